From an optimization exercise on the open Yosys and OpenROAD flow, aimed at a short achievable clock period and few clock cycles per item; shortcuts taken in it are not production practice.
The RTL was checked by simulation tests, not by an equivalence proof against the original design.
The runs stand in the order in which they began. Some may have run side by side, so a run need not build on the results above it, and the first need not be the original design.
Not every run is shown, and edits may drop behaviour that the tests do not exercise.

==> flow/design.v <==
module rhu_div #(
    parameter RW = 25,       
    parameter QW = 24        
) (
    input  wire [RW-1:0]   r,
    input  wire [QW-1:0]   qn,
    input  wire [RW-1:0]   d,
    input  wire [RW+1:0]   d3,
    output wire [RW-1:0]   r_o,
    output wire [QW-1:0]   qn_o
);
    wire [RW+1:0] r4 = {r, qn[QW-1:QW-2]};
    wire [RW+2:0] t1 = {1'b0, r4} - {3'b0, d};
    wire [RW+2:0] t2 = {1'b0, r4} - {2'b0, d, 1'b0};
    wire [RW+2:0] t3 = {1'b0, r4} - {1'b0, d3};
    wire          c1 = !t1[RW+2];
    wire          c2 = !t2[RW+2];
    wire          c3 = !t3[RW+2];
    assign r_o  = c3 ? t3[RW-1:0] : c2 ? t2[RW-1:0] : c1 ? t1[RW-1:0] : r4[RW-1:0];
    assign qn_o = {qn[QW-3:0], c2, c3 | (c1 & !c2)};
endmodule
module motor_ui_core (
    input  wire        clk,
    input  wire        rst,             
    input  wire        op_valid,
    input  wire [15:0] op_word,
    output wire        op_ready,
    output reg         done,
    output reg  [15:0] result,
    output reg         refused,
    output reg  [3:0]  col_drive,
    output reg  [13:0] duty_hb,
    output reg  [13:0] duty_boost,
    output reg  [13:0] duty_buck,
    output reg         pwm_out_en,
    output reg  [31:0] rpm,
    output reg         running,
    output reg         vth,
    output reg  [16:0] sp_volt,
    output reg  [16:0] sp_speed,
    output reg  [16:0] sp_max,
    output reg  [1:0]  cur_row,
    output reg  [2:0]  cur_col,
    output reg  [19:0] dig_buf,         
    output reg         digit_entered
);
    localparam [11:0] THRESH_RAW  = 12'd1229;
    localparam [13:0] DUTY_FULL   = 14'd10000;
    localparam [16:0] BATT_CV     = 17'd900;
    localparam [16:0] CEIL_CV     = 17'd2400;
    localparam RD = 10;
    localparam PC_START = 4'd9;      
    reg        in_v;
    reg [15:0] in_w;
    reg        ready_q;
    assign op_ready = ready_q;
    wire accept = op_valid && ready_q && !rst;
    reg [127:0] hist;          
    reg [9:0]   qslot0, qslot1;
    reg         qin, qout;
    reg         sp_state;
    reg [31:0]  elapsed;
    reg [3:0]   pc_cnt;        
    reg [13:0]  pc_buck, pc_boost, pc_hb;
    wire [15:0] w   = in_w;
    wire [3:0]  opc = w[15:12];
    wire is_scan  = (opc == 4'h1) && (w[11:4] == 8'd0);
    wire is_speed = (opc == 4'h2);
    wire is_ctrl  = (opc == 4'h3) && (w[11:0] == 12'd0);
    wire is_edge  = (opc == 4'h4) && (w[11:0] == 12'd0);
    wire is_pop   = (opc == 4'h5) && (w[11:0] == 12'd0);
    wire is_key   = (opc == 4'h6) && (w[11:8] == 4'd0);
    wire is_reset = (opc == 4'h7) && (w[11:0] == 12'd0);
    wire is_legal = is_scan | is_speed | is_ctrl | is_edge | is_pop | is_key | is_reset;
    wire stall = is_ctrl && (pc_cnt != 4'd0);
    wire exec  = in_v && !stall;
    function [7:0] keymap;
        input [3:0] k;
        begin
            case (k)
                4'd0:  keymap = "1";
                4'd1:  keymap = "4";
                4'd2:  keymap = "7";
                4'd3:  keymap = "*";
                4'd4:  keymap = "2";
                4'd5:  keymap = "5";
                4'd6:  keymap = "8";
                4'd7:  keymap = "0";
                4'd8:  keymap = "3";
                4'd9:  keymap = "6";
                4'd10: keymap = "9";
                4'd11: keymap = "#";
                4'd12: keymap = "A";
                4'd13: keymap = "B";
                4'd14: keymap = "C";
                default: keymap = "D";
            endcase
        end
    endfunction
    wire [1:0] scan_col = {col_drive[3] | col_drive[2], col_drive[3] | col_drive[1]};
    reg [31:0] scan_h;
    reg [9:0]  scan_q0, scan_q1;
    reg        scan_qin;
    reg [7:0]  h_new;
    reg [3:0]  k_idx;
    integer    ri;
    always @* begin
        scan_q0  = qslot0;
        scan_q1  = qslot1;
        scan_qin = qin;
        for (ri = 0; ri < 4; ri = ri + 1) begin
            k_idx = {scan_col, ri[1:0]};
            h_new = {hist[8*k_idx +: 7], w[ri]};
            scan_h[8*ri +: 8] = h_new;
            if (h_new == 8'h01 || h_new == 8'hFE) begin
                if (scan_qin == 1'b0) begin
                    if (!scan_q0[9]) begin
                        scan_q0  = {1'b1, (h_new == 8'h01), keymap(k_idx)};
                        scan_qin = 1'b1;
                    end
                end else begin
                    if (!scan_q1[9]) begin
                        scan_q1  = {1'b1, (h_new == 8'h01), keymap(k_idx)};
                        scan_qin = 1'b0;
                    end
                end
            end
        end
    end
    wire        e_sat    = (elapsed == 32'hFFFF_FFFF);
    wire [31:0] elapsed_inc = e_sat ? elapsed : elapsed + 32'd1;
    wire        above    = (w[11:0] >= THRESH_RAW);
    wire        rising   = !sp_state && above;
    wire        e_big    = (elapsed >= 32'd12000000);    
    wire        e_stall  = (elapsed >= 32'd1000);        
    wire        e_table  = (elapsed < RD);
    reg [22:0] rpm_tab;
    always @* begin
        case (elapsed[3:0])
            4'd0: rpm_tab = (12000000 + 1) / 2;
            4'd1: rpm_tab = (12000000 + 2) / 4;
            4'd2: rpm_tab = (12000000 + 3) / 6;
            4'd3: rpm_tab = (12000000 + 4) / 8;
            4'd4: rpm_tab = (12000000 + 5) / 10;
            4'd5: rpm_tab = (12000000 + 6) / 12;
            4'd6: rpm_tab = (12000000 + 7) / 14;
            4'd7: rpm_tab = (12000000 + 8) / 16;
            4'd8: rpm_tab = (12000000 + 9) / 18;
            default: rpm_tab = (12000000 + 10) / 20;
        endcase
    end
    reg  [24:0] rp_n0, rp_d0;
    reg  [26:0] rp_d30;
    reg  [24:0] rp_r  [1:RD];
    reg  [19:0] rp_qn [1:RD];
    reg  [24:0] rp_d  [1:RD];
    reg  [26:0] rp_d3 [1:RD];
    wire [24:0] rp_r_n  [1:RD];
    wire [19:0] rp_qn_n [1:RD];
    genvar g;
    generate
        for (g = 1; g <= RD; g = g + 1) begin : g_rp
            if (g == 1) begin : g_first
                rhu_div #(.RW(25), .QW(20)) u_step (
                    .r({20'd0, rp_n0[24:20]}), .qn(rp_n0[19:0]), .d(rp_d0), .d3(rp_d30),
                    .r_o(rp_r_n[g]), .qn_o(rp_qn_n[g])
                );
            end else begin : g_rest
                rhu_div #(.RW(25), .QW(20)) u_step (
                    .r(rp_r[g-1]), .qn(rp_qn[g-1]), .d(rp_d[g-1]), .d3(rp_d3[g-1]),
                    .r_o(rp_r_n[g]), .qn_o(rp_qn_n[g])
                );
            end
        end
    endgenerate
    wire [31:0] rpm_rise = e_big ? 32'd0 : e_table ? {9'd0, rpm_tab} : {12'd0, rp_qn[RD]};
    wire [7:0] code     = w[7:0];
    wire       k_digit  = (code >= 8'h30) && (code <= 8'h39);
    wire       k_up     = (code == 8'h41);
    wire       k_down   = (code == 8'h42);
    wire       k_left   = (code == 8'h43);
    wire       k_right  = (code == 8'h44);
    wire       k_commit = (code == 8'h23);
    wire       k_star   = (code == 8'h2A);
    wire [16:0] commit_val = dig_buf[3:0] * 17'd10000 + dig_buf[7:4] * 17'd1000
                           + dig_buf[11:8] * 17'd100 + dig_buf[15:12] * 17'd10
                           + {13'd0, dig_buf[19:16]};
    wire v_low   = (sp_volt <= BATT_CV);
    wire v_mid   = !v_low && (sp_volt <= CEIL_CV);
    wire v_high  = (sp_volt > CEIL_CV);
    wire hb_zero = v_high || (sp_max == 17'd0);
    wire commit_now = exec && is_key && k_commit;
    wire [3:0] pc_cnt_n = commit_now ? PC_START : (pc_cnt != 4'd0) ? pc_cnt - 4'd1 : 4'd0;
    wire in_ctrl_n = accept ? ((op_word[15:12] == 4'h3) && (op_word[11:0] == 12'd0))
                            : (in_v && stall);
    always @(posedge clk) begin
        if (rst) begin
            in_v    <= 1'b0;
            ready_q <= 1'b1;
        end else begin
            if (accept) begin
                in_v <= 1'b1;
                in_w <= op_word;
            end else if (exec) begin
                in_v <= 1'b0;
            end
            ready_q <= !(in_ctrl_n && (pc_cnt_n != 4'd0));
        end
    end
    wire rp_restart = exec && ((is_speed && rising) || is_reset);
    wire rp_advance = exec && is_speed && !rising && !e_sat;
    integer t;
    always @(posedge clk) begin
        if (rst || (exec && is_reset)) begin
            hist          <= 128'd0;
            col_drive     <= 4'b0001;
            qslot0        <= 10'd0;
            qslot1        <= 10'd0;
            qin           <= 1'b0;
            qout          <= 1'b0;
            sp_state      <= 1'b0;
            elapsed       <= 32'd0;
            rpm           <= 32'd0;
            cur_row       <= 2'd0;
            cur_col       <= 3'd0;
            dig_buf       <= 20'd0;
            digit_entered <= 1'b0;
            sp_volt       <= 17'd0;
            sp_speed      <= 17'd0;
            sp_max        <= 17'd0;
            running       <= 1'b0;
            vth           <= 1'b0;
            duty_hb       <= 14'd0;
            duty_boost    <= 14'd0;
            duty_buck     <= 14'd0;
            pwm_out_en    <= 1'b0;
            done          <= !rst;
            result        <= 16'd0;
            refused       <= 1'b0;
        end else begin
            done    <= exec;
            if (exec) begin
                result  <= 16'd0;
                refused <= !is_legal;
                if (is_scan) begin
                    hist[32*scan_col +: 32] <= scan_h;
                    qslot0    <= scan_q0;
                    qslot1    <= scan_q1;
                    qin       <= scan_qin;
                    col_drive <= {col_drive[2:0], col_drive[3]};
                end
                if (is_speed) begin
                    if (rising) begin
                        rpm      <= rpm_rise;
                        elapsed  <= 32'd0;
                        sp_state <= 1'b1;
                    end else begin
                        elapsed  <= elapsed_inc;
                        sp_state <= sp_state && above;
                        if (!(sp_state && above) && e_stall)
                            rpm <= 32'd0;
                    end
                end
                if (is_ctrl) begin
                    vth <= v_high;
                    if (running) begin
                        duty_hb    <= pc_hb;
                        duty_boost <= pc_boost;
                        duty_buck  <= pc_buck;
                        pwm_out_en <= 1'b1;
                    end else begin
                        duty_hb    <= 14'd0;
                        duty_boost <= 14'd0;
                        duty_buck  <= 14'd0;
                        pwm_out_en <= 1'b0;
                    end
                    if (digit_entered) begin
                        if (cur_col != 3'd4)
                            cur_col <= cur_col + 3'd1;
                        digit_entered <= 1'b0;
                    end
                end
                if (is_edge || (is_key && k_star)) begin
                    if (running)
                        running <= 1'b0;
                    else if (!vth)
                        running <= 1'b1;
                end
                if (is_pop) begin
                    if (qout == 1'b0) begin
                        if (qslot0[9]) begin
                            result <= {6'd0, qslot0};
                            qslot0 <= 10'd0;
                            qout   <= 1'b1;
                        end
                    end else begin
                        if (qslot1[9]) begin
                            result <= {6'd0, qslot1};
                            qslot1 <= 10'd0;
                            qout   <= 1'b0;
                        end
                    end
                end
                if (is_key) begin
                    if (k_digit) begin
                        dig_buf[4*cur_col +: 4] <= code[3:0];
                        digit_entered <= 1'b1;
                    end else if (k_up) begin
                        if (cur_row != 2'd0)
                            cur_row <= cur_row - 2'd1;
                    end else if (k_down) begin
                        if (cur_row != 2'd2)
                            cur_row <= cur_row + 2'd1;
                    end else if (k_left) begin
                        if (cur_col != 3'd0)
                            cur_col <= cur_col - 3'd1;
                    end else if (k_right) begin
                        if (cur_col != 3'd4)
                            cur_col <= cur_col + 3'd1;
                    end else if (k_commit) begin
                        case (cur_row)
                            2'd0:    sp_volt  <= commit_val;
                            2'd1:    sp_speed <= commit_val;
                            default: sp_max   <= commit_val;
                        endcase
                        dig_buf       <= 20'd0;
                        cur_row       <= (cur_row == 2'd2) ? 2'd0 : cur_row + 2'd1;
                        cur_col       <= 3'd0;
                        digit_entered <= 1'b0;
                    end
                end
            end
        end
    end
    always @(posedge clk) begin
        if (rst || rp_restart) begin
            rp_n0  <= 25'd12000000 + RD + 1;
            rp_d0  <= 2 * (RD + 1);
            rp_d30 <= 6 * (RD + 1);
        end else if (rp_advance) begin
            rp_n0  <= rp_n0 + 25'd1;
            rp_d0  <= rp_d0 + 25'd2;
            rp_d30 <= rp_d30 + 27'd6;
        end
        if (rp_advance) begin
            rp_r[1]  <= rp_r_n[1];
            rp_qn[1] <= rp_qn_n[1];
            rp_d[1]  <= rp_d0;
            rp_d3[1] <= rp_d30;
            for (t = 2; t <= RD; t = t + 1) begin
                rp_r[t]  <= rp_r_n[t];
                rp_qn[t] <= rp_qn_n[t];
                rp_d[t]  <= rp_d[t-1];
                rp_d3[t] <= rp_d3[t-1];
            end
        end
    end
    reg  [12:0] pa_r;
    reg  [13:0] pa_qn;
    reg  [12:0] pa_d;
    reg  [14:0] pa_d3;
    reg  [17:0] pb_r;
    reg  [13:0] pb_qn;
    reg  [17:0] pb_d;
    reg  [19:0] pb_d3;
    reg         pb_ovf;
    wire [12:0] pa_r_n;
    wire [13:0] pa_qn_n;
    wire [17:0] pb_r_n;
    wire [13:0] pb_qn_n;
    rhu_div #(.RW(13), .QW(14)) u_pa (
        .r(pa_r), .qn(pa_qn), .d(pa_d), .d3(pa_d3), .r_o(pa_r_n), .qn_o(pa_qn_n)
    );
    rhu_div #(.RW(18), .QW(14)) u_pb (
        .r(pb_r), .qn(pb_qn), .d(pb_d), .d3(pb_d3), .r_o(pb_r_n), .qn_o(pb_qn_n)
    );
    wire [24:0] pa_num = v_low ? sp_volt * 25'd20000 + 25'd900
                               : sp_volt * 25'd20001 - 25'd18000000;
    wire [30:0] pb_num = sp_speed * 31'd20000 + {14'd0, sp_max};
    always @(posedge clk) begin
        if (rst || (exec && is_reset)) begin
            pc_cnt   <= 4'd0;
            pc_buck  <= 14'd0;
            pc_boost <= 14'd0;
            pc_hb    <= 14'd0;
        end else begin
            pc_cnt <= pc_cnt_n;
            if (pc_cnt == PC_START) begin
                pa_r   <= {2'd0, pa_num[24:14]};
                pa_qn  <= pa_num[13:0];
                pa_d   <= v_low ? 13'd1800 : {sp_volt[11:0], 1'b0};
                pa_d3  <= v_low ? 15'd5400 : {2'd0, sp_volt[11:0], 1'b0} + {1'd0, sp_volt[11:0], 2'd0};
                pb_r   <= {1'b0, pb_num[30:14]};
                pb_qn  <= pb_num[13:0];
                pb_d   <= {sp_max, 1'b0};
                pb_d3  <= {2'd0, sp_max, 1'b0} + {1'd0, sp_max, 2'd0};
                pb_ovf <= 1'b0;
            end else if (pc_cnt > 4'd1) begin
                if (pc_cnt == PC_START - 4'd1)
                    pb_ovf <= (pb_r >= pb_d);
                pa_r  <= pa_r_n;
                pa_qn <= pa_qn_n;
                pb_r  <= pb_r_n;
                pb_qn <= pb_qn_n;
            end else if (pc_cnt == 4'd1) begin
                pc_buck  <= v_low ? pa_qn : v_mid ? DUTY_FULL : 14'd0;
                pc_boost <= v_mid ? pa_qn : 14'd0;
                pc_hb    <= hb_zero ? 14'd0 : (pb_ovf || pb_qn > DUTY_FULL) ? DUTY_FULL : pb_qn;
            end
        end
    end
endmodule
==> flow/run.sh <==
#!/bin/bash
# synth_recipe.tcl (not shown) runs the flow's synth.tcl, then flattens the netlist and writes it again
# the make line also repeats each setting of config.mk as NAME=value (left out here)
make -C /OpenROAD-flow-scripts/flow DESIGN_CONFIG=/design/flow/config.mk WORK_HOME=/design/flow/orfs CLKGATE_MAP_FILE= SYNTH_SCRIPT=/design/flow/synth_recipe.tcl finish
==> flow/config.mk <==
export PLATFORM = sky130hd
export DESIGN_NAME = motor_ui_core
export DESIGN_NICKNAME = motor_ui_core
export VERILOG_FILES = /design/flow/design.v
export SDC_FILE = /design/flow/constraint.sdc
export NUM_CORES = 4
export LEC_CHECK = 0
export CAP_MARGIN = 20
export CORE_MARGIN = 2
export CORE_UTILIZATION = 40
export SLEW_MARGIN = 20
==> flow/constraint.sdc <==
create_clock -name core_clock -period 10.0 [get_ports {clk}]
set_input_delay 2.0000 -clock core_clock [delete_from_list [all_inputs] [get_ports {clk}]]
set_output_delay 2.0000 -clock core_clock [all_outputs]
set_load 0.01 [all_outputs]
==> flow_summary_export.csv, run 1 <==
group,metric,value,unit
run_status,status,"timing/DRC/antenna clean",
timing,clock_skew,97.6,ps
detailed_routing,top_layer,"met5",
setup_path,crit_chain,"inv_1, fa_1, inv_1, ha_1, ha_1, ha_1, inv_1, fa_1, inv_1, ha_1, a21boi_0, or4b_2, a211oi_1, o2111ai_1, nor4_1, nand2_1, and4bb_2, xnor2_1, a311oi_1",
detailed_routing,wl,295,mm
timing,slew_headroom,0.256,
setup_path,slowest_stage,"nor4_1",
timing,setup_tns,0,ps
setup_path,rr_worst_depth,19,
timing,finalCriticalPeriod,6970,ps
yosys,synth_seq_area_share,0.380,
timing,fmax,143,MHz
layout,nFillCells,24500,
timing,drv_slew,0,
clock_tree,clockBufferDepth,3,
clock_tree,cts_tree,"done",
yosys,yosysUniqueCellTypes,109,
timing,report.final.hold_viol_count,0,
layout,final_cell_mix,"1138 x ha_1, 1089 x inv_1, 1002 x edfxtp_1",
detailed_routing,routedWlPerCell,20.0,µm
global_route,antenna_found_initial,5,
job,max_cap_violations,0,
setup_path,worstReg2RegEnd,"pa_r[10]",
clock_tree,cts_root_buf,"clkbuf_16",
floorplan,fp.dieArea,264000,µm²
detailed_routing,met2WireLength,138,mm
yosys,syn_inst,11100,
clock_tree,cts_hold_buf,0,
placement,io_buffers,180,
setup_path,crit_type,"reg2reg",
timing,worst_pin_slew,1110,ps
setup_path,reg2reg_setup_slack,3030,ps
setup_path,path_delay_family,"adder cells",
hold_path,hold_class,"reg2reg",
detailed_routing,remaining_drc_errors,0,
floorplan,rows,187,
yosys,synthArstFlopShare,0,
clock_tree,post_cts_buffers,0,
setup_path,required,10540,ps
global_route,gr-total-overflow,0,
detailed_routing,antenna_left,0,
floorplan,coreArea,259000,µm²
detailed_routing,viasPerCell,5.55,
clock_tree,cts_buffers,164,
timing,rsz0062_at_grt,"false",
global_route,grt_pass1_vias,81500,
detailed_routing,wl_met1,135,mm
yosys,synth_edf_count,1002,
clock_tree,clk_pin_slew,60,ps
setup_path,cp-startpoint,"sp_volt[5]",
setup_path,crit_path_end,"pa_r[10]",
placement,place_hpwl,231,mm
layout,nNetsFinal,12500,
floorplan,io_pins,196,
layout,drive_gt1_frac,0.0498,
floorplan,chipWidth,514,µm
clock_tree,clock_latency,880,ps
yosys,syn_area_per_cell,9.41,µm²
layout,layout_commonest_cell,"ha_1",
floorplan,dieHeight,514,µm
yosys,synth_ff_type,"edfxtp_1",
setup_path,worstSetupEndpointType,"register",
global_route,grt_start_max_net_pins,174,
setup_path,timing.rr.start,"sp_volt[5]",
global_route,grt_pass1_wl,462,mm
detailed_routing,drtPass1Iterations,6,
placement,gp_congestion,0.899,
setup_path,path_buf_inv,4,
setup_path,arrival,7510,ps
setup_path,path_depth,19,
clock_tree,post_cts_resized,0,
yosys,ys_warn_count,9,
floorplan,initial_utilization,0.402,
clock_tree,cts.sinks,1474,
yosys,synthesis.area,104000,µm²
setup_path,start_kind,"register",
layout,layout-area-overhead-vs-synth,11.0,%
setup_path,slowest_delay,800,ps
global_route,grt_usage,0.219,
yosys,ys_ff_latch,1474,
detailed_routing,drt_iter0_drc,5754,
timing,finalSetupViolations,0,
timing,timing.final.crit_share,0.697,
detailed_routing,dr_wl_met3,13.2,mm
clock_tree,h-tree-depth,4,
detailed_routing,num_vias,81900,
setup_path,critPathMaxFanout,13,
==> how the worst min path moves through the flow <==
stage / start / to / slack [ps] / cells after the start
after floorplan: rp_qn[9][8] / rp_qn[10][10] / 400 / 0
after global placement: rp_qn[4][18] / rp_r[5][0] / 400 / 0
after detailed placement: rp_qn[9][13] / rp_qn[10][15] / 400 / 0
after CTS: rp_qn[2][12] / rp_qn[3][14] / 390 / 0
after global routing: rp_qn[4][17] / rp_qn[5][19] / 410 / 0
final: rp_qn[2][12] / rp_qn[3][14] / 400 / 0
==> synth_stat cells, drive strengths merged, types with 22 or more instances <==
library cell / count / share of area
a22oi: 151 / 0.011
or3: 97 / 0.0058
nand2: 835 / 0.030
ha: 1138 / 0.14
o31ai: 74 / 0.0053
o21ai: 674 / 0.032
o21a: 163 / 0.012
nor3: 233 / 0.011
o21bai: 65 / 0.0047
o41ai: 28 / 0.0024
a21oi: 782 / 0.038
o22ai: 36 / 0.0023
xor2: 251 / 0.021
edfxtp: 1002 / 0.29
a32oi: 28 / 0.0024
o31a: 44 / 0.0037
nand3: 267 / 0.013
a21o: 199 / 0.014
a21boi: 41 / 0.0030
o2111ai: 22 / 0.0019
xnor2: 419 / 0.035
inv: 1093 / 0.039
or2: 45 / 0.0027
dfxtp: 472 / 0.091
nor2: 897 / 0.032
nand2b: 140 / 0.0084
clkbuf: 269 / 0.0097
o211ai: 111 / 0.0081
buf: 59 / 0.0041
and2: 59 / 0.0035
a211oi: 144 / 0.010
a31oi: 100 / 0.0063
fa: 179 / 0.034
and3: 78 / 0.0047
and4: 23 / 0.0020
mux2: 46 / 0.0050
a211o: 26 / 0.0022
mux2i: 137 / 0.013
nand4: 73 / 0.0044
nor4: 67 / 0.0041
nor2b: 157 / 0.0094
==> worst reg2reg max path: stages (launching register included) <==
cell,delay (ps)
dfxtp_1,790
inv_1,400
fa_1,580
inv_1,50
ha_1,270
ha_1,280
ha_1,270
inv_1,50
fa_1,490
inv_1,40
ha_1,330
a21boi_0,200
or4b_2,750
a211oi_1,360
o2111ai_1,320
nor4_1,800
nand2_1,150
and4bb_2,340
xnor2_1,110
a311oi_1,100
==> flip-flops by register name (all words and copies together) (netlist names), 23 cells and up <==
name	count
rp_qn	191
rp_r	225
rp_n0	25
rp_d	216
rp_d30	26
hist	112
rpm	23
elapsed	32
rp_d0	24
rp_d3	234
==> layout make-up <==
cell class / count / area [µm²] / share of cell area
flip-flops and latches: 1474 / 39500 / 0.342
diodes: 3 / 7.51 / 0.0000649
clock buffers: 215 / 4530 / 0.0392
inverters: 1096 / 4130 / 0.0357
well taps: 3402 / 4260 / 0.0368
clock inverters: 90 / 1080 / 0.00933
multi-input cells: 8180 / 59400 / 0.514
repair buffers: 292 / 2700 / 0.0233
==> per-stage QoR <==
step            util  cell area, µm²  std cells  hold slack [ps]  setup slack [ps]
2_1_floorplan      -          104000      11100              400              1290
5_1_grt        0.446          116000      14800              406              2650
3_3_place_gp   0.424          110000      14400              401              3170
6_report       0.446          116000      14800              399              3030
3_5_place_dp   0.424          110000      14400              405              3120
4_1_cts        0.446          116000      14700              387              3060
==> routing by layer <==
| metal | up-vias | track usage |
|---|---|---|
| met3 | 407 | 0.0281 |
| met4 | 4 | 0.0676 |
| met5 | - | 0 |
| li1 | 40200 | - |
| met2 | 1939 | 0.367 |
| met1 | 39400 | 0.294 |
==> cells by family (layout without fill, tap and decap cells) <==
family,Yosys count,count (layout),share of synthesized area
buffers and inverters,1424,1693,0.0534
AND/OR/NAND/NOR,3049,3049,0.138
flip-flops,1474,1474,0.380
XOR/XNOR,671,671,0.0566
adder cells (fa/ha/maj),1317,1317,0.171
multiplexers,183,183,0.0182
AO/OA/AOI/OAI,2945,2945,0.183
other,1,18,0.0000360
Testbench counts, summed over its fixed seeds: cycles 24,268, ops 24,000.
Power of run 1 is not shown: the default activity estimate is doubtful for this run.
==> run 2: changes to the inputs <==
--- a/flow/design.v
+++ b/flow/design.v
@@ -19,6 +19,22 @@
     assign r_o  = c3 ? t3[RW-1:0] : c2 ? t2[RW-1:0] : c1 ? t1[RW-1:0] : r4[RW-1:0];
     assign qn_o = {qn[QW-3:0], c2, c3 | (c1 & !c2)};
 endmodule
+module rhu_div2 #(
+    parameter RW = 25,
+    parameter QW = 19
+) (
+    input  wire [RW-1:0]   r,
+    input  wire [QW-1:0]   qn,
+    input  wire [RW-1:0]   d,
+    output wire [RW-1:0]   r_o,
+    output wire [QW-1:0]   qn_o
+);
+    wire [RW:0]   r2 = {r, qn[QW-1]};
+    wire [RW+1:0] t  = {1'b0, r2} - {2'b0, d};
+    wire          c  = !t[RW+1];
+    assign r_o  = c ? t[RW-1:0] : r2[RW-1:0];
+    assign qn_o = {qn[QW-2:0], c};
+endmodule
 module motor_ui_core (
     input  wire        clk,
     input  wire        rst,             
@@ -48,10 +64,13 @@
     localparam [13:0] DUTY_FULL   = 14'd10000;
     localparam [16:0] BATT_CV     = 17'd900;
     localparam [16:0] CEIL_CV     = 17'd2400;
-    localparam RD = 10;
-    localparam PC_START = 4'd9;      
+    localparam RD = 19;
+    localparam [3:0] PC_START = 4'd10;    
+    localparam [1:0] DV_WAIT  = 2'd2;     
     reg        in_v;
     reg [15:0] in_w;
+    reg        in_spd;         
+    reg        in_abv;         
     reg        ready_q;
     assign op_ready = ready_q;
     wire accept = op_valid && ready_q && !rst;
@@ -60,8 +79,11 @@
     reg         qin, qout;
     reg         sp_state;
     reg [31:0]  elapsed;
+    reg         e_sat;         
     reg [3:0]   pc_cnt;        
     reg [13:0]  pc_buck, pc_boost, pc_hb;
+    reg [1:0]   dv_cnt;        
+    reg         f_vlow, f_vmid, f_vhigh, f_max0;    
     wire [15:0] w   = in_w;
     wire [3:0]  opc = w[15:12];
     wire is_scan  = (opc == 4'h1) && (w[11:4] == 8'd0);
@@ -72,7 +94,15 @@
     wire is_key   = (opc == 4'h6) && (w[11:8] == 4'd0);
     wire is_reset = (opc == 4'h7) && (w[11:0] == 12'd0);
     wire is_legal = is_scan | is_speed | is_ctrl | is_edge | is_pop | is_key | is_reset;
-    wire stall = is_ctrl && (pc_cnt != 4'd0);
+    wire [7:0] code     = w[7:0];
+    wire       k_digit  = (code >= 8'h30) && (code <= 8'h39);
+    wire       k_up     = (code == 8'h41);
+    wire       k_down   = (code == 8'h42);
+    wire       k_left   = (code == 8'h43);
+    wire       k_right  = (code == 8'h44);
+    wire       k_commit = (code == 8'h23);
+    wire       k_star   = (code == 8'h2A);
+    wire stall = (is_ctrl && (pc_cnt != 4'd0)) || (is_key && k_commit && (dv_cnt != 2'd0));
     wire exec  = in_v && !stall;
     function [7:0] keymap;
         input [3:0] k;
@@ -127,88 +157,82 @@
             end
         end
     end
-    wire        e_sat    = (elapsed == 32'hFFFF_FFFF);
     wire [31:0] elapsed_inc = e_sat ? elapsed : elapsed + 32'd1;
-    wire        above    = (w[11:0] >= THRESH_RAW);
-    wire        rising   = !sp_state && above;
+    wire        rising   = !sp_state && in_abv;
     wire        e_big    = (elapsed >= 32'd12000000);    
     wire        e_stall  = (elapsed >= 32'd1000);        
     wire        e_table  = (elapsed < RD);
     reg [22:0] rpm_tab;
+    integer    ti;
     always @* begin
-        case (elapsed[3:0])
-            4'd0: rpm_tab = (12000000 + 1) / 2;
-            4'd1: rpm_tab = (12000000 + 2) / 4;
-            4'd2: rpm_tab = (12000000 + 3) / 6;
-            4'd3: rpm_tab = (12000000 + 4) / 8;
-            4'd4: rpm_tab = (12000000 + 5) / 10;
-            4'd5: rpm_tab = (12000000 + 6) / 12;
-            4'd6: rpm_tab = (12000000 + 7) / 14;
-            4'd7: rpm_tab = (12000000 + 8) / 16;
-            4'd8: rpm_tab = (12000000 + 9) / 18;
-            default: rpm_tab = (12000000 + 10) / 20;
-        endcase
+        rpm_tab = 23'd0;
+        for (ti = 0; ti < RD; ti = ti + 1)
+            if (elapsed[4:0] == ti)
+                rpm_tab = (12000000 + (ti + 1)) / (2 * (ti + 1));
     end
     reg  [24:0] rp_n0, rp_d0;
-    reg  [26:0] rp_d30;
     reg  [24:0] rp_r  [1:RD];
-    reg  [19:0] rp_qn [1:RD];
+    reg  [18:0] rp_qn [1:RD];
     reg  [24:0] rp_d  [1:RD];
-    reg  [26:0] rp_d3 [1:RD];
     wire [24:0] rp_r_n  [1:RD];
-    wire [19:0] rp_qn_n [1:RD];
+    wire [18:0] rp_qn_n [1:RD];
     genvar g;
     generate
         for (g = 1; g <= RD; g = g + 1) begin : g_rp
             if (g == 1) begin : g_first
-                rhu_div #(.RW(25), .QW(20)) u_step (
-                    .r({20'd0, rp_n0[24:20]}), .qn(rp_n0[19:0]), .d(rp_d0), .d3(rp_d30),
+                rhu_div2 #(.RW(25), .QW(19)) u_step (
+                    .r({19'd0, rp_n0[24:19]}), .qn(rp_n0[18:0]), .d(rp_d0),
                     .r_o(rp_r_n[g]), .qn_o(rp_qn_n[g])
                 );
             end else begin : g_rest
-                rhu_div #(.RW(25), .QW(20)) u_step (
-                    .r(rp_r[g-1]), .qn(rp_qn[g-1]), .d(rp_d[g-1]), .d3(rp_d3[g-1]),
+                rhu_div2 #(.RW(25), .QW(19)) u_step (
+                    .r(rp_r[g-1]), .qn(rp_qn[g-1]), .d(rp_d[g-1]),
                     .r_o(rp_r_n[g]), .qn_o(rp_qn_n[g])
                 );
             end
         end
     endgenerate
-    wire [31:0] rpm_rise = e_big ? 32'd0 : e_table ? {9'd0, rpm_tab} : {12'd0, rp_qn[RD]};
-    wire [7:0] code     = w[7:0];
-    wire       k_digit  = (code >= 8'h30) && (code <= 8'h39);
-    wire       k_up     = (code == 8'h41);
-    wire       k_down   = (code == 8'h42);
-    wire       k_left   = (code == 8'h43);
-    wire       k_right  = (code == 8'h44);
-    wire       k_commit = (code == 8'h23);
-    wire       k_star   = (code == 8'h2A);
-    wire [16:0] commit_val = dig_buf[3:0] * 17'd10000 + dig_buf[7:4] * 17'd1000
-                           + dig_buf[11:8] * 17'd100 + dig_buf[15:12] * 17'd10
-                           + {13'd0, dig_buf[19:16]};
-    wire v_low   = (sp_volt <= BATT_CV);
-    wire v_mid   = !v_low && (sp_volt <= CEIL_CV);
-    wire v_high  = (sp_volt > CEIL_CV);
-    wire hb_zero = v_high || (sp_max == 17'd0);
-    wire commit_now = exec && is_key && k_commit;
-    wire [3:0] pc_cnt_n = commit_now ? PC_START : (pc_cnt != 4'd0) ? pc_cnt - 4'd1 : 4'd0;
-    wire in_ctrl_n = accept ? ((op_word[15:12] == 4'h3) && (op_word[11:0] == 12'd0))
-                            : (in_v && stall);
+    wire [31:0] rpm_rise = e_big ? 32'd0 : e_table ? {9'd0, rpm_tab} : {13'd0, rp_qn[RD]};
+    reg  [16:0] dv_hi;
+    reg  [9:0]  dv_lo;
+    reg  [16:0] dig_val;
+    always @(posedge clk) begin
+        dv_hi   <= dig_buf[3:0] * 17'd10000 + dig_buf[7:4] * 17'd1000;
+        dv_lo   <= dig_buf[11:8] * 10'd100 + dig_buf[15:12] * 10'd10 + {6'd0, dig_buf[19:16]};
+        dig_val <= dv_hi + {7'd0, dv_lo};
+    end
+    wire dig_change = exec && (is_reset || (is_key && (k_digit || k_commit)));
+    wire [3:0] pc_cnt_n = (exec && is_key && k_commit) ? PC_START
+                        : (pc_cnt != 4'd0) ? pc_cnt - 4'd1 : 4'd0;
+    wire [1:0] dv_cnt_n = dig_change ? DV_WAIT : (dv_cnt != 2'd0) ? dv_cnt - 2'd1 : 2'd0;
+    wire op_ctrl   = (op_word[15:12] == 4'h3) && (op_word[11:0] == 12'd0);
+    wire op_commit = (op_word == 16'h6023);
+    wire in_ctrl_n   = accept ? op_ctrl   : (in_v && stall && is_ctrl);
+    wire in_commit_n = accept ? op_commit : (in_v && stall && is_key && k_commit);
     always @(posedge clk) begin
         if (rst) begin
             in_v    <= 1'b0;
             ready_q <= 1'b1;
+            pc_cnt  <= 4'd0;
+            dv_cnt  <= DV_WAIT;
         end else begin
             if (accept) begin
-                in_v <= 1'b1;
-                in_w <= op_word;
+                in_v   <= 1'b1;
+                in_w   <= op_word;
+                in_spd <= (op_word[15:12] == 4'h2);
+                in_abv <= (op_word[11:0] >= THRESH_RAW);
             end else if (exec) begin
                 in_v <= 1'b0;
             end
-            ready_q <= !(in_ctrl_n && (pc_cnt_n != 4'd0));
+            ready_q <= !((in_ctrl_n && (pc_cnt_n != 4'd0)) || (in_commit_n && (dv_cnt_n != 2'd0)));
+            pc_cnt  <= (exec && is_reset) ? 4'd0 : pc_cnt_n;
+            dv_cnt  <= dv_cnt_n;
         end
     end
     wire rp_restart = exec && ((is_speed && rising) || is_reset);
-    wire rp_advance = exec && is_speed && !rising && !e_sat;
+    wire rp_advance = in_v && in_spd && (sp_state || !in_abv) && !e_sat;
+    wire c_vlow  = (dig_val <= BATT_CV);
+    wire c_vhigh = (dig_val > CEIL_CV);
     integer t;
     always @(posedge clk) begin
         if (rst || (exec && is_reset)) begin
@@ -220,6 +244,7 @@
             qout          <= 1'b0;
             sp_state      <= 1'b0;
             elapsed       <= 32'd0;
+            e_sat         <= 1'b0;
             rpm           <= 32'd0;
             cur_row       <= 2'd0;
             cur_col       <= 3'd0;
@@ -228,6 +253,10 @@
             sp_volt       <= 17'd0;
             sp_speed      <= 17'd0;
             sp_max        <= 17'd0;
+            f_vlow        <= 1'b1;
+            f_vmid        <= 1'b0;
+            f_vhigh       <= 1'b0;
+            f_max0        <= 1'b1;
             running       <= 1'b0;
             vth           <= 1'b0;
             duty_hb       <= 14'd0;
@@ -238,7 +267,7 @@
             result        <= 16'd0;
             refused       <= 1'b0;
         end else begin
-            done    <= exec;
+            done <= exec;
             if (exec) begin
                 result  <= 16'd0;
                 refused <= !is_legal;
@@ -253,16 +282,18 @@
                     if (rising) begin
                         rpm      <= rpm_rise;
                         elapsed  <= 32'd0;
+                        e_sat    <= 1'b0;
                         sp_state <= 1'b1;
                     end else begin
                         elapsed  <= elapsed_inc;
-                        sp_state <= sp_state && above;
-                        if (!(sp_state && above) && e_stall)
+                        e_sat    <= e_sat || (elapsed == 32'hFFFF_FFFE);
+                        sp_state <= sp_state && in_abv;
+                        if (!(sp_state && in_abv) && e_stall)
                             rpm <= 32'd0;
                     end
                 end
                 if (is_ctrl) begin
-                    vth <= v_high;
+                    vth <= f_vhigh;
                     if (running) begin
                         duty_hb    <= pc_hb;
                         duty_boost <= pc_boost;
@@ -319,9 +350,17 @@
                             cur_col <= cur_col + 3'd1;
                     end else if (k_commit) begin
                         case (cur_row)
-                            2'd0:    sp_volt  <= commit_val;
-                            2'd1:    sp_speed <= commit_val;
-                            default: sp_max   <= commit_val;
+                            2'd0: begin
+                                sp_volt <= dig_val;
+                                f_vlow  <= c_vlow;
+                                f_vmid  <= !c_vlow && !c_vhigh;
+                                f_vhigh <= c_vhigh;
+                            end
+                            2'd1: sp_speed <= dig_val;
+                            default: begin
+                                sp_max <= dig_val;
+                                f_max0 <= (dig_val == 17'd0);
+                            end
                         endcase
                         dig_buf       <= 20'd0;
                         cur_row       <= (cur_row == 2'd2) ? 2'd0 : cur_row + 2'd1;
@@ -334,27 +373,27 @@
     end
     always @(posedge clk) begin
         if (rst || rp_restart) begin
-            rp_n0  <= 25'd12000000 + RD + 1;
-            rp_d0  <= 2 * (RD + 1);
-            rp_d30 <= 6 * (RD + 1);
+            rp_n0 <= 25'd12000000 + RD + 1;
+            rp_d0 <= 2 * (RD + 1);
         end else if (rp_advance) begin
-            rp_n0  <= rp_n0 + 25'd1;
-            rp_d0  <= rp_d0 + 25'd2;
-            rp_d30 <= rp_d30 + 27'd6;
+            rp_n0 <= rp_n0 + 25'd1;
+            rp_d0 <= rp_d0 + 25'd2;
         end
+    end
+    always @(posedge clk) begin
         if (rp_advance) begin
             rp_r[1]  <= rp_r_n[1];
             rp_qn[1] <= rp_qn_n[1];
             rp_d[1]  <= rp_d0;
-            rp_d3[1] <= rp_d30;
             for (t = 2; t <= RD; t = t + 1) begin
                 rp_r[t]  <= rp_r_n[t];
                 rp_qn[t] <= rp_qn_n[t];
                 rp_d[t]  <= rp_d[t-1];
-                rp_d3[t] <= rp_d3[t-1];
             end
         end
     end
+    reg  [24:0] pv_hi, pv_lo, pv_k;
+    reg  [30:0] ps_hi, ps_lo;
     reg  [12:0] pa_r;
     reg  [13:0] pa_qn;
     reg  [12:0] pa_d;
@@ -374,39 +413,45 @@
     rhu_div #(.RW(18), .QW(14)) u_pb (
         .r(pb_r), .qn(pb_qn), .d(pb_d), .d3(pb_d3), .r_o(pb_r_n), .qn_o(pb_qn_n)
     );
-    wire [24:0] pa_num = v_low ? sp_volt * 25'd20000 + 25'd900
-                               : sp_volt * 25'd20001 - 25'd18000000;
-    wire [30:0] pb_num = sp_speed * 31'd20000 + {14'd0, sp_max};
+    wire [24:0] v25 = {8'd0, sp_volt};
+    wire [30:0] s31 = {14'd0, sp_speed};
+    wire [24:0] pa_num = pv_hi + pv_lo + pv_k;
+    wire [30:0] pb_num = ps_hi + ps_lo;
+    always @(posedge clk) begin
+        if (pc_cnt == PC_START) begin
+            pv_hi <= (v25 << 14) + (v25 << 11) + (v25 << 10);
+            pv_lo <= (v25 << 9) + (v25 << 5) + (f_vlow ? 25'd0 : v25);
+            pv_k  <= f_vlow ? 25'd900 : -25'd18000000;
+            ps_hi <= (s31 << 14) + (s31 << 11) + (s31 << 10);
+            ps_lo <= (s31 << 9) + (s31 << 5) + {14'd0, sp_max};
+        end
+        if (pc_cnt == PC_START - 4'd1) begin
+            pa_r  <= {2'd0, pa_num[24:14]};
+            pa_qn <= pa_num[13:0];
+            pa_d  <= f_vlow ? 13'd1800 : {sp_volt[11:0], 1'b0};
+            pa_d3 <= f_vlow ? 15'd5400 : {2'd0, sp_volt[11:0], 1'b0} + {1'd0, sp_volt[11:0], 2'd0};
+            pb_r  <= {1'b0, pb_num[30:14]};
+            pb_qn <= pb_num[13:0];
+            pb_d  <= {sp_max, 1'b0};
+            pb_d3 <= {2'd0, sp_max, 1'b0} + {1'd0, sp_max, 2'd0};
+        end else if (pc_cnt > 4'd1 && pc_cnt < PC_START) begin
+            if (pc_cnt == PC_START - 4'd2)
+                pb_ovf <= (pb_r >= pb_d);
+            pa_r  <= pa_r_n;
+            pa_qn <= pa_qn_n;
+            pb_r  <= pb_r_n;
+            pb_qn <= pb_qn_n;
+        end
+    end
     always @(posedge clk) begin
         if (rst || (exec && is_reset)) begin
-            pc_cnt   <= 4'd0;
             pc_buck  <= 14'd0;
             pc_boost <= 14'd0;
             pc_hb    <= 14'd0;
-        end else begin
-            pc_cnt <= pc_cnt_n;
-            if (pc_cnt == PC_START) begin
-                pa_r   <= {2'd0, pa_num[24:14]};
-                pa_qn  <= pa_num[13:0];
-                pa_d   <= v_low ? 13'd1800 : {sp_volt[11:0], 1'b0};
-                pa_d3  <= v_low ? 15'd5400 : {2'd0, sp_volt[11:0], 1'b0} + {1'd0, sp_volt[11:0], 2'd0};
-                pb_r   <= {1'b0, pb_num[30:14]};
-                pb_qn  <= pb_num[13:0];
-                pb_d   <= {sp_max, 1'b0};
-                pb_d3  <= {2'd0, sp_max, 1'b0} + {1'd0, sp_max, 2'd0};
-                pb_ovf <= 1'b0;
-            end else if (pc_cnt > 4'd1) begin
-                if (pc_cnt == PC_START - 4'd1)
-                    pb_ovf <= (pb_r >= pb_d);
-                pa_r  <= pa_r_n;
-                pa_qn <= pa_qn_n;
-                pb_r  <= pb_r_n;
-                pb_qn <= pb_qn_n;
-            end else if (pc_cnt == 4'd1) begin
-                pc_buck  <= v_low ? pa_qn : v_mid ? DUTY_FULL : 14'd0;
-                pc_boost <= v_mid ? pa_qn : 14'd0;
-                pc_hb    <= hb_zero ? 14'd0 : (pb_ovf || pb_qn > DUTY_FULL) ? DUTY_FULL : pb_qn;
-            end
+        end else if (pc_cnt == 4'd1) begin
+            pc_buck  <= f_vlow ? pa_qn : f_vmid ? DUTY_FULL : 14'd0;
+            pc_boost <= f_vmid ? pa_qn : 14'd0;
+            pc_hb    <= (f_vhigh || f_max0) ? 14'd0 : (pb_ovf || pb_qn > DUTY_FULL) ? DUTY_FULL : pb_qn;
         end
     end
 endmodule
--- a/flow/config.mk
+++ b/flow/config.mk
@@ -5,7 +5,9 @@
 export SDC_FILE = /design/flow/constraint.sdc
 export NUM_CORES = 4
 export LEC_CHECK = 0
+export ABC_CLOCK_PERIOD_IN_PS = 2500
 export CAP_MARGIN = 20
 export CORE_MARGIN = 2
 export CORE_UTILIZATION = 40
+export SETUP_SLACK_MARGIN = 5
 export SLEW_MARGIN = 20
==> run 2 against run 1 <==
  * Still clean on timing, DRC and antenna
  * Global-route usage shrank 4.7 points
  * Synthesized area is essentially flat
  * Core utilization grew 0.61 points
  * Clock-buffer cell count grew 52
  * Clock skew shrank 33 ps
  * Critical path depth shrank 8
  * Via count shrank 13%
  * Wire length shrank 22%
  * Setup slack gained 2200 ps
  * Cell count shrank 9.6%
  * Register-to-register slack gained 2200 ps
  * Die area is essentially flat
==> flow_summary_export.csv, run 2 <==
group,metric,value,unit
run_status,status,"timing/DRC/antenna clean",
clock_tree,clock_latency,870,ps
clock_tree,cts_tree,"done",
detailed_routing,routedWlPerCell,17.3,µm
detailed_routing,wl,231,mm
yosys,synth_ff_type,"edfxtp_1",
placement,gp_congestion,0.883,
layout,reg_top3,"rp_r x450, rp_d x432, rp_qn x343",
global_route,gr-total-overflow,0,
clock_tree,cts.sinks,1926,
job,max_cap_violations,0,
layout,drive_gt1_frac,0.0779,
detailed_routing,drt_iter0_drc,4559,
setup_path,crit_type,"reg2reg",
global_route,grt_pass1_wl,373,mm
layout,final_cell_mix,"1450 x edfxtp_1, 798 x nor2_1, 791 x ha_1",
setup_path,path_depth,11,
global_route,grt_pass1_vias,71300,
global_route,grt_start_max_net_pins,190,
placement,io_buffers,180,
yosys,synthesis.area,104000,µm²
yosys,ys_ff_latch,1926,
setup_path,slowest_delay,800,ps
layout,layout_commonest_cell,"edfxtp_1",
floorplan,rows,187,
detailed_routing,antenna_left,0,
clock_tree,cts_root_buf,"clkbuf_16",
yosys,syn_inst,9544,
yosys,synth_commonest_cells,"1450 x edfxtp_1, 801 x nor2_1, 791 x ha_1, 767 x inv_1, 683 x nand2_1",
timing,report.final.hold_viol_count,0,
clock_tree,post_cts_buffers,0,
hold_path,hold_depth,0,
floorplan,fp.dieArea,265000,µm²
placement,place_hpwl,168,mm
yosys,synth_top_area_share,0.418,
timing,clock_skew,64.2,ps
setup_path,slowest_stage,"a211oi_1",
timing,setup_tns,0,ps
timing,finalCriticalPeriod,4760,ps
setup_path,arrival,5520,ps
floorplan,coreArea,259000,µm²
clock_tree,h-tree-depth,4,
timing,timing.final.crit_share,0.476,
yosys,synth_top_cells_by_area,"edfxtp_1 42%, ha_1 9.5%, dfxtp_1 9.1%",
yosys,yosysUniqueCellTypes,105,
yosys,synthArstFlopShare,0,
yosys,ys_warn_count,7,
setup_path,path_buf_inv,2,
timing,finalSetupViolations,0,
yosys,synth_seq_area_share,0.509,
layout,regMostFlops,"rp_r",
setup_path,rr_worst_depth,11,
floorplan,dieHeight,514,µm
global_route,grt_usage,0.172,
clock_tree,cts_hold_buf,0,
setup_path,crit_chain,"buf_4, or2_4, inv_4, o32a_1, or4_4, o21ai_2, nand2_1, a211oi_1, mux2_2, a211o_1, a32o_1",
detailed_routing,num_vias,71100,
timing,hold_slack,326,ps
timing,fmax,210,MHz
layout,largest_reg_flops,450,
timing,rsz0062_at_grt,"false",
setup_path,worstSetupEndpointType,"register",
yosys,synth_most_common_cell,"edfxtp_1",
yosys,yosysTopAreaCell,"edfxtp_1",
floorplan,initial_utilization,0.402,
clock_tree,clockBufferDepth,3,
setup_path,path_delay_family,"compound AO/OA/AOI/OAI gates",
hold_path,hold_class,"reg2reg",
global_route,antenna_found_initial,8,
clock_tree,clk_pin_slew,60,ps
yosys,syn_area_per_cell,10.9,µm²
timing,drv_slew,0,
detailed_routing,viasPerCell,5.33,
detailed_routing,remaining_drc_errors,0,
clock_tree,cts_buffers,207,
floorplan,chipWidth,514,µm
setup_path,critPathMaxFanout,34,
detailed_routing,drtPass1Iterations,8,
layout,nNetsFinal,10700,
yosys,synth_edf_count,1450,
setup_path,start_kind,"register",
setup_path,required,10760,ps
layout,layout-area-overhead-vs-synth,12.4,%
floorplan,io_pins,196,
timing,worst_pin_slew,1080,ps
timing,slew_headroom,0.281,
## run 2: final cells by class
class	instances	area, µm²
inverter	771	2900
multi-input combinational	6601	47400
timing repair buffer	255	2470
clock inverter	119	1520
antenna	1	2.50
tap	3402	4260
fill	23500	142000
sequential	1926	53100
clock buffer	267	5580
## run 2: final timing paths
kind | end | slack (ps) | startpoint
setup / recovery | qslot1[8] | 5240 | col_drive[3]
hold / removal | dig_val[2] | 330 | dv_lo[2]
setup reg to reg | qslot1[8] | 5240 | col_drive[3]
hold reg to reg | dig_val[2] | 330 | dv_lo[2]
## run 2: stage by stage
stage           util  area (µm²)  setup WS [ps]  cells
2_1_floorplan      -      104000           4970   9567
3_3_place_gp   0.424      110000           4900  13000
3_5_place_dp   0.424      110000           4850  13000
4_1_cts        0.452      117000           5090  13300
5_1_grt        0.452      117000           5020  13300
6_report       0.452      117000           5240  13300
## run 2: metal layers
layer,vias to the layer above,global-route usage,part of all wire
met2,1399,0.292,0.47
li1,35100,-,-
met4,0,0.0560,0.030
met5,-,0,0
met1,34200,0.223,0.45
met3,393,0.0278,0.046
## run 2: cells by family (layout without fill, tap and decap cells)
kind of cell | after synthesis | in the layout | share of synthesized area
simple gates | 2553 | 2553 | 0.114
compound gates | 2209 | 2209 | 0.139
flops | 1926 | 1926 | 0.509
buf+inv | 1040 | 1412 | 0.0391
fa+ha+maj | 889 | 889 | 0.114
xor+xnor | 589 | 589 | 0.0495
mux | 337 | 337 | 0.0354
other cells | 1 | 25 | 0.0000360
## run 2: repair_timing
| item | CTS | global route |
|---|---|---|
| cloned | 0 | 0 |
| endpoints found under the setup margin | 6 | 39 |
| resized for setup | 2 | 3 |
Testbench counts for the RTL of run 2, summed over its fixed seeds: cycles 24,326, ops 24,000.
Power of run 2 is not shown: the default activity estimate is doubtful for this run.
==> run 3: changes to the inputs <==
==> flow/flow/run.sh (new file) <==
#!/bin/bash
# The standard layout (standard.sh: the standard flow's synthesis and ORFS flow, unchanged)
# with a tighter target for the setup repair: repair_timing works on every
# path with less than SETUP_SLACK_MARGIN ns of slack at the design's clock.
set -euo pipefail
export SETUP_SLACK_MARGIN=6.7
bash standard.sh > standard.log 2>&1
==> flow/standard.sh (new file) <==
#!/bin/bash
# synth_recipe.tcl (not shown) runs the flow's synth.tcl, then flattens the netlist and writes it again
# the make line also repeats each setting of config.mk as NAME=value (left out here)
make -C /OpenROAD-flow-scripts/flow DESIGN_CONFIG=/design/flow/config.mk WORK_HOME=/design/flow/orfs CLKGATE_MAP_FILE= SYNTH_SCRIPT=/design/flow/synth_recipe.tcl "${@:-finish}"
--- a/flow/config.mk
+++ b/flow/config.mk
@@ -9,5 +9,4 @@
 export CAP_MARGIN = 20
 export CORE_MARGIN = 2
 export CORE_UTILIZATION = 40
-export SETUP_SLACK_MARGIN = 5
 export SLEW_MARGIN = 20
removed: flow/run.sh
==> run 3 against run 2 <==
  * Still clean on timing, DRC and antenna
  * Design area up 10%
  * Sequential share of layout area down 3.8 points
  * Clock-buffer cell count down 5
  * First-iteration DRC count up 9.1%
  * Clock skew down 34 ps
  * Wire length up 15%
  * Critical path type unchanged
  * Critical endpoint is now dv_hi[16]
==> flow_summary_export.csv, run 3 <==
group,metric,value,unit
job,max_cap_violations,0,
placement,place_hpwl,171,mm
detailed_routing,num_vias,75800,
floorplan,rows,187,
setup_path,rr_worst_depth,17,
yosys,synth_ff_type,"edfxtp_1",
timing,clock_skew,30.6,ps
clock_tree,cts_tree,"done",
clock_tree,clk_pin_slew,60,ps
clock_tree,cts_root_buf,"clkbuf_16",
floorplan,initial_utilization,0.402,
timing,rsz0062_at_grt,"true",
yosys,yosysUniqueCellTypes,105,
global_route,grt_pass1_vias,75500,
timing,setup_tns,0,ps
timing,slew_headroom,0.190,
detailed_routing,drtPass1Iterations,6,
yosys,synth_top_area_share,0.418,
yosys,syn_inst,9544,
layout,layout-area-overhead-vs-synth,23.9,%
yosys,ys_warn_count,7,
yosys,synthesis.area,104000,µm²
setup_path,worstSetupEndpointType,"register",
setup_path,required,10720,ps
setup_path,timing.rr.start,"dig_buf[6]",
yosys,yosysTopAreaCell,"edfxtp_1",
clock_tree,cts_buffers,205,
yosys,syn_area_per_cell,10.9,µm²
layout,drive_gt1_frac,0.224,
floorplan,io_pins,196,
yosys,synth_most_common_cell,"edfxtp_1",
global_route,antenna_found_initial,1,
placement,gp_congestion,0.864,
floorplan,fp.dieArea,265000,µm²
layout,layout_commonest_cell,"edfxtp_1",
hold_path,hold_class,"reg2reg",
setup_path,arrival,4350,ps
setup_path,critPathMaxFanout,4,
timing,finalSetupViolations,0,
run_status,status,"timing/DRC/antenna clean",
setup_path,reg2reg_setup_slack,6370,ps
clock_tree,clockBufferDepth,3,
timing,finalCriticalPeriod,3630,ps
hold_path,hold_depth,0,
setup_path,crit_type,"reg2reg",
setup_path,cp-startpoint,"dig_buf[6]",
timing,fmax,275,MHz
detailed_routing,viasPerCell,5.42,
hold_path,min_to,"dig_val[0]",
global_route,grt_usage,0.190,
global_route,gr-total-overflow,0,
global_route,grt_pass1_wl,407,mm
clock_tree,h-tree-depth,4,
detailed_routing,routedWlPerCell,19.1,µm
floorplan,dieHeight,514,µm
clock_tree,cts_hold_buf,0,
yosys,synth_seq_area_share,0.509,
layout,final_cell_mix,"1450 x edfxtp_1, 752 x nor2_1, 739 x inv_1",
layout,regMostFlops,"rp_r",
yosys,synth_edf_count,1450,
detailed_routing,drt_iter0_drc,4974,
detailed_routing,remaining_drc_errors,0,
yosys,synth_top_cells_by_area,"edfxtp_1 42%, ha_1 9.5%, dfxtp_1 9.1%",
floorplan,chipWidth,514,µm
layout,nNetsFinal,11300,
placement,io_buffers,180,
layout,largest_reg_flops,450,
global_route,grt_start_max_net_pins,98,
detailed_routing,antenna_left,0,
timing,timing.final.crit_share,0.363,
clock_tree,cts.sinks,1926,
clock_tree,clock_latency,850,ps
hold_path,hp-start,"dv_lo[0]",
yosys,synth_commonest_cells,"1450 x edfxtp_1, 801 x nor2_1, 791 x ha_1, 767 x inv_1, 683 x nand2_1",
timing,worst_pin_slew,1210,ps
timing,report.final.hold_viol_count,0,
timing,drv_slew,0,
detailed_routing,wl,267,mm
setup_path,start_kind,"register",
floorplan,coreArea,259000,µm²
setup_path,worstReg2RegEnd,"dv_hi[16]",
yosys,ys_ff_latch,1926,
layout,reg_top3,"rp_r x450, rp_d x432, rp_qn x343",
yosys,synthArstFlopShare,0,
==> run 3: cells by family (layout without fill, tap and decap cells) <==
kind of cell,after synthesis,count (layout),synth area share
fa+ha+maj,889,889,0.114
compound gates,2209,2225,0.139
xor+xnor,589,589,0.0495
mux,337,337,0.0354
buf+inv,1040,2018,0.0391
other cells,1,26,0.0000360
flops,1926,1926,0.509
simple gates,2553,2558,0.114
==> run 3: metrics by stage <==
stage / hold slack (ps) / cells / util / instance area [µm²] / setup WS, ps
global route: 335 / 14000 / 0.498 / 129000 / 6200
detailed placement: 313 / 13000 / 0.424 / 110000 / 5230
global placement: 317 / 13000 / 0.424 / 110000 / 5210
floorplan: 310 / 9567 / - / 104000 / 5240
CTS: 327 / 13700 / 0.479 / 124000 / 6410
finish: 327 / 14000 / 0.498 / 129000 / 6370
==> run 3: worst max-delay path by stage <==
| stage | to | cells after the start |
|---|---|---|
| 4_1_cts | rp_r[2][5] | 11 |
| 2_1_floorplan | rp_d0[5] | 7 |
| 3_5_place_dp | rp_r[4][12] | 12 |
| 3_3_place_gp | rp_r[4][4] | 12 |
| 6_report | dv_hi[16] | 17 |
| 5_1_grt | dv_hi[16] | 17 |
==> run 3: repair_timing <==
action / in CTS / in global routing
hold endpoints to repair: 0 / 0
cloned: 45 / 28
gates resized for setup: 1787 / 582
pin swaps: 241 / 352
setup buffers: 336 / 217
endpoints found under the setup margin: 1753 / 1086
==> run 3: worst max-delay path: stages, from the launching register on <==
cell,delay (ps)
dfxtp_4,370
buf_6,120
ha_4,250
inv_2,30
fa_1,570
inv_1,60
ha_1,260
a21o_1,220
a21oi_4,200
o21ai_2,80
a21oi_2,200
xnor2_2,150
ha_1,280
a21oi_2,220
o21bai_4,90
a21oi_4,170
nor3b_2,70
xnor2_1,160
==> run 3: routing by layer <==
| metal | GRT usage | up-vias | part of all wire |
|---|---|---|---|
| met2 | 0.335 | 1989 | 0.50 |
| met3 | 0.0271 | 627 | 0.047 |
| met5 | 0 | - | 0 |
| met1 | 0.232 | 36700 | 0.41 |
| met4 | 0.0805 | 0 | 0.046 |
| li1 | - | 36500 | - |
==> run 3: final cells by class <==
cell class	instances	area (µm²)
clock inverters	126	1440
clock buffers	262	5520
well taps	3402	4260
flip-flops and latches	1926	53500
repair inverters	2	18.8
diodes	2	5.00
repair buffers	857	8990
fillers	22200	130000
inverters	771	2940
multi-input cells	6622	52400
Power of run 3 is not shown: the default activity estimate is doubtful for this run.
==> run 4: changes to the inputs <==
--- a/flow/design.v
+++ b/flow/design.v
@@ -71,10 +71,14 @@
     reg [15:0] in_w;
     reg        in_spd;         
     reg        in_abv;         
+    reg        is_scan, is_ctrl, is_edge, is_pop, is_key, is_reset, is_legal;
+    reg        k_digit, k_up, k_down, k_left, k_right, k_commit, k_star;
     reg        ready_q;
     assign op_ready = ready_q;
     wire accept = op_valid && ready_q && !rst;
     reg [127:0] hist;          
+    reg [1:0]   scan_col;
+    reg [3:0]   h_z, h_o;
     reg [9:0]   qslot0, qslot1;
     reg         qin, qout;
     reg         sp_state;
@@ -84,24 +88,18 @@
     reg [13:0]  pc_buck, pc_boost, pc_hb;
     reg [1:0]   dv_cnt;        
     reg         f_vlow, f_vmid, f_vhigh, f_max0;    
-    wire [15:0] w   = in_w;
-    wire [3:0]  opc = w[15:12];
-    wire is_scan  = (opc == 4'h1) && (w[11:4] == 8'd0);
-    wire is_speed = (opc == 4'h2);
-    wire is_ctrl  = (opc == 4'h3) && (w[11:0] == 12'd0);
-    wire is_edge  = (opc == 4'h4) && (w[11:0] == 12'd0);
-    wire is_pop   = (opc == 4'h5) && (w[11:0] == 12'd0);
-    wire is_key   = (opc == 4'h6) && (w[11:8] == 4'd0);
-    wire is_reset = (opc == 4'h7) && (w[11:0] == 12'd0);
-    wire is_legal = is_scan | is_speed | is_ctrl | is_edge | is_pop | is_key | is_reset;
-    wire [7:0] code     = w[7:0];
-    wire       k_digit  = (code >= 8'h30) && (code <= 8'h39);
-    wire       k_up     = (code == 8'h41);
-    wire       k_down   = (code == 8'h42);
-    wire       k_left   = (code == 8'h43);
-    wire       k_right  = (code == 8'h44);
-    wire       k_commit = (code == 8'h23);
-    wire       k_star   = (code == 8'h2A);
+    wire [15:0] w        = in_w;
+    wire        is_speed = in_spd;
+    wire [7:0]  code     = w[7:0];
+    wire [3:0] o_opc    = op_word[15:12];
+    wire       o_scan   = (o_opc == 4'h1) && (op_word[11:4] == 8'd0);
+    wire       o_speed  = (o_opc == 4'h2);
+    wire       o_ctrl   = (o_opc == 4'h3) && (op_word[11:0] == 12'd0);
+    wire       o_edge   = (o_opc == 4'h4) && (op_word[11:0] == 12'd0);
+    wire       o_pop    = (o_opc == 4'h5) && (op_word[11:0] == 12'd0);
+    wire       o_key    = (o_opc == 4'h6) && (op_word[11:8] == 4'd0);
+    wire       o_reset  = (o_opc == 4'h7) && (op_word[11:0] == 12'd0);
+    wire [7:0] o_code   = op_word[7:0];
     wire stall = (is_ctrl && (pc_cnt != 4'd0)) || (is_key && k_commit && (dv_cnt != 2'd0));
     wire exec  = in_v && !stall;
     function [7:0] keymap;
@@ -127,34 +125,37 @@
             endcase
         end
     endfunction
-    wire [1:0] scan_col = {col_drive[3] | col_drive[2], col_drive[3] | col_drive[1]};
     reg [31:0] scan_h;
     reg [9:0]  scan_q0, scan_q1;
     reg        scan_qin;
-    reg [7:0]  h_new;
     reg [3:0]  k_idx;
+    reg        ev, ev_press;
+    reg [3:0]  n_hz, n_ho;
     integer    ri;
     always @* begin
         scan_q0  = qslot0;
         scan_q1  = qslot1;
         scan_qin = qin;
         for (ri = 0; ri < 4; ri = ri + 1) begin
-            k_idx = {scan_col, ri[1:0]};
-            h_new = {hist[8*k_idx +: 7], w[ri]};
-            scan_h[8*ri +: 8] = h_new;
-            if (h_new == 8'h01 || h_new == 8'hFE) begin
+            k_idx    = {scan_col, ri[1:0]};
+            scan_h[8*ri +: 8] = {hist[8*ri +: 7], w[ri]};
+            ev_press = h_z[ri] && w[ri];
+            ev       = ev_press || (h_o[ri] && !w[ri]);
+            if (ev) begin
                 if (scan_qin == 1'b0) begin
                     if (!scan_q0[9]) begin
-                        scan_q0  = {1'b1, (h_new == 8'h01), keymap(k_idx)};
+                        scan_q0  = {1'b1, ev_press, keymap(k_idx)};
                         scan_qin = 1'b1;
                     end
                 end else begin
                     if (!scan_q1[9]) begin
-                        scan_q1  = {1'b1, (h_new == 8'h01), keymap(k_idx)};
+                        scan_q1  = {1'b1, ev_press, keymap(k_idx)};
                         scan_qin = 1'b0;
                     end
                 end
             end
+            n_hz[ri] = (hist[32 + 8*ri +: 7] == 7'h00);
+            n_ho[ri] = (hist[32 + 8*ri +: 7] == 7'h7F);
         end
     end
     wire [31:0] elapsed_inc = e_sat ? elapsed : elapsed + 32'd1;
@@ -196,19 +197,34 @@
     reg  [16:0] dv_hi;
     reg  [9:0]  dv_lo;
     reg  [16:0] dig_val;
+    reg  [16:0] t10000;
+    reg  [13:0] t1000;
+    reg  [9:0]  t100;
+    reg  [6:0]  t10;
+    integer     di;
+    always @* begin
+        t10000 = 17'd0;
+        t1000  = 14'd0;
+        t100   = 10'd0;
+        t10    = 7'd0;
+        for (di = 1; di < 10; di = di + 1) begin
+            if (dig_buf[3:0]   == di) t10000 = di * 10000;
+            if (dig_buf[7:4]   == di) t1000  = di * 1000;
+            if (dig_buf[11:8]  == di) t100   = di * 100;
+            if (dig_buf[15:12] == di) t10    = di * 10;
+        end
+    end
     always @(posedge clk) begin
-        dv_hi   <= dig_buf[3:0] * 17'd10000 + dig_buf[7:4] * 17'd1000;
-        dv_lo   <= dig_buf[11:8] * 10'd100 + dig_buf[15:12] * 10'd10 + {6'd0, dig_buf[19:16]};
+        dv_hi   <= t10000 + {3'd0, t1000};
+        dv_lo   <= t100 + {3'd0, t10} + {6'd0, dig_buf[19:16]};
         dig_val <= dv_hi + {7'd0, dv_lo};
     end
     wire dig_change = exec && (is_reset || (is_key && (k_digit || k_commit)));
     wire [3:0] pc_cnt_n = (exec && is_key && k_commit) ? PC_START
                         : (pc_cnt != 4'd0) ? pc_cnt - 4'd1 : 4'd0;
     wire [1:0] dv_cnt_n = dig_change ? DV_WAIT : (dv_cnt != 2'd0) ? dv_cnt - 2'd1 : 2'd0;
-    wire op_ctrl   = (op_word[15:12] == 4'h3) && (op_word[11:0] == 12'd0);
-    wire op_commit = (op_word == 16'h6023);
-    wire in_ctrl_n   = accept ? op_ctrl   : (in_v && stall && is_ctrl);
-    wire in_commit_n = accept ? op_commit : (in_v && stall && is_key && k_commit);
+    wire in_ctrl_n   = accept ? o_ctrl : (in_v && stall && is_ctrl);
+    wire in_commit_n = accept ? (o_key && (o_code == 8'h23)) : (in_v && stall && is_key && k_commit);
     always @(posedge clk) begin
         if (rst) begin
             in_v    <= 1'b0;
@@ -219,8 +235,22 @@
             if (accept) begin
                 in_v   <= 1'b1;
                 in_w   <= op_word;
-                in_spd <= (op_word[15:12] == 4'h2);
-                in_abv <= (op_word[11:0] >= THRESH_RAW);
+                in_spd   <= o_speed;
+                in_abv   <= (op_word[11:0] >= THRESH_RAW);
+                is_scan  <= o_scan;
+                is_ctrl  <= o_ctrl;
+                is_edge  <= o_edge;
+                is_pop   <= o_pop;
+                is_key   <= o_key;
+                is_reset <= o_reset;
+                is_legal <= o_scan | o_speed | o_ctrl | o_edge | o_pop | o_key | o_reset;
+                k_digit  <= (o_code >= 8'h30) && (o_code <= 8'h39);
+                k_up     <= (o_code == 8'h41);
+                k_down   <= (o_code == 8'h42);
+                k_left   <= (o_code == 8'h43);
+                k_right  <= (o_code == 8'h44);
+                k_commit <= (o_code == 8'h23);
+                k_star   <= (o_code == 8'h2A);
             end else if (exec) begin
                 in_v <= 1'b0;
             end
@@ -237,6 +267,9 @@
     always @(posedge clk) begin
         if (rst || (exec && is_reset)) begin
             hist          <= 128'd0;
+            h_z           <= 4'b1111;
+            h_o           <= 4'b0000;
+            scan_col      <= 2'd0;
             col_drive     <= 4'b0001;
             qslot0        <= 10'd0;
             qslot1        <= 10'd0;
@@ -272,7 +305,10 @@
                 result  <= 16'd0;
                 refused <= !is_legal;
                 if (is_scan) begin
-                    hist[32*scan_col +: 32] <= scan_h;
+                    hist      <= {scan_h, hist[127:32]};
+                    h_z       <= n_hz;
+                    h_o       <= n_ho;
+                    scan_col  <= scan_col + 2'd1;
                     qslot0    <= scan_q0;
                     qslot1    <= scan_q1;
                     qin       <= scan_qin;
@@ -420,8 +456,8 @@
     always @(posedge clk) begin
         if (pc_cnt == PC_START) begin
             pv_hi <= (v25 << 14) + (v25 << 11) + (v25 << 10);
-            pv_lo <= (v25 << 9) + (v25 << 5) + (f_vlow ? 25'd0 : v25);
-            pv_k  <= f_vlow ? 25'd900 : -25'd18000000;
+            pv_lo <= (v25 << 9) + (v25 << 5);
+            pv_k  <= f_vlow ? 25'd900 : v25 - 25'd18000000;
             ps_hi <= (s31 << 14) + (s31 << 11) + (s31 << 10);
             ps_lo <= (s31 << 9) + (s31 << 5) + {14'd0, sp_max};
         end
--- a/flow/flow/run.sh
+++ b/flow/flow/run.sh
@@ -3,5 +3,5 @@
 # with a tighter target for the setup repair: repair_timing works on every
 # path with less than SETUP_SLACK_MARGIN ns of slack at the design's clock.
 set -euo pipefail
-export SETUP_SLACK_MARGIN=6.7
+export SETUP_SLACK_MARGIN=7.0
 bash standard.sh > standard.log 2>&1
==> run 4 against run 3 <==
  * Die area down 1.7%
  * Clock skew rose by 49 ps
  * Synthesized area decreased by 1.7%
  * Setup slack lost 80 ps
  * Clock-buffer cell count is 14 higher
  * Synthesized cell count is 0.52% higher
  * Critical path depth shrank 3
  * Sequential share of layout area decreased by 0.37 points
  * Hold slack better by 0.78 ps
  * Global-route usage up 0.88 points
  * Non-clock buffer count increased by 148
  * Critical path type unchanged
==> flow_summary_export.csv, run 4 <==
group,metric,value,unit
yosys,synth_most_common_cell,"edfxtp_1",
yosys,ys_warn_count,7,
hold_path,hold_class,"reg2reg",
timing,setup_tns,0,ps
detailed_routing,top_layer,"met4",
detailed_routing,met2WireLength,138,mm
setup_path,start_kind,"register",
detailed_routing,wl_met1,111,mm
layout,layout_commonest_cell,"edfxtp_1",
setup_path,worstSetupEndpointType,"register",
yosys,syn_area_per_cell,10.7,µm²
clock_tree,cts.sinks,1945,
setup_path,reg2reg_setup_slack,6290,ps
floorplan,rows,185,
clock_tree,clk_pin_slew,60,ps
run_status,status,"timing/DRC/antenna clean",
detailed_routing,drtPass1Iterations,8,
job,max_cap_violations,0,
timing,rsz0062_at_grt,"true",
timing,finalCriticalPeriod,3710,ps
detailed_routing,remaining_drc_errors,0,
setup_path,slowest_stage,"a2111oi_4",
floorplan,coreArea,254000,µm²
setup_path,timing.rr.start,"pv_lo[6]",
yosys,yosysTopAreaCell,"edfxtp_1",
layout,post-route-util,0.517,
detailed_routing,viasPerCell,5.39,
detailed_routing,routedWlPerCell,19.4,µm
yosys,synthArstFlopShare,0,
yosys,synthesis.area,102000,µm²
timing,drv_slew,0,
layout,final_cell_mix,"1463 x edfxtp_1, 931 x nand2_1, 692 x inv_1",
yosys,synth_seq_area_share,0.523,
global_route,grt_pass1_wl,415,mm
hold_path,min_to,"dig_val[1]",
clock_tree,clock_latency,890,ps
setup_path,crit_chain,"ha_4, ha_2, fa_2, a21o_1, a21o_1, a2111oi_4, o31ai_4, o41ai_2, buf_4, o21ai_4, or4_1, a31oi_2, xnor2_1, o21ai_1",
yosys,yosysUniqueCellTypes,107,
floorplan,initial_utilization,0.403,
global_route,antenna_found_initial,1,
floorplan,io_pins,196,
layout,layout-area-overhead-vs-synth,28.4,%
yosys,synth_top_area_share,0.429,
setup_path,rr_worst_depth,14,
setup_path,slowest_delay,450,ps
clock_tree,clockBufferDepth,3,
timing,report.final.hold_viol_count,0,
yosys,synth_commonest_cells,"1463 x edfxtp_1, 1064 x nand2_1, 799 x a21oi_1, 743 x ha_1, 729 x inv_1",
detailed_routing,num_vias,76200,
layout,nFillCells,21300,
detailed_routing,dr_wl_met3,10.4,mm
setup_path,arrival,4300,ps
yosys,synth_ff_type,"edfxtp_1",
detailed_routing,antenna_left,0,
layout,drive_gt1_frac,0.252,
timing,clock_skew,79.4,ps
detailed_routing,wl,275,mm
global_route,grt_usage,0.199,
global_route,grt_pass1_vias,75300,
yosys,syn_inst,9594,
layout,multi_input_area,51900,µm²
setup_path,worstReg2RegEnd,"pa_r[10]",
layout,largest_reg_flops,450,
layout,seqCellArea,54000,µm²
global_route,grt_start_max_net_pins,177,
detailed_routing,drt_iter0_drc,5130,
setup_path,critPathMaxFanout,3,
yosys,synth_edf_count,1463,
setup_path,cp_common_cell,"a21o_1",
setup_path,crit_type,"reg2reg",
placement,gp_congestion,0.886,
layout,reg_top3,"rp_r x450, rp_d x432, rp_qn x343",
clock_tree,cts_root_buf,"clkbuf_16",
layout,regMostFlops,"rp_r",
hold_path,hp-start,"dv_lo[1]",
global_route,gr-total-overflow,0,
clock_tree,cts_tree,"done",
placement,io_buffers,180,
timing,slew_headroom,0.329,
timing,timing.final.crit_share,0.371,
timing,finalSetupViolations,0,
timing,fmax,270,MHz
layout,nNetsFinal,11400,
yosys,synth_top_cells_by_area,"edfxtp_1 43%, dfxtp_1 9.4%, ha_1 9.1%",
hold_path,hold_depth,0,
floorplan,dieHeight,510,µm
clock_tree,cts_buffers,215,
floorplan,chipWidth,510,µm
clock_tree,h-tree-depth,4,
timing,worst_pin_slew,1000,ps
yosys,ys_ff_latch,1945,
floorplan,fp.dieArea,260000,µm²
placement,place_hpwl,168,mm
setup_path,required,10590,ps
## run 4: changes by cell type in the layout (fill, tap and decap cells not counted), sizes merged, moves of 50 or more
cell,delta
xor2,+50
nand2,+381
nor2,-134
a21oi,+183
o21ai,+181
xnor2,-77
mux2,-128
buf,+151
a22oi,-114
## run 4: area by class of cell
| type | count | area share |
|---|---|---|
| diodes | 3 | 0.0000571 |
| clock buffers | 276 | 0.0449 |
| clock inverters | 128 | 0.0102 |
| inverters | 730 | 0.0210 |
| multi-input cells | 6676 | 0.395 |
| flip-flops and latches | 1945 | 0.411 |
| well taps | 3366 | 0.0320 |
| repair buffers | 1005 | 0.0860 |
| repair inverters | 1 | 0.0000381 |
## run 4: critical path, delay by kind of cell, from the launching register on
kind	cells	cell delay [ps]
compound gates	8	1450
xor+xnor	1	130
fa+ha+maj	3	790
buf+inv	1	190
flops	1	420
simple gates	1	430
## run 4: metal layers
| layer | up-vias | track usage |
|---|---|---|
| met5 | - | 0 |
| met4 | 0 | 0.0958 |
| met3 | 715 | 0.0242 |
| met2 | 1885 | 0.352 |
| met1 | 36900 | 0.240 |
| li1 | 36700 | - |
## run 4: kinds of logic (layout without fill, tap and decap cells)
group / after synthesis / count (layout) / share of synthesized area
other cells: 1 / 27 / 0.0000366
fa+ha+maj: 825 / 825 / 0.107
simple gates: 2692 / 2692 / 0.119
xor+xnor: 562 / 562 / 0.0481
mux: 181 / 181 / 0.0193
compound gates: 2377 / 2392 / 0.145
buf+inv: 1011 / 2140 / 0.0383
flops: 1945 / 1945 / 0.523
## run 4: worst max path at each step
stage | from | endpoint | cells after the start
floorplan | in_abv | rp_d0[5] | 6
finish | pv_lo[6] | pa_r[10] | 14
detailed placement | rst | qslot1[6] | 5
global route | pv_lo[6] | pa_r[10] | 14
global placement | rst | qslot1[6] | 5
CTS | pv_k[6] | pa_r[10] | 14
## run 4: through the flow
step | instance area [µm²] | hold WS [ps] | std cells | setup slack, ps
after floorplan | 103000 | 310 | 9617 | 5360
after global placement | 108000 | 318 | 12900 | 5330
after global routing | 132000 | 337 | 14100 | 6160
after detailed placement | 108000 | 313 | 12900 | 5310
after CTS | 126000 | 328 | 13900 | 6220
final | 132000 | 328 | 14100 | 6290
## run 4: timing repair
action	4_1_cts	5_1_grt
hold buffers	0	0
endpoints found under the hold margin	0	0
pin swaps	371	461
setup buffers	461	227
setup endpoints to repair	1979	844
gates resized for setup	2218	868
gates cloned	76	22
Testbench counts for the RTL of run 4, summed over its fixed seeds: cycles 24,326, ops 24,000.
Power of run 4 is not shown: the default activity estimate is doubtful for this run.
==> run 5: changes to the inputs <==
--- a/flow/config.mk
+++ b/flow/config.mk
@@ -8,5 +8,8 @@
 export ABC_CLOCK_PERIOD_IN_PS = 2500
 export CAP_MARGIN = 20
 export CORE_MARGIN = 2
-export CORE_UTILIZATION = 40
+export CORE_UTILIZATION = 60
+export CTS_CLUSTER_DIAMETER = 80
+export CTS_CLUSTER_SIZE = 30
+export PLACE_DENSITY = 0.7
 export SLEW_MARGIN = 20
==> run 5 against run 4 <==
  * Sequential cell count did not move
  * Synthesized area unchanged
  * Clock skew fell by 43 ps
  * Via count up 0.23%
  * Fmax is 1.9% lower
  * Hold slack improved by 23 ps
==> flow_summary_export.csv, run 5 <==
group,metric,value,unit
run_status,status,"timing/DRC/antenna clean",
detailed_routing,antenna_left,0,
layout,layout_commonest_cell,"edfxtp_1",
timing,rsz0062_at_grt,"true",
yosys,synth_comb_area_leader,"compound AO/OA/AOI/OAI gates",
clock_tree,cts_hold_buf,0,
placement,dp_slack,5280,ps
clock_tree,cts.sinks,1945,
global_route,grt_pass1_vias,73600,
setup_path,worstReg2RegEnd,"pa_r[10]",
layout,largest_reg_flops,450,
setup_path,required,10480,ps
detailed_routing,wl,258,mm
clock_tree,clk_pin_slew,110,ps
setup_path,crit_chain,"ha_4, ha_4, fa_2, a21o_1, a21o_1, a2111oi_4, o31ai_2, o41ai_2, buf_4, o21ai_2, or4_4, a31oi_4, xnor2_2, o21ai_1",
layout,nNetsFinal,11300,
global_route,grt_start_max_net_pins,100,
floorplan,coreArea,169000,µm²
placement,dpl.cell_count,11800,
yosys,synthesis.area,102000,µm²
yosys,yosysTopAreaCell,"edfxtp_1",
yosys,synth_ff_type,"edfxtp_1",
floorplan,chipWidth,417,µm
layout,final_cells,12800,
yosys,synthArstFlopShare,0,
setup_path,arrival,4270,ps
setup_path,start_kind,"register",
detailed_routing,routedWlPerCell,20.2,µm
setup_path,reg2reg_setup_slack,6220,ps
setup_path,slowest_stage,"or4_4",
placement,io_buffers,180,
yosys,synthAdderAreaFrac,0.107,
timing,fmax,264,MHz
yosys,synth_top_cells_by_area,"edfxtp_1 43%, dfxtp_1 9.4%, ha_1 9.1%",
detailed_routing,drtPass1Iterations,13,
yosys,synth_seq_area_share,0.523,
job,max_cap_violations,0,
floorplan,dieHeight,417,µm
detailed_routing,remaining_drc_errors,0,
yosys,yosysUniqueCellTypes,107,
yosys,synth_commonest_cells,"1463 x edfxtp_1, 1064 x nand2_1, 799 x a21oi_1, 743 x ha_1, 729 x inv_1",
clock_tree,cts_tree,"done",
yosys,synth_xor_area_frac,0.0481,
setup_path,rr_worst_depth,14,
clock_tree,cts_root_buf,"clkbuf_16",
yosys,syn_inst,9594,
yosys,ys_ff_latch,1945,
setup_path,worstSetupEndpointType,"register",
setup_path,timing.rr.start,"pv_lo[6]",
timing,clock_skew,36.3,ps
timing,slew_headroom,0.234,
detailed_routing,num_vias,76300,
layout,diodes,0,
setup_path,slowest_delay,510,ps
floorplan,io_pins,196,
global_route,antenna_found_initial,5,
setup_path,cp-startpoint,"pv_lo[6]",
clock_tree,clock_latency,780,ps
yosys,synth_top_area_share,0.429,
hold_path,hold_class,"reg2reg",
layout,stdcell_area,126000,µm²
floorplan,rows,151,
setup_path,crit_type,"reg2reg",
setup_path,critPathMaxFanout,3,
clock_tree,clockBufferDepth,3,
global_route,gr-total-overflow,0,
yosys,ys_warn_count,7,
timing,finalSetupViolations,0,
hold_path,hp-start,"dv_lo[1]",
layout,regMostFlops,"rp_r",
clock_tree,cts_buffers,107,
floorplan,initial_utilization,0.604,
timing,layout_setup_ws,6220,ps
yosys,synth.area.mux_share,0.0193,
layout,final_cell_mix,"1463 x edfxtp_1, 924 x nand2_1, 700 x a21oi_1",
setup_path,path_delay_family,"compound AO/OA/AOI/OAI gates",
yosys,synth_edf_count,1463,
timing,timing.final.crit_share,0.378,
clock_tree,h-tree-depth,3,
hold_path,hold_depth,0,
yosys,synth-simple-area-share,0.119,
detailed_routing,viasPerCell,5.97,
layout,layout-area-overhead-vs-synth,23.3,%
global_route,grt_pass1_wl,385,mm
setup_path,path_buf_inv,1,
timing,report.final.hold_viol_count,0,
yosys,synth-compound-area-share,0.145,
detailed_routing,drt_iter0_drc,5134,
yosys,syn_area_per_cell,10.7,µm²
timing,drv_slew,0,
global_route,grt_usage,0.273,
floorplan,fp.dieArea,174000,µm²
timing,setup_tns,0,ps
layout,reg_top3,"rp_r x450, rp_d x432, rp_qn x343",
layout,drive_gt1_frac,0.239,
timing,finalCriticalPeriod,3780,ps
timing,worst_pin_slew,1140,ps
placement,place_hpwl,153,mm
placement,gp_congestion,0.903,
yosys,synth_most_common_cell,"edfxtp_1",
placement,placedInstanceArea,107000,µm²
hold_path,min_to,"dig_val[1]",
==> run 5: cell types whose count changed in the layout (fill, tap and decap cells not counted), sizes merged, moves of 3 or more <==
cell           before  now
clkbuf            298  140
dlygate4sd2         4    8
clkdlybuf4s15       1    4
clkinvlp           16    7
buf               961  980
inv               741  772
dlymetal6s2s       10    0
clkinv             85   31
diode               3    0
bufinv             17    4
==> run 5: cell type report <==
type	count	area (µm²)
repair inverters	1	5.00
clock buffers	116	2760
flip-flops and latches	1945	54000
repair buffers	1019	11000
inverters	730	2760
well taps	2218	2780
multi-input cells	6681	51900
clock inverters	83	1150
fillers	10800	43200
==> run 5: what timing repair did <==
item | CTS | global route
endpoints found under the hold margin | 0 | 0
setup buffers | 452 | 249
pin swaps | 365 | 472
cloned | 68 | 29
setup endpoints to repair | 1795 | 998
resized for setup | 2091 | 934
==> run 5: cells by family (layout without fill, tap and decap cells) <==
| logic type | count (synthesis) | in the layout |
|---|---|---|
| xor gates and xnor gates | 562 | 562 |
| adders and majority gates | 825 | 825 |
| muxes | 181 | 181 |
| AOI/OAI and AO/OA | 2377 | 2396 |
| and+or+nand+nor | 2692 | 2693 |
| DFF | 1945 | 1945 |
| other | 1 | 24 |
| buffers and inverters | 1011 | 1949 |
==> run 5: stage by stage <==
stage / hold slack [ps] / utilization
after floorplan: 310 / -
after global placement: 318 / 0.629
after detailed placement: 324 / 0.629
after CTS: 350 / 0.709
after global routing: 358 / 0.745
final: 351 / 0.745
==> run 5: worst max-delay path by stage <==
stage	slack [ps]	cells after the start	end
2_1_floorplan	5360	6	rp_d0[5]
3_3_place_gp	5350	4	result[8]
3_5_place_dp	5280	4	elapsed[4]
6_report	6220	14	pa_r[10]
4_1_cts	6290	1	sp_volt[3]
5_1_grt	6120	14	pa_r[10]
==> run 5: worst register-to-register path: cells and delay by family, from the launching register on <==
family	cells	cell delay (ps)
compound gates	8	1500
buf+inv	1	180
simple gates	1	510
xor+xnor	1	130
fa+ha+maj	3	770
flops	1	440
==> run 5: routing by layer <==
layer | vias up | track usage | wire (µm)
met5 | - | 0 | 13
met4 | 2 | 0.141 | 15800
met3 | 791 | 0.0283 | 10600
met2 | 2184 | 0.486 | 131000
met1 | 37000 | 0.328 | 101000
li1 | 36400 | - | -
Power of run 5 is not shown: the default activity estimate is doubtful for this run.
==> run 6: changes to the inputs <==
--- a/flow/design.v
+++ b/flow/design.v
@@ -85,7 +85,6 @@
     reg [31:0]  elapsed;
     reg         e_sat;         
     reg [3:0]   pc_cnt;        
-    reg [13:0]  pc_buck, pc_boost, pc_hb;
     reg [1:0]   dv_cnt;        
     reg         f_vlow, f_vmid, f_vhigh, f_max0;    
     wire [15:0] w        = in_w;
@@ -428,8 +427,8 @@
             end
         end
     end
-    reg  [24:0] pv_hi, pv_lo, pv_k;
-    reg  [30:0] ps_hi, ps_lo;
+    reg  [24:0] pv_1, pv_2, pv_3, pv_4, pv_hi, pv_lo;
+    reg  [30:0] ps_1, ps_2, ps_3, ps_hi, ps_lo;
     reg  [12:0] pa_r;
     reg  [13:0] pa_qn;
     reg  [12:0] pa_d;
@@ -451,17 +450,32 @@
     );
     wire [24:0] v25 = {8'd0, sp_volt};
     wire [30:0] s31 = {14'd0, sp_speed};
-    wire [24:0] pa_num = pv_hi + pv_lo + pv_k;
+    wire [13:0] pc_buck  = f_vlow ? pa_qn : f_vmid ? DUTY_FULL : 14'd0;
+    wire [13:0] pc_boost = f_vmid ? pa_qn : 14'd0;
+    wire [13:0] pc_hb    = (f_vhigh || f_max0) ? 14'd0 : (pb_ovf || pb_qn > DUTY_FULL) ? DUTY_FULL : pb_qn;
+    wire [24:0] pa_num = pv_hi + pv_lo;
     wire [30:0] pb_num = ps_hi + ps_lo;
     always @(posedge clk) begin
         if (pc_cnt == PC_START) begin
-            pv_hi <= (v25 << 14) + (v25 << 11) + (v25 << 10);
-            pv_lo <= (v25 << 9) + (v25 << 5);
-            pv_k  <= f_vlow ? 25'd900 : v25 - 25'd18000000;
-            ps_hi <= (s31 << 14) + (s31 << 11) + (s31 << 10);
-            ps_lo <= (s31 << 9) + (s31 << 5) + {14'd0, sp_max};
+            pv_1 <= (v25 << 14) + (v25 << 11);
+            pv_2 <= (v25 << 10) + (v25 << 9);
+            pv_3 <= (v25 << 5) + (f_vlow ? 25'd0 : v25);
+            pv_4 <= f_vlow ? 25'd900 : -25'd18000000;
+            ps_1 <= (s31 << 14) + (s31 << 11);
+            ps_2 <= (s31 << 10) + (s31 << 9);
+            ps_3 <= (s31 << 5) + {14'd0, sp_max};
         end
         if (pc_cnt == PC_START - 4'd1) begin
+            pv_hi <= pv_1 + pv_2;
+            pv_lo <= pv_3 + pv_4;
+            ps_hi <= ps_1 + ps_2;
+            ps_lo <= ps_3;
+        end
+        if (rst || (exec && is_reset)) begin
+            pa_qn  <= 14'd0;
+            pb_qn  <= 14'd0;
+            pb_ovf <= 1'b0;
+        end else if (pc_cnt == PC_START - 4'd2) begin
             pa_r  <= {2'd0, pa_num[24:14]};
             pa_qn <= pa_num[13:0];
             pa_d  <= f_vlow ? 13'd1800 : {sp_volt[11:0], 1'b0};
@@ -470,8 +484,8 @@
             pb_qn <= pb_num[13:0];
             pb_d  <= {sp_max, 1'b0};
             pb_d3 <= {2'd0, sp_max, 1'b0} + {1'd0, sp_max, 2'd0};
-        end else if (pc_cnt > 4'd1 && pc_cnt < PC_START) begin
-            if (pc_cnt == PC_START - 4'd2)
+        end else if (pc_cnt != 4'd0 && pc_cnt < PC_START - 4'd2) begin
+            if (pc_cnt == PC_START - 4'd3)
                 pb_ovf <= (pb_r >= pb_d);
             pa_r  <= pa_r_n;
             pa_qn <= pa_qn_n;
@@ -479,15 +493,4 @@
             pb_qn <= pb_qn_n;
         end
     end
-    always @(posedge clk) begin
-        if (rst || (exec && is_reset)) begin
-            pc_buck  <= 14'd0;
-            pc_boost <= 14'd0;
-            pc_hb    <= 14'd0;
-        end else if (pc_cnt == 4'd1) begin
-            pc_buck  <= f_vlow ? pa_qn : f_vmid ? DUTY_FULL : 14'd0;
-            pc_boost <= f_vmid ? pa_qn : 14'd0;
-            pc_hb    <= (f_vhigh || f_max0) ? 14'd0 : (pb_ovf || pb_qn > DUTY_FULL) ? DUTY_FULL : pb_qn;
-        end
-    end
 endmodule
--- a/flow/config.mk
+++ b/flow/config.mk
@@ -8,8 +8,5 @@
 export ABC_CLOCK_PERIOD_IN_PS = 2500
 export CAP_MARGIN = 20
 export CORE_MARGIN = 2
-export CORE_UTILIZATION = 60
-export CTS_CLUSTER_DIAMETER = 80
-export CTS_CLUSTER_SIZE = 30
-export PLACE_DENSITY = 0.7
+export CORE_UTILIZATION = 40
 export SLEW_MARGIN = 20
==> run 6 against run 5 <==
  * Core utilization down 23 points
  * Die area is 52% higher
  * Synthesized cell count is essentially flat
  * Non-clock buffer count up 6
  * Design area rose by 6.1%
  * Setup slack better by 330 ps
  * Still clean on timing, DRC and antenna
  * Sequential cell count increased by 58
  * Via count fell by 0.18%
  * Clock-buffer cell count rose by 159
==> flow_summary_export.csv, run 6 <==
group,metric,value,unit
run_status,status,"timing/DRC/antenna clean",
clock_tree,clk_pin_slew,60,ps
global_route,antenna_found_initial,9,
detailed_routing,drtPass1Iterations,8,
layout,nNetsFinal,11400,
layout,post-route-util,0.516,
layout,drive_gt1_frac,0.259,
yosys,synth_top_area_share,0.442,
floorplan,fp.dieArea,265000,µm²
yosys,ys_ff_latch,2003,
clock_tree,cts_tree,"done",
detailed_routing,antenna_left,0,
floorplan,io_pins,196,
layout,layout_commonest_cell,"edfxtp_1",
timing,finalSetupViolations,0,
clock_tree,cts_buffers,208,
clock_tree,clockBufferDepth,3,
clock_tree,cts.sinks,2003,
placement,gp_congestion,0.904,
detailed_routing,drt_iter0_drc,5081,
global_route,grt_pass1_vias,75900,
setup_path,rr_worst_depth,12,
timing,worst_pin_slew,1210,ps
job,max_cap_violations,0,
timing,setup_tns,0,ps
timing,rsz0062_at_grt,"true",
setup_path,reg2reg_setup_slack,6540,ps
yosys,yosysTopAreaCell,"edfxtp_1",
timing,slew_headroom,0.187,
layout,final_cell_mix,"1537 x edfxtp_1, 837 x nand2_1, 712 x inv_1",
hold_path,hp-start,"dv_lo[0]",
floorplan,chipWidth,515,µm
timing,fmax,289,MHz
layout,regMostFlops,"rp_r",
placement,io_buffers,180,
yosys,synth_most_common_cell,"edfxtp_1",
setup_path,timing.rr.start,"rp_r[8][3]",
timing,clock_skew,46.6,ps
setup_path,worstSetupEndpointType,"register",
layout,layout-area-overhead-vs-synth,28.3,%
global_route,gr-total-overflow,0,
detailed_routing,num_vias,76200,
hold_path,hold_class,"reg2reg",
setup_path,crit_chain,"ha_4, or4_4, o2111ai_4, a21boi_4, a31oi_4, o311a_1, nor3_4, a41o_1, a211o_4, buf_6, buf_16, mux2_4",
global_route,grt_start_max_net_pins,165,
timing,finalCriticalPeriod,3460,ps
setup_path,arrival,4030,ps
global_route,grt_usage,0.193,
clock_tree,h-tree-depth,4,
yosys,ys_warn_count,7,
hold_path,hold_depth,0,
setup_path,crit_type,"reg2reg",
setup_path,worstReg2RegEnd,"rp_r[9][20]",
setup_path,critPathMaxFanout,6,
clock_tree,clock_latency,850,ps
floorplan,rows,187,
detailed_routing,remaining_drc_errors,0,
timing,report.final.hold_viol_count,0,
yosys,synthesis.area,104000,µm²
yosys,syn_area_per_cell,10.9,µm²
hold_path,min_to,"dig_val[0]",
floorplan,dieHeight,515,µm
detailed_routing,viasPerCell,5.36,
placement,place_hpwl,167,mm
yosys,syn_inst,9588,
yosys,yosysUniqueCellTypes,103,
setup_path,required,10570,ps
yosys,synth_commonest_cells,"1537 x edfxtp_1, 899 x nand2_1, 796 x a21oi_1, 766 x ha_1, 757 x inv_1",
yosys,synth_ff_type,"edfxtp_1",
floorplan,initial_utilization,0.402,
detailed_routing,routedWlPerCell,18.9,µm
layout,nFillCells,21700,
timing,drv_slew,0,
yosys,synth_edf_count,1537,
layout,largest_reg_flops,450,
detailed_routing,wl,269,mm
setup_path,slowest_delay,560,ps
setup_path,slowest_stage,"or4_4",
setup_path,start_kind,"register",
yosys,synth_top_cells_by_area,"edfxtp_1 44%, ha_1 9.2%, dfxtp_1 8.9%",
yosys,synthArstFlopShare,0,
yosys,synth_seq_area_share,0.531,
layout,reg_top3,"rp_r x450, rp_d x432, rp_qn x343",
clock_tree,cts_root_buf,"clkbuf_16",
floorplan,coreArea,260000,µm²
timing,timing.final.crit_share,0.346,
global_route,grt_pass1_wl,412,mm
==> run 6: logic make-up after synthesis <==
kind of cell    count (synthesis)  synth area share
fa+ha+maj                     807            0.0995
buf+inv                      1006            0.0375
mux                           261            0.0282
other cells                     1         0.0000359
compound gates               2282             0.138
simple gates                 2628             0.116
flops                        2003             0.531
xor+xnor                      600            0.0503
==> run 6: worst max-delay path by stage <==
| stage | end | cells past startpoint | start | slack (ps) |
|---|---|---|---|---|
| after floorplan | ps_1[11] | 2 | pc_cnt[1] | 5320 |
| after global placement | f_vmid | 6 | rst | 5150 |
| after detailed placement | f_vmid | 6 | rst | 5080 |
| after CTS | sp_volt[5] | 2 | sp_volt[5] | 6540 |
| after global routing | rp_r[9][20] | 12 | rp_r[8][3] | 6450 |
| final | rp_r[9][20] | 12 | rp_r[8][3] | 6540 |
==> run 6: what timing repair did <==
action / CTS / global route
endpoints found under the setup margin: 1825 / 1273
setup buffers: 505 / 209
hold endpoints to repair: 0 / 0
hold buffers: 0 / 0
resized for setup: 2224 / 821
gates cloned: 75 / 16
pin swaps: 366 / 443
==> run 6: final cells by class <==
type,instances,area (µm²),area share
Antenna cell,5,12.5,0.0000934
Tap cell,3402,4260,0.0318
Sequential cell,2003,56000,0.418
Multi-Input combinational cell,6622,52600,0.393
Clock inverter,118,1400,0.0104
Timing Repair inverter,1,5.00,0.0000373
Timing Repair Buffer,1025,11200,0.0835
Clock buffer,275,5710,0.0426
Inverter,757,2880,0.0215
==> run 6: metal layers <==
| metal | GRT usage | wire length (µm) |
|---|---|---|
| met5 | 0 | 27 |
| met3 | 0.0273 | 12100 |
| met2 | 0.329 | 129000 |
| met4 | 0.0918 | 13700 |
| met1 | 0.242 | 114000 |
==> run 6: stage by stage <==
step / area, µm² / std cells / setup slack (ps) / hold slack (ps)
2_1_floorplan: 105000 / 9611 / 5320 / 310
3_3_place_gp: 110000 / 13000 / 5150 / 312
3_5_place_dp: 110000 / 13000 / 5080 / 312
4_1_cts: 129000 / 14000 / 6540 / 327
5_1_grt: 134000 / 14200 / 6450 / 335
6_report: 134000 / 14200 / 6540 / 326
==> run 6: critical path: cells and delay by family, from the launching register on <==
kind / cells / cell delay, ps
buffers and inverters: 2 / 280
AOI/OAI and AO/OA: 6 / 1360
muxes: 1 / 290
and+or+nand+nor: 2 / 620
adders and majority gates: 1 / 190
DFF: 1 / 440
Testbench counts for the RTL of run 6, summed over its fixed seeds: cycles 24,326, ops 24,000.
Power of run 6 is not shown: the default activity estimate is doubtful for this run.
==> run 7: changes to the inputs <==
--- a/flow/design.v
+++ b/flow/design.v
@@ -35,6 +35,30 @@
     assign r_o  = c ? t[RW-1:0] : r2[RW-1:0];
     assign qn_o = {qn[QW-2:0], c};
 endmodule
+module rhu_div2c #(
+    parameter RW = 25,
+    parameter QW = 15
+) (
+    input  wire [RW:0]     a,
+    input  wire [RW-1:0]   b,
+    input  wire            c,
+    input  wire [QW-1:0]   qn,
+    input  wire [RW-1:0]   d,
+    output wire [RW:0]     a_o,
+    output wire [RW-1:0]   b_o,
+    output wire            c_o,
+    output wire [QW-1:0]   qn_o
+);
+    wire [RW:0]   sa = {a[RW-1:0], qn[QW-1]};
+    wire [RW:0]   sb = {b, qn[QW-1]};
+    wire [RW+1:0] ta = {1'b0, sa} - {2'b0, d};
+    wire [RW+1:0] tb = {1'b0, sb} - {2'b0, d};
+    wire [RW+1:0] t  = c ? tb : ta;
+    assign a_o  = c ? sb : sa;
+    assign b_o  = t[RW-1:0];
+    assign c_o  = !t[RW+1];
+    assign qn_o = {qn[QW-2:0], c};
+endmodule
 module motor_ui_core (
     input  wire        clk,
     input  wire        rst,             
@@ -64,7 +88,8 @@
     localparam [13:0] DUTY_FULL   = 14'd10000;
     localparam [16:0] BATT_CV     = 17'd900;
     localparam [16:0] CEIL_CV     = 17'd2400;
-    localparam RD = 19;
+    localparam RD = 16;
+    localparam RT = 147;
     localparam [3:0] PC_START = 4'd10;    
     localparam [1:0] DV_WAIT  = 2'd2;     
     reg        in_v;
@@ -161,38 +186,45 @@
     wire        rising   = !sp_state && in_abv;
     wire        e_big    = (elapsed >= 32'd12000000);    
     wire        e_stall  = (elapsed >= 32'd1000);        
-    wire        e_table  = (elapsed < RD);
-    reg [22:0] rpm_tab;
-    integer    ti;
-    always @* begin
-        rpm_tab = 23'd0;
-        for (ti = 0; ti < RD; ti = ti + 1)
-            if (elapsed[4:0] == ti)
-                rpm_tab = (12000000 + (ti + 1)) / (2 * (ti + 1));
-    end
+    wire        e_table  = (elapsed < RT);
+    function [22:0] rpm_of;
+        input [7:0] k;           
+        integer     ti;
+        begin
+            rpm_of = 23'd0;
+            for (ti = 0; ti < RT; ti = ti + 1)
+                if (k == ti)
+                    rpm_of = (12000000 + (ti + 1)) / (2 * (ti + 1));
+        end
+    endfunction
+    reg  [22:0] rpm_tab;
+    wire [7:0]  tab_next = elapsed[7:0] + 8'd1;
+    wire [22:0] rpm_tab_n = rpm_of(tab_next);
     reg  [24:0] rp_n0, rp_d0;
-    reg  [24:0] rp_r  [1:RD];
-    reg  [18:0] rp_qn [1:RD];
+    reg  [25:0] rp_a  [1:RD];
+    reg  [24:0] rp_b  [1:RD];
+    reg         rp_c  [1:RD];
+    reg  [14:0] rp_qn [1:RD];
     reg  [24:0] rp_d  [1:RD];
-    wire [24:0] rp_r_n  [1:RD];
-    wire [18:0] rp_qn_n [1:RD];
+    wire [25:0] rp_a_n  [1:RD];
+    wire [24:0] rp_b_n  [1:RD];
+    wire        rp_c_n  [1:RD];
+    wire [14:0] rp_qn_n [1:RD];
+    wire [25:0] rp_t1 = {16'd0, rp_n0[24:15]} - {1'b0, rp_d0};
+    assign rp_a_n[1]  = {16'd0, rp_n0[24:15]};
+    assign rp_b_n[1]  = rp_t1[24:0];
+    assign rp_c_n[1]  = !rp_t1[25];
+    assign rp_qn_n[1] = rp_n0[14:0];
     genvar g;
     generate
-        for (g = 1; g <= RD; g = g + 1) begin : g_rp
-            if (g == 1) begin : g_first
-                rhu_div2 #(.RW(25), .QW(19)) u_step (
-                    .r({19'd0, rp_n0[24:19]}), .qn(rp_n0[18:0]), .d(rp_d0),
-                    .r_o(rp_r_n[g]), .qn_o(rp_qn_n[g])
-                );
-            end else begin : g_rest
-                rhu_div2 #(.RW(25), .QW(19)) u_step (
-                    .r(rp_r[g-1]), .qn(rp_qn[g-1]), .d(rp_d[g-1]),
-                    .r_o(rp_r_n[g]), .qn_o(rp_qn_n[g])
-                );
-            end
+        for (g = 2; g <= RD; g = g + 1) begin : g_rp
+            rhu_div2c #(.RW(25), .QW(15)) u_step (
+                .a(rp_a[g-1]), .b(rp_b[g-1]), .c(rp_c[g-1]), .qn(rp_qn[g-1]), .d(rp_d[g-1]),
+                .a_o(rp_a_n[g]), .b_o(rp_b_n[g]), .c_o(rp_c_n[g]), .qn_o(rp_qn_n[g])
+            );
         end
     endgenerate
-    wire [31:0] rpm_rise = e_big ? 32'd0 : e_table ? {9'd0, rpm_tab} : {13'd0, rp_qn[RD]};
+    wire [31:0] rpm_rise = e_big ? 32'd0 : e_table ? {9'd0, rpm_tab} : {16'd0, rp_qn[RD], rp_c[RD]};
     reg  [16:0] dv_hi;
     reg  [9:0]  dv_lo;
     reg  [16:0] dig_val;
@@ -408,23 +440,26 @@
     end
     always @(posedge clk) begin
         if (rst || rp_restart) begin
-            rp_n0 <= 25'd12000000 + RD + 1;
-            rp_d0 <= 2 * (RD + 1);
+            rp_n0   <= 25'd12000000 + RD + 1;
+            rp_d0   <= 2 * (RD + 1);
+            rpm_tab <= rpm_of(8'd0);
         end else if (rp_advance) begin
-            rp_n0 <= rp_n0 + 25'd1;
-            rp_d0 <= rp_d0 + 25'd2;
+            rp_n0   <= rp_n0 + 25'd1;
+            rp_d0   <= rp_d0 + 25'd2;
+            rpm_tab <= rpm_tab_n;
         end
     end
     always @(posedge clk) begin
         if (rp_advance) begin
-            rp_r[1]  <= rp_r_n[1];
-            rp_qn[1] <= rp_qn_n[1];
-            rp_d[1]  <= rp_d0;
-            for (t = 2; t <= RD; t = t + 1) begin
-                rp_r[t]  <= rp_r_n[t];
+            rp_d[1] <= rp_d0;
+            for (t = 1; t <= RD; t = t + 1) begin
+                rp_a[t]  <= rp_a_n[t];
+                rp_b[t]  <= rp_b_n[t];
+                rp_c[t]  <= rp_c_n[t];
                 rp_qn[t] <= rp_qn_n[t];
-                rp_d[t]  <= rp_d[t-1];
             end
+            for (t = 2; t <= RD; t = t + 1)
+                rp_d[t] <= rp_d[t-1];
         end
     end
     reg  [24:0] pv_1, pv_2, pv_3, pv_4, pv_hi, pv_lo;
==> run 7 against run 6 <==
  * Still clean on timing, DRC and antenna
  * Setup slack got worse by 79 ps
  * Synthesized area increased by 5.9%
  * Critical path depth increased by 2
  * Core utilization increased by 1.5 points
  * Highest routed layer unchanged
==> flow_summary_export.csv, run 7 <==
group,metric,value,unit
run_status,status,"timing/DRC/antenna clean",
timing,report.final.hold_viol_count,0,
timing,finalSetupViolations,0,
floorplan,fp.dieArea,281000,µm²
detailed_routing,routedWlPerCell,23.1,µm
floorplan,dieHeight,530,µm
yosys,synth_top_cells_by_area,"edfxtp_1 44%, dfxtp_1 8.8%, ha_1 7.9%",
detailed_routing,viasPerCell,5.57,
layout,layout-area-overhead-vs-synth,32.3,%
yosys,synth-simple-area-share,0.117,
global_route,gr-total-overflow,0,
timing,setup_tns,0,ps
global_route,grt_start_max_net_pins,161,
timing,fmax,283,MHz
layout,post-route-util,0.531,
yosys,synth_comb_area_leader,"compound AO/OA/AOI/OAI gates",
yosys,synthArstFlopShare,0,
detailed_routing,drt_iter0_drc,7469,
floorplan,io_pins,196,
layout,largest_reg_flops,373,
global_route,grt_pass1_vias,83100,
layout,drive_gt1_frac,0.308,
detailed_routing,remaining_drc_errors,0,
yosys,yosysUniqueCellTypes,111,
yosys,ys_warn_count,11,
yosys,yosysTopAreaCell,"edfxtp_1",
timing,clock_skew,113,ps
setup_path,critPathMaxFanout,7,
yosys,synth_xor_area_frac,0.0484,
yosys,synth-compound-area-share,0.139,
clock_tree,clk_pin_slew,60,ps
yosys,synth_commonest_cells,"1633 x edfxtp_1, 816 x a21oi_1, 813 x nand2_1, 774 x nor2_1, 718 x inv_1",
clock_tree,clockBufferDepth,4,
floorplan,rows,193,
detailed_routing,wl,356,mm
timing,timing.final.crit_share,0.353,
detailed_routing,antenna_left,0,
clock_tree,cts_tree,"done",
layout,final_cell_mix,"1633 x edfxtp_1, 796 x buf_4, 752 x nand2_1",
hold_path,hold_class,"reg2reg",
layout,nNetsFinal,12300,
yosys,syn_inst,10200,
placement,io_buffers,180,
yosys,synth.area.mux_share,0.0403,
timing,drv_slew,0,
setup_path,arrival,4180,ps
clock_tree,clock_latency,930,ps
placement,dp_slack,4670,ps
clock_tree,cts_root_buf,"clkbuf_16",
clock_tree,cts.sinks,2122,
yosys,synth_edf_count,1633,
layout,layout_commonest_cell,"edfxtp_1",
setup_path,worstSetupEndpointType,"register",
floorplan,initial_utilization,0.401,
global_route,grt_pass1_wl,513,mm
setup_path,required,10640,ps
timing,slew_headroom,0.111,
setup_path,start_kind,"register",
timing,layout_setup_ws,6470,ps
clock_tree,h-tree-depth,4,
yosys,synthAdderAreaFrac,0.0863,
layout,regMostFlops,"rp_b",
timing,finalCriticalPeriod,3530,ps
job,max_cap_violations,0,
yosys,synth_top_area_share,0.443,
yosys,synthesis.area,111000,µm²
placement,place_hpwl,221,mm
setup_path,crit_type,"reg2reg",
detailed_routing,num_vias,85900,
global_route,grt_usage,0.238,
yosys,synth_ff_type,"edfxtp_1",
timing,worst_pin_slew,1330,ps
floorplan,coreArea,276000,µm²
placement,gp_congestion,0.979,
yosys,syn_area_per_cell,10.9,µm²
global_route,antenna_found_initial,11,
clock_tree,cts_buffers,230,
floorplan,chipWidth,530,µm
yosys,synth_seq_area_share,0.532,
yosys,synth_most_common_cell,"edfxtp_1",
detailed_routing,drtPass1Iterations,8,
timing,rsz0062_at_grt,"true",
yosys,ys_ff_latch,2122,
layout,reg_top3,"rp_b x373, rp_d x360, rp_a x323",
clock_tree,cts_hold_buf,0,
==> run 7: cell types whose count changed after synthesis, moves of 64 or more <==
cell | previous run | this run
nor2_1 | 695 | 774
nand2_1 | 899 | 813
mux2_2 | 194 | 331
clkbuf_1 | 194 | 300
ha_1 | 766 | 702
edfxtp_1 | 1537 | 1633
==> run 7: kinds of logic (layout without fill, tap and decap cells) <==
kind of cell	count (synthesis)	count (layout)
AND/OR/NAND/NOR	2757	2759
flip-flops	2122	2122
adder cells (fa/ha/maj)	741	741
XOR/XNOR	611	611
other	1	19
buffers and inverters	1089	2632
multiplexers	404	404
AO/OA/AOI/OAI	2426	2429
==> run 7: area by class of cell <==
type,count,area (µm²)
diodes,4,10.0
clock buffers,282,6090
clock inverters,139,1450
fillers,23000,129000
inverters,720,2760
multi-input cells,6959,56400
flip-flops and latches,2122,59300
well taps,3705,4640
repair buffers,1490,15700
repair inverters,1,8.76
==> run 7: per-layer routing <==
| metal | wire, µm | vias to the layer above | GRT usage | share of wire |
|---|---|---|---|---|
| met2 | 166000 | 2902 | 0.392 | 0.47 |
| met1 | 147000 | 42200 | 0.307 | 0.41 |
| met4 | 18300 | 8 | 0.105 | 0.051 |
| li1 | - | 39900 | - | - |
| met5 | 59 | - | 0 | 0.00017 |
| met3 | 24400 | 955 | 0.0409 | 0.068 |
==> run 7: final timing paths <==
kind	startpoint	end	slack (ps)	depth (start not counted)
max	rp_c[7]	rp_b[8][24]	6470	14
min	dv_lo[2]	dig_val[2]	330	0
max reg2reg	rp_c[7]	rp_b[8][24]	6470	14
min reg2reg	dv_lo[2]	dig_val[2]	330	0
==> run 7: what timing repair did <==
item | in CTS | in global routing
endpoints found under the setup margin | 1816 | 1175
gates resized for setup | 2668 | 940
setup buffers | 757 | 333
pin swaps | 545 | 601
gates cloned | 43 | 17
==> run 7: per-stage QoR <==
stage          cells  cell area (µm²)  hold WS [ps]
5_1_grt        15400           146000           334
6_report       15400           146000           325
2_1_floorplan  10200           111000           310
3_3_place_gp   13800           117000           312
3_5_place_dp   13800           117000           312
4_1_cts        15100           140000           325
==> run 7: critical path, stage by stage (launching register included) <==
cell       delay [ps]
edfxtp_1          430
buf_12            180
mux2_4            320
ha_4              240
a21o_1            180
a21o_1            200
nor4_4            250
o21ai_1           110
nor2_1            110
buf_4             150
o31ai_4            70
a2111oi_4         500
o31ai_4           140
o41ai_2           290
xnor2_1           120
Testbench counts for the RTL of run 7, summed over its fixed seeds: cycles 24,326, ops 24,000.
Power of run 7 is not shown: the default activity estimate is doubtful for this run.
==> run 8: changes to the inputs <==
--- a/flow/design.v
+++ b/flow/design.v
@@ -91,7 +91,7 @@
     localparam RD = 16;
     localparam RT = 147;
     localparam [3:0] PC_START = 4'd10;    
-    localparam [1:0] DV_WAIT  = 2'd2;     
+    localparam [1:0] DV_WAIT  = 2'd3;     
     reg        in_v;
     reg [15:0] in_w;
     reg        in_spd;         
@@ -110,6 +110,14 @@
     reg [31:0]  elapsed;
     reg         e_sat;         
     reg [3:0]   pc_cnt;        
+    reg [13:0]  c_buck, c_boost, c_hb;   
+    reg         c_ok;                    
+    reg  [16:0] u_v, u_s, u_m;
+    reg         u_vlow, u_vmid, u_vhigh, u_max0;
+    reg         u_mm;          
+    reg         u_mc;          
+    reg         u_ma;          
+    reg         sp_chg;        
     reg [1:0]   dv_cnt;        
     reg         f_vlow, f_vmid, f_vhigh, f_max0;    
     wire [15:0] w        = in_w;
@@ -124,7 +132,7 @@
     wire       o_key    = (o_opc == 4'h6) && (op_word[11:8] == 4'd0);
     wire       o_reset  = (o_opc == 4'h7) && (op_word[11:0] == 12'd0);
     wire [7:0] o_code   = op_word[7:0];
-    wire stall = (is_ctrl && (pc_cnt != 4'd0)) || (is_key && k_commit && (dv_cnt != 2'd0));
+    wire stall = (is_ctrl && !c_ok) || (is_key && k_commit && (dv_cnt != 2'd0));
     wire exec  = in_v && !stall;
     function [7:0] keymap;
         input [3:0] k;
@@ -251,16 +259,21 @@
         dig_val <= dv_hi + {7'd0, dv_lo};
     end
     wire dig_change = exec && (is_reset || (is_key && (k_digit || k_commit)));
-    wire [3:0] pc_cnt_n = (exec && is_key && k_commit) ? PC_START
-                        : (pc_cnt != 4'd0) ? pc_cnt - 4'd1 : 4'd0;
-    wire [1:0] dv_cnt_n = dig_change ? DV_WAIT : (dv_cnt != 2'd0) ? dv_cnt - 2'd1 : 2'd0;
+    wire row_change = exec && is_key && (k_up || k_down);
+    wire [1:0] dv_cnt_d = (dv_cnt != 2'd0) ? dv_cnt - 2'd1 : 2'd0;
+    wire [1:0] dv_cnt_n = dig_change ? DV_WAIT : (row_change && dv_cnt_d == 2'd0) ? 2'd1 : dv_cnt_d;
+    wire commit_x  = exec && is_key && k_commit;
+    wire reset_x   = exec && is_reset;
+    wire u_done    = (pc_cnt == 4'd0);
+    wire take_cand = commit_x && u_done && u_mc;
+    wire take_act  = !c_ok && u_done && u_ma && !sp_chg && !commit_x && !reset_x;
+    wire c_ok_n    = reset_x ? 1'b1 : commit_x ? (u_done && u_mc) : take_act ? 1'b1 : c_ok;
     wire in_ctrl_n   = accept ? o_ctrl : (in_v && stall && is_ctrl);
     wire in_commit_n = accept ? (o_key && (o_code == 8'h23)) : (in_v && stall && is_key && k_commit);
     always @(posedge clk) begin
         if (rst) begin
             in_v    <= 1'b0;
             ready_q <= 1'b1;
-            pc_cnt  <= 4'd0;
             dv_cnt  <= DV_WAIT;
         end else begin
             if (accept) begin
@@ -285,8 +298,7 @@
             end else if (exec) begin
                 in_v <= 1'b0;
             end
-            ready_q <= !((in_ctrl_n && (pc_cnt_n != 4'd0)) || (in_commit_n && (dv_cnt_n != 2'd0)));
-            pc_cnt  <= (exec && is_reset) ? 4'd0 : pc_cnt_n;
+            ready_q <= !((in_ctrl_n && !c_ok_n) || (in_commit_n && (dv_cnt_n != 2'd0)));
             dv_cnt  <= dv_cnt_n;
         end
     end
@@ -362,9 +374,9 @@
                 if (is_ctrl) begin
                     vth <= f_vhigh;
                     if (running) begin
-                        duty_hb    <= pc_hb;
-                        duty_boost <= pc_boost;
-                        duty_buck  <= pc_buck;
+                        duty_hb    <= c_hb;
+                        duty_boost <= c_boost;
+                        duty_buck  <= c_buck;
                         pwm_out_en <= 1'b1;
                     end else begin
                         duty_hb    <= 14'd0;
@@ -462,6 +474,13 @@
                 rp_d[t] <= rp_d[t-1];
         end
     end
+    wire [16:0] cand_v = (cur_row == 2'd0) ? dig_val : sp_volt;
+    wire [16:0] cand_s = (cur_row == 2'd1) ? dig_val : sp_speed;
+    wire [16:0] cand_m = (cur_row == 2'd2) ? dig_val : sp_max;
+    wire [16:0] tgt_v  = c_ok ? cand_v : sp_volt;
+    wire [16:0] tgt_s  = c_ok ? cand_s : sp_speed;
+    wire [16:0] tgt_m  = c_ok ? cand_m : sp_max;
+    wire        u_restart = u_mm;
     reg  [24:0] pv_1, pv_2, pv_3, pv_4, pv_hi, pv_lo;
     reg  [30:0] ps_1, ps_2, ps_3, ps_hi, ps_lo;
     reg  [12:0] pa_r;
@@ -483,22 +502,70 @@
     rhu_div #(.RW(18), .QW(14)) u_pb (
         .r(pb_r), .qn(pb_qn), .d(pb_d), .d3(pb_d3), .r_o(pb_r_n), .qn_o(pb_qn_n)
     );
-    wire [24:0] v25 = {8'd0, sp_volt};
-    wire [30:0] s31 = {14'd0, sp_speed};
-    wire [13:0] pc_buck  = f_vlow ? pa_qn : f_vmid ? DUTY_FULL : 14'd0;
-    wire [13:0] pc_boost = f_vmid ? pa_qn : 14'd0;
-    wire [13:0] pc_hb    = (f_vhigh || f_max0) ? 14'd0 : (pb_ovf || pb_qn > DUTY_FULL) ? DUTY_FULL : pb_qn;
+    wire [24:0] v25 = {8'd0, u_v};
+    wire [30:0] s31 = {14'd0, u_s};
+    wire [13:0] u_buck  = u_vlow ? pa_qn : u_vmid ? DUTY_FULL : 14'd0;
+    wire [13:0] u_boost = u_vmid ? pa_qn : 14'd0;
+    wire [13:0] u_hb    = (u_vhigh || u_max0) ? 14'd0 : (pb_ovf || pb_qn > DUTY_FULL) ? DUTY_FULL : pb_qn;
     wire [24:0] pa_num = pv_hi + pv_lo;
     wire [30:0] pb_num = ps_hi + ps_lo;
     always @(posedge clk) begin
+        if (rst || reset_x) begin
+            c_buck  <= 14'd0;
+            c_boost <= 14'd0;
+            c_hb    <= 14'd0;
+            c_ok    <= 1'b1;
+            sp_chg  <= 1'b1;
+        end else begin
+            if (take_cand || take_act) begin
+                c_buck  <= u_buck;
+                c_boost <= u_boost;
+                c_hb    <= u_hb;
+            end
+            c_ok   <= c_ok_n;
+            sp_chg <= commit_x;
+        end
+    end
+    always @(posedge clk) begin
+        if (rst || reset_x) begin
+            u_v     <= 17'd0;
+            u_s     <= 17'd0;
+            u_m     <= 17'd0;
+            u_vlow  <= 1'b1;
+            u_vmid  <= 1'b0;
+            u_vhigh <= 1'b0;
+            u_max0  <= 1'b1;
+            u_mm    <= 1'b0;
+            u_mc    <= 1'b0;
+            u_ma    <= 1'b0;
+            pc_cnt  <= 4'd0;
+        end else begin
+            u_mm <= !u_restart && ((u_v != tgt_v) || (u_s != tgt_s) || (u_m != tgt_m));
+            u_mc <= (u_v == cand_v) && (u_s == cand_s) && (u_m == cand_m);
+            u_ma <= (u_v == sp_volt) && (u_s == sp_speed) && (u_m == sp_max);
+            if (u_restart) begin
+                u_v     <= tgt_v;
+                u_s     <= tgt_s;
+                u_m     <= tgt_m;
+                u_vlow  <= (tgt_v <= BATT_CV);
+                u_vmid  <= (tgt_v > BATT_CV) && (tgt_v <= CEIL_CV);
+                u_vhigh <= (tgt_v > CEIL_CV);
+                u_max0  <= (tgt_m == 17'd0);
+                pc_cnt  <= PC_START;
+            end else if (pc_cnt != 4'd0) begin
+                pc_cnt  <= pc_cnt - 4'd1;
+            end
+        end
+    end
+    always @(posedge clk) begin
         if (pc_cnt == PC_START) begin
             pv_1 <= (v25 << 14) + (v25 << 11);
             pv_2 <= (v25 << 10) + (v25 << 9);
-            pv_3 <= (v25 << 5) + (f_vlow ? 25'd0 : v25);
-            pv_4 <= f_vlow ? 25'd900 : -25'd18000000;
+            pv_3 <= (v25 << 5) + (u_vlow ? 25'd0 : v25);
+            pv_4 <= u_vlow ? 25'd900 : -25'd18000000;
             ps_1 <= (s31 << 14) + (s31 << 11);
             ps_2 <= (s31 << 10) + (s31 << 9);
-            ps_3 <= (s31 << 5) + {14'd0, sp_max};
+            ps_3 <= (s31 << 5) + {14'd0, u_m};
         end
         if (pc_cnt == PC_START - 4'd1) begin
             pv_hi <= pv_1 + pv_2;
@@ -506,19 +573,19 @@
             ps_hi <= ps_1 + ps_2;
             ps_lo <= ps_3;
         end
-        if (rst || (exec && is_reset)) begin
+        if (rst || reset_x) begin
             pa_qn  <= 14'd0;
             pb_qn  <= 14'd0;
             pb_ovf <= 1'b0;
         end else if (pc_cnt == PC_START - 4'd2) begin
             pa_r  <= {2'd0, pa_num[24:14]};
             pa_qn <= pa_num[13:0];
-            pa_d  <= f_vlow ? 13'd1800 : {sp_volt[11:0], 1'b0};
-            pa_d3 <= f_vlow ? 15'd5400 : {2'd0, sp_volt[11:0], 1'b0} + {1'd0, sp_volt[11:0], 2'd0};
+            pa_d  <= u_vlow ? 13'd1800 : {u_v[11:0], 1'b0};
+            pa_d3 <= u_vlow ? 15'd5400 : {2'd0, u_v[11:0], 1'b0} + {1'd0, u_v[11:0], 2'd0};
             pb_r  <= {1'b0, pb_num[30:14]};
             pb_qn <= pb_num[13:0];
-            pb_d  <= {sp_max, 1'b0};
-            pb_d3 <= {2'd0, sp_max, 1'b0} + {1'd0, sp_max, 2'd0};
+            pb_d  <= {u_m, 1'b0};
+            pb_d3 <= {2'd0, u_m, 1'b0} + {1'd0, u_m, 2'd0};
         end else if (pc_cnt != 4'd0 && pc_cnt < PC_START - 4'd2) begin
             if (pc_cnt == PC_START - 4'd3)
                 pb_ovf <= (pb_r >= pb_d);
==> run 8 against run 7 <==
  * Synthesized area up 6.0%
  * Largest cell class unchanged
  * Cell count up 6.1%
  * Via count up 7.3%
  * Hold slack worse by 12 ps
==> flow_summary_export.csv, run 8 <==
group,metric,value,unit
global_route,top_usage_layer,"met2",
floorplan,initial_utilization,0.403,
timing,finalCriticalPeriod,3630,ps
timing,slew_headroom,0.233,
clock_tree,cts_root_buf,"clkbuf_16",
timing,report.final.hold_viol_count,0,
yosys,synth-simple-area-share,0.121,
global_route,grtUsageMet2,0.407,
yosys,synth_ff_type,"edfxtp_1",
layout,layout_commonest_cell,"edfxtp_1",
clock_tree,cts_tree,"done",
yosys,synthAdderAreaFrac,0.0815,
setup_path,critPathMaxFanout,5,
global_route,antenna_found_initial,8,
layout,reg_top3,"rp_b x362, rp_d x360, rp_a x334",
detailed_routing,antenna_left,0,
clock_tree,clk_pin_slew,60,ps
layout,nNetsFinal,13000,
layout,layout-area-overhead-vs-synth,30.1,%
clock_tree,cts.sinks,2221,
yosys,synth_top_area_share,0.418,
timing,clock_skew,114,ps
detailed_routing,wl,385,mm
setup_path,start_kind,"register",
yosys,synth.area.mux_share,0.0479,
global_route,grtUsageMet3,0.0352,
setup_path,arrival,4230,ps
yosys,synth_most_common_cell,"edfxtp_1",
yosys,synthesis.area,117000,µm²
floorplan,rows,198,
detailed_routing,num_vias,92200,
clock_tree,h-tree-depth,4,
yosys,syn_inst,11000,
layout,regMostFlops,"rp_b",
hold_path,hold_class,"reg2reg",
yosys,syn_area_per_cell,10.7,µm²
yosys,ys_warn_count,11,
layout,final_cell_mix,"1633 x edfxtp_1, 891 x buf_4, 832 x nor2_1",
detailed_routing,routedWlPerCell,23.5,µm
yosys,synth_edf_count,1633,
timing,worst_pin_slew,1150,ps
timing,rsz0062_at_grt,"true",
detailed_routing,drt_iter0_drc,7854,
global_route,grt_start_max_net_pins,164,
timing,finalSetupViolations,0,
placement,place_hpwl,249,mm
floorplan,chipWidth,546,µm
yosys,yosysUniqueCellTypes,116,
yosys,synth_comb_area_leader,"compound AO/OA/AOI/OAI gates",
yosys,synth-compound-area-share,0.137,
setup_path,crit_type,"reg2reg",
timing,fmax,275,MHz
global_route,grt.met1_usage,0.317,
run_status,status,"timing/DRC/antenna clean",
floorplan,dieHeight,546,µm
floorplan,io_pins,196,
placement,gp_congestion,0.958,
yosys,synth_xor_area_frac,0.0557,
yosys,synth_seq_area_share,0.518,
clock_tree,clock_latency,910,ps
global_route,grt_usage,0.245,
timing,setup_tns,0,ps
clock_tree,cts_buffers,246,
yosys,synthArstFlopShare,0,
job,max_cap_violations,0,
timing,drv_slew,0,
yosys,ys_ff_latch,2221,
placement,io_buffers,180,
global_route,gr-total-overflow,0,
layout,drive_gt1_frac,0.292,
yosys,yosysTopAreaCell,"edfxtp_1",
layout,largest_reg_flops,362,
global_route,grt_pass1_vias,89900,
global_route,grt_pass1_wl,565,mm
layout,nFillCells,24800,
detailed_routing,remaining_drc_errors,0,
floorplan,coreArea,291000,µm²
detailed_routing,viasPerCell,5.64,
setup_path,required,10600,ps
yosys,synth_top_cells_by_area,"edfxtp_1 42%, dfxtp_1 10%, ha_1 7.5%",
clock_tree,clockBufferDepth,4,
yosys,synth_commonest_cells,"1633 x edfxtp_1, 928 x nor2_1, 870 x nand2_1, 791 x a21oi_1, 715 x inv_1",
detailed_routing,drtPass1Iterations,7,
setup_path,worstSetupEndpointType,"register",
floorplan,fp.dieArea,298000,µm²
timing,timing.final.crit_share,0.363,
[run 8: repair_timing]
action                                   CTS  global route
setup buffers                            734           329
endpoints found under the setup margin  2148          1119
resized for setup                       2770           791
endpoints found under the hold margin      0             0
gates cloned                              45             9
pin swaps                                564           571
hold buffers                               0             0
[run 8: per-layer routing]
| metal | wire, µm | up-vias | share of wire |
|---|---|---|---|
| li1 | - | 42500 | - |
| met1 | 161000 | 45200 | 0.42 |
| met2 | 179000 | 3410 | 0.47 |
| met3 | 24100 | 1107 | 0.063 |
| met4 | 20900 | 0 | 0.054 |
| met5 | 0 | - | 0 |
[run 8: cell families after synthesis]
family,after synthesis
and+or+nand+nor,3050
xor gates and xnor gates,746
buffers and inverters,1179
adders and majority gates,742
DFF,2221
muxes,518
other,1
AOI/OAI and AO/OA,2521
[run 8: layout make-up]
type / instances / area, µm² / share of cell area
flip-flops and latches: 2221 / 61300 / 0.402
multi-input cells: 7599 / 60700 / 0.398
repair buffers: 1453 / 14600 / 0.0959
clock buffers: 320 / 6700 / 0.0439
well taps: 3900 / 4880 / 0.0320
inverters: 720 / 2780 / 0.0182
clock inverters: 135 / 1530 / 0.0100
repair inverters: 4 / 51.3 / 0.000336
diodes: 8 / 20.0 / 0.000131
[run 8: final timing paths]
check / start / end / slack, ps / cells after the start
worst max-delay path: rp_c[5] / rp_b[6][23] / 6370 / 14
worst min-delay path: rp_qn[5][14] / rp_a[6][0] / 310 / 0
worst max register to register: rp_c[5] / rp_b[6][23] / 6370 / 14
worst min register to register: rp_qn[5][14] / rp_a[6][0] / 310 / 0
[run 8: critical path, stage by stage, from the launching register on]
cell,delay (ps)
edfxtp_1,410
buf_12,170
buf_12,140
mux2_4,320
ha_4,220
nor2b_4,120
o21ai_2,150
a21boi_2,80
o311a_1,330
o311a_1,400
o31a_1,310
o211a_1,260
o21ai_2,170
a21oi_2,90
xor2_1,170
[run 8: stage by stage]
step                      instances  utilization  cell area (µm²)  hold slack, ps  worst slack [ps]
after CTS                     16000        0.503           147000             300              6350
final                         16400        0.524           153000             313              6370
after global routing          16400        0.524           153000             307              6260
after floorplan               11000            -           117000             310              5030
after global placement        14800        0.425           124000             312              4860
after detailed placement      14800        0.425           124000             320              4770
Testbench counts for the RTL of run 8, summed over its fixed seeds: cycles 24,016, ops 24,000.
Power of run 8 is not shown: the default activity estimate is doubtful for this run.
==> run 9: changes to the inputs <==
--- a/flow/design.v
+++ b/flow/design.v
@@ -35,30 +35,6 @@
     assign r_o  = c ? t[RW-1:0] : r2[RW-1:0];
     assign qn_o = {qn[QW-2:0], c};
 endmodule
-module rhu_div2c #(
-    parameter RW = 25,
-    parameter QW = 15
-) (
-    input  wire [RW:0]     a,
-    input  wire [RW-1:0]   b,
-    input  wire            c,
-    input  wire [QW-1:0]   qn,
-    input  wire [RW-1:0]   d,
-    output wire [RW:0]     a_o,
-    output wire [RW-1:0]   b_o,
-    output wire            c_o,
-    output wire [QW-1:0]   qn_o
-);
-    wire [RW:0]   sa = {a[RW-1:0], qn[QW-1]};
-    wire [RW:0]   sb = {b, qn[QW-1]};
-    wire [RW+1:0] ta = {1'b0, sa} - {2'b0, d};
-    wire [RW+1:0] tb = {1'b0, sb} - {2'b0, d};
-    wire [RW+1:0] t  = c ? tb : ta;
-    assign a_o  = c ? sb : sa;
-    assign b_o  = t[RW-1:0];
-    assign c_o  = !t[RW+1];
-    assign qn_o = {qn[QW-2:0], c};
-endmodule
 module motor_ui_core (
     input  wire        clk,
     input  wire        rst,             
@@ -88,8 +64,7 @@
     localparam [13:0] DUTY_FULL   = 14'd10000;
     localparam [16:0] BATT_CV     = 17'd900;
     localparam [16:0] CEIL_CV     = 17'd2400;
-    localparam RD = 16;
-    localparam RT = 147;
+    localparam RD = 19;
     localparam [3:0] PC_START = 4'd10;    
     localparam [1:0] DV_WAIT  = 2'd3;     
     reg        in_v;
@@ -194,45 +169,38 @@
     wire        rising   = !sp_state && in_abv;
     wire        e_big    = (elapsed >= 32'd12000000);    
     wire        e_stall  = (elapsed >= 32'd1000);        
-    wire        e_table  = (elapsed < RT);
-    function [22:0] rpm_of;
-        input [7:0] k;           
-        integer     ti;
-        begin
-            rpm_of = 23'd0;
-            for (ti = 0; ti < RT; ti = ti + 1)
-                if (k == ti)
-                    rpm_of = (12000000 + (ti + 1)) / (2 * (ti + 1));
-        end
-    endfunction
-    reg  [22:0] rpm_tab;
-    wire [7:0]  tab_next = elapsed[7:0] + 8'd1;
-    wire [22:0] rpm_tab_n = rpm_of(tab_next);
+    wire        e_table  = (elapsed < RD);
+    reg [22:0] rpm_tab;
+    integer    ti;
+    always @* begin
+        rpm_tab = 23'd0;
+        for (ti = 0; ti < RD; ti = ti + 1)
+            if (elapsed[4:0] == ti)
+                rpm_tab = (12000000 + (ti + 1)) / (2 * (ti + 1));
+    end
     reg  [24:0] rp_n0, rp_d0;
-    reg  [25:0] rp_a  [1:RD];
-    reg  [24:0] rp_b  [1:RD];
-    reg         rp_c  [1:RD];
-    reg  [14:0] rp_qn [1:RD];
+    reg  [24:0] rp_r  [1:RD];
+    reg  [18:0] rp_qn [1:RD];
     reg  [24:0] rp_d  [1:RD];
-    wire [25:0] rp_a_n  [1:RD];
-    wire [24:0] rp_b_n  [1:RD];
-    wire        rp_c_n  [1:RD];
-    wire [14:0] rp_qn_n [1:RD];
-    wire [25:0] rp_t1 = {16'd0, rp_n0[24:15]} - {1'b0, rp_d0};
-    assign rp_a_n[1]  = {16'd0, rp_n0[24:15]};
-    assign rp_b_n[1]  = rp_t1[24:0];
-    assign rp_c_n[1]  = !rp_t1[25];
-    assign rp_qn_n[1] = rp_n0[14:0];
+    wire [24:0] rp_r_n  [1:RD];
+    wire [18:0] rp_qn_n [1:RD];
     genvar g;
     generate
-        for (g = 2; g <= RD; g = g + 1) begin : g_rp
-            rhu_div2c #(.RW(25), .QW(15)) u_step (
-                .a(rp_a[g-1]), .b(rp_b[g-1]), .c(rp_c[g-1]), .qn(rp_qn[g-1]), .d(rp_d[g-1]),
-                .a_o(rp_a_n[g]), .b_o(rp_b_n[g]), .c_o(rp_c_n[g]), .qn_o(rp_qn_n[g])
-            );
+        for (g = 1; g <= RD; g = g + 1) begin : g_rp
+            if (g == 1) begin : g_first
+                rhu_div2 #(.RW(25), .QW(19)) u_step (
+                    .r({19'd0, rp_n0[24:19]}), .qn(rp_n0[18:0]), .d(rp_d0),
+                    .r_o(rp_r_n[g]), .qn_o(rp_qn_n[g])
+                );
+            end else begin : g_rest
+                rhu_div2 #(.RW(25), .QW(19)) u_step (
+                    .r(rp_r[g-1]), .qn(rp_qn[g-1]), .d(rp_d[g-1]),
+                    .r_o(rp_r_n[g]), .qn_o(rp_qn_n[g])
+                );
+            end
         end
     endgenerate
-    wire [31:0] rpm_rise = e_big ? 32'd0 : e_table ? {9'd0, rpm_tab} : {16'd0, rp_qn[RD], rp_c[RD]};
+    wire [31:0] rpm_rise = e_big ? 32'd0 : e_table ? {9'd0, rpm_tab} : {13'd0, rp_qn[RD]};
     reg  [16:0] dv_hi;
     reg  [9:0]  dv_lo;
     reg  [16:0] dig_val;
@@ -452,26 +420,23 @@
     end
     always @(posedge clk) begin
         if (rst || rp_restart) begin
-            rp_n0   <= 25'd12000000 + RD + 1;
-            rp_d0   <= 2 * (RD + 1);
-            rpm_tab <= rpm_of(8'd0);
+            rp_n0 <= 25'd12000000 + RD + 1;
+            rp_d0 <= 2 * (RD + 1);
         end else if (rp_advance) begin
-            rp_n0   <= rp_n0 + 25'd1;
-            rp_d0   <= rp_d0 + 25'd2;
-            rpm_tab <= rpm_tab_n;
+            rp_n0 <= rp_n0 + 25'd1;
+            rp_d0 <= rp_d0 + 25'd2;
         end
     end
     always @(posedge clk) begin
         if (rp_advance) begin
-            rp_d[1] <= rp_d0;
-            for (t = 1; t <= RD; t = t + 1) begin
-                rp_a[t]  <= rp_a_n[t];
-                rp_b[t]  <= rp_b_n[t];
-                rp_c[t]  <= rp_c_n[t];
+            rp_r[1]  <= rp_r_n[1];
+            rp_qn[1] <= rp_qn_n[1];
+            rp_d[1]  <= rp_d0;
+            for (t = 2; t <= RD; t = t + 1) begin
+                rp_r[t]  <= rp_r_n[t];
                 rp_qn[t] <= rp_qn_n[t];
+                rp_d[t]  <= rp_d[t-1];
             end
-            for (t = 2; t <= RD; t = t + 1)
-                rp_d[t] <= rp_d[t-1];
         end
     end
     wire [16:0] cand_v = (cur_row == 2'd0) ? dig_val : sp_volt;
==> run 9 against run 8 <==
  * Critical endpoint is now running
  * Cell count is 6.0% lower
  * Still clean
  * Die area is 3.8% lower
  * Core utilization is 2.0 points lower
  * Synthesized area is 3.9% lower
  * Sequential share of layout area is 0.92 points higher
==> flow_summary_export.csv, run 9 <==
group,metric,value,unit
run_status,status,"timing/DRC/antenna clean",
yosys,synthArstFlopShare,0,
floorplan,rows,194,
clock_tree,cts_hold_buf,0,
setup_path,worstSetupEndpointType,"primary output",
detailed_routing,antenna_left,0,
timing,finalCriticalPeriod,3490,ps
detailed_routing,num_vias,84700,
layout,nNetsFinal,12300,
setup_path,critPathMaxFanout,2,
hold_path,hold_depth,0,
clock_tree,clk_pin_slew,60,ps
clock_tree,clockBufferDepth,4,
yosys,synth_top_area_share,0.409,
yosys,ys_warn_count,7,
timing,slew_headroom,0.247,
floorplan,fp.dieArea,286000,µm²
layout,stdcell_area,141000,µm²
yosys,synth_ff_type,"edfxtp_1",
layout,post-route-util,0.504,
setup_path,crit_chain,"buf_12, buf_6",
layout,final_cell_mix,"1537 x edfxtp_1, 875 x nand2_1, 744 x inv_1",
floorplan,chipWidth,535,µm
job,max_cap_violations,0,
clock_tree,cts_root_buf,"clkbuf_16",
floorplan,dieHeight,535,µm
global_route,gr-total-overflow,0,
floorplan,coreArea,280000,µm²
detailed_routing,routedWlPerCell,21.6,µm
setup_path,timing.rr.start,"rp_r[1][2]",
yosys,ys_ff_latch,2102,
timing,clock_skew,122,ps
global_route,grt_usage,0.221,
yosys,synth_edf_count,1537,
yosys,syn_inst,10500,
layout,reg_top3,"rp_r x450, rp_d x432, rp_qn x343",
layout,layout-area-overhead-vs-synth,25.0,%
layout,largest_reg_flops,450,
yosys,synth_top_cells_by_area,"edfxtp_1 41%, dfxtp_1 10%, ha_1 8.5%",
detailed_routing,wl,333,mm
setup_path,arrival,1490,ps
timing,finalSetupViolations,0,
detailed_routing,drt_iter0_drc,6761,
global_route,grt_pass1_wl,492,mm
placement,place_hpwl,224,mm
setup_path,reg2reg_setup_slack,6600,ps
detailed_routing,remaining_drc_errors,0,
timing,timing.final.crit_share,0.349,
clock_tree,cts_tree,"done",
clock_tree,clock_latency,910,ps
timing,report.final.hold_viol_count,0,
timing,setup_tns,0,ps
timing,rsz0062_at_grt,"true",
detailed_routing,drtPass1Iterations,5,
setup_path,crit_type,"reg2out",
yosys,synth_commonest_cells,"1537 x edfxtp_1, 898 x nand2_1, 829 x a21oi_1, 769 x inv_1, 763 x ha_1",
placement,io_buffers,180,
setup_path,slowest_delay,350,ps
global_route,antenna_found_initial,13,
yosys,synthesis.area,113000,µm²
timing,drv_slew,0,
layout,drive_gt1_frac,0.231,
setup_path,slowest_stage,"dfxtp_4",
global_route,grt_pass1_vias,83200,
layout,regMostFlops,"rp_r",
setup_path,rr_worst_depth,12,
timing,fmax,287,MHz
clock_tree,cts_buffers,233,
hold_path,hp-start,"dv_lo[2]",
hold_path,min_to,"dig_val[2]",
placement,placedInstanceArea,119000,µm²
yosys,yosysUniqueCellTypes,110,
yosys,synth_most_common_cell,"edfxtp_1",
yosys,syn_area_per_cell,10.7,µm²
yosys,synth_seq_area_share,0.509,
floorplan,io_pins,196,
global_route,grt_start_max_net_pins,159,
hold_path,hold_class,"reg2reg",
yosys,yosysTopAreaCell,"edfxtp_1",
setup_path,start_kind,"register",
layout,nFillCells,24300,
setup_path,required,8000,ps
placement,gp_congestion,0.943,
clock_tree,h-tree-depth,4,
detailed_routing,viasPerCell,5.51,
setup_path,worstReg2RegEnd,"rp_r[2][20]",
clock_tree,cts.sinks,2102,
timing,worst_pin_slew,1130,ps
layout,layout_commonest_cell,"edfxtp_1",
floorplan,initial_utilization,0.403,
run 9: worst max path at each step:
stage,startpoint,end,slack (ps)
2_1_floorplan,in_spd,rp_d0[13],-12220
3_3_place_gp,rst,hist[59],4750
4_1_cts,running,running,6440
5_1_grt,running,running,6460
3_5_place_dp,rst,hist[121],4700
6_report,running,running,6510
run 9: cells by family (layout without fill, tap and decap cells):
| logic type | count (synthesis) | in the layout | share of synthesized area |
|---|---|---|---|
| multiplexers | 494 | 494 | 0.0486 |
| adder cells (fa/ha/maj) | 804 | 804 | 0.0918 |
| XOR/XNOR | 751 | 751 | 0.0583 |
| flip-flops | 2102 | 2102 | 0.509 |
| buffers and inverters | 1119 | 2228 | 0.0391 |
| AO/OA/AOI/OAI | 2377 | 2384 | 0.134 |
| other | 1 | 29 | 0.0000332 |
| AND/OR/NAND/NOR | 2857 | 2865 | 0.118 |
run 9: final cells by class:
type                            instances  area (µm²)  area share
Multi-Input combinational cell       7322       57000       0.404
Timing Repair Buffer                 1029       10700      0.0761
Clock inverter                        126        1270     0.00898
Tap cell                             3724        4660      0.0330
Clock buffer                          304        6470      0.0459
Antenna cell                            5        12.5   0.0000887
Inverter                              769        2920      0.0207
Sequential cell                      2102       58000       0.411
run 9: critical path, delay by kind of cell (launching register included):
kind | cells | cell delay [ps]
flops | 1 | 350
buf+inv | 2 | 250
run 9: through the flow:
step / setup slack, ps / instances / hold slack [ps]
floorplan: -12220 / 10500 / 310
global placement: 4750 / 14200 / 313
detailed placement: 4700 / 14200 / 313
CTS: 6440 / 15100 / 328
global route: 6460 / 15400 / 347
finish: 6510 / 15400 / 329
run 9: metal layers:
layer	vias up	part of all wire	track usage
li1	40100	-	-
met1	41400	0.40	0.268
met2	2474	0.49	0.389
met3	747	0.054	0.0286
met4	10	0.051	0.0980
met5	-	0.00022	0
run 9: repair_timing:
action	CTS	global route
cloned	55	17
setup buffers	468	217
setup endpoints to repair	2105	967
pin swaps	233	264
gates resized for setup	2030	604
Testbench counts for the RTL of run 9, summed over its fixed seeds: cycles 24,016, ops 24,000.
Power of run 9 is not shown: the default activity estimate is doubtful for this run.
==> run 10: changes to the inputs <==
--- a/flow/design.v
+++ b/flow/design.v
@@ -65,7 +65,7 @@
     localparam [16:0] BATT_CV     = 17'd900;
     localparam [16:0] CEIL_CV     = 17'd2400;
     localparam RD = 19;
-    localparam [3:0] PC_START = 4'd10;    
+    localparam [4:0] PC_START = 5'd17;    
     localparam [1:0] DV_WAIT  = 2'd3;     
     reg        in_v;
     reg [15:0] in_w;
@@ -84,7 +84,7 @@
     reg         sp_state;
     reg [31:0]  elapsed;
     reg         e_sat;         
-    reg [3:0]   pc_cnt;        
+    reg [4:0]   pc_cnt;        
     reg [13:0]  c_buck, c_boost, c_hb;   
     reg         c_ok;                    
     reg  [16:0] u_v, u_s, u_m;
@@ -232,7 +232,7 @@
     wire [1:0] dv_cnt_n = dig_change ? DV_WAIT : (row_change && dv_cnt_d == 2'd0) ? 2'd1 : dv_cnt_d;
     wire commit_x  = exec && is_key && k_commit;
     wire reset_x   = exec && is_reset;
-    wire u_done    = (pc_cnt == 4'd0);
+    wire u_done    = (pc_cnt == 5'd0);
     wire take_cand = commit_x && u_done && u_mc;
     wire take_act  = !c_ok && u_done && u_ma && !sp_chg && !commit_x && !reset_x;
     wire c_ok_n    = reset_x ? 1'b1 : commit_x ? (u_done && u_mc) : take_act ? 1'b1 : c_ok;
@@ -451,21 +451,19 @@
     reg  [12:0] pa_r;
     reg  [13:0] pa_qn;
     reg  [12:0] pa_d;
-    reg  [14:0] pa_d3;
     reg  [17:0] pb_r;
     reg  [13:0] pb_qn;
     reg  [17:0] pb_d;
-    reg  [19:0] pb_d3;
     reg         pb_ovf;
     wire [12:0] pa_r_n;
     wire [13:0] pa_qn_n;
     wire [17:0] pb_r_n;
     wire [13:0] pb_qn_n;
-    rhu_div #(.RW(13), .QW(14)) u_pa (
-        .r(pa_r), .qn(pa_qn), .d(pa_d), .d3(pa_d3), .r_o(pa_r_n), .qn_o(pa_qn_n)
+    rhu_div2 #(.RW(13), .QW(14)) u_pa (
+        .r(pa_r), .qn(pa_qn), .d(pa_d), .r_o(pa_r_n), .qn_o(pa_qn_n)
     );
-    rhu_div #(.RW(18), .QW(14)) u_pb (
-        .r(pb_r), .qn(pb_qn), .d(pb_d), .d3(pb_d3), .r_o(pb_r_n), .qn_o(pb_qn_n)
+    rhu_div2 #(.RW(18), .QW(14)) u_pb (
+        .r(pb_r), .qn(pb_qn), .d(pb_d), .r_o(pb_r_n), .qn_o(pb_qn_n)
     );
     wire [24:0] v25 = {8'd0, u_v};
     wire [30:0] s31 = {14'd0, u_s};
@@ -503,7 +501,7 @@
             u_mm    <= 1'b0;
             u_mc    <= 1'b0;
             u_ma    <= 1'b0;
-            pc_cnt  <= 4'd0;
+            pc_cnt  <= 5'd0;
         end else begin
             u_mm <= !u_restart && ((u_v != tgt_v) || (u_s != tgt_s) || (u_m != tgt_m));
             u_mc <= (u_v == cand_v) && (u_s == cand_s) && (u_m == cand_m);
@@ -517,8 +515,8 @@
                 u_vhigh <= (tgt_v > CEIL_CV);
                 u_max0  <= (tgt_m == 17'd0);
                 pc_cnt  <= PC_START;
-            end else if (pc_cnt != 4'd0) begin
-                pc_cnt  <= pc_cnt - 4'd1;
+            end else if (pc_cnt != 5'd0) begin
+                pc_cnt  <= pc_cnt - 5'd1;
             end
         end
     end
@@ -532,7 +530,7 @@
             ps_2 <= (s31 << 10) + (s31 << 9);
             ps_3 <= (s31 << 5) + {14'd0, u_m};
         end
-        if (pc_cnt == PC_START - 4'd1) begin
+        if (pc_cnt == PC_START - 5'd1) begin
             pv_hi <= pv_1 + pv_2;
             pv_lo <= pv_3 + pv_4;
             ps_hi <= ps_1 + ps_2;
@@ -542,17 +540,15 @@
             pa_qn  <= 14'd0;
             pb_qn  <= 14'd0;
             pb_ovf <= 1'b0;
-        end else if (pc_cnt == PC_START - 4'd2) begin
+        end else if (pc_cnt == PC_START - 5'd2) begin
             pa_r  <= {2'd0, pa_num[24:14]};
             pa_qn <= pa_num[13:0];
             pa_d  <= u_vlow ? 13'd1800 : {u_v[11:0], 1'b0};
-            pa_d3 <= u_vlow ? 15'd5400 : {2'd0, u_v[11:0], 1'b0} + {1'd0, u_v[11:0], 2'd0};
             pb_r  <= {1'b0, pb_num[30:14]};
             pb_qn <= pb_num[13:0];
             pb_d  <= {u_m, 1'b0};
-            pb_d3 <= {2'd0, u_m, 1'b0} + {1'd0, u_m, 2'd0};
-        end else if (pc_cnt != 4'd0 && pc_cnt < PC_START - 4'd2) begin
-            if (pc_cnt == PC_START - 4'd3)
+        end else if (pc_cnt != 5'd0 && pc_cnt < PC_START - 5'd2) begin
+            if (pc_cnt == PC_START - 5'd3)
                 pb_ovf <= (pb_r >= pb_d);
             pa_r  <= pa_r_n;
             pa_qn <= pa_qn_n;
==> run 10 against run 9 <==
  * Hold slack improved by 6.2 ps
  * Register-to-register slack got worse by 200 ps
  * Design area is 5.1% lower
  * Setup slack worse by 110 ps
  * Fmax decreased by 3.0%
  * First-iteration DRC count decreased by 26%
  * Sequential share of layout area grew 1.5 points
  * Synthesized cell count fell by 5.7%
  * Via count fell by 8.1%
  * Critical path depth grew 17
  * Global-route usage is 2.5 points lower
  * Critical path type is now reg2reg
  * Critical endpoint is now rp_r[9][22]
  * Largest cell class unchanged
  * Highest routed layer is now met4
==> flow_summary_export.csv, run 10 <==
group,metric,value,unit
run_status,status,"timing/DRC/antenna clean",
timing,setup_tns,0,ps
floorplan,fp.dieArea,270000,µm²
yosys,synth_seq_area_share,0.533,
layout,reg_top3,"rp_r x450, rp_d x432, rp_qn x343",
yosys,synth_most_common_cell,"edfxtp_1",
setup_path,rr_worst_depth,19,
setup_path,arrival,4220,ps
timing,finalCriticalPeriod,3600,ps
floorplan,io_pins,196,
floorplan,chipWidth,519,µm
floorplan,dieHeight,519,µm
global_route,grtUsageMet3,0.0266,
layout,largest_reg_flops,450,
clock_tree,clockBufferDepth,3,
job,max_cap_violations,0,
setup_path,slowest_stage,"edfxtp_1",
layout,seqCellArea,57100,µm²
yosys,syn_area_per_cell,10.7,µm²
yosys,synth_commonest_cells,"1506 x edfxtp_1, 984 x nand2_1, 827 x a21oi_1, 785 x nor2_1, 729 x inv_1",
setup_path,cp_common_cell,"buf_6",
timing,timing.final.crit_share,0.360,
setup_path,path_buf_inv,9,
detailed_routing,routedWlPerCell,19.2,µm
global_route,grt.met1_usage,0.237,
layout,nFillCells,22700,
clock_tree,cts_buffers,220,
setup_path,crit_chain,"ha_1, a21o_1, a41o_1, o41ai_4, o21ai_2, a21oi_2, a31oi_2, buf_4, buf_6, buf_6, buf_6, buf_6, buf_6, buf_6, buf_6, buf_6, nor2_4, nor2_1, mux2_4",
setup_path,critPathMaxFanout,4,
layout,nNetsFinal,11600,
setup_path,slowest_delay,420,ps
global_route,grt_pass1_vias,77500,
yosys,yosysTopAreaCell,"edfxtp_1",
global_route,top_usage_layer,"met2",
setup_path,worstReg2RegEnd,"rp_r[9][22]",
yosys,ys_ff_latch,2072,
yosys,syn_inst,9911,
timing,drv_slew,0,
clock_tree,cts.sinks,2072,
yosys,synthArstFlopShare,0,
detailed_routing,viasPerCell,5.35,
detailed_routing,wl,279,mm
global_route,grt_pass1_wl,425,mm
timing,worst_pin_slew,1160,ps
yosys,yosysUniqueCellTypes,98,
layout,post-route-util,0.506,
clock_tree,cts_hold_buf,0,
setup_path,worstSetupEndpointType,"register",
timing,layout_setup_ws,6400,ps
yosys,ys_warn_count,7,
timing,rsz0062_at_grt,"true",
setup_path,timing.rr.start,"rp_r[8][1]",
global_route,grtUsageMet2,0.345,
detailed_routing,drtPass1Iterations,7,
hold_path,hold_class,"reg2reg",
layout,multi_input_area,51700,µm²
yosys,synth_top_area_share,0.426,
timing,finalSetupViolations,0,
placement,io_buffers,180,
setup_path,start_kind,"register",
global_route,gr-total-overflow,0,
timing,hold_slack,336,ps
yosys,synth_ff_type,"edfxtp_1",
clock_tree,clk_pin_slew,70,ps
floorplan,coreArea,265000,µm²
detailed_routing,num_vias,77900,
detailed_routing,drt_iter0_drc,5010,
layout,drive_gt1_frac,0.239,
setup_path,cp-startpoint,"rp_r[8][1]",
yosys,synthesis.area,106000,µm²
layout,regMostFlops,"rp_r",
setup_path,reg2reg_setup_slack,6400,ps
clock_tree,cts_tree,"done",
clock_tree,cts_root_buf,"clkbuf_16",
setup_path,crit_type,"reg2reg",
detailed_routing,antenna_left,0,
detailed_routing,remaining_drc_errors,0,
layout,layout_commonest_cell,"edfxtp_1",
timing,slew_headroom,0.222,
timing,report.final.hold_viol_count,0,
clock_tree,clock_latency,890,ps
placement,place_hpwl,174,mm
global_route,grt_usage,0.195,
layout,layout-area-overhead-vs-synth,26.1,%
setup_path,path_delay_family,"compound AO/OA/AOI/OAI gates",
placement,gp_congestion,0.907,
global_route,antenna_found_initial,3,
setup_path,path_depth,19,
yosys,synth_top_cells_by_area,"edfxtp_1 43%, dfxtp_1 11%, ha_1 8.1%",
timing,clock_skew,56.3,ps
floorplan,initial_utilization,0.401,
clock_tree,h-tree-depth,4,
timing,fmax,278,MHz
setup_path,crit_path_end,"rp_r[9][22]",
setup_path,required,10620,ps
placement,dp_slack,4870,ps
global_route,grt_start_max_net_pins,115,
yosys,synth_edf_count,1506,
layout,final_cell_mix,"1506 x edfxtp_1, 898 x nand2_1, 694 x nor2_1",
floorplan,rows,189,
## run 10: kinds of logic (layout without fill, tap and decap cells)
group	Yosys count	in the layout	share of synthesized area
xor+xnor	706	706	0.0582
buf+inv	1068	2129	0.0388
mux	336	336	0.0340
other cells	1	26	0.0000353
fa+ha+maj	727	727	0.0881
simple gates	2765	2771	0.118
flops	2072	2072	0.533
compound gates	2236	2260	0.130
## run 10: final cells by class
type                    instances  area share
diodes                          2   0.0000374
clock buffers                 270      0.0440
clock inverters               143      0.0117
inverters                     733      0.0210
multi-input cells            6824       0.386
flip-flops and latches       2072       0.426
well taps                    3533      0.0330
repair buffers                980      0.0771
repair inverters                3    0.000421
## run 10: how the worst min path moves through the flow
stage | start | to | cells past startpoint
2_1_floorplan | dv_lo[0] | dig_val[0] | 0
3_3_place_gp | dv_lo[0] | dig_val[0] | 0
3_5_place_dp | dv_lo[0] | dig_val[0] | 0
4_1_cts | dv_lo[1] | dig_val[1] | 0
5_1_grt | dv_lo[0] | dig_val[0] | 0
6_report | dv_lo[0] | dig_val[0] | 0
## run 10: routing by layer
layer  part of all wire  routed length (µm)  up-vias
met5                  0                   0        -
met4              0.043               12000        0
met3              0.041               11600      663
met2               0.51              141000     1838
met1               0.41              114000    37900
li1                   -                   -    37500
## run 10: what timing repair did
action	4_1_cts	5_1_grt
endpoints found under the setup margin	1838	883
gates resized for setup	2121	757
setup buffers	445	216
gates cloned	70	24
pin swaps	289	347
## run 10: stage by stage
step                cell area [µm²]  std cells
global placement             112000      13400
CTS                          129000      14300
detailed placement           112000      13400
floorplan                    106000       9934
finish                       134000      14600
global route                 134000      14600
Testbench counts for the RTL of run 10, summed over its fixed seeds: cycles 24,076, ops 24,000.
Power of run 10 is not shown: the default activity estimate is doubtful for this run.
==> run 11: changes to the inputs <==
==> flow/design.v: back to that of run 9 <==
--- a/flow/config.mk
+++ b/flow/config.mk
@@ -8,5 +8,8 @@
 export ABC_CLOCK_PERIOD_IN_PS = 2500
 export CAP_MARGIN = 20
 export CORE_MARGIN = 2
-export CORE_UTILIZATION = 40
+export CORE_UTILIZATION = 60
+export CTS_CLUSTER_DIAMETER = 80
+export CTS_CLUSTER_SIZE = 24
+export PLACE_DENSITY = 0.7
 export SLEW_MARGIN = 20
==> run 11 against run 10 <==
  * First-iteration DRC count is 26% higher
  * Synthesized cell count grew 6.0%
  * Still clean
  * Critical path depth fell by 18
  * Sequential cell count grew 30
  * Critical endpoint is now rpm[3]
  * Hold slack better by 2.2 ps
  * Clock skew shrank 28 ps
  * Wire length up 2.6%
  * Die area fell by 29%
  * Design area shrank 0.49%
==> flow_summary_export.csv, run 11 <==
group,metric,value,unit
floorplan,initial_utilization,0.602,
setup_path,slowest_stage,"dfxtp_4",
setup_path,path_depth,1,
timing,fmax,297,MHz
floorplan,rows,159,
setup_path,rr_worst_depth,13,
yosys,yosysUniqueCellTypes,110,
clock_tree,clock_latency,810,ps
detailed_routing,routedWlPerCell,20.7,µm
clock_tree,cts.sinks,2102,
clock_tree,h-tree-depth,3,
timing,finalCriticalPeriod,3370,ps
timing,clock_skew,28.0,ps
timing,report.final.hold_viol_count,0,
yosys,synth_top_cells_by_area,"edfxtp_1 41%, dfxtp_1 10%, ha_1 8.5%",
setup_path,required,8000,ps
yosys,ys_warn_count,7,
setup_path,worstSetupEndpointType,"primary output",
placement,place_hpwl,187,mm
yosys,synthArstFlopShare,0,
yosys,ys_ff_latch,2102,
run_status,status,"timing/DRC/antenna clean",
floorplan,chipWidth,438,µm
timing,setup_tns,0,ps
setup_path,slowest_delay,440,ps
timing,finalSetupViolations,0,
placement,gp_congestion,0.958,
yosys,synth_ff_type,"edfxtp_1",
yosys,synth_seq_area_share,0.509,
detailed_routing,antenna_left,0,
detailed_routing,viasPerCell,5.97,
detailed_routing,remaining_drc_errors,0,
layout,final_cell_mix,"1537 x edfxtp_1, 886 x nand2_1, 747 x a21oi_1",
global_route,grt_start_max_net_pins,109,
yosys,synth_most_common_cell,"edfxtp_1",
yosys,synth_top_area_share,0.409,
global_route,antenna_found_initial,7,
timing,worst_pin_slew,1200,ps
setup_path,cp-startpoint,"rpm[3]",
floorplan,coreArea,187000,µm²
setup_path,worstReg2RegEnd,"rp_r[10][8]",
layout,layout_commonest_cell,"edfxtp_1",
floorplan,dieHeight,438,µm
floorplan,io_pins,196,
global_route,gr-total-overflow,0,
layout,layout-area-overhead-vs-synth,18.0,%
layout,nNetsFinal,12000,
timing,rsz0062_at_grt,"true",
hold_path,hold_class,"reg2reg",
setup_path,path_delay_family,"flip-flops",
timing,slew_headroom,0.191,
floorplan,fp.dieArea,192000,µm²
yosys,syn_area_per_cell,10.7,µm²
clock_tree,cts_tree,"done",
setup_path,crit_chain,"buf_6",
setup_path,reg2reg_setup_slack,6660,ps
clock_tree,clockBufferDepth,3,
layout,regMostFlops,"rp_r",
timing,timing.final.crit_share,0.337,
setup_path,timing.rr.start,"rp_d[9][11]",
global_route,grt_pass1_vias,79800,
yosys,synth_edf_count,1537,
global_route,grt_usage,0.285,
detailed_routing,drt_iter0_drc,6317,
yosys,synthesis.area,113000,µm²
placement,io_buffers,180,
yosys,syn_inst,10500,
setup_path,path_buf_inv,1,
setup_path,arrival,1370,ps
setup_path,crit_path_end,"rpm[3]",
clock_tree,cts_root_buf,"clkbuf_16",
layout,largest_reg_flops,450,
detailed_routing,wl,286,mm
clock_tree,clk_pin_slew,90,ps
global_route,grt_pass1_wl,436,mm
detailed_routing,num_vias,82400,
job,max_cap_violations,0,
timing,drv_slew,0,
clock_tree,cts_hold_buf,0,
clock_tree,cts_buffers,115,
yosys,yosysTopAreaCell,"edfxtp_1",
layout,drive_gt1_frac,0.198,
setup_path,start_kind,"register",
yosys,synth_commonest_cells,"1537 x edfxtp_1, 898 x nand2_1, 829 x a21oi_1, 769 x inv_1, 763 x ha_1",
setup_path,crit_type,"reg2out",
detailed_routing,drtPass1Iterations,6,
setup_path,critPathMaxFanout,2,
layout,reg_top3,"rp_r x450, rp_d x432, rp_qn x343",
[run 11: cell count changes in the layout (fill, tap and decap cells not counted), moves of 52 or more]
| cell | change |
|---|---|
| a21oi_1 | +56 |
| clkbuf_16 | -111 |
| ha_1 | +71 |
| inv_1 | +52 |
| mux2_4 | +91 |
| nor3_1 | +65 |
| o21ai_0 | +73 |
| o21ai_2 | -100 |
| xnor2_1 | +73 |
[run 11: cell families (layout without fill, tap and decap cells)]
family          Yosys count  after routing  share of synthesized area
other cells               1             26                  0.0000332
fa+ha+maj               804            804                     0.0918
compound gates         2377           2387                      0.134
buf+inv                1119           1892                     0.0391
simple gates           2857           2866                      0.118
mux                     494            494                     0.0486
xor+xnor                751            751                     0.0583
flops                  2102           2102                      0.509
[run 11: repair_timing]
item | in CTS | in global routing
pin swaps | 212 | 278
setup endpoints to repair | 2089 | 1062
setup buffers | 392 | 210
endpoints found under the hold margin | 0 | 0
gates resized for setup | 1917 | 483
gates cloned | 55 | 11
[run 11: metal layers]
metal  vias up  track usage  share of wire
met5         -            0        0.00016
met2      2262        0.502           0.50
met3       613       0.0278          0.045
met4         6        0.130          0.049
li1      39500            -              -
met1     40000        0.355           0.40
[run 11: how the worst min path moves through the flow]
stage              from  cells past startpoint  slack (ps)         end
3_3_place_gp   dv_lo[1]                      0         320  dig_val[1]
2_1_floorplan  dv_lo[0]                      0         310  dig_val[0]
6_report       dv_lo[0]                      0         340  dig_val[0]
4_1_cts        dv_lo[0]                      0         340  dig_val[0]
5_1_grt        dv_lo[0]                      0         340  dig_val[0]
3_5_place_dp   dv_lo[0]                      0         310  dig_val[0]
[run 11: area by class of cell]
type	instances	area, µm²
Sequential cell	2102	58000
Multi-Input combinational cell	7326	56000
Fill cell	13000	54200
Timing Repair Buffer	907	9440
Clock buffer	160	3170
Tap cell	2495	3120
Inverter	769	2910
Clock inverter	56	604
Antenna cell	2	5.00
[run 11: metrics by stage]
stage	cell area [µm²]	hold WS, ps	setup slack [ps]	std cells	utilization
detailed placement	117000	313	4630	12900	0.625
floorplan	113000	310	-12220	10500	-
global route	133000	342	6590	13800	0.711
CTS	129000	335	6550	13600	0.690
global placement	117000	316	4740	12900	0.625
finish	133000	338	6630	13800	0.711
[run 11: worst register-to-register path: cells and delay by family, from the launching register on]
family,cells,cell delay (ps)
buf+inv,3,400
flops,1,410
compound gates,7,1440
simple gates,1,350
fa+ha+maj,1,200
mux,1,290
Testbench counts for the RTL of run 11, summed over its fixed seeds: cycles 24,016, ops 24,000.
Power of run 11 is not shown: the default activity estimate is doubtful for this run.
==> run 12: changes to the inputs <==
--- a/flow/config.mk
+++ b/flow/config.mk
@@ -8,8 +8,8 @@
 export ABC_CLOCK_PERIOD_IN_PS = 2500
 export CAP_MARGIN = 20
 export CORE_MARGIN = 2
-export CORE_UTILIZATION = 60
+export CORE_UTILIZATION = 50
 export CTS_CLUSTER_DIAMETER = 80
 export CTS_CLUSTER_SIZE = 24
-export PLACE_DENSITY = 0.7
+export PLACE_DENSITY = 0.65
 export SLEW_MARGIN = 20
==> run 12 against run 11 <==
  * First-iteration DRC count fell by 3.6%
  * Synthesized area did not move
  * Die area rose by 20%
  * Register-to-register slack improved by 30 ps
  * Critical path depth did not move
  * Wire length rose by 3.8%
  * Via count barely moved
  * Sequential cell count did not move
  * Global-route usage fell by 3.8 points
  * Highest routed layer unchanged
==> flow_summary_export.csv, run 12 <==
group,metric,value,unit
layout,drive_gt1_frac,0.213,
timing,fmax,294,MHz
layout,multi_input_area,57000,µm²
setup_path,reg2reg_setup_slack,6690,ps
yosys,synth_top_area_share,0.409,
setup_path,crit_chain,"buf_6",
layout,final_cells,14400,
setup_path,worstSetupEndpointType,"primary output",
setup_path,path_delay_family,"flip-flops",
clock_tree,clk_pin_slew,100,ps
clock_tree,cts_root_buf,"clkbuf_16",
clock_tree,cts_buffers,131,
layout,layout_commonest_cell,"edfxtp_1",
yosys,yosysTopAreaCell,"edfxtp_1",
yosys,synth_ff_type,"edfxtp_1",
yosys,synth_top_cells_by_area,"edfxtp_1 41%, dfxtp_1 10%, ha_1 8.5%",
setup_path,critPathMaxFanout,2,
layout,stdcell_area,136000,µm²
clock_tree,clock_latency,830,ps
clock_tree,clockBufferDepth,3,
setup_path,slowest_delay,420,ps
yosys,ys_warn_count,7,
clock_tree,cts_hold_buf,0,
setup_path,required,8000,ps
detailed_routing,antenna_left,0,
setup_path,path_buf_inv,1,
placement,placedInstanceArea,118000,µm²
clock_tree,h-tree-depth,4,
timing,rsz0062_at_grt,"true",
layout,layout-area-overhead-vs-synth,20.8,%
run_status,status,"timing/DRC/antenna clean",
layout,regMostFlops,"rp_r",
detailed_routing,drt_iter0_drc,6088,
yosys,yosysUniqueCellTypes,110,
setup_path,crit_type,"reg2out",
layout,final_cell_mix,"1537 x edfxtp_1, 883 x nand2_1, 740 x inv_1",
placement,io_buffers,180,
layout,nFillCells,17800,
timing,hold_slack,331,ps
timing,setup_tns,0,ps
placement,gp_congestion,0.944,
floorplan,dieHeight,479,µm
setup_path,rr_worst_depth,12,
job,max_cap_violations,0,
setup_path,arrival,1400,ps
floorplan,fp.dieArea,229000,µm²
yosys,synth_commonest_cells,"1537 x edfxtp_1, 898 x nand2_1, 829 x a21oi_1, 769 x inv_1, 763 x ha_1",
floorplan,io_pins,196,
global_route,gr-total-overflow,0,
timing,worst_pin_slew,1300,ps
detailed_routing,viasPerCell,5.73,
clock_tree,cts.sinks,2102,
timing,clock_skew,30.0,ps
layout,seqCellArea,58000,µm²
detailed_routing,remaining_drc_errors,0,
timing,timing.final.crit_share,0.340,
hold_path,hold_class,"reg2reg",
setup_path,start_kind,"register",
layout,reg_top3,"rp_r x450, rp_d x432, rp_qn x343",
placement,dpl.cell_count,13400,
detailed_routing,num_vias,82500,
detailed_routing,routedWlPerCell,20.7,µm
layout,largest_reg_flops,450,
setup_path,slowest_stage,"dfxtp_4",
yosys,ys_ff_latch,2102,
global_route,grt_pass1_vias,80800,
yosys,synth_edf_count,1537,
floorplan,initial_utilization,0.502,
global_route,antenna_found_initial,5,
layout,nNetsFinal,12100,
setup_path,path_depth,1,
yosys,synth_most_common_cell,"edfxtp_1",
global_route,grt_usage,0.247,
timing,report.final.hold_viol_count,0,
yosys,syn_area_per_cell,10.7,µm²
yosys,synthArstFlopShare,0,
yosys,syn_inst,10500,
global_route,grt_start_max_net_pins,150,
floorplan,rows,174,
timing,slew_headroom,0.124,
timing,drv_slew,0,
timing,finalCriticalPeriod,3400,ps
detailed_routing,wl,297,mm
yosys,synth_seq_area_share,0.509,
placement,place_hpwl,194,mm
timing,finalSetupViolations,0,
detailed_routing,drtPass1Iterations,6,
hold_path,hold_depth,0,
clock_tree,cts_tree,"done",
yosys,synthesis.area,113000,µm²
global_route,grt_pass1_wl,451,mm
floorplan,chipWidth,479,µm
floorplan,coreArea,225000,µm²
run 12: cell counts after synthesis:
Identical to the previous run, type by type.
run 12: per-stage QoR:
step	setup WS (ps)	utilization
global route	6560	0.607
floorplan	-12220	-
global placement	5020	0.524
CTS	6550	0.587
detailed placement	5050	0.524
finish	6600	0.607
run 12: timing repair:
action,4_1_cts,5_1_grt
setup buffers,442,205
setup endpoints to repair,2137,1284
pin swaps,229,270
gates cloned,63,10
resized for setup,2045,568
run 12: per-layer routing:
metal | GRT usage | up-vias | wire length [µm]
li1 | - | 39700 | -
met1 | 0.315 | 40100 | 126000
met2 | 0.425 | 2115 | 145000
met3 | 0.0328 | 611 | 13500
met4 | 0.0965 | 4 | 12800
met5 | 0 | - | 27
run 12: kinds of logic (layout without fill, tap and decap cells):
kind of cell	after synthesis	count (layout)	synth area share
flops	2102	2102	0.509
other cells	1	26	0.0000332
simple gates	2857	2864	0.118
mux	494	494	0.0486
buf+inv	1119	1969	0.0391
fa+ha+maj	804	804	0.0918
compound gates	2377	2387	0.134
xor+xnor	751	751	0.0583
run 12: area by class of cell:
class                      instances  share of cell area
timing repair buffer             967              0.0751
antenna                            2           0.0000367
inverter                         769              0.0213
clock inverter                    83             0.00687
sequential                      2102               0.426
tap                             2992              0.0275
clock buffer                     150              0.0257
multi-input combinational       7324               0.418
run 12: final timing paths:
| kind | start | endpoint |
|---|---|---|
| max | duty_hb[1] | duty_hb[1] |
| min | dv_lo[2] | dig_val[2] |
| max reg2reg | rp_d[16][2] | rp_r[17][23] |
| min reg2reg | dv_lo[2] | dig_val[2] |
Power of run 12 is not shown: the default activity estimate is doubtful for this run.

-- what the ideal ports hide --
The flow's constraints put no driver on any port. The routed layouts listed below were extracted and timed again, unchanged, in two steps. Step 1 assumes that a clkbuf_16 drives the clock port and a buf_2 every other input. Step 2, shift: input delay + t, output delay - t, t = (earliest + latest rising clock arrival at the registers) / 2. This alone moves slack from input paths to output paths. Three values: ideal, step 1, step 2; two values: the first two.
run	t (ns)	setup WS [ns]	latest minus earliest clock arrival (ns)	pins driven straight from the clock port
run 1	0.920	3.028 / 3.028 / 3.028	0.101 / 0.101	1
run 2	0.924	5.245 / 5.245 / 5.245	0.066 / 0.066	1
run 3	0.922	6.370 / 6.370 / 6.034	0.036 / 0.036	1
run 4	0.933	6.290 / 6.290 / 6.156	0.098 / 0.098	1
run 5	0.837	6.217 / 6.217 / 6.217	0.049 / 0.049	1
run 6	0.924	6.544 / 6.494 / 6.171	0.064 / 0.063	1
run 7	0.978	6.465 / 6.427 / 6.081	0.112 / 0.113	1
run 8	0.963	6.366 / 6.366 / 6.062	0.123 / 0.123	1
run 9	0.941	6.510 / 6.419 / 6.150	0.134 / 0.135	1
run 10	0.947	6.401 / 6.401 / 6.127	0.060 / 0.060	1
run 11	0.887	6.633 / 6.541 / 6.098	0.033 / 0.033	1
run 12	0.906	6.602 / 6.515 / 6.142	0.034 / 0.034	1
After both steps setup and hold are still met in every run listed. The setup slack of run 11, which loses most, moves by -0.092 ns with the drivers and by -0.535 ns with both steps.
